This design comes from an exercise in tuning for small area, a short achievable clock period and few clock cycles on the open sky130 flow, not from production work.
Where RTL was checked, it was by simulation tests only, not by an equivalence proof against the original.
Runs are listed by start time; runs that overlapped did not see each other's results, and the first one shown may already differ from the original design.
Not every run is shown, and edits may drop behaviour that the tests do not exercise.
No functional check of the RTL was part of run 3.

## run.sh

```bash
#!/bin/bash
# synth_recipe.tcl (not shown) runs the flow's synth.tcl, then flattens the netlist and writes it again
# the make line also repeats each setting of config.mk as NAME=value (left out here)
make -C /OpenROAD-flow-scripts/flow DESIGN_CONFIG=/design/flow/config.mk WORK_HOME=/design/flow/orfs CLKGATE_MAP_FILE= SYNTH_SCRIPT=/design/flow/synth_recipe.tcl finish
```

## design.v

```verilog
module tcore (
    input  wire        clk,
    input  wire        rst,
    input  wire        req_valid,
    input  wire        req_we,
    input  wire [8:0]  req_addr,
    input  wire [31:0] req_wdata,
    output reg         rsp_valid,
    output reg  [31:0] rsp_rdata
);
    localparam integer BUF_TRITS  = 96;
    localparam integer BUF_TRYTES = 32;
    localparam [3:0] E_NONE    = 4'd0;
    localparam [3:0] E_ILLEGAL = 4'd1;
    localparam [3:0] E_OPERAND = 4'd2;
    localparam [3:0] E_BOUNDS  = 4'd3;
    localparam [3:0] E_TRYTE   = 4'd4;
    localparam [3:0] E_TRIT    = 4'd5;
    localparam [3:0] E_INCOVF  = 4'd6;
    localparam [2:0] OP_DECODE = 3'd1;
    localparam [2:0] OP_ENCODE = 3'd2;
    localparam [2:0] OP_ADD    = 3'd3;
    localparam [2:0] OP_INC    = 3'd4;
    localparam [2:0] OP_TTEVAL = 3'd5;
    localparam [2:0] S_IDLE  = 3'd0;
    localparam [2:0] S_CHECK = 3'd1;
    localparam [2:0] S_SCAN  = 3'd2;
    localparam [2:0] S_INCCK = 3'd3;
    localparam [2:0] S_WRITE = 3'd4;
    reg [1:0]  tm [0:BUF_TRITS-1];
    reg [7:0]  ym [0:BUF_TRYTES-1];
    reg [31:0] opa, opb, opc, opd;
    reg [31:0] result;
    reg [3:0]  err;
    reg        err_any;
    reg [31:0] faddr;
    reg [2:0]  state;
    reg [2:0]  op;
    reg        op_illegal;
    reg [6:0]  idx;         
    reg [6:0]  wlen;        
    reg [6:0]  rbase;       
    reg [6:0]  wbase;       
    reg [6:0]  len_r;       
    reg [30:0] carry;       
    reg [1:0]  inc_t;       
    function automatic is_tryte(input [7:0] c);
        is_tryte = (c == 8'h39) || (c >= 8'h41 && c <= 8'h5A);
    endfunction
    function automatic [5:0] tryte_rom(input [7:0] c);
        reg [4:0] i;
        begin
            i = (c == 8'h39) ? 5'd0 : c[4:0];    
            case (i)
                5'd0:  tryte_rom = {2'b00, 2'b00, 2'b00};
                5'd1:  tryte_rom = {2'b00, 2'b00, 2'b01};
                5'd2:  tryte_rom = {2'b00, 2'b01, 2'b11};
                5'd3:  tryte_rom = {2'b00, 2'b01, 2'b00};
                5'd4:  tryte_rom = {2'b00, 2'b01, 2'b01};
                5'd5:  tryte_rom = {2'b01, 2'b11, 2'b11};
                5'd6:  tryte_rom = {2'b01, 2'b11, 2'b00};
                5'd7:  tryte_rom = {2'b01, 2'b11, 2'b01};
                5'd8:  tryte_rom = {2'b01, 2'b00, 2'b11};
                5'd9:  tryte_rom = {2'b01, 2'b00, 2'b00};
                5'd10: tryte_rom = {2'b01, 2'b00, 2'b01};
                5'd11: tryte_rom = {2'b01, 2'b01, 2'b11};
                5'd12: tryte_rom = {2'b01, 2'b01, 2'b00};
                5'd13: tryte_rom = {2'b01, 2'b01, 2'b01};
                5'd14: tryte_rom = {2'b11, 2'b11, 2'b11};
                5'd15: tryte_rom = {2'b11, 2'b11, 2'b00};
                5'd16: tryte_rom = {2'b11, 2'b11, 2'b01};
                5'd17: tryte_rom = {2'b11, 2'b00, 2'b11};
                5'd18: tryte_rom = {2'b11, 2'b00, 2'b00};
                5'd19: tryte_rom = {2'b11, 2'b00, 2'b01};
                5'd20: tryte_rom = {2'b11, 2'b01, 2'b11};
                5'd21: tryte_rom = {2'b11, 2'b01, 2'b00};
                5'd22: tryte_rom = {2'b11, 2'b01, 2'b01};
                5'd23: tryte_rom = {2'b00, 2'b11, 2'b11};
                5'd24: tryte_rom = {2'b00, 2'b11, 2'b00};
                5'd25: tryte_rom = {2'b00, 2'b11, 2'b01};
                5'd26: tryte_rom = {2'b00, 2'b00, 2'b11};
                default: tryte_rom = 6'b000000;
            endcase
        end
    endfunction
    function automatic signed [2:0] trit_val(input [1:0] t);
        trit_val = {t[1], t};
    endfunction
    wire neg_a = opa[31];
    wire neg_b = opb[31];
    wire neg_c = opc[31];
    wire neg_d = opd[31];
    wire [33:0] sum_ac   = {2'b00, opa} + {2'b00, opc};
    wire [33:0] sum_b3c  = {2'b00, opb} + {2'b00, opc} + {1'b0, opc, 1'b0};
    wire [6:0]  enc_groups = (opc[6:0] + 7'd2) / 7'd3;
    wire [33:0] sum_bg   = {2'b00, opb} + {27'd0, enc_groups};
    wire x1_ok = (opa == 32'h00000000) || (opa == 32'h00000001) || (opa == 32'hFFFFFFFF);
    wire x2_ok = (opb == 32'h00000000) || (opb == 32'h00000001) || (opb == 32'hFFFFFFFF);
    reg [31:0] tt_out;
    always @(*) begin
        case ({opa[1:0], opb[1:0]})
            {2'b11, 2'b11}: tt_out = 32'h00000001;
            {2'b00, 2'b11}: tt_out = 32'h00000001;
            {2'b01, 2'b11}: tt_out = 32'hFFFFFFFF;
            {2'b11, 2'b00}: tt_out = 32'h00000000;
            {2'b00, 2'b00}: tt_out = 32'hFFFFFFFF;
            {2'b01, 2'b00}: tt_out = 32'h00000001;
            {2'b11, 2'b01}: tt_out = 32'hFFFFFFFF;
            {2'b00, 2'b01}: tt_out = 32'h00000000;
            {2'b01, 2'b01}: tt_out = 32'h00000000;
            default:        tt_out = 32'h00000000;
        endcase
    end
    wire [6:0] scan_addr = rbase + idx;
    wire [1:0] scan_trit = (scan_addr < BUF_TRITS)  ? tm[scan_addr]      : 2'b00;
    wire [7:0] scan_code = (scan_addr < BUF_TRYTES) ? ym[scan_addr[4:0]] : 8'h39;
    wire [6:0] dec_waddr = wbase + idx + idx + idx;
    wire [5:0] dec_trits = tryte_rom(scan_code);
    wire [6:0] enc_raddr = rbase + idx + idx + idx;
    wire [6:0] enc_k     = idx + idx + idx;    
    wire [1:0] enc_t0 = (enc_k          < len_r && enc_raddr          < BUF_TRITS) ? tm[enc_raddr]          : 2'b00;
    wire [1:0] enc_t1 = (enc_k + 7'd1   < len_r && enc_raddr + 7'd1   < BUF_TRITS) ? tm[enc_raddr + 7'd1]   : 2'b00;
    wire [1:0] enc_t2 = (enc_k + 7'd2   < len_r && enc_raddr + 7'd2   < BUF_TRITS) ? tm[enc_raddr + 7'd2]   : 2'b00;
    wire signed [5:0] enc_v = trit_val(enc_t0) + 6'sd3 * trit_val(enc_t1) + 6'sd9 * trit_val(enc_t2);
    wire [5:0] enc_vn = (enc_v < 0) ? enc_v + 6'sd27 : enc_v;
    wire [7:0] enc_code = (enc_vn == 6'd0) ? 8'h39 : (8'h40 + {2'b00, enc_vn});
    wire [6:0] enc_waddr = wbase + idx;
    wire [30:0] add_q = carry / 31'd3;
    wire [1:0]  add_r = carry % 31'd3;
    wire signed [2:0] add_d = trit_val(scan_trit) + {1'b0, add_r};
    wire        add_ovf = (add_d > 3'sd1);
    wire signed [2:0] add_dn = add_ovf ? add_d - 3'sd3 : add_d;
    wire [30:0] add_nq = add_ovf ? add_q + 31'd1 : add_q;
    wire [6:0] inc_waddr = wbase + idx;
    wire [1:0] inc_wval  = (idx == wlen) ? (inc_t + 2'b01) : 2'b11;
    reg [31:0] rd_data;
    always @(*) begin
        rd_data = 32'h00000000;
        if (req_addr[8] == 1'b0) begin
            if (req_addr[7:3] == 5'd0) begin
                case (req_addr[2:0])
                    3'd1: rd_data = opa;
                    3'd2: rd_data = opb;
                    3'd3: rd_data = opc;
                    3'd4: rd_data = opd;
                    3'd5: rd_data = result;
                    3'd6: rd_data = {27'd0, err_any, err};
                    3'd7: rd_data = faddr;
                    default: rd_data = 32'h00000000;
                endcase
            end
        end else if (req_addr[7] == 1'b0) begin
            if (req_addr[6:0] < BUF_TRITS)
                rd_data = {30'd0, tm[req_addr[6:0]]};
        end else begin
            if (req_addr[6:0] < BUF_TRYTES)
                rd_data = {24'd0, ym[req_addr[4:0]]};
        end
    end
    wire host_wr = (state == S_IDLE) && req_valid && req_we && !rst;
    wire tm_host_wr = host_wr && req_addr[8:7] == 2'b10 && req_addr[6:0] < BUF_TRITS;
    wire ym_host_wr = host_wr && req_addr[8:7] == 2'b11 && req_addr[6:0] < BUF_TRYTES;
    wire in_write = (state == S_WRITE);
    integer a;
    always @(posedge clk) begin
        if (tm_host_wr)
            tm[req_addr[6:0]] <= req_wdata[1:0];
        if (ym_host_wr)
            ym[req_addr[4:0]] <= req_wdata[7:0];
        if (in_write && !rst) begin
            case (op)
                OP_DECODE: begin
                    for (a = 0; a < BUF_TRITS; a = a + 1) begin
                        if (a == dec_waddr)        tm[a] <= dec_trits[1:0];
                        if (a == dec_waddr + 7'd1) tm[a] <= dec_trits[3:2];
                        if (a == dec_waddr + 7'd2) tm[a] <= dec_trits[5:4];
                    end
                end
                OP_ENCODE: begin
                    if (enc_waddr < BUF_TRYTES)
                        ym[enc_waddr[4:0]] <= enc_code;
                end
                OP_ADD: begin
                    if (scan_addr < BUF_TRITS)
                        tm[scan_addr] <= add_dn[1:0];
                end
                OP_INC: begin
                    if (inc_waddr < BUF_TRITS)
                        tm[inc_waddr] <= inc_wval;
                end
                default: ;
            endcase
        end
    end
    task automatic fault(input [3:0] cause, input [31:0] where);
        begin
            result    <= 32'h00000000;
            err       <= cause;
            err_any   <= 1'b1;
            faddr     <= where;
            rsp_valid <= 1'b1;
            state     <= S_IDLE;
        end
    endtask
    task automatic complete(input [31:0] res);
        begin
            result    <= res;
            err       <= E_NONE;
            faddr     <= 32'h00000000;
            rsp_valid <= 1'b1;
            state     <= S_IDLE;
        end
    endtask
    always @(posedge clk) begin
        if (rst) begin
            opa        <= 32'h00000000;
            opb        <= 32'h00000000;
            opc        <= 32'h00000000;
            opd        <= 32'h00000000;
            result     <= 32'h00000000;
            err        <= E_NONE;
            err_any    <= 1'b0;
            faddr      <= 32'h00000000;
            state      <= S_IDLE;
            op         <= 3'd0;
            op_illegal <= 1'b0;
            idx        <= 7'd0;
            wlen       <= 7'd0;
            rbase      <= 7'd0;
            wbase      <= 7'd0;
            len_r      <= 7'd0;
            carry      <= 31'd0;
            inc_t      <= 2'b00;
            rsp_valid  <= 1'b0;
            rsp_rdata  <= 32'h00000000;
        end else begin
            rsp_valid <= 1'b0;
            case (state)
                S_IDLE: begin
                    if (req_valid) begin
                        if (req_we && req_addr == 9'h000) begin
                            op         <= req_wdata[2:0];
                            op_illegal <= (req_wdata[31:3] != 29'd0) ||
                                          (req_wdata[2:0] == 3'd0) ||
                                          (req_wdata[2:0] > 3'd5);
                            rsp_rdata  <= 32'h00000000;
                            state      <= S_CHECK;
                        end else begin
                            if (req_we) begin
                                case (req_addr)
                                    9'h001: opa <= req_wdata;
                                    9'h002: opb <= req_wdata;
                                    9'h003: opc <= req_wdata;
                                    9'h004: opd <= req_wdata;
                                    default: ;
                                endcase
                                rsp_rdata <= 32'h00000000;
                            end else begin
                                rsp_rdata <= rd_data;
                            end
                            rsp_valid <= 1'b1;
                        end
                    end
                end
                S_CHECK: begin
                    idx <= 7'd0;
                    if (op_illegal) begin
                        fault(E_ILLEGAL, 32'h0);
                    end else begin
                        case (op)
                            OP_DECODE: begin
                                if (neg_a || neg_b || neg_c)
                                    fault(E_OPERAND, 32'h0);
                                else if (sum_ac > BUF_TRYTES || sum_b3c > BUF_TRITS)
                                    fault(E_BOUNDS, 32'h0);
                                else if (opc[6:0] == 7'd0)
                                    complete(32'h0);
                                else begin
                                    rbase <= opa[6:0];
                                    wbase <= opb[6:0];
                                    wlen  <= opc[6:0];
                                    state <= S_SCAN;
                                end
                            end
                            OP_ENCODE: begin
                                if (neg_a || neg_b || neg_c)
                                    fault(E_OPERAND, 32'h0);
                                else if (sum_ac > BUF_TRITS || sum_bg > BUF_TRYTES)
                                    fault(E_BOUNDS, 32'h0);
                                else if (opc[6:0] == 7'd0)
                                    complete(32'h0);
                                else begin
                                    rbase <= opa[6:0];
                                    wbase <= opb[6:0];
                                    wlen  <= opc[6:0];
                                    len_r <= opc[6:0];
                                    state <= S_SCAN;
                                end
                            end
                            OP_ADD: begin
                                if (neg_a || neg_c || neg_d)
                                    fault(E_OPERAND, 32'h0);
                                else if (sum_ac > BUF_TRITS)
                                    fault(E_BOUNDS, 32'h0);
                                else if (opc[6:0] == 7'd0)
                                    complete(opd);
                                else begin
                                    rbase <= opa[6:0];
                                    wbase <= opa[6:0];
                                    wlen  <= opc[6:0];
                                    carry <= opd[30:0];
                                    state <= S_SCAN;
                                end
                            end
                            OP_INC: begin
                                if (neg_a || neg_c)
                                    fault(E_OPERAND, 32'h0);
                                else if (sum_ac > BUF_TRITS)
                                    fault(E_BOUNDS, 32'h0);
                                else begin
                                    rbase <= opa[6:0];
                                    wbase <= opa[6:0];
                                    len_r <= opc[6:0];
                                    state <= S_INCCK;
                                end
                            end
                            OP_TTEVAL: begin
                                if (!x1_ok || !x2_ok)
                                    fault(E_OPERAND, 32'h0);
                                else
                                    complete(tt_out);
                            end
                            default: fault(E_ILLEGAL, 32'h0);
                        endcase
                    end
                end
                S_SCAN: begin
                    if (op == OP_DECODE && !is_tryte(scan_code)) begin
                        fault(E_TRYTE, {25'd0, scan_addr});
                    end else if (op != OP_DECODE && scan_trit == 2'b10) begin
                        fault(E_TRIT, {25'd0, scan_addr});
                    end else if (idx == wlen - 7'd1) begin
                        idx   <= 7'd0;
                        state <= S_WRITE;
                        if (op == OP_ENCODE)
                            wlen <= (len_r + 7'd2) / 7'd3;
                    end else begin
                        idx <= idx + 7'd1;
                    end
                end
                S_INCCK: begin
                    if (idx < len_r && scan_trit == 2'b01) begin
                        idx <= idx + 7'd1;
                    end else if (idx == len_r && scan_addr >= BUF_TRITS) begin
                        fault(E_BOUNDS, 32'h0);
                    end else if (scan_trit == 2'b10) begin
                        fault(E_TRIT, {25'd0, scan_addr});
                    end else if (idx == len_r && scan_trit == 2'b01) begin
                        fault(E_INCOVF, {25'd0, scan_addr});
                    end else begin
                        inc_t <= scan_trit;
                        wlen  <= idx;
                        idx   <= 7'd0;
                        state <= S_WRITE;
                    end
                end
                S_WRITE: begin
                    case (op)
                        OP_ADD: carry <= add_nq;
                        default: ;
                    endcase
                    if ((op == OP_INC) ? (idx == wlen) : (idx == wlen - 7'd1)) begin
                        complete((op == OP_ADD) ? {1'b0, add_nq} : 32'h0);
                    end else begin
                        idx <= idx + 7'd1;
                    end
                end
                default: state <= S_IDLE;
            endcase
        end
    end
endmodule
```

## config.mk

```make
export PLATFORM = sky130hd
export DESIGN_NAME = tcore
export DESIGN_NICKNAME = tcore
export VERILOG_FILES = /design/flow/design.v
export SDC_FILE = /design/flow/constraint.sdc
export NUM_CORES = 4
export LEC_CHECK = 0
export CAP_MARGIN = 20
export CORE_MARGIN = 2
export CORE_UTILIZATION = 30
export PLACE_DENSITY = 0.5
export SLEW_MARGIN = 20
```

## constraint.sdc

```tcl
create_clock -name core_clock -period 11.0 [get_ports {clk}]
set_input_delay 2.2000 -clock core_clock [delete_from_list [all_inputs] [get_ports {clk}]]
set_output_delay 2.2000 -clock core_clock [all_outputs]
set_load 0.01 [all_outputs]
```

==> impl_metrics.env, run 1 <==
export IMPL_ant_nets=0
export IMPL_fin_util_pct=34.1
export IMPL_syn_area_per_cell_um2=9.22
export IMPL_wl_mm=254
export IMPL_multi_input_area_mm2=0.0388
export IMPL_grt_usage_pct=24.0
export IMPL_antenna_found_initial=4
export IMPL_drv_cap=0
export IMPL_syn_area_mm2=0.0602
export IMPL_clkTransAtPathRegs_ps=60
export IMPL_grt_first_pass_wirelength_mm=368
export IMPL_outcome="finished clean"
export IMPL_initial_core_util_pct=30.2
export IMPL_ys_warn_count=1
export IMPL_crit_top_cell="buf_4"
export IMPL_setup_viol=0
export IMPL_cts_buffers_inserted=91
export IMPL_die_area_mm2=0.204
export IMPL_dpl_cell_area_mm2=0.0644
export IMPL_numPortBuffers=77
export IMPL_drtIter0Drc=6091
export IMPL_endpoint_kind="register"
export IMPL_drcViolationCount=0
export IMPL_clock_sinks=753
export IMPL_met2_usage_pct=39.2
export IMPL_cts_tree="built"
export IMPL_drive_above_1_share_pct=15.5
export IMPL_hold_path_class="reg -> reg"
export IMPL_clock_latency_ps=760
export IMPL_gr_usage_met1_pct=30.9
export IMPL_yosysTopAreaCell="edfxtp_1"
export IMPL_gp_congestion=0.986
export IMPL_relSlewSlack_pct=16.5
export IMPL_startpoint="carry[25]$_SDFFE_PP0P_"
export IMPL_critPathSlowestCell="or4_4"
export IMPL_final_cell_area_mm2=0.0679
export IMPL_hold_viol_final=0
export IMPL_fin_crit_ps=10580
export IMPL_start_kind="register"
export IMPL_dr_pass1_iters=7
export IMPL_critical_path_max_stage_delay_ps=480
export IMPL_syn_nets=6773
export IMPL_fillers=20400
export IMPL_io_pins=78
export IMPL_arrival_ps=11210
export IMPL_htree_num_levels=3
export IMPL_ys_async_sr_fraction_pct=0
export IMPL_worstSetupPathType="reg -> reg"
export IMPL_place_hpwl_mm=179
export IMPL_clock_root_buffer="clkbuf_16"
export IMPL_cts_hold_buffers=0
export IMPL_tightest_slew_ps=1250
export IMPL_min_from="result[30]$_SDFFE_PP0P_"
export IMPL_synth_main_ff_cell="edfxtp_1"
export IMPL_ys_seq_elements=753
export IMPL_synth_distinct_cells=113
export IMPL_drt_vias_per_instance=6.08
export IMPL_cts_buffer_depth=3
export IMPL_core_rowCount=164
export IMPL_fin_crit_sh_pct=96.2
export IMPL_synthCells=6524
export IMPL_avgRoutedWirePerCell_um=27.7
export IMPL_worst_path_max_fanout=16
export IMPL_use_met3_pct=4.00
export IMPL_gr_max_usage_layer="met2"
export IMPL_synth_top_area_share_pct=22.4
export IMPL_worstPathRequired_ps=11630
export IMPL_slew_viol_final=0
export IMPL_grt_overflow=0
export IMPL_ys_seq_area_share_pct=32.5
export IMPL_core_area_mm2=0.199
export IMPL_r2r_start="carry[25]$_SDFFE_PP0P_"
export IMPL_grt_max_degree=141
export IMPL_die_w_um=452
export IMPL_grt_pass1_vias=53100
export IMPL_regArea_mm2=0.0196
export IMPL_hold_ws_ps=451
export IMPL_syn2layout_area_growth_pct=12.9
export IMPL_dr_total_vias=55800
export IMPL_synthTopCellsByArea="edfxtp_1, mux4_2, dfxtp_1"
export IMPL_setup_tns_ps=0
export IMPL_clock_skew_ps=86.2
export IMPL_fp_dieH_um=452
export IMPL_nNetsFinal=6701
export IMPL_synth_edf_count=448
export IMPL_fmax_mhz=94.5
## stage by stage
stage	worst slack (ps)	std cells
finish	420	9180
detailed placement	-17.1	8991
CTS	35.0	9155
global placement	176	8991
global route	-48.5	9178
floorplan	314	6524
## layout by cell type (no fill, tap or decap), drive strengths merged, types with 71 or more instances in the layout
cell type,instances
o211ai,80
clkbuf,124
o21ai,411
nand3,96
ha,158
nand2,831
a21oi,639
mux2i,204
nand2b,75
nor2,709
edfxtp,448
inv,168
mux4,421
xnor2,111
dfxtp,305
clkdlybuf4s50,71
o22ai,121
buf,232
nor3,161
a211oi,84
## per-layer routing
layer  wire (um)  vias up  part of all wire, %
li1            -    24600                    -
met1      102000    27800                   40
met2      118000     2767                   47
met3       20100      557                  7.9
met4       13200        6                  5.2
met5          41        -                0.016
## final timing paths
path / endpoint / slack [ps] / cells after the start
max reg2reg: carry[7]$_SDFFE_PP0P_ / 420 / 46
min reg2reg: result[30]$_SDFFE_PP0P_ / 450 / 2
min: result[30]$_SDFFE_PP0P_ / 450 / 2
max: carry[7]$_SDFFE_PP0P_ / 420 / 46
## cell type report
type / instances / share of cell area [%]
multi-input combinational: 5134 / 57.1
sequential: 753 / 28.8
tap: 2656 / 4.89
timing repair buffer: 304 / 3.85
clock buffer: 123 / 3.73
inverter: 168 / 0.934
clock inverter: 40 / 0.709
antenna: 2 / 0.00737
## logic make-up (layout without fill, tap and decap cells)
family                     Yosys count  count (layout)  synth area share (%)
and+or+nand+nor                   2200            2201                  16.2
AOI/OAI and AO/OA                 1877            1877                  19.6
DFF                                753             753                  32.5
muxes                              684             684                  20.3
buffers and inverters              638             635                  4.14
adders and majority gates          205             205                  4.83
xor gates and xnor gates           167             167                  2.43
other                                0               2                     0
## timing repair
item	in CTS	in global routing
resized for setup	0	61
pin swaps	1	16
endpoints found under the setup margin	2	294
gates cloned	0	1
setup buffers	1	19
endpoints found under the hold margin	0	0
## Yosys cell counts, types with 119 or more instances
cell,number
dfxtp_1,305
a21oi_1,636
nor2_1,708
o21ai_0,407
nor3_1,159
clkbuf_1,393
inv_1,165
ha_1,158
o22ai_1,119
mux2i_1,204
nand2_1,831
mux4_2,421
edfxtp_1,448
## state kept, by name (all words and copies together) (netlist names)
signal and count:
state 3, wbase 7, op_illegal 1, err 4, opb 32, ym 256, opa 32, rbase 7
wlen 7, len_r 7, faddr 32, idx 7, rsp_valid 1, err_any 1, rsp_rdata 32, tm 192
inc_t 2, carry 31, opd 32, opc 32, result 32, op 3
## critical path: cells and delay by family, from the launching register on
family,cells,cell delay [ps]
AO/OA/AOI/OAI,17,3920
XOR/XNOR,2,370
adder cells (fa/ha/maj),3,770
buffers and inverters,8,1200
flip-flops,1,400
multiplexers,2,540
AND/OR/NAND/NOR,14,3270
Testbench counts, summed over its fixed seeds: cycles 65,098.
Power of run 1 is not shown: the default activity estimate is doubtful for this run.
==> run 2: changes to the inputs <==
==> design.v (replaced) <==
module tcore (
    input  wire        clk,
    input  wire        rst,
    input  wire        req_valid,
    input  wire        req_we,
    input  wire [8:0]  req_addr,
    input  wire [31:0] req_wdata,
    output reg         rsp_valid,
    output reg  [31:0] rsp_rdata
);
    localparam [2:0] E_NONE    = 3'd0;
    localparam [2:0] E_ILLEGAL = 3'd1;
    localparam [2:0] E_OPERAND = 3'd2;
    localparam [2:0] E_BOUNDS  = 3'd3;
    localparam [2:0] E_TRYTE   = 3'd4;
    localparam [2:0] E_TRIT    = 3'd5;
    localparam [2:0] E_INCOVF  = 3'd6;
    localparam [3:0] S_IDLE   = 4'd0;
    localparam [3:0] S_LAUNCH = 4'd1;
    localparam [3:0] S_MRD    = 4'd2;
    localparam [3:0] S_DEC    = 4'd3;
    localparam [3:0] S_ENC    = 4'd4;
    localparam [3:0] S_ADD    = 4'd5;
    localparam [3:0] S_ADDF   = 4'd6;
    localparam [3:0] S_INC    = 4'd7;
    localparam [3:0] S_INCW   = 4'd8;
    localparam [3:0] S_SCANY  = 4'd9;
    localparam [3:0] S_SCANT  = 4'd10;
    genvar k, r, j;
    integer ik, ir;
    reg [191:0] tm;         
    reg [255:0] ym;         
    reg [31:0] opa, opb, opc, opd;
    reg [31:0] result;
    reg [2:0]  err;
    reg        err_any;
    reg [6:0]  faddr;
    reg [7:0]  esum;        
    reg [3:0]  state;
    reg [2:0]  op_r;        
    reg        ill_r;
    reg        mrd_tm;      
    reg [6:0]  trp;         
    reg [4:0]  yrp;         
    reg [6:0]  twp;         
    reg [15:0] twd;         
    reg [7:0]  twe;         
    reg [4:0]  ywp;
    reg [15:0] ywd;
    reg [1:0]  ywe;
    reg [6:0]  rem;         
    reg [15:0] wr_win;      
    reg [30:0] an;          
    reg        acy;         
    reg [6:0]  wbase;       
    reg        ifirst;      
    reg [1:0]  inc_v;       
    wire [3:0]  trow  = trp[6:3];
    wire [3:0]  trow1 = trp[6:3] + 4'd1;
    wire [15:0] tbank;
    wire [15:0] tlane;
    generate
        for (k = 0; k < 8; k = k + 1) begin : g_trd
            wire [31:0] bv;
            for (r = 0; r < 16; r = r + 1) begin : g_row
                if (r < 12) begin : g_in
                    assign bv[2*r +: 2] = tm[2*(8*r+k) +: 2];
                end else begin : g_out
                    assign bv[2*r +: 2] = 2'b00;
                end
            end
            wire [3:0] rr = (k < trp[2:0]) ? trow1 : trow;
            assign tbank[2*k +: 2] = bv[2*rr +: 2];
        end
        for (j = 0; j < 8; j = j + 1) begin : g_tlane
            wire [2:0] bj = trp[2:0] + j;
            assign tlane[2*j +: 2] = tbank[2*bj +: 2];
        end
    endgenerate
    wire [127:0] yb0v, yb1v;
    generate
        for (r = 0; r < 16; r = r + 1) begin : g_ybv
            assign yb0v[8*r +: 8] = ym[8*(2*r)   +: 8];
            assign yb1v[8*r +: 8] = ym[8*(2*r+1) +: 8];
        end
    endgenerate
    wire [4:0] y0row = {1'b0, yrp[4:1]} + {4'd0, yrp[0]};
    wire [7:0] yb0 = y0row[4] ? 8'h00 : yb0v[8*y0row[3:0] +: 8];
    wire [7:0] yb1 = yb1v[8*yrp[4:1] +: 8];
    wire [7:0] ylane0 = yrp[0] ? yb1 : yb0;
    wire [7:0] ylane1 = yrp[0] ? yb0 : yb1;
    wire [7:0]  t_wen;
    wire [39:0] t_wrow;
    wire [15:0] t_wdat;
    generate
        for (k = 0; k < 8; k = k + 1) begin : g_twr
            wire [2:0] lk = k - twp[2:0];
            assign t_wen[k] = twe[lk];
            assign t_wdat[2*k +: 2] = twd[2*lk +: 2];
            assign t_wrow[5*k +: 5] = {1'b0, twp[6:3]} + ((k < twp[2:0]) ? 5'd1 : 5'd0);
        end
    endgenerate
    wire       y_wen0 = ywp[0] ? ywe[1] : ywe[0];
    wire       y_wen1 = ywp[0] ? ywe[0] : ywe[1];
    wire [7:0] y_wd0  = ywp[0] ? ywd[15:8] : ywd[7:0];
    wire [7:0] y_wd1  = ywp[0] ? ywd[7:0]  : ywd[15:8];
    wire [4:0] y_wr0  = {1'b0, ywp[4:1]} + {4'd0, ywp[0]};
    wire [4:0] y_wr1  = {1'b0, ywp[4:1]};
    always @(posedge clk) begin
        for (ik = 0; ik < 8; ik = ik + 1)
            for (ir = 0; ir < 12; ir = ir + 1)
                if (t_wen[ik] && t_wrow[5*ik +: 5] == ir)
                    tm[2*(8*ir+ik) +: 2] <= t_wdat[2*ik +: 2];
        for (ir = 0; ir < 16; ir = ir + 1) begin
            if (y_wen0 && y_wr0 == ir) ym[8*(2*ir)   +: 8] <= y_wd0;
            if (y_wen1 && y_wr1 == ir) ym[8*(2*ir+1) +: 8] <= y_wd1;
        end
    end
    wire wpend = (|twe) || (|ywe);
    function automatic tryte_ok(input [7:0] c);
        tryte_ok = (c == 8'h39) || (c >= 8'h41 && c <= 8'h5A);
    endfunction
    function automatic [5:0] tryte_dec(input [7:0] c);
        reg [4:0] i;
        begin
            i = c[6] ? c[4:0] : 5'd0;
            case (i)
                5'd0:  tryte_dec = {2'b00, 2'b00, 2'b00};
                5'd1:  tryte_dec = {2'b00, 2'b00, 2'b01};
                5'd2:  tryte_dec = {2'b00, 2'b01, 2'b11};
                5'd3:  tryte_dec = {2'b00, 2'b01, 2'b00};
                5'd4:  tryte_dec = {2'b00, 2'b01, 2'b01};
                5'd5:  tryte_dec = {2'b01, 2'b11, 2'b11};
                5'd6:  tryte_dec = {2'b01, 2'b11, 2'b00};
                5'd7:  tryte_dec = {2'b01, 2'b11, 2'b01};
                5'd8:  tryte_dec = {2'b01, 2'b00, 2'b11};
                5'd9:  tryte_dec = {2'b01, 2'b00, 2'b00};
                5'd10: tryte_dec = {2'b01, 2'b00, 2'b01};
                5'd11: tryte_dec = {2'b01, 2'b01, 2'b11};
                5'd12: tryte_dec = {2'b01, 2'b01, 2'b00};
                5'd13: tryte_dec = {2'b01, 2'b01, 2'b01};
                5'd14: tryte_dec = {2'b11, 2'b11, 2'b11};
                5'd15: tryte_dec = {2'b11, 2'b11, 2'b00};
                5'd16: tryte_dec = {2'b11, 2'b11, 2'b01};
                5'd17: tryte_dec = {2'b11, 2'b00, 2'b11};
                5'd18: tryte_dec = {2'b11, 2'b00, 2'b00};
                5'd19: tryte_dec = {2'b11, 2'b00, 2'b01};
                5'd20: tryte_dec = {2'b11, 2'b01, 2'b11};
                5'd21: tryte_dec = {2'b11, 2'b01, 2'b00};
                5'd22: tryte_dec = {2'b11, 2'b01, 2'b01};
                5'd23: tryte_dec = {2'b00, 2'b11, 2'b11};
                5'd24: tryte_dec = {2'b00, 2'b11, 2'b00};
                5'd25: tryte_dec = {2'b00, 2'b11, 2'b01};
                5'd26: tryte_dec = {2'b00, 2'b00, 2'b11};
                default: tryte_dec = 6'b000000;
            endcase
        end
    endfunction
    function automatic [1:0] tplus(input [1:0] t);
        tplus = (t == 2'b01) ? 2'd2 : (t == 2'b11) ? 2'd0 : 2'd1;
    endfunction
    function automatic [7:0] tryte_enc(input [5:0] t);
        reg [4:0] w;      
        reg [4:0] vn;
        begin
            w  = {3'd0, tplus(t[1:0])} + 5'd3 * {3'd0, tplus(t[3:2])} + 5'd9 * {3'd0, tplus(t[5:4])};
            vn = (w < 5'd13) ? w + 5'd14 : w - 5'd13;
            tryte_enc = (vn == 5'd0) ? 8'h39 : {3'b010, vn};
        end
    endfunction
    function automatic [1:0] add3(input [1:0] x, input [1:0] y);
        reg [2:0] s;
        begin
            s = x + y;
            add3 = (s >= 3) ? s - 3'd3 : s[1:0];
        end
    endfunction
    wire [31:0] an32 = {1'b0, an};
    wire [31:0] pv;           
    generate
        for (k = 0; k < 16; k = k + 1) begin : g_pv
            wire [1:0] pr = an32[2*(15-k) +: 2];
            assign pv[2*k +: 2] = (pr == 2'b11) ? 2'b00 : pr;
        end
    endgenerate
    wire [31:0] ps0 = pv;
    wire [31:0] ps1, ps2, ps3, ps4;
    generate
        for (k = 0; k < 16; k = k + 1) begin : g_sk
            if ((k & 1) != 0) begin : g1a
                assign ps1[2*k +: 2] = add3(ps0[2*k +: 2], ps0[2*(k-1) +: 2]);
            end else begin : g1b
                assign ps1[2*k +: 2] = ps0[2*k +: 2];
            end
            if ((k & 2) != 0) begin : g2a
                assign ps2[2*k +: 2] = add3(ps1[2*k +: 2], ps1[2*((k & ~3) + 1) +: 2]);
            end else begin : g2b
                assign ps2[2*k +: 2] = ps1[2*k +: 2];
            end
            if ((k & 4) != 0) begin : g3a
                assign ps3[2*k +: 2] = add3(ps2[2*k +: 2], ps2[2*((k & ~7) + 3) +: 2]);
            end else begin : g3b
                assign ps3[2*k +: 2] = ps2[2*k +: 2];
            end
            if ((k & 8) != 0) begin : g4a
                assign ps4[2*k +: 2] = add3(ps3[2*k +: 2], ps3[2*7 +: 2]);
            end else begin : g4b
                assign ps4[2*k +: 2] = ps3[2*k +: 2];
            end
        end
    endgenerate
    wire [31:0] aq;
    generate
        for (k = 0; k < 16; k = k + 1) begin : g_q
            wire [1:0] rin;
            if (k == 0) begin : g0
                assign rin = 2'b00;
            end else begin : gn
                assign rin = ps4[2*(k-1) +: 2];
            end
            wire [1:0] b = an32[2*(15-k) +: 2];
            assign aq[2*(15-k) +: 2] = (rin == 2'd0) ? {1'b0, b[1] & b[0]} :
                                       (rin == 2'd1) ? {b[1], ~b[1]} :
                                                       {1'b1, b[1] | b[0]};
        end
    endgenerate
    wire [1:0]  a_r   = ps4[2*15 +: 2];         
    wire [30:0] a_q   = aq[30:0];               
    wire [1:0]  a_u   = add3(a_r, {1'b0, acy});
    wire        a_cdv = (a_r == 2'd2) && acy;
    wire [1:0]  a_t   = wr_win[1:0];
    wire [2:0]  a_s   = {1'b0, tplus(a_t)} + {1'b0, a_u};
    wire        a_ovf = (a_s > 3'd2);
    wire [1:0]  a_dn  = (a_s == 3'd0 || a_s == 3'd3) ? 2'b11 :
                        (a_s == 3'd1 || a_s == 3'd4) ? 2'b00 : 2'b01;
    wire        a_cn  = a_cdv | a_ovf;
    wire        a_term = (an[30:2] == 29'd0) && (an[1:0] != 2'b11) && !a_cn;
    wire [7:0] i_end;
    generate
        for (j = 0; j < 8; j = j + 1) begin : g_iend
            assign i_end[j] = (rem == j) || (wr_win[2*j +: 2] != 2'b01);
        end
    endgenerate
    wire [7:0] i_before;        
    assign i_before[0] = 1'b0;
    generate
        for (j = 1; j < 8; j = j + 1) begin : g_ibef
            assign i_before[j] = |i_end[j-1:0];
        end
    endgenerate
    wire [7:0] i_first = i_end & ~i_before;
    wire       i_found = |i_end;
    reg  [1:0] i_te;
    reg  [2:0] i_e;
    reg        i_atlen;
    always @(*) begin
        i_te = 2'b00;
        i_e = 3'd0;
        i_atlen = 1'b0;
        for (ik = 0; ik < 8; ik = ik + 1)
            if (i_first[ik]) begin
                i_te = wr_win[2*ik +: 2];
                i_e = ik;
                i_atlen = (rem == ik);
            end
    end
    wire [1:0] i_tn = i_te + 2'b01;
    wire lnch_idle = (state == S_IDLE) && req_valid && req_we && (req_addr == 9'h000);
    wire launch    = (lnch_idle && !wpend) || (state == S_LAUNCH);
    wire [2:0] in_op  = req_wdata[2:0];
    wire       in_ill = (req_wdata[31:3] != 29'd0) || (in_op == 3'd0) || (in_op > 3'd5);
    wire [2:0] l_op  = (state == S_LAUNCH) ? op_r : in_op;
    wire       l_ill = (state == S_LAUNCH) ? ill_r : in_ill;
    wire neg_a = opa[31], neg_b = opb[31], neg_c = opc[31], neg_d = opd[31];
    wire hi7_a = |opa[30:7];
    wire hi7_b = |opb[30:7];
    wire hi7_c = |opc[30:7];
    wire hi6_a = |opa[30:6];
    wire hi6_b = |opb[30:6];
    wire hi6_c = |opc[30:6];
    wire bnd_t96 = hi7_a || hi7_c || (esum > 8'd96);             
    wire bnd_y32 = hi6_a || hi6_c || (esum > 8'd32);             
    wire [8:0] dec_dend = {2'b00, opb[6:0]} + {3'b000, opc[5:0]} + {2'b00, opc[5:0], 1'b0};
    wire bnd_dec = bnd_y32 || hi7_b || (dec_dend > 9'd96);
    wire [6:0] enc_g = (opc[6:0] + 7'd2) / 7'd3;
    wire [7:0] enc_dend = {2'b00, opb[5:0]} + {1'b0, enc_g};
    wire bnd_enc = bnd_t96 || hi6_b || (enc_dend > 8'd32);
    wire x1_ok = (opa == 32'h00000000) || (opa == 32'h00000001) || (opa == 32'hFFFFFFFF);
    wire x2_ok = (opb == 32'h00000000) || (opb == 32'h00000001) || (opb == 32'hFFFFFFFF);
    reg [31:0] tt_out;
    always @(*) begin
        case ({opa[1:0], opb[1:0]})
            {2'b11, 2'b11}: tt_out = 32'h00000001;
            {2'b00, 2'b11}: tt_out = 32'h00000001;
            {2'b01, 2'b11}: tt_out = 32'hFFFFFFFF;
            {2'b11, 2'b00}: tt_out = 32'h00000000;
            {2'b00, 2'b00}: tt_out = 32'hFFFFFFFF;
            {2'b01, 2'b00}: tt_out = 32'h00000001;
            {2'b11, 2'b01}: tt_out = 32'hFFFFFFFF;
            {2'b00, 2'b01}: tt_out = 32'h00000000;
            {2'b01, 2'b01}: tt_out = 32'h00000000;
            default:        tt_out = 32'h00000000;
        endcase
    end
    wire [11:0] m_gt_h, m_eq_h, m_lt_eh, m_eq_eh;
    wire [7:0]  m_ge_l, m_lt_el;
    generate
        for (r = 0; r < 12; r = r + 1) begin : g_mh
            assign m_gt_h[r]  = (r >  opa[6:3]);
            assign m_eq_h[r]  = (r == opa[6:3]);
            assign m_lt_eh[r] = (r <  esum[7:3]);
            assign m_eq_eh[r] = (r == esum[7:3]);
        end
        for (j = 0; j < 8; j = j + 1) begin : g_ml
            assign m_ge_l[j]  = (j >= opa[2:0]);
            assign m_lt_el[j] = (j <  esum[2:0]);
        end
    endgenerate
    wire [95:0] t_bad;
    wire [31:0] y_bad;
    generate
        for (r = 0; r < 12; r = r + 1) begin : g_tb
            for (j = 0; j < 8; j = j + 1) begin : g_tbl
                wire inw = (m_gt_h[r] || (m_eq_h[r] && m_ge_l[j])) &&
                           (m_lt_eh[r] || (m_eq_eh[r] && m_lt_el[j]));
                assign t_bad[8*r+j] = inw && tm[2*(8*r+j)+1] && !tm[2*(8*r+j)];
                if (r < 4) begin : g_yb
                    assign y_bad[8*r+j] = inw && !tryte_ok(ym[8*(8*r+j) +: 8]);
                end
            end
        end
    endgenerate
    wire t_inv = |t_bad;
    wire y_inv = |y_bad;
    wire [11:0] dec_lanes = {tryte_dec(ylane1), tryte_dec(ylane0)};
    wire [6:0]  enc_rem = (state == S_ENC) ? rem : opc[6:0];
    wire [11:0] enc_t;
    generate
        for (j = 0; j < 6; j = j + 1) begin : g_encm
            assign enc_t[2*j +: 2] = (enc_rem > j) ? tlane[2*j +: 2] : 2'b00;
        end
    endgenerate
    wire [15:0] enc_codes = {tryte_enc(enc_t[11:6]), tryte_enc(enc_t[5:0])};
    reg [31:0] rd_reg;
    always @(*) begin
        rd_reg = 32'h00000000;
        if (req_addr[8:3] == 6'd0) begin
            case (req_addr[2:0])
                3'd1: rd_reg = opa;
                3'd2: rd_reg = opb;
                3'd3: rd_reg = opc;
                3'd4: rd_reg = opd;
                3'd5: rd_reg = result;
                3'd6: rd_reg = {27'd0, err_any, 1'b0, err};
                3'd7: rd_reg = {25'd0, faddr};
                default: rd_reg = 32'h00000000;
            endcase
        end
    end
    wire a_tm = (req_addr[8:7] == 2'b10) && (req_addr[6:0] < 7'd96);
    wire a_ym = (req_addr[8:7] == 2'b11) && (req_addr[6:5] == 2'b00);
    task automatic finish_cmd;
        begin
            rsp_valid <= 1'b1;
            state     <= S_IDLE;
            trp       <= opa[6:0];
            yrp       <= opa[4:0];
        end
    endtask
    task automatic fault(input [2:0] cause, input [6:0] where);
        begin
            result  <= 32'h00000000;
            err     <= cause;
            err_any <= 1'b1;
            faddr   <= where;
            finish_cmd;
        end
    endtask
    task automatic complete(input [31:0] res);
        begin
            result <= res;
            err    <= E_NONE;
            faddr  <= 7'd0;
            finish_cmd;
        end
    endtask
    always @(posedge clk) begin
        twe <= 8'd0;
        ywe <= 2'd0;
        rsp_valid <= 1'b0;
        if (rst) begin
            opa     <= 32'h0;
            opb     <= 32'h0;
            opc     <= 32'h0;
            opd     <= 32'h0;
            result  <= 32'h0;
            err     <= E_NONE;
            err_any <= 1'b0;
            faddr   <= 7'd0;
            esum    <= 8'd0;
            state   <= S_IDLE;
            op_r    <= 3'd0;
            ill_r   <= 1'b0;
            mrd_tm  <= 1'b0;
            trp     <= 7'd0;
            yrp     <= 5'd0;
            rsp_rdata <= 32'h0;
        end else begin
            case (state)
                S_IDLE: begin
                    if (req_valid) begin
                        if (req_we && req_addr == 9'h000) begin
                            op_r  <= in_op;
                            ill_r <= in_ill;
                            if (wpend)
                                state <= S_LAUNCH;
                        end else if (req_we) begin
                            case (req_addr)
                                9'h001: begin
                                    opa  <= req_wdata;
                                    trp  <= req_wdata[6:0];
                                    yrp  <= req_wdata[4:0];
                                    esum <= {1'b0, req_wdata[6:0]} + {1'b0, opc[6:0]};
                                end
                                9'h002: opb <= req_wdata;
                                9'h003: begin
                                    opc  <= req_wdata;
                                    esum <= {1'b0, opa[6:0]} + {1'b0, req_wdata[6:0]};
                                end
                                9'h004: opd <= req_wdata;
                                default: ;
                            endcase
                            if (a_tm) begin
                                twp <= req_addr[6:0];
                                twd <= {14'd0, req_wdata[1:0]};
                                twe <= 8'h01;
                            end
                            if (a_ym) begin
                                ywp <= req_addr[4:0];
                                ywd <= {8'd0, req_wdata[7:0]};
                                ywe <= 2'b01;
                            end
                            rsp_valid <= 1'b1;
                        end else begin
                            if (a_tm || a_ym) begin
                                mrd_tm <= a_tm;
                                trp    <= req_addr[6:0];
                                yrp    <= req_addr[4:0];
                                state  <= S_MRD;
                            end else begin
                                rsp_rdata <= rd_reg;
                                rsp_valid <= 1'b1;
                            end
                        end
                    end
                end
                S_MRD: begin
                    rsp_rdata <= mrd_tm ? {30'd0, tlane[1:0]} : {24'd0, ylane0};
                    finish_cmd;
                end
                S_DEC: begin
                    twp <= twp + 7'd6;
                    twd <= {4'd0, dec_lanes};
                    twe <= {2'b00, {3{rem > 7'd1}}, 3'b111};
                    yrp <= yrp + 5'd2;
                    rem <= rem - 7'd2;
                    if (rem <= 7'd2)
                        complete(32'h0);
                end
                S_ENC: begin
                    ywp <= ywp + 5'd2;
                    ywd <= enc_codes;
                    ywe <= {rem > 7'd3, 1'b1};
                    trp <= trp + 7'd6;
                    rem <= rem - 7'd6;
                    if (rem <= 7'd6)
                        complete(32'h0);
                end
                S_ADD: begin
                    twp <= twp + 7'd1;
                    twd <= {14'd0, a_dn};
                    twe <= 8'h01;
                    an  <= a_q;
                    acy <= a_cn;
                    wr_win <= tlane;
                    trp <= trp + 7'd1;
                    rem <= rem - 7'd1;
                    if (a_term)
                        complete(32'h0);
                    else if (rem == 7'd1)
                        state <= S_ADDF;
                end
                S_ADDF: begin
                    complete({1'b0, an} + {31'd0, acy});
                end
                S_INC: begin
                    if (!i_found) begin
                        wr_win <= tlane;
                        trp    <= trp + 7'd8;
                        rem    <= rem - 7'd8;
                        wbase  <= wbase + 7'd8;
                        ifirst <= 1'b0;
                    end else if (i_atlen && esum == 8'd96) begin
                        fault(E_BOUNDS, 7'd0);
                    end else if (i_te == 2'b10) begin
                        fault(E_TRIT, wbase + {4'd0, i_e});
                    end else if (i_atlen && i_te == 2'b01) begin
                        fault(E_INCOVF, wbase + {4'd0, i_e});
                    end else if (ifirst) begin
                        twp <= opa[6:0];
                        for (ik = 0; ik < 8; ik = ik + 1)
                            twd[2*ik +: 2] <= i_first[ik] ? i_tn : 2'b11;
                        twe <= ~i_before;
                        complete(32'h0);
                    end else begin
                        inc_v <= i_tn;
                        rem   <= wbase + {4'd0, i_e} - opa[6:0];
                        wbase <= opa[6:0];
                        state <= S_INCW;
                    end
                end
                S_INCW: begin
                    twp <= wbase;
                    for (ik = 0; ik < 8; ik = ik + 1)
                        twd[2*ik +: 2] <= (rem == ik) ? inc_v : 2'b11;
                    for (ik = 0; ik < 8; ik = ik + 1)
                        twe[ik] <= (rem >= ik);
                    wbase <= wbase + 7'd8;
                    rem   <= rem - 7'd8;
                    if (rem < 7'd8)
                        complete(32'h0);
                end
                S_SCANY: begin
                    if (!tryte_ok(ylane0))
                        fault(E_TRYTE, {2'b00, yrp});
                    else
                        yrp <= yrp + 5'd1;
                end
                S_SCANT: begin
                    if (tlane[1:0] == 2'b10)
                        fault(E_TRIT, trp);
                    else
                        trp <= trp + 7'd1;
                end
                default: state <= S_IDLE;
            endcase
            if (launch) begin
                if (l_ill) begin
                    fault(E_ILLEGAL, 7'd0);
                end else begin
                    case (l_op)
                        3'd1: begin  
                            if (neg_a || neg_b || neg_c)
                                fault(E_OPERAND, 7'd0);
                            else if (bnd_dec)
                                fault(E_BOUNDS, 7'd0);
                            else if (y_inv)
                                state <= S_SCANY;
                            else begin
                                twp <= opb[6:0];
                                twd <= {4'd0, dec_lanes};
                                twe <= {2'b00, {3{opc[5:0] > 6'd1}}, {3{opc[5:0] != 6'd0}}};
                                if (opc[5:0] <= 6'd2)
                                    complete(32'h0);
                                else begin
                                    yrp   <= yrp + 5'd2;
                                    rem   <= opc[6:0] - 7'd2;
                                    state <= S_DEC;
                                end
                            end
                        end
                        3'd2: begin  
                            if (neg_a || neg_b || neg_c)
                                fault(E_OPERAND, 7'd0);
                            else if (bnd_enc)
                                fault(E_BOUNDS, 7'd0);
                            else if (t_inv)
                                state <= S_SCANT;
                            else begin
                                ywp <= opb[4:0];
                                ywd <= enc_codes;
                                ywe <= {opc[6:0] > 7'd3, opc[6:0] != 7'd0};
                                if (opc[6:0] <= 7'd6)
                                    complete(32'h0);
                                else begin
                                    trp   <= trp + 7'd6;
                                    rem   <= opc[6:0] - 7'd6;
                                    state <= S_ENC;
                                end
                            end
                        end
                        3'd3: begin  
                            if (neg_a || neg_c || neg_d)
                                fault(E_OPERAND, 7'd0);
                            else if (bnd_t96)
                                fault(E_BOUNDS, 7'd0);
                            else if (t_inv)
                                state <= S_SCANT;
                            else if (opc[6:0] == 7'd0)
                                complete(opd);
                            else begin
                                wr_win <= tlane;
                                trp    <= trp + 7'd1;
                                twp    <= opa[6:0] - 7'd1;
                                an     <= opd[30:0];
                                acy    <= 1'b0;
                                rem    <= opc[6:0];
                                state  <= S_ADD;
                            end
                        end
                        3'd4: begin  
                            if (neg_a || neg_c)
                                fault(E_OPERAND, 7'd0);
                            else if (bnd_t96)
                                fault(E_BOUNDS, 7'd0);
                            else begin
                                wr_win <= tlane;
                                trp    <= trp + 7'd8;
                                rem    <= opc[6:0];
                                wbase  <= opa[6:0];
                                ifirst <= 1'b1;
                                state  <= S_INC;
                            end
                        end
                        3'd5: begin  
                            if (!x1_ok || !x2_ok)
                                fault(E_OPERAND, 7'd0);
                            else
                                complete(tt_out);
                        end
                        default: fault(E_ILLEGAL, 7'd0);
                    endcase
                end
            end
        end
    end
endmodule
==> impl_metrics.env, run 2 <==
export IMPL_outcome="finished clean"
export IMPL_netlist_top_cells_count="nand2_1, edfxtp_1, a21oi_1, nor2_1, o21ai_0"
export IMPL_synthCells=6350
export IMPL_fin_crit_ps=10330
export IMPL_gp_congestion=1.05
export IMPL_drt_vias_per_instance=6.16
export IMPL_die_w_um=443
export IMPL_clock_skew_ps=117
export IMPL_synth_xor_area_share_pct=1.94
export IMPL_ys_seq_area_share_pct=37.3
export IMPL_start_kind="register"
export IMPL_hold_path_class="reg -> reg"
export IMPL_muxShareOfSynthArea_pct=9.63
export IMPL_critPathSlowestCell="edfxtp_1"
export IMPL_multi_input_area_mm2=0.0339
export IMPL_drtIter0Drc=6734
export IMPL_clkTransAtPathRegs_ps=60
export IMPL_fillers=19900
export IMPL_synth_main_ff_cell="edfxtp_1"
export IMPL_fmax_mhz=96.9
export IMPL_grt_pass1_vias=52500
export IMPL_endpoint_kind="register"
export IMPL_cts_hold_buffers=0
export IMPL_worst_path_buf_inv=4
export IMPL_synth_distinct_cells=114
export IMPL_mostFrequentLayoutCells="nand2_1, edfxtp_1, a21oi_1"
export IMPL_min_path_cells=2
export IMPL_tightest_slew_ps=1280
export IMPL_syn_area_per_cell_um2=9.12
export IMPL_core_rowCount=161
export IMPL_dr_total_vias=54800
export IMPL_grt_usage_pct=27.0
export IMPL_htree_num_levels=3
export IMPL_ys_warn_count=1
export IMPL_relSlewSlack_pct=13.6
export IMPL_setup_viol=0
export IMPL_synth_top_area_share_pct=28.9
export IMPL_clock_latency_ps=800
export IMPL_yosysTopAreaCell="edfxtp_1"
export IMPL_synthTopCellsByArea="edfxtp_1, dfxtp_1, mux4_2"
export IMPL_hold_viol_final=0
export IMPL_clock_root_buffer="clkbuf_16"
export IMPL_crit_family="adder cells"
export IMPL_dr_pass1_iters=7
export IMPL_drv_cap=0
export IMPL_regArea_mm2=0.0216
export IMPL_syn2layout_area_growth_pct=12.3
export IMPL_avgRoutedWirePerCell_um=30.8
export IMPL_synth_most_common_cell="nand2_1"
export IMPL_initial_core_util_pct=30.1
export IMPL_cts_resized_gates=0
export IMPL_drcViolationCount=0
export IMPL_crit_cells=39
export IMPL_ys_async_sr_fraction_pct=0
export IMPL_place_hpwl_mm=205
export IMPL_setup_tns_ps=0
export IMPL_reg2regPathDepth=39
export IMPL_synthAdderAreaFrac_pct=6.04
export IMPL_synth_comb_area_leader="compound AO/OA/AOI/OAI gates"
export IMPL_drive_above_1_share_pct=10.5
export IMPL_ant_nets=0
export IMPL_die_area_mm2=0.197
export IMPL_wl_mm=274
export IMPL_synth_edf_count=557
export IMPL_nNetsFinal=6572
export IMPL_grt_first_pass_wirelength_mm=389
export IMPL_fp_dieH_um=443
export IMPL_core_area_mm2=0.192
export IMPL_synth_simple_area_share_pct=19.2
export IMPL_synth_compound_area_share_pct=21.4
export IMPL_slew_viol_final=0
export IMPL_largest_reg_flops=256
export IMPL_io_pins=78
export IMPL_rsz0062_at_grt="no"
export IMPL_worstPathRequired_ps=11670
export IMPL_clock_sinks=800
export IMPL_critical_path_max_stage_delay_ps=520
export IMPL_ys_seq_elements=800
export IMPL_final_common_cell="nand2_1"
export IMPL_grt_overflow=0
export IMPL_worstSetupPathType="reg -> reg"
export IMPL_crit_top_cell="ha_1"
export IMPL_antenna_found_initial=14
export IMPL_syn_area_mm2=0.0579
export IMPL_numPortBuffers=77
export IMPL_worst_path_max_fanout=28
export IMPL_cts_tree="built"
export IMPL_arrival_ps=11000
export IMPL_syn_nets=6640
export IMPL_fin_crit_sh_pct=93.9
export IMPL_grt_max_degree=93
export IMPL_postCtsSetupBuffers=0
export IMPL_cts_buffers_inserted=98
export IMPL_cts_buffer_depth=3
-- run 2: changes by cell type after synthesis, sizes merged, moves of 82 or more --
cell	before	now
mux4	421	134
nor2	709	514
edfxtp	448	557
a21oi	639	544
nand3	96	182
nand2	831	749
-- run 2: kinds of logic (layout without fill, tap and decap cells) --
kind of cell | count (synthesis) | in the layout
simple gates | 2280 | 2280
compound gates | 1875 | 1875
flops | 800 | 800
buf+inv | 639 | 652
mux | 378 | 378
fa+ha+maj | 250 | 250
xor+xnor | 128 | 128
other cells | 0 | 7
-- run 2: cell type report --
cell class	instances	area share [%]
Antenna cell	7	0.0269
Clock buffer	126	4.17
Clock inverter	55	1.13
Inverter	210	1.22
Multi-Input combinational cell	4911	52.1
Sequential cell	800	33.2
Tap cell	2526	4.86
Timing Repair Buffer	261	3.29
-- run 2: worst paths after layout --
kind	startpoint	to	slack (ps)
hold / removal	rsp_rdata[30]$_SDFFE_PP0P_	rsp_rdata[30]$_SDFFE_PP0P_	450
setup / recovery	an[27]$_DFFE_PN_	result[2]$_SDFF_PP0_	670
hold reg to reg	rsp_rdata[30]$_SDFFE_PP0P_	rsp_rdata[30]$_SDFFE_PP0P_	450
setup reg to reg	an[27]$_DFFE_PN_	result[2]$_SDFF_PP0_	670
-- run 2: worst reg2reg max path: cells and delay by family, from the launching register on --
family / cells / cell delay (ps)
adders and majority gates: 16 / 4700
and+or+nand+nor: 10 / 2320
AOI/OAI and AO/OA: 8 / 1650
buffers and inverters: 4 / 850
DFF: 1 / 520
xor gates and xnor gates: 1 / 180
-- run 2: routing by layer --
| metal | vias to the layer above | track usage, % | share of wire [%] |
|---|---|---|---|
| li1 | 24000 | - | - |
| met1 | 27300 | 34.5 | 40 |
| met2 | 2846 | 42.5 | 45 |
| met3 | 622 | 4.70 | 8.0 |
| met4 | 10 | 16.3 | 6.9 |
| met5 | - | 0 | 0.025 |
-- run 2: stage by stage --
stage / utilization, % / hold slack (ps) / setup slack [ps] / cell area, um2 / cells
after global routing: 33.8 / 474 / 53.5 / 65000 / 8891
final: 33.8 / 453 / 675 / 65000 / 8896
after global placement: 32.0 / 440 / 844 / 61600 / 8707
after detailed placement: 32.0 / 447 / 747 / 61600 / 8708
after CTS: 33.8 / 456 / 727 / 65000 / 8889
after floorplan: - / 432 / 1210 / 57900 / 6350
Testbench counts for the RTL of run 2, summed over its fixed seeds: cycles 17,805.
Power of run 2 is left out: the tool's default activity adds up to more than one toggle a clock period on the data nets, which glitch-free logic cannot reach.
==> run 3: changes to the inputs <==
--- a/design.v
+++ b/design.v
@@ -57,2 +57,3 @@
     reg [1:0]  inc_v;       
+    reg        skipchk;     
     wire [3:0]  trow  = trp[6:3];
@@ -91,2 +92,3 @@
     wire [7:0] ylane1 = yrp[0] ? yb0 : yb1;
+    wire [4:0]  twrow1 = {1'b0, twp[6:3]} + 5'd1;
     wire [7:0]  t_wen;
@@ -99,3 +101,3 @@
             assign t_wdat[2*k +: 2] = twd[2*lk +: 2];
-            assign t_wrow[5*k +: 5] = {1'b0, twp[6:3]} + ((k < twp[2:0]) ? 5'd1 : 5'd0);
+            assign t_wrow[5*k +: 5] = (k < twp[2:0]) ? twrow1 : {1'b0, twp[6:3]};
         end
@@ -158,20 +160,47 @@
     endfunction
-    function automatic [1:0] tplus(input [1:0] t);
-        tplus = (t == 2'b01) ? 2'd2 : (t == 2'b11) ? 2'd0 : 2'd1;
-    endfunction
     function automatic [7:0] tryte_enc(input [5:0] t);
-        reg [4:0] w;      
-        reg [4:0] vn;
-        begin
-            w  = {3'd0, tplus(t[1:0])} + 5'd3 * {3'd0, tplus(t[3:2])} + 5'd9 * {3'd0, tplus(t[5:4])};
-            vn = (w < 5'd13) ? w + 5'd14 : w - 5'd13;
-            tryte_enc = (vn == 5'd0) ? 8'h39 : {3'b010, vn};
-        end
+        case (t)
+                6'b111111: tryte_enc = 8'h4E;
+                6'b111100: tryte_enc = 8'h4F;
+                6'b111101: tryte_enc = 8'h50;
+                6'b110011: tryte_enc = 8'h51;
+                6'b110000: tryte_enc = 8'h52;
+                6'b110001: tryte_enc = 8'h53;
+                6'b110111: tryte_enc = 8'h54;
+                6'b110100: tryte_enc = 8'h55;
+                6'b110101: tryte_enc = 8'h56;
+                6'b001111: tryte_enc = 8'h57;
+                6'b001100: tryte_enc = 8'h58;
+                6'b001101: tryte_enc = 8'h59;
+                6'b000011: tryte_enc = 8'h5A;
+                6'b000000: tryte_enc = 8'h39;
+                6'b000001: tryte_enc = 8'h41;
+                6'b000111: tryte_enc = 8'h42;
+                6'b000100: tryte_enc = 8'h43;
+                6'b000101: tryte_enc = 8'h44;
+                6'b011111: tryte_enc = 8'h45;
+                6'b011100: tryte_enc = 8'h46;
+                6'b011101: tryte_enc = 8'h47;
+                6'b010011: tryte_enc = 8'h48;
+                6'b010000: tryte_enc = 8'h49;
+                6'b010001: tryte_enc = 8'h4A;
+                6'b010111: tryte_enc = 8'h4B;
+                6'b010100: tryte_enc = 8'h4C;
+                6'b010101: tryte_enc = 8'h4D;
+            default: tryte_enc = 8'h39;
+        endcase
     endfunction
     function automatic [1:0] add3(input [1:0] x, input [1:0] y);
-        reg [2:0] s;
-        begin
-            s = x + y;
-            add3 = (s >= 3) ? s - 3'd3 : s[1:0];
-        end
+        case ({x, y})
+            4'b0000: add3 = 2'd0;
+            4'b0001: add3 = 2'd1;
+            4'b0010: add3 = 2'd2;
+            4'b0100: add3 = 2'd1;
+            4'b0101: add3 = 2'd2;
+            4'b0110: add3 = 2'd0;
+            4'b1000: add3 = 2'd2;
+            4'b1001: add3 = 2'd0;
+            4'b1010: add3 = 2'd1;
+            default: add3 = 2'd0;
+        endcase
     endfunction
@@ -231,6 +260,18 @@
     wire [1:0]  a_t   = wr_win[1:0];
-    wire [2:0]  a_s   = {1'b0, tplus(a_t)} + {1'b0, a_u};
-    wire        a_ovf = (a_s > 3'd2);
-    wire [1:0]  a_dn  = (a_s == 3'd0 || a_s == 3'd3) ? 2'b11 :
-                        (a_s == 3'd1 || a_s == 3'd4) ? 2'b00 : 2'b01;
+    reg  [1:0]  a_dn;
+    reg         a_ovf;
+    always @(*) begin
+        case ({a_t, a_u})
+            4'b1100: begin a_dn = 2'b11; a_ovf = 1'b0; end   
+            4'b1101: begin a_dn = 2'b00; a_ovf = 1'b0; end   
+            4'b1110: begin a_dn = 2'b01; a_ovf = 1'b0; end   
+            4'b0000: begin a_dn = 2'b00; a_ovf = 1'b0; end   
+            4'b0001: begin a_dn = 2'b01; a_ovf = 1'b0; end   
+            4'b0010: begin a_dn = 2'b11; a_ovf = 1'b1; end   
+            4'b0100: begin a_dn = 2'b01; a_ovf = 1'b0; end   
+            4'b0101: begin a_dn = 2'b11; a_ovf = 1'b1; end   
+            4'b0110: begin a_dn = 2'b00; a_ovf = 1'b1; end   
+            default: begin a_dn = 2'b00; a_ovf = 1'b0; end
+        endcase
+    end
     wire        a_cn  = a_cdv | a_ovf;
@@ -284,5 +325,4 @@
     wire bnd_dec = bnd_y32 || hi7_b || (dec_dend > 9'd96);
-    wire [6:0] enc_g = (opc[6:0] + 7'd2) / 7'd3;
-    wire [7:0] enc_dend = {2'b00, opb[5:0]} + {1'b0, enc_g};
-    wire bnd_enc = bnd_t96 || hi6_b || (enc_dend > 8'd32);
+    wire [8:0] enc_dend = {2'b00, opc[6:0]} + {3'b000, opb[5:0]} + {2'b00, opb[5:0], 1'b0};
+    wire bnd_enc = bnd_t96 || hi6_b || (enc_dend > 9'd96);
     wire x1_ok = (opa == 32'h00000000) || (opa == 32'h00000001) || (opa == 32'hFFFFFFFF);
@@ -304,16 +344,2 @@
     end
-    wire [11:0] m_gt_h, m_eq_h, m_lt_eh, m_eq_eh;
-    wire [7:0]  m_ge_l, m_lt_el;
-    generate
-        for (r = 0; r < 12; r = r + 1) begin : g_mh
-            assign m_gt_h[r]  = (r >  opa[6:3]);
-            assign m_eq_h[r]  = (r == opa[6:3]);
-            assign m_lt_eh[r] = (r <  esum[7:3]);
-            assign m_eq_eh[r] = (r == esum[7:3]);
-        end
-        for (j = 0; j < 8; j = j + 1) begin : g_ml
-            assign m_ge_l[j]  = (j >= opa[2:0]);
-            assign m_lt_el[j] = (j <  esum[2:0]);
-        end
-    endgenerate
     wire [95:0] t_bad;
@@ -321,15 +347,11 @@
     generate
-        for (r = 0; r < 12; r = r + 1) begin : g_tb
-            for (j = 0; j < 8; j = j + 1) begin : g_tbl
-                wire inw = (m_gt_h[r] || (m_eq_h[r] && m_ge_l[j])) &&
-                           (m_lt_eh[r] || (m_eq_eh[r] && m_lt_el[j]));
-                assign t_bad[8*r+j] = inw && tm[2*(8*r+j)+1] && !tm[2*(8*r+j)];
-                if (r < 4) begin : g_yb
-                    assign y_bad[8*r+j] = inw && !tryte_ok(ym[8*(8*r+j) +: 8]);
-                end
-            end
+        for (j = 0; j < 96; j = j + 1) begin : g_tb
+            assign t_bad[j] = tm[2*j+1] && !tm[2*j];
+        end
+        for (j = 0; j < 32; j = j + 1) begin : g_yb
+            assign y_bad[j] = !tryte_ok(ym[8*j +: 8]);
         end
     endgenerate
-    wire t_inv = |t_bad;
-    wire y_inv = |y_bad;
+    wire t_inv = (|t_bad) && !skipchk;
+    wire y_inv = (|y_bad) && !skipchk;
     wire [11:0] dec_lanes = {tryte_dec(ylane1), tryte_dec(ylane0)};
@@ -403,2 +425,3 @@
             ill_r   <= 1'b0;
+            skipchk <= 1'b0;
             mrd_tm  <= 1'b0;
@@ -479,3 +502,4 @@
                 S_ADD: begin
-                    twp <= twp + 7'd1;
+                    twp <= wbase;
+                    wbase <= wbase + 7'd1;
                     twd <= {14'd0, a_dn};
@@ -533,12 +557,24 @@
                 S_SCANY: begin
-                    if (!tryte_ok(ylane0))
+                    if (rem == 7'd0) begin
+                        yrp     <= opa[4:0];
+                        skipchk <= 1'b1;
+                        state   <= S_LAUNCH;
+                    end else if (!tryte_ok(ylane0))
                         fault(E_TRYTE, {2'b00, yrp});
-                    else
+                    else begin
                         yrp <= yrp + 5'd1;
+                        rem <= rem - 7'd1;
+                    end
                 end
                 S_SCANT: begin
-                    if (tlane[1:0] == 2'b10)
+                    if (rem == 7'd0) begin
+                        trp     <= opa[6:0];
+                        skipchk <= 1'b1;
+                        state   <= S_LAUNCH;
+                    end else if (tlane[1:0] == 2'b10)
                         fault(E_TRIT, trp);
-                    else
+                    else begin
                         trp <= trp + 7'd1;
+                        rem <= rem - 7'd1;
+                    end
                 end
@@ -547,2 +583,15 @@
             if (launch) begin
+                twp    <= opb[6:0];
+                twd    <= {4'd0, dec_lanes};
+                ywp    <= opb[4:0];
+                ywd    <= enc_codes;
+                wr_win <= tlane;
+                an     <= opd[30:0];
+                acy    <= 1'b0;
+                wbase  <= opa[6:0];
+                ifirst <= 1'b1;
+                result <= 32'h0;
+                err    <= E_NONE;
+                faddr  <= 7'd0;
+                skipchk <= 1'b0;
                 if (l_ill) begin
@@ -556,7 +605,7 @@
                                 fault(E_BOUNDS, 7'd0);
-                            else if (y_inv)
+                            else if (y_inv) begin
+                                rem   <= opc[6:0];
                                 state <= S_SCANY;
+                            end
                             else begin
-                                twp <= opb[6:0];
-                                twd <= {4'd0, dec_lanes};
                                 twe <= {2'b00, {3{opc[5:0] > 6'd1}}, {3{opc[5:0] != 6'd0}}};
@@ -576,7 +625,7 @@
                                 fault(E_BOUNDS, 7'd0);
-                            else if (t_inv)
+                            else if (t_inv) begin
+                                rem   <= opc[6:0];
                                 state <= S_SCANT;
+                            end
                             else begin
-                                ywp <= opb[4:0];
-                                ywd <= enc_codes;
                                 ywe <= {opc[6:0] > 7'd3, opc[6:0] != 7'd0};
@@ -596,4 +645,6 @@
                                 fault(E_BOUNDS, 7'd0);
-                            else if (t_inv)
+                            else if (t_inv) begin
+                                rem   <= opc[6:0];
                                 state <= S_SCANT;
+                            end
                             else if (opc[6:0] == 7'd0)
@@ -601,7 +652,3 @@
                             else begin
-                                wr_win <= tlane;
                                 trp    <= trp + 7'd1;
-                                twp    <= opa[6:0] - 7'd1;
-                                an     <= opd[30:0];
-                                acy    <= 1'b0;
                                 rem    <= opc[6:0];
@@ -616,7 +663,4 @@
                             else begin
-                                wr_win <= tlane;
                                 trp    <= trp + 7'd8;
                                 rem    <= opc[6:0];
-                                wbase  <= opa[6:0];
-                                ifirst <= 1'b1;
                                 state  <= S_INC;
--- a/config.mk
+++ b/config.mk
@@ -9,4 +9,4 @@
 export CORE_MARGIN = 2
-export CORE_UTILIZATION = 30
-export PLACE_DENSITY = 0.5
+export CORE_UTILIZATION = 50
+export PLACE_DENSITY = 0.65
 export SLEW_MARGIN = 20
==> impl_metrics.env, run 3 <==
export IMPL_gr_max_usage_layer="met2"
export IMPL_fmax_mhz=135
export IMPL_relSlewSlack_pct=14.8
export IMPL_antenna_found_initial=6
export IMPL_syn_nets=5942
export IMPL_drt_vias_per_instance=6.99
export IMPL_grt_first_pass_wirelength_mm=322
export IMPL_endpoint_kind="register"
export IMPL_ant_nets=0
export IMPL_fp_dieH_um=331
export IMPL_synth_most_common_cell="nand2_1"
export IMPL_ys_warn_count=1
export IMPL_syn2layout_area_growth_pct=9.82
export IMPL_synth_edf_count=556
export IMPL_cts_tree="built"
export IMPL_drv_cap=0
export IMPL_core_rowCount=119
export IMPL_ys_seq_area_share_pct=40.4
export IMPL_netlist_top_cells_count="nand2_1, edfxtp_1, nor2_1, a21oi_1, o21ai_0"
export IMPL_drcViolationCount=0
export IMPL_outcome="finished clean"
export IMPL_grt_max_degree=191
export IMPL_met2_usage_pct=60.7
export IMPL_io_pins=78
export IMPL_clock_skew_ps=59.7
export IMPL_mostFrequentLayoutCells="nand2_1, edfxtp_1, nor2_1"
export IMPL_pre_cts_ws_ps=3380
export IMPL_start_kind="register"
export IMPL_fin_crit_ps=7400
export IMPL_clock_sinks=800
export IMPL_largest_reg_flops=256
export IMPL_yosysTopAreaCell="edfxtp_1"
export IMPL_initial_core_util_pct=50.6
export IMPL_synth_distinct_cells=106
export IMPL_reg2regPathDepth=23
export IMPL_hold_viol_final=0
export IMPL_wl_mm=225
export IMPL_nNetsFinal=5880
export IMPL_fin_util_pct=55.6
export IMPL_synth_main_ff_cell="edfxtp_1"
export IMPL_worst_path_buf_inv=4
export IMPL_numPortBuffers=77
export IMPL_crit_cells=23
export IMPL_synth_top_area_share_pct=31.3
export IMPL_grt_usage_pct=40.0
export IMPL_syn_area_mm2=0.0534
export IMPL_hold_path_class="reg -> reg"
export IMPL_htree_num_levels=3
export IMPL_cts_resized_gates=0
export IMPL_rsz0062_at_grt="no"
export IMPL_grt_overflow=0
export IMPL_clock_latency_ps=720
export IMPL_fin_crit_sh_pct=67.2
export IMPL_arrival_ps=7890
export IMPL_place_hpwl_mm=169
export IMPL_cts_buffer_depth=3
export IMPL_ys_async_sr_fraction_pct=0
export IMPL_synthCells=5730
export IMPL_postCtsSetupBuffers=0
export IMPL_min_path_cells=2
export IMPL_worstPathRequired_ps=11500
export IMPL_critical_path_max_stage_delay_ps=730
export IMPL_gr_usage_met1_pct=52.8
export IMPL_die_w_um=331
export IMPL_crit_family="compound AO/OA/AOI/OAI gates"
export IMPL_syn_area_per_cell_um2=9.32
export IMPL_gp_congestion=1.05
export IMPL_fin_ws_ps=3600
export IMPL_critPathSlowestCell="a21oi_1"
export IMPL_worst_path_max_fanout=38
export IMPL_synthTopCellsByArea="edfxtp_1, dfxtp_1, mux4_2"
export IMPL_dpl_cell_area_mm2=0.0555
export IMPL_drive_above_1_share_pct=10.9
export IMPL_drtIter0Drc=7545
export IMPL_cp_cell_sequence="inv_1 -> ha_1 -> or2_2 -> a21oi_1 -> o21ai_0 -> a32o_1 -> a21oi_1 -> o311a_1 -> a31oi_1 -> a211o_1 -> a22oi_1 -> ha_1 -> nand2_1 -> a21oi_1 -> nor2b_1 -> inv_1 -> a2111o_1 -> and3_4 -> nor4b_4 -> buf_4 -> a21boi_4 -> buf_4 -> a211oi_1"
export IMPL_final_common_cell="nand2_1"
export IMPL_avgRoutedWirePerCell_um=31.5
export IMPL_dr_pass1_iters=9
export IMPL_tightest_slew_ps=1250
export IMPL_core_area_mm2=0.106
export IMPL_setup_viol=0
export IMPL_worstSetupPathType="reg -> reg"
export IMPL_slew_viol_final=0
export IMPL_crit_top_cell="a21oi_1"
export IMPL_use_met3_pct=9.71
export IMPL_clkTransAtPathRegs_ps=60
export IMPL_setup_tns_ps=0
export IMPL_dr_total_vias=49900
export IMPL_grt_pass1_vias=46200
export IMPL_clock_root_buffer="clkbuf_16"
export IMPL_die_area_mm2=0.109
export IMPL_cts_buffers_inserted=89
export IMPL_ys_seq_elements=800
export IMPL_cts_hold_buffers=0
export IMPL_final_cell_area_mm2=0.0587
==> run 3: changes by cell type after synthesis, moves of 27 or more <==
cell | before | now
mux4_2 | 132 | 162
nand2b_1 | 105 | 66
a21oi_1 | 544 | 500
nand3b_1 | 57 | 11
nand3_1 | 181 | 133
nand4b_1 | 31 | 4
ha_1 | 194 | 152
nand2_1 | 748 | 716
or3_1 | 49 | 12
mux2i_1 | 159 | 125
o22ai_1 | 117 | 73
fa_1 | 51 | 15
o21ai_0 | 328 | 292
clkbuf_1 | 311 | 263
==> run 3: final timing paths <==
| path | from | end | slack (ps) |
|---|---|---|---|
| hold / removal | rsp_rdata[7]$_SDFFE_PP0P_ | rsp_rdata[7]$_SDFFE_PP0P_ | 460 |
| setup / recovery | an[27]$_DFFE_PP_ | result[8]$_SDFFE_PP0P_ | 3600 |
| hold reg to reg | rsp_rdata[7]$_SDFFE_PP0P_ | rsp_rdata[7]$_SDFFE_PP0P_ | 460 |
| setup reg to reg | an[27]$_DFFE_PP_ | result[8]$_SDFFE_PP0P_ | 3600 |
==> run 3: metrics by stage <==
stage / hold WS, ps / cells
floorplan: 436 / 5730
global placement: 440 / 6967
detailed placement: 454 / 6968
CTS: 466 / 7131
global route: 490 / 7132
finish: 458 / 7132
==> run 3: cells by family (layout without fill, tap and decap cells) <==
kind of cell / Yosys count / count (layout) / share of synthesized area, %
AOI/OAI and AO/OA: 1636 / 1636 / 20.2
xor gates and xnor gates: 111 / 111 / 1.83
DFF: 800 / 800 / 40.4
muxes: 368 / 368 / 10.9
and+or+nand+nor: 2087 / 2087 / 18.3
other: 0 / 1 / 0
adders and majority gates: 169 / 169 / 4.16
buffers and inverters: 559 / 569 / 4.19
==> run 3: final cells by class <==
| class | count | area [um2] |
|---|---|---|
| antenna | 1 | 2.50 |
| clock buffer | 116 | 2480 |
| clock inverter | 47 | 609 |
| fill | 9514 | 46900 |
| inverter | 198 | 743 |
| multi-input combinational | 4371 | 29700 |
| sequential | 800 | 21600 |
| tap | 1391 | 1740 |
| timing repair buffer | 208 | 1760 |
==> run 3: worst min-delay path: cells and delay by family (launching register included) <==
family / cells / cell delay, ps
flops: 1 / 310
simple gates: 1 / 50
compound gates: 1 / 50
==> run 3: layer usage <==
metal	up-vias	share of wire (%)
met5	-	0.029
met4	8	6.5
met3	700	11
met2	3348	43
met1	24300	39
li1	21500	-
Power of run 3 is not shown: the default activity estimate is doubtful for this run.
==> run 4: changes to the inputs <==
==> design.v (replaced) <==
module tcore (
    input  wire        clk,
    input  wire        rst,
    input  wire        req_valid,
    input  wire        req_we,
    input  wire [8:0]  req_addr,
    input  wire [31:0] req_wdata,
    output reg         rsp_valid,
    output reg  [31:0] rsp_rdata
);
    localparam [2:0] E_NONE    = 3'd0;
    localparam [2:0] E_ILLEGAL = 3'd1;
    localparam [2:0] E_OPERAND = 3'd2;
    localparam [2:0] E_BOUNDS  = 3'd3;
    localparam [2:0] E_TRYTE   = 3'd4;
    localparam [2:0] E_TRIT    = 3'd5;
    localparam [2:0] E_INCOVF  = 3'd6;
    localparam integer S_IDLE   = 0;
    localparam integer S_LAUNCH = 1;
    localparam integer S_MRD    = 2;
    localparam integer S_DEC    = 3;
    localparam integer S_ENC    = 4;
    localparam integer S_ADD    = 5;
    localparam integer S_ADDF   = 6;
    localparam integer S_INC    = 7;
    localparam integer S_INCW   = 8;
    localparam integer S_SCANI  = 9;
    localparam integer S_SCANY  = 10;
    localparam integer S_SCANT  = 11;
    localparam integer NS       = 12;
    genvar k, r, j;
    integer ik, ir;
    reg [191:0] tm;         
    reg [255:0] ym;         
    reg [31:0] opa, opb, opc, opd;
    reg [31:0] result;
    reg [2:0]  err;
    reg        err_any;
    reg [6:0]  faddr;
    reg [7:0]  esum;        
    reg [NS-1:0] st;
    reg        fresh;       
    reg [4:0]  opr;         
    reg        mrd_tm;      
    reg        scan_y;      
    reg        skipchk;     
    reg [6:0]  trp;         
    reg [4:0]  yrp;         
    reg [6:0]  rem;         
    reg [6:0]  wbase;       
    reg [30:0] an;          
    reg        acy;         
    reg [1:0]  inc_v;       
    reg [6:0]  twp;         
    reg [15:0] twd;         
    reg [7:0]  twe;         
    reg [4:0]  ywp;
    reg [15:0] ywd;
    reg [1:0]  ywe;
    wire idle = st[S_IDLE];
    wire [3:0]  trow  = trp[6:3];
    wire [3:0]  trow1 = trp[6:3] + 4'd1;
    wire [15:0] tbank;
    wire [15:0] tlane;
    generate
        for (k = 0; k < 8; k = k + 1) begin : g_trd
            wire [31:0] bv;
            for (r = 0; r < 16; r = r + 1) begin : g_row
                if (r < 12) begin : g_in
                    assign bv[2*r +: 2] = tm[2*(8*r+k) +: 2];
                end else begin : g_out
                    assign bv[2*r +: 2] = 2'b00;
                end
            end
            wire [3:0] rr = (k < trp[2:0]) ? trow1 : trow;
            assign tbank[2*k +: 2] = bv[2*rr +: 2];
        end
        for (j = 0; j < 8; j = j + 1) begin : g_tlane
            wire [2:0] bj = trp[2:0] + j;
            assign tlane[2*j +: 2] = tbank[2*bj +: 2];
        end
    endgenerate
    wire [127:0] yb0v, yb1v;
    generate
        for (r = 0; r < 16; r = r + 1) begin : g_ybv
            assign yb0v[8*r +: 8] = ym[8*(2*r)   +: 8];
            assign yb1v[8*r +: 8] = ym[8*(2*r+1) +: 8];
        end
    endgenerate
    wire [4:0] y0row = {1'b0, yrp[4:1]} + {4'd0, yrp[0]};
    wire [7:0] yb0 = y0row[4] ? 8'h00 : yb0v[8*y0row[3:0] +: 8];
    wire [7:0] yb1 = yb1v[8*yrp[4:1] +: 8];
    wire [7:0] ylane0 = yrp[0] ? yb1 : yb0;
    wire [7:0] ylane1 = yrp[0] ? yb0 : yb1;
    wire [4:0]  twrow1 = {1'b0, twp[6:3]} + 5'd1;
    wire [7:0]  t_wen;
    wire [39:0] t_wrow;
    wire [15:0] t_wdat;
    generate
        for (k = 0; k < 8; k = k + 1) begin : g_twr
            wire [2:0] lk = k - twp[2:0];
            assign t_wen[k] = twe[lk];
            assign t_wdat[2*k +: 2] = twd[2*lk +: 2];
            assign t_wrow[5*k +: 5] = (k < twp[2:0]) ? twrow1 : {1'b0, twp[6:3]};
        end
    endgenerate
    wire       y_wen0 = ywp[0] ? ywe[1] : ywe[0];
    wire       y_wen1 = ywp[0] ? ywe[0] : ywe[1];
    wire [7:0] y_wd0  = ywp[0] ? ywd[15:8] : ywd[7:0];
    wire [7:0] y_wd1  = ywp[0] ? ywd[7:0]  : ywd[15:8];
    wire [4:0] y_wr0  = {1'b0, ywp[4:1]} + {4'd0, ywp[0]};
    wire [4:0] y_wr1  = {1'b0, ywp[4:1]};
    always @(posedge clk) begin
        for (ik = 0; ik < 8; ik = ik + 1)
            for (ir = 0; ir < 12; ir = ir + 1)
                if (t_wen[ik] && t_wrow[5*ik +: 5] == ir)
                    tm[2*(8*ir+ik) +: 2] <= t_wdat[2*ik +: 2];
        for (ir = 0; ir < 16; ir = ir + 1) begin
            if (y_wen0 && y_wr0 == ir) ym[8*(2*ir)   +: 8] <= y_wd0;
            if (y_wen1 && y_wr1 == ir) ym[8*(2*ir+1) +: 8] <= y_wd1;
        end
    end
    wire wpend = (|twe) || (|ywe);
    function automatic tryte_ok(input [7:0] c);
        tryte_ok = (c == 8'h39) || (c >= 8'h41 && c <= 8'h5A);
    endfunction
    function automatic [5:0] tryte_dec(input [7:0] c);
        reg [4:0] i;
        begin
            i = c[6] ? c[4:0] : 5'd0;
            case (i)
                5'd0:  tryte_dec = {2'b00, 2'b00, 2'b00};
                5'd1:  tryte_dec = {2'b00, 2'b00, 2'b01};
                5'd2:  tryte_dec = {2'b00, 2'b01, 2'b11};
                5'd3:  tryte_dec = {2'b00, 2'b01, 2'b00};
                5'd4:  tryte_dec = {2'b00, 2'b01, 2'b01};
                5'd5:  tryte_dec = {2'b01, 2'b11, 2'b11};
                5'd6:  tryte_dec = {2'b01, 2'b11, 2'b00};
                5'd7:  tryte_dec = {2'b01, 2'b11, 2'b01};
                5'd8:  tryte_dec = {2'b01, 2'b00, 2'b11};
                5'd9:  tryte_dec = {2'b01, 2'b00, 2'b00};
                5'd10: tryte_dec = {2'b01, 2'b00, 2'b01};
                5'd11: tryte_dec = {2'b01, 2'b01, 2'b11};
                5'd12: tryte_dec = {2'b01, 2'b01, 2'b00};
                5'd13: tryte_dec = {2'b01, 2'b01, 2'b01};
                5'd14: tryte_dec = {2'b11, 2'b11, 2'b11};
                5'd15: tryte_dec = {2'b11, 2'b11, 2'b00};
                5'd16: tryte_dec = {2'b11, 2'b11, 2'b01};
                5'd17: tryte_dec = {2'b11, 2'b00, 2'b11};
                5'd18: tryte_dec = {2'b11, 2'b00, 2'b00};
                5'd19: tryte_dec = {2'b11, 2'b00, 2'b01};
                5'd20: tryte_dec = {2'b11, 2'b01, 2'b11};
                5'd21: tryte_dec = {2'b11, 2'b01, 2'b00};
                5'd22: tryte_dec = {2'b11, 2'b01, 2'b01};
                5'd23: tryte_dec = {2'b00, 2'b11, 2'b11};
                5'd24: tryte_dec = {2'b00, 2'b11, 2'b00};
                5'd25: tryte_dec = {2'b00, 2'b11, 2'b01};
                5'd26: tryte_dec = {2'b00, 2'b00, 2'b11};
                default: tryte_dec = 6'b000000;
            endcase
        end
    endfunction
    function automatic [7:0] tryte_enc(input [5:0] t);
        case (t)
            6'b111111: tryte_enc = 8'h4E;
            6'b111100: tryte_enc = 8'h4F;
            6'b111101: tryte_enc = 8'h50;
            6'b110011: tryte_enc = 8'h51;
            6'b110000: tryte_enc = 8'h52;
            6'b110001: tryte_enc = 8'h53;
            6'b110111: tryte_enc = 8'h54;
            6'b110100: tryte_enc = 8'h55;
            6'b110101: tryte_enc = 8'h56;
            6'b001111: tryte_enc = 8'h57;
            6'b001100: tryte_enc = 8'h58;
            6'b001101: tryte_enc = 8'h59;
            6'b000011: tryte_enc = 8'h5A;
            6'b000000: tryte_enc = 8'h39;
            6'b000001: tryte_enc = 8'h41;
            6'b000111: tryte_enc = 8'h42;
            6'b000100: tryte_enc = 8'h43;
            6'b000101: tryte_enc = 8'h44;
            6'b011111: tryte_enc = 8'h45;
            6'b011100: tryte_enc = 8'h46;
            6'b011101: tryte_enc = 8'h47;
            6'b010011: tryte_enc = 8'h48;
            6'b010000: tryte_enc = 8'h49;
            6'b010001: tryte_enc = 8'h4A;
            6'b010111: tryte_enc = 8'h4B;
            6'b010100: tryte_enc = 8'h4C;
            6'b010101: tryte_enc = 8'h4D;
            default:   tryte_enc = 8'h39;
        endcase
    endfunction
    function automatic [1:0] add3(input [1:0] x, input [1:0] y);
        case ({x, y})
            4'b0000: add3 = 2'd0;
            4'b0001: add3 = 2'd1;
            4'b0010: add3 = 2'd2;
            4'b0100: add3 = 2'd1;
            4'b0101: add3 = 2'd2;
            4'b0110: add3 = 2'd0;
            4'b1000: add3 = 2'd2;
            4'b1001: add3 = 2'd0;
            4'b1010: add3 = 2'd1;
            default: add3 = 2'd0;
        endcase
    endfunction
    wire [31:0] an32 = {1'b0, an};
    wire [31:0] pv;           
    generate
        for (k = 0; k < 16; k = k + 1) begin : g_pv
            wire [1:0] pr = an32[2*(15-k) +: 2];
            assign pv[2*k +: 2] = (pr == 2'b11) ? 2'b00 : pr;
        end
    endgenerate
    wire [31:0] ps0 = pv;
    wire [31:0] ps1, ps2, ps3, ps4;
    generate
        for (k = 0; k < 16; k = k + 1) begin : g_sk
            if ((k & 1) != 0) begin : g1a
                assign ps1[2*k +: 2] = add3(ps0[2*k +: 2], ps0[2*(k-1) +: 2]);
            end else begin : g1b
                assign ps1[2*k +: 2] = ps0[2*k +: 2];
            end
            if ((k & 2) != 0) begin : g2a
                assign ps2[2*k +: 2] = add3(ps1[2*k +: 2], ps1[2*((k & ~3) + 1) +: 2]);
            end else begin : g2b
                assign ps2[2*k +: 2] = ps1[2*k +: 2];
            end
            if ((k & 4) != 0) begin : g3a
                assign ps3[2*k +: 2] = add3(ps2[2*k +: 2], ps2[2*((k & ~7) + 3) +: 2]);
            end else begin : g3b
                assign ps3[2*k +: 2] = ps2[2*k +: 2];
            end
            if ((k & 8) != 0) begin : g4a
                assign ps4[2*k +: 2] = add3(ps3[2*k +: 2], ps3[2*7 +: 2]);
            end else begin : g4b
                assign ps4[2*k +: 2] = ps3[2*k +: 2];
            end
        end
    endgenerate
    wire [31:0] aq;
    generate
        for (k = 0; k < 16; k = k + 1) begin : g_q
            wire [1:0] rin;       
            if (k == 0) begin : g0
                assign rin = 2'b00;
            end else begin : gn
                assign rin = ps4[2*(k-1) +: 2];
            end
            wire [1:0] b = an32[2*(15-k) +: 2];
            assign aq[2*(15-k) +: 2] = (rin == 2'd0) ? {1'b0, b[1] & b[0]} :
                                       (rin == 2'd1) ? {b[1], ~b[1]} :
                                                       {1'b1, b[1] | b[0]};
        end
    endgenerate
    wire [1:0]  a_r   = ps4[2*15 +: 2];         
    wire [30:0] a_q   = aq[30:0];               
    wire [1:0]  a_u   = add3(a_r, {1'b0, acy});
    wire        a_cdv = (a_r == 2'd2) && acy;
    wire [1:0]  a_t   = tlane[1:0];
    reg  [1:0]  a_dn;
    reg         a_ovf;
    always @(*) begin
        case ({a_t, a_u})
            4'b1100: begin a_dn = 2'b11; a_ovf = 1'b0; end   
            4'b1101: begin a_dn = 2'b00; a_ovf = 1'b0; end   
            4'b1110: begin a_dn = 2'b01; a_ovf = 1'b0; end   
            4'b0000: begin a_dn = 2'b00; a_ovf = 1'b0; end   
            4'b0001: begin a_dn = 2'b01; a_ovf = 1'b0; end   
            4'b0010: begin a_dn = 2'b11; a_ovf = 1'b1; end   
            4'b0100: begin a_dn = 2'b01; a_ovf = 1'b0; end   
            4'b0101: begin a_dn = 2'b11; a_ovf = 1'b1; end   
            4'b0110: begin a_dn = 2'b00; a_ovf = 1'b1; end   
            default: begin a_dn = 2'b00; a_ovf = 1'b0; end
        endcase
    end
    wire        a_cn   = a_cdv | a_ovf;
    wire        a_small = (an[30:2] == 29'd0) && (an[1:0] != 2'b11);    
    wire        a_term = a_small && !a_cn;
    wire [7:0] i_end;
    wire [7:0] i_len;
    generate
        for (j = 0; j < 8; j = j + 1) begin : g_iend
            assign i_len[j] = (rem == j);
            assign i_end[j] = i_len[j] || (tlane[2*j +: 2] != 2'b01);
        end
    endgenerate
    wire [7:0] i_before;        
    assign i_before[0] = 1'b0;
    generate
        for (j = 1; j < 8; j = j + 1) begin : g_ibef
            assign i_before[j] = |i_end[j-1:0];
        end
    endgenerate
    wire [7:0] i_first = i_end & ~i_before;
    wire       i_found = |i_end;
    reg  [1:0] i_te;
    reg  [2:0] i_e;
    always @(*) begin
        i_te = 2'b00;
        i_e = 3'd0;
        for (ik = 0; ik < 8; ik = ik + 1)
            if (i_first[ik]) begin
                i_te = tlane[2*ik +: 2];
                i_e = ik;
            end
    end
    wire       i_atlen = |(i_first & i_len);
    wire [1:0] i_tn    = i_te + 2'b01;
    wire       i_bnd   = i_atlen && (esum == 8'd96);
    wire       i_trit  = (i_te == 2'b10);
    wire       i_ovf   = i_atlen && (i_te == 2'b01);
    wire       i_bad   = i_bnd || i_trit || i_ovf;
    wire [2:0] i_cause = i_bnd ? E_BOUNDS : i_trit ? E_TRIT : E_INCOVF;
    wire [6:0] i_faddr = i_bnd ? 7'd0 : (wbase + {4'd0, i_e});
    wire in_cmd = req_valid && req_we && (req_addr == 9'h000);
    wire in_hi  = (req_wdata[31:3] != 29'd0);
    wire [4:0] in_op;           
    assign in_op[0] = !in_hi && (req_wdata[2:0] == 3'd1);
    assign in_op[1] = !in_hi && (req_wdata[2:0] == 3'd2);
    assign in_op[2] = !in_hi && (req_wdata[2:0] == 3'd3);
    assign in_op[3] = !in_hi && (req_wdata[2:0] == 3'd4);
    assign in_op[4] = !in_hi && (req_wdata[2:0] == 3'd5);
    wire stall   = wpend || fresh;
    wire go      = (idle && in_cmd && !stall) || st[S_LAUNCH];
    wire [4:0] lop = st[S_LAUNCH] ? opr : in_op;
    wire l_dec = lop[0], l_enc = lop[1], l_add = lop[2], l_inc = lop[3], l_tt = lop[4];
    wire l_ill = !(|lop);
    wire neg_ab = opa[31] || opb[31];
    wire neg_c  = opc[31];
    wire neg_d  = opd[31];
    wire hi7_a = |opa[30:7];
    wire hi7_b = |opb[30:7];
    wire hi7_c = |opc[30:7];
    wire hi6_a = |opa[30:6];
    wire hi6_b = |opb[30:6];
    wire hi6_c = |opc[30:6];
    wire bnd_t96 = hi7_a || hi7_c || (esum > 8'd96);             
    wire bnd_y32 = hi6_a || hi6_c || (esum > 8'd32);             
    wire [8:0] dec_dend = {2'b00, opb[6:0]} + {3'b000, opc[5:0]} + {2'b00, opc[5:0], 1'b0};
    wire bnd_dec = bnd_y32 || hi7_b || (dec_dend > 9'd96);
    wire [8:0] enc_dend = {2'b00, opc[6:0]} + {3'b000, opb[5:0]} + {2'b00, opb[5:0], 1'b0};
    wire bnd_enc = bnd_t96 || hi6_b || (enc_dend > 9'd96);
    wire x1_ok = (opa == 32'h00000000) || (opa == 32'h00000001) || (opa == 32'hFFFFFFFF);
    wire x2_ok = (opb == 32'h00000000) || (opb == 32'h00000001) || (opb == 32'hFFFFFFFF);
    reg [31:0] tt_out;
    always @(*) begin
        case ({opa[1:0], opb[1:0]})
            {2'b11, 2'b11}: tt_out = 32'h00000001;
            {2'b00, 2'b11}: tt_out = 32'h00000001;
            {2'b01, 2'b11}: tt_out = 32'hFFFFFFFF;
            {2'b11, 2'b00}: tt_out = 32'h00000000;
            {2'b00, 2'b00}: tt_out = 32'hFFFFFFFF;
            {2'b01, 2'b00}: tt_out = 32'h00000001;
            {2'b11, 2'b01}: tt_out = 32'hFFFFFFFF;
            {2'b00, 2'b01}: tt_out = 32'h00000000;
            {2'b01, 2'b01}: tt_out = 32'h00000000;
            default:        tt_out = 32'h00000000;
        endcase
    end
    wire [95:0] t_bad;
    wire [31:0] y_bad;
    generate
        for (j = 0; j < 96; j = j + 1) begin : g_tb
            assign t_bad[j] = tm[2*j+1] && !tm[2*j];
        end
        for (j = 0; j < 32; j = j + 1) begin : g_yb
            assign y_bad[j] = !tryte_ok(ym[8*j +: 8]);
        end
    endgenerate
    wire t_inv = (|t_bad) && !skipchk;
    wire y_inv = (|y_bad) && !skipchk;
    wire d_flt  = neg_ab || neg_c || bnd_dec;
    wire d_ok   = !d_flt && !y_inv;
    wire d_last = (rem <= 7'd2);
    wire e_flt  = neg_ab || neg_c || bnd_enc;
    wire e_ok   = !e_flt && !t_inv;
    wire e_last = (rem <= 7'd6);
    wire a_flt  = opa[31] || neg_c || neg_d || bnd_t96;
    wire a_ok   = !a_flt && !t_inv;
    wire a_zero = (rem == 7'd0);
    wire a_one  = (rem == 7'd1);
    wire n_flt  = opa[31] || neg_c || bnd_t96;
    wire t_flt  = !x1_ok || !x2_ok;
    wire [2:0] d_cause = (neg_ab || neg_c) ? E_OPERAND : E_BOUNDS;
    wire [2:0] a_cause = (opa[31] || neg_c || neg_d) ? E_OPERAND : E_BOUNDS;
    wire [2:0] n_cause = (opa[31] || neg_c) ? E_OPERAND : E_BOUNDS;
    wire [2:0] e_cause = (neg_ab || neg_c) ? E_OPERAND : E_BOUNDS;
    wire l_resp = l_ill
                || (l_dec && (d_flt || (d_ok && d_last)))
                || (l_enc && (e_flt || (e_ok && e_last)))
                || (l_add && (a_flt || (a_ok && (a_zero || a_term))))
                || (l_inc && (n_flt || i_found))
                || l_tt;
    wire l_fault = l_ill
                || (l_dec && d_flt)
                || (l_enc && e_flt)
                || (l_add && a_flt)
                || (l_inc && (n_flt || (i_found && i_bad)))
                || (l_tt && t_flt);
    wire [2:0] l_cause = l_ill ? E_ILLEGAL :
                         l_dec ? d_cause :
                         l_enc ? e_cause :
                         l_add ? a_cause :
                         l_inc ? (n_flt ? n_cause : i_cause) :
                                 E_OPERAND;
    wire [6:0] l_faddr = (l_inc && !n_flt) ? i_faddr : 7'd0;
    wire [11:0] dec_lanes = {tryte_dec(ylane1), tryte_dec(ylane0)};
    wire [11:0] enc_t;
    generate
        for (j = 0; j < 6; j = j + 1) begin : g_encm
            assign enc_t[2*j +: 2] = (rem > j) ? tlane[2*j +: 2] : 2'b00;
        end
    endgenerate
    wire [15:0] enc_codes = {tryte_enc(enc_t[11:6]), tryte_enc(enc_t[5:0])};
    reg [15:0] inc_lanes;
    always @(*)
        for (ik = 0; ik < 8; ik = ik + 1)
            inc_lanes[2*ik +: 2] = i_first[ik] ? i_tn : 2'b11;
    reg [31:0] rd_reg;
    always @(*) begin
        rd_reg = 32'h00000000;
        if (req_addr[8:3] == 6'd0) begin
            case (req_addr[2:0])
                3'd1: rd_reg = opa;
                3'd2: rd_reg = opb;
                3'd3: rd_reg = opc;
                3'd4: rd_reg = opd;
                3'd5: rd_reg = result;
                3'd6: rd_reg = {27'd0, err_any, 1'b0, err};
                3'd7: rd_reg = {25'd0, faddr};
                default: rd_reg = 32'h00000000;
            endcase
        end
    end
    wire a_tm = (req_addr[8:7] == 2'b10) && (req_addr[6:0] < 7'd96);
    wire a_ym = (req_addr[8:7] == 2'b11) && (req_addr[6:5] == 2'b00);
    wire h_wr  = idle && req_valid && req_we && (req_addr != 9'h000);
    wire h_rd  = idle && req_valid && !req_we;
    wire h_mrd = h_rd && (a_tm || a_ym);
    wire dec_done  = st[S_DEC] && d_last;
    wire enc_done  = st[S_ENC] && e_last;
    wire add_done  = st[S_ADD] && a_term;
    wire incw_done = st[S_INCW] && (rem < 7'd8);
    wire inc_flt   = st[S_INC] && i_found && i_bad;
    wire scy_flt   = st[S_SCANY] && !a_zero && !tryte_ok(ylane0);
    wire sct_flt   = st[S_SCANT] && !a_zero && (tlane[1:0] == 2'b10);
    wire scan_end  = (st[S_SCANY] || st[S_SCANT]) && a_zero;
    always @(posedge clk) begin
        if (rst) begin
            opa     <= 32'h0;
            opb     <= 32'h0;
            opc     <= 32'h0;
            opd     <= 32'h0;
            result  <= 32'h0;
            err     <= E_NONE;
            err_any <= 1'b0;
            faddr   <= 7'd0;
            esum    <= 8'd0;
            st      <= {{(NS-1){1'b0}}, 1'b1};
            fresh   <= 1'b1;
            opr     <= 5'd0;
            mrd_tm  <= 1'b0;
            scan_y  <= 1'b0;
            skipchk <= 1'b0;
            trp     <= 7'd0;
            yrp     <= 5'd0;
            rem     <= 7'd0;
            wbase   <= 7'd0;
            an      <= 31'd0;
            acy     <= 1'b0;
            twe     <= 8'd0;
            ywe     <= 2'd0;
            rsp_valid <= 1'b0;
            rsp_rdata <= 32'h0;
        end else begin
            fresh <= !idle || go;
            rsp_valid <= (idle && req_valid && !(req_we && req_addr == 9'h000) && !h_mrd)
                      || st[S_MRD]
                      || (go && l_resp)
                      || dec_done || enc_done || add_done || st[S_ADDF]
                      || incw_done || inc_flt || scy_flt || sct_flt;
            if (idle) begin
                trp   <= opa[6:0];
                yrp   <= opa[4:0];
                wbase <= opa[6:0];
                rem   <= opc[6:0];
                an    <= opd[30:0];
                acy   <= 1'b0;
                if (in_cmd)
                    opr <= in_op;
                if (h_wr) begin
                    case (req_addr)
                        9'h001: begin
                            opa   <= req_wdata;
                            trp   <= req_wdata[6:0];
                            yrp   <= req_wdata[4:0];
                            wbase <= req_wdata[6:0];
                            esum  <= {1'b0, req_wdata[6:0]} + {1'b0, opc[6:0]};
                        end
                        9'h002: opb <= req_wdata;
                        9'h003: begin
                            opc  <= req_wdata;
                            rem  <= req_wdata[6:0];
                            esum <= {1'b0, opa[6:0]} + {1'b0, req_wdata[6:0]};
                        end
                        9'h004: begin
                            opd <= req_wdata;
                            an  <= req_wdata[30:0];
                        end
                        default: ;
                    endcase
                end
                if (h_rd && !h_mrd)
                    rsp_rdata <= rd_reg;
                if (h_mrd) begin
                    mrd_tm <= a_tm;
                    trp    <= req_addr[6:0];
                    yrp    <= req_addr[4:0];
                end
            end
            if (st[S_MRD])
                rsp_rdata <= mrd_tm ? {30'd0, tlane[1:0]} : {24'd0, ylane0};
            twe <= 8'd0;
            ywe <= 2'd0;
            if (h_wr && a_tm) begin
                twp <= req_addr[6:0];
                twd <= {14'd0, req_wdata[1:0]};
                twe <= 8'h01;
            end
            if (h_wr && a_ym) begin
                ywp <= req_addr[4:0];
                ywd <= {8'd0, req_wdata[7:0]};
                ywe <= 2'b01;
            end
            if (st[S_DEC]) begin
                twp <= twp + 7'd6;
                twd <= {4'd0, dec_lanes};
                twe <= {2'b00, {3{rem > 7'd1}}, 3'b111};
                yrp <= yrp + 5'd2;
                rem <= rem - 7'd2;
            end
            if (st[S_ENC]) begin
                ywp <= ywp + 5'd2;
                ywd <= enc_codes;
                ywe <= {rem > 7'd3, 1'b1};
                trp <= trp + 7'd6;
                rem <= rem - 7'd6;
            end
            if (st[S_ADD]) begin
                twp   <= wbase;
                twd   <= {14'd0, a_dn};
                twe   <= 8'h01;
                wbase <= wbase + 7'd1;
                an    <= a_q;
                acy   <= a_cn;
                trp   <= trp + 7'd1;
                rem   <= rem - 7'd1;
            end
            if (st[S_ADDF])
                result <= {1'b0, an} + {31'd0, acy};
            if (st[S_INC]) begin
                trp   <= trp + 7'd8;
                rem   <= rem - 7'd8;
                wbase <= wbase + 7'd8;
                if (i_found) begin
                    inc_v <= i_tn;
                    rem   <= wbase + {4'd0, i_e} - opa[6:0];
                    wbase <= opa[6:0];
                end
            end
            if (st[S_INCW]) begin
                twp <= wbase;
                for (ik = 0; ik < 8; ik = ik + 1) begin
                    twd[2*ik +: 2] <= (rem == ik) ? inc_v : 2'b11;
                    twe[ik] <= (rem >= ik);
                end
                wbase <= wbase + 7'd8;
                rem   <= rem - 7'd8;
            end
            if (st[S_SCANI]) begin
                trp   <= opa[6:0];
                yrp   <= opa[4:0];
                rem   <= opc[6:0];
                wbase <= opa[6:0];
                an    <= opd[30:0];
                acy   <= 1'b0;
            end
            if (st[S_SCANY]) begin
                yrp <= yrp + 5'd1;
                rem <= rem - 7'd1;
                if (a_zero) begin
                    yrp <= opa[4:0];
                    rem <= opc[6:0];
                end
            end
            if (st[S_SCANT]) begin
                trp <= trp + 7'd1;
                rem <= rem - 7'd1;
                if (a_zero) begin
                    trp <= opa[6:0];
                    rem <= opc[6:0];
                end
            end
            if (go) begin
                skipchk <= 1'b0;
                result  <= (l_tt && !t_flt) ? tt_out :
                           (l_add && a_ok && a_zero) ? opd : 32'h0;
                err     <= l_fault ? l_cause : E_NONE;
                faddr   <= l_fault ? l_faddr : 7'd0;
                if (l_fault)
                    err_any <= 1'b1;
                scan_y  <= l_dec;
                if (l_dec) begin
                    twp <= opb[6:0];
                    twd <= {4'd0, dec_lanes};
                    twe <= d_ok ? {2'b00, {3{opc[5:0] > 6'd1}}, {3{opc[5:0] != 6'd0}}} : 8'd0;
                    yrp <= yrp + 5'd2;
                    rem <= rem - 7'd2;
                end
                if (l_enc) begin
                    ywp <= opb[4:0];
                    ywd <= enc_codes;
                    ywe <= e_ok ? {rem > 7'd3, rem != 7'd0} : 2'b00;
                    trp <= trp + 7'd6;
                    rem <= rem - 7'd6;
                end
                if (l_add) begin
                    twp   <= wbase;
                    twd   <= {14'd0, a_dn};
                    twe   <= {7'd0, a_ok && !a_zero};
                    wbase <= wbase + 7'd1;
                    an    <= a_q;
                    acy   <= a_cn;
                    trp   <= trp + 7'd1;
                    rem   <= rem - 7'd1;
                end
                if (l_inc) begin
                    twp   <= wbase;
                    twd   <= inc_lanes;
                    twe   <= (!n_flt && i_found && !i_bad) ? ~i_before : 8'd0;
                    trp   <= trp + 7'd8;
                    rem   <= rem - 7'd8;
                    wbase <= wbase + 7'd8;
                end
            end
            st <= {NS{1'b0}};
            st[S_IDLE] <= (idle && !(in_cmd && stall) && !h_mrd && !(go && !l_resp))
                       || (go && l_resp)
                       || st[S_MRD] || dec_done || enc_done || add_done || st[S_ADDF]
                       || incw_done || inc_flt || scy_flt || sct_flt;
            st[S_LAUNCH] <= (idle && in_cmd && stall) || scan_end;
            st[S_MRD]    <= h_mrd;
            st[S_DEC]    <= (go && l_dec && d_ok && !d_last) || (st[S_DEC] && !d_last);
            st[S_ENC]    <= (go && l_enc && e_ok && !e_last) || (st[S_ENC] && !e_last);
            st[S_ADD]    <= (go && l_add && a_ok && !a_zero && !a_term && !a_one)
                         || (st[S_ADD] && !a_term && !a_one);
            st[S_ADDF]   <= (go && l_add && a_ok && !a_zero && !a_term && a_one)
                         || (st[S_ADD] && !a_term && a_one);
            st[S_INC]    <= (go && l_inc && !n_flt && !i_found) || (st[S_INC] && !i_found);
            st[S_INCW]   <= (st[S_INC] && i_found && !i_bad) || (st[S_INCW] && !incw_done);
            st[S_SCANI]  <= go && ((l_dec && !d_flt && y_inv) ||
                                   (l_enc && !e_flt && t_inv) ||
                                   (l_add && !a_flt && t_inv));
            st[S_SCANY]  <= (st[S_SCANI] && scan_y) || (st[S_SCANY] && !a_zero && tryte_ok(ylane0));
            st[S_SCANT]  <= (st[S_SCANI] && !scan_y) || (st[S_SCANT] && !a_zero && tlane[1:0] != 2'b10);
            if (scan_end)
                skipchk <= 1'b1;
            if (inc_flt) begin
                result  <= 32'h0;
                err     <= i_cause;
                err_any <= 1'b1;
                faddr   <= i_faddr;
            end
            if (scy_flt || sct_flt) begin
                result  <= 32'h0;
                err     <= scy_flt ? E_TRYTE : E_TRIT;
                err_any <= 1'b1;
                faddr   <= scy_flt ? {2'b00, yrp} : trp;
            end
        end
    end
endmodule
--- a/config.mk
+++ b/config.mk
@@ -7,6 +7,9 @@
 export LEC_CHECK = 0
+export ABC_CLOCK_PERIOD_IN_PS = 3500
 export CAP_MARGIN = 20
 export CORE_MARGIN = 2
-export CORE_UTILIZATION = 50
-export PLACE_DENSITY = 0.65
+export CORE_UTILIZATION = 35
+export PLACE_DENSITY = 0.55
+export SETUP_SLACK_MARGIN = 5
 export SLEW_MARGIN = 20
+export TNS_END_PERCENT = 100
==> impl_metrics.env, run 4 <==
export IMPL_multi_input_area_mm2=0.0309
export IMPL_dr_total_vias=50400
export IMPL_cts_buffers_inserted=94
export IMPL_setup_tns_ps=0
export IMPL_fillers=14900
export IMPL_ys_seq_elements=795
export IMPL_hold_viol_final=0
export IMPL_synth_edf_count=494
export IMPL_netlist_top_cells_count="nand2_1, nor2_1, a21oi_1, edfxtp_1, clkbuf_1"
export IMPL_grt_usage_pct=29.5
export IMPL_tightest_slew_ps=1270
export IMPL_muxShareOfSynthArea_pct=12.0
export IMPL_drt_vias_per_instance=6.32
export IMPL_fp_dieH_um=393
export IMPL_r2r_end="rem[6]$_SDFF_PP0_"
export IMPL_htree_num_levels=3
export IMPL_numPortBuffers=77
export IMPL_drcViolationCount=0
export IMPL_cts_hold_buffers=0
export IMPL_startpoint="trp[3]$_SDFF_PP0_"
export IMPL_fmax_mhz=152
export IMPL_regArea_mm2=0.0209
export IMPL_clock_sinks=795
export IMPL_die_w_um=393
export IMPL_cts_tree="built"
export IMPL_grt_pass1_vias=46600
export IMPL_drive_above_1_share_pct=15.8
export IMPL_wl_met1_mm=96.7
export IMPL_worst_path_max_fanout=10
export IMPL_worst_path_buf_inv=5
export IMPL_largest_reg_flops=256
export IMPL_clkTransAtPathRegs_ps=60
export IMPL_final_common_cell="nand2_1"
export IMPL_relSlewSlack_pct=14.3
export IMPL_mostFrequentLayoutCells="nand2_1, nor2_1, edfxtp_1"
export IMPL_syn_area_mm2=0.0529
export IMPL_syn_nets=6041
export IMPL_wl_met3_mm=20.0
export IMPL_synth_simple_area_share_pct=17.4
export IMPL_gp_congestion=1.02
export IMPL_synthTopCellsByArea="edfxtp_1, dfxtp_1, mux4_2"
export IMPL_dr_wl_met2_mm=104
export IMPL_yosysTopAreaCell="edfxtp_1"
export IMPL_syn2layout_area_growth_pct=17.3
export IMPL_core_rowCount=142
export IMPL_antenna_found_initial=9
export IMPL_slew_viol_final=0
export IMPL_critical_path_max_stage_delay_ps=510
export IMPL_reg2regPathDepth=32
export IMPL_fin_crit_sh_pct=59.6
export IMPL_synth_comb_area_leader="compound AO/OA/AOI/OAI gates"
export IMPL_ant_nets=0
export IMPL_drtIter0Drc=6433
export IMPL_wl_mm=236
export IMPL_syn_area_per_cell_um2=9.06
export IMPL_clock_skew_ps=100
export IMPL_clock_root_buffer="clkbuf_16"
export IMPL_grt_max_degree=168
export IMPL_synth_most_common_cell="nand2_1"
export IMPL_worstSetupPathType="reg -> reg"
export IMPL_fin_crit_ps=6560
export IMPL_synth_xor_area_share_pct=1.75
export IMPL_outcome="finished clean"
export IMPL_setup_viol=0
export IMPL_crit_family="compound AO/OA/AOI/OAI gates"
export IMPL_holdPathEnd="esum[3]$_SDFFE_PP0P_"
export IMPL_nNetsFinal=6094
export IMPL_grt_first_pass_wirelength_mm=335
export IMPL_hold_path_class="reg -> reg"
export IMPL_critPathSlowestCell="mux4_2"
export IMPL_start_kind="register"
export IMPL_min_from="esum[3]$_SDFFE_PP0P_"
export IMPL_grt_overflow=0
export IMPL_synth_main_ff_cell="edfxtp_1"
export IMPL_core_area_mm2=0.150
export IMPL_endpoint_kind="register"
export IMPL_arrival_ps=7210
export IMPL_top_layer_used="met5"
export IMPL_synthCells=5835
export IMPL_dr_pass1_iters=8
export IMPL_drv_cap=0
export IMPL_min_path_cells=2
export IMPL_ys_warn_count=1
export IMPL_die_area_mm2=0.154
export IMPL_synthAdderAreaFrac_pct=4.08
export IMPL_synth_compound_area_share_pct=20.5
export IMPL_rsz0062_at_grt="yes"
export IMPL_avgRoutedWirePerCell_um=29.6
export IMPL_initial_core_util_pct=35.3
export IMPL_clock_latency_ps=790
export IMPL_worstPathRequired_ps=11650
export IMPL_cts_buffer_depth=3
export IMPL_rrSetupSlack_ps=4440
export IMPL_io_pins=78
export IMPL_synth_distinct_cells=100
export IMPL_place_hpwl_mm=172
export IMPL_ys_async_sr_fraction_pct=0
export IMPL_r2r_start="trp[3]$_SDFF_PP0_"
export IMPL_synth_top_area_share_pct=28.1
export IMPL_ys_seq_area_share_pct=39.5
[run 4: worst min-delay path, delay by kind of cell (launching register included)]
kind | cells | cell delay, ps
AND/OR/NAND/NOR | 1 | 50
flip-flops | 1 | 310
AO/OA/AOI/OAI | 1 | 50
[run 4: how the worst max path moves through the flow]
stage | endpoint | slack [ps] | cells after the start
2_1_floorplan | rem[6]$_SDFF_PP0_ | 4970 | 31
3_3_place_gp | rem[6]$_SDFF_PP0_ | 2440 | 28
3_5_place_dp | rem[6]$_SDFF_PP0_ | 2450 | 28
4_1_cts | rem[6]$_SDFF_PP0_ | 4490 | 30
5_1_grt | rem[6]$_SDFF_PP0_ | 4350 | 32
6_report | rem[6]$_SDFF_PP0_ | 4440 | 32
[run 4: stage by stage]
step / area, um2 / util, % / hold WS, ps / std cells / setup slack [ps]
6_report: 62000 / 41.3 / 454 / 7982 / 4440
5_1_grt: 62000 / 41.3 / 491 / 7980 / 4350
4_1_cts: 60500 / 40.4 / 453 / 7908 / 4490
3_5_place_dp: 55600 / 37.1 / 445 / 7651 / 2450
3_3_place_gp: 55600 / 37.1 / 442 / 7650 / 2440
2_1_floorplan: 53000 / - / 432 / 5835 / 4970
[run 4: logic make-up (layout without fill, tap and decap cells)]
| logic type | after synthesis | after routing |
|---|---|---|
| AO/OA/AOI/OAI | 1691 | 1691 |
| XOR/XNOR | 105 | 105 |
| adder cells (fa/ha/maj) | 164 | 164 |
| buffers and inverters | 624 | 753 |
| flip-flops | 795 | 795 |
| multiplexers | 461 | 461 |
| other | 0 | 2 |
| AND/OR/NAND/NOR | 1995 | 1995 |
[run 4: cell type report]
cell class	instances	share of cell area, %
Timing Repair Buffer	354	5.50
Multi-Input combinational cell	4416	49.9
Sequential cell	795	33.7
Antenna cell	2	0.00807
Clock buffer	124	4.21
Inverter	227	1.41
Clock inverter	48	1.24
Tap cell	2016	4.07
[run 4: timing repair]
item                                    CTS  global route
endpoints found under the setup margin   98            99
gates resized for setup                 155           176
setup buffers                            80            67
cloned                                    5             5
pin swaps                                74            87
[run 4: layer usage]
| metal | GRT usage [%] | vias to the layer above |
|---|---|---|
| li1 | - | 22100 |
| met1 | 39.2 | 25000 |
| met2 | 45.5 | 2781 |
| met3 | 5.09 | 608 |
| met4 | 16.0 | 6 |
| met5 | 0 | - |
Testbench counts for the RTL of run 4, summed over its fixed seeds: cycles 16,845.
Power of run 4 is not shown: the default activity estimate is doubtful for this run.
==> run 5: changes to the inputs <==
--- a/design.v
+++ b/design.v
@@ -29,3 +29,5 @@
     localparam integer S_SCANT  = 11;
-    localparam integer NS       = 12;
+    localparam integer S_SCANP  = 12;
+    localparam integer S_MRDT   = 13;
+    localparam integer NS       = 14;
     genvar k, r, j;
@@ -38,4 +40,7 @@
     reg        err_any;
-    reg [6:0]  faddr;
+    reg [6:0]  fbase;       
+    reg [2:0]  foff;
     reg [7:0]  esum;        
+    reg [7:0]  thr_b;       
+    reg [7:0]  thr_c;       
     reg [NS-1:0] st;
@@ -46,2 +51,4 @@
     reg        skipchk;     
+    reg        tw_ok;       
+    reg        inc_fin;     
     reg [6:0]  trp;         
@@ -52,3 +59,5 @@
     reg        acy;         
+    reg [1:0]  ar;          
     reg [1:0]  inc_v;       
+    reg [3:0]  iwin;        
     reg [6:0]  twp;         
@@ -60,4 +69,112 @@
     wire idle = st[S_IDLE];
+    function automatic [7:0] add8(input [7:0] a, input [7:0] b);
+        reg [7:0] g, p, c;
+        reg t;
+        integer i, m, q;
+        begin
+            g = a & b;
+            p = a ^ b;
+            for (i = 0; i < 8; i = i + 1) begin
+                c[i] = 1'b0;
+                for (m = 0; m < i; m = m + 1) begin
+                    t = g[m];
+                    for (q = m + 1; q < i; q = q + 1)
+                        t = t & p[q];
+                    c[i] = c[i] | t;
+                end
+            end
+            add8 = p ^ c;
+        end
+    endfunction
+    function automatic [6:0] add7(input [6:0] a, input [6:0] b);
+        reg [7:0] s8;
+        begin
+            s8 = add8({1'b0, a}, {1'b0, b});
+            add7 = s8[6:0];
+        end
+    endfunction
+    function automatic gt8(input [7:0] a, input [7:0] b);
+        reg r, e;
+        integer i;
+        begin
+            r = 1'b0;
+            e = 1'b1;
+            for (i = 7; i >= 0; i = i - 1) begin
+                r = r | (e & a[i] & ~b[i]);
+                e = e & ~(a[i] ^ b[i]);
+            end
+            gt8 = r;
+        end
+    endfunction
+    function automatic [7:0] dthr(input [5:0] c);
+        case (c)
+            6'd0: dthr = {1'b0, 7'd96};
+            6'd1: dthr = {1'b0, 7'd93};
+            6'd2: dthr = {1'b0, 7'd90};
+            6'd3: dthr = {1'b0, 7'd87};
+            6'd4: dthr = {1'b0, 7'd84};
+            6'd5: dthr = {1'b0, 7'd81};
+            6'd6: dthr = {1'b0, 7'd78};
+            6'd7: dthr = {1'b0, 7'd75};
+            6'd8: dthr = {1'b0, 7'd72};
+            6'd9: dthr = {1'b0, 7'd69};
+            6'd10: dthr = {1'b0, 7'd66};
+            6'd11: dthr = {1'b0, 7'd63};
+            6'd12: dthr = {1'b0, 7'd60};
+            6'd13: dthr = {1'b0, 7'd57};
+            6'd14: dthr = {1'b0, 7'd54};
+            6'd15: dthr = {1'b0, 7'd51};
+            6'd16: dthr = {1'b0, 7'd48};
+            6'd17: dthr = {1'b0, 7'd45};
+            6'd18: dthr = {1'b0, 7'd42};
+            6'd19: dthr = {1'b0, 7'd39};
+            6'd20: dthr = {1'b0, 7'd36};
+            6'd21: dthr = {1'b0, 7'd33};
+            6'd22: dthr = {1'b0, 7'd30};
+            6'd23: dthr = {1'b0, 7'd27};
+            6'd24: dthr = {1'b0, 7'd24};
+            6'd25: dthr = {1'b0, 7'd21};
+            6'd26: dthr = {1'b0, 7'd18};
+            6'd27: dthr = {1'b0, 7'd15};
+            6'd28: dthr = {1'b0, 7'd12};
+            6'd29: dthr = {1'b0, 7'd9};
+            6'd30: dthr = {1'b0, 7'd6};
+            6'd31: dthr = {1'b0, 7'd3};
+            6'd32: dthr = {1'b0, 7'd0};
+            6'd33: dthr = {1'b1, 7'd0};
+            6'd34: dthr = {1'b1, 7'd0};
+            6'd35: dthr = {1'b1, 7'd0};
+            6'd36: dthr = {1'b1, 7'd0};
+            6'd37: dthr = {1'b1, 7'd0};
+            6'd38: dthr = {1'b1, 7'd0};
+            6'd39: dthr = {1'b1, 7'd0};
+            6'd40: dthr = {1'b1, 7'd0};
+            6'd41: dthr = {1'b1, 7'd0};
+            6'd42: dthr = {1'b1, 7'd0};
+            6'd43: dthr = {1'b1, 7'd0};
+            6'd44: dthr = {1'b1, 7'd0};
+            6'd45: dthr = {1'b1, 7'd0};
+            6'd46: dthr = {1'b1, 7'd0};
+            6'd47: dthr = {1'b1, 7'd0};
+            6'd48: dthr = {1'b1, 7'd0};
+            6'd49: dthr = {1'b1, 7'd0};
+            6'd50: dthr = {1'b1, 7'd0};
+            6'd51: dthr = {1'b1, 7'd0};
+            6'd52: dthr = {1'b1, 7'd0};
+            6'd53: dthr = {1'b1, 7'd0};
+            6'd54: dthr = {1'b1, 7'd0};
+            6'd55: dthr = {1'b1, 7'd0};
+            6'd56: dthr = {1'b1, 7'd0};
+            6'd57: dthr = {1'b1, 7'd0};
+            6'd58: dthr = {1'b1, 7'd0};
+            6'd59: dthr = {1'b1, 7'd0};
+            6'd60: dthr = {1'b1, 7'd0};
+            6'd61: dthr = {1'b1, 7'd0};
+            6'd62: dthr = {1'b1, 7'd0};
+            6'd63: dthr = {1'b1, 7'd0};
+            default: dthr = 8'd0;
+        endcase
+    endfunction
     wire [3:0]  trow  = trp[6:3];
-    wire [3:0]  trow1 = trp[6:3] + 4'd1;
+    wire [3:0]  trow1 = {trp[6] ^ (&trp[5:3]), trp[5] ^ (&trp[4:3]), trp[4] ^ trp[3], ~trp[3]};
     wire [15:0] tbank;
@@ -77,7 +194,11 @@
         end
-        for (j = 0; j < 8; j = j + 1) begin : g_tlane
-            wire [2:0] bj = trp[2:0] + j;
-            assign tlane[2*j +: 2] = tbank[2*bj +: 2];
-        end
     endgenerate
+    wire [15:0] trot0 = trp[0] ? {tbank[1:0], tbank[15:2]} : tbank;
+    wire [15:0] trot1 = trp[1] ? {trot0[3:0], trot0[15:4]} : trot0;
+    assign tlane      = trp[2] ? {trot1[7:0], trot1[15:8]} : trot1;
+    reg [15:0]  tw;
+    wire        tw_byp = (twp == trp);
+    always @(posedge clk)
+        for (ik = 0; ik < 8; ik = ik + 1)
+            tw[2*ik +: 2] <= (tw_byp && twe[ik]) ? twd[2*ik +: 2] : tlane[2*ik +: 2];
     wire [127:0] yb0v, yb1v;
@@ -89,3 +210,4 @@
     endgenerate
-    wire [4:0] y0row = {1'b0, yrp[4:1]} + {4'd0, yrp[0]};
+    wire [4:0] y0row = yrp[0] ? {&yrp[4:1], yrp[4] ^ (&yrp[3:1]), yrp[3] ^ (&yrp[2:1]), yrp[2] ^ yrp[1], ~yrp[1]}
+                             : {1'b0, yrp[4:1]};
     wire [7:0] yb0 = y0row[4] ? 8'h00 : yb0v[8*y0row[3:0] +: 8];
@@ -94,3 +216,9 @@
     wire [7:0] ylane1 = yrp[0] ? yb0 : yb1;
-    wire [4:0]  twrow1 = {1'b0, twp[6:3]} + 5'd1;
+    wire [4:0]  twrow1 = {&twp[6:3], twp[6] ^ (&twp[5:3]), twp[5] ^ (&twp[4:3]), twp[4] ^ twp[3], ~twp[3]};
+    wire [15:0] twd0 = twp[0] ? {twd[13:0], twd[15:14]} : twd;
+    wire [15:0] twd1 = twp[1] ? {twd0[11:0], twd0[15:12]} : twd0;
+    wire [15:0] twd2 = twp[2] ? {twd1[7:0], twd1[15:8]} : twd1;
+    wire [7:0]  twe0 = twp[0] ? {twe[6:0], twe[7]} : twe;
+    wire [7:0]  twe1 = twp[1] ? {twe0[5:0], twe0[7:6]} : twe0;
+    wire [7:0]  twe2 = twp[2] ? {twe1[3:0], twe1[7:4]} : twe1;
     wire [7:0]  t_wen;
@@ -100,5 +228,4 @@
         for (k = 0; k < 8; k = k + 1) begin : g_twr
-            wire [2:0] lk = k - twp[2:0];
-            assign t_wen[k] = twe[lk];
-            assign t_wdat[2*k +: 2] = twd[2*lk +: 2];
+            assign t_wen[k] = twe2[k];
+            assign t_wdat[2*k +: 2] = twd2[2*k +: 2];
             assign t_wrow[5*k +: 5] = (k < twp[2:0]) ? twrow1 : {1'b0, twp[6:3]};
@@ -110,3 +237,4 @@
     wire [7:0] y_wd1  = ywp[0] ? ywd[7:0]  : ywd[15:8];
-    wire [4:0] y_wr0  = {1'b0, ywp[4:1]} + {4'd0, ywp[0]};
+    wire [4:0] y_wr0  = ywp[0] ? {&ywp[4:1], ywp[4] ^ (&ywp[3:1]), ywp[3] ^ (&ywp[2:1]), ywp[2] ^ ywp[1], ~ywp[1]}
+                              : {1'b0, ywp[4:1]};
     wire [4:0] y_wr1  = {1'b0, ywp[4:1]};
@@ -259,5 +387,5 @@
     wire [30:0] a_q   = aq[30:0];               
-    wire [1:0]  a_u   = add3(a_r, {1'b0, acy});
-    wire        a_cdv = (a_r == 2'd2) && acy;
-    wire [1:0]  a_t   = tlane[1:0];
+    wire [1:0]  a_u   = add3(ar, {1'b0, acy});
+    wire        a_cdv = (ar == 2'd2) && acy;
+    wire [1:0]  a_t   = tw[1:0];
     reg  [1:0]  a_dn;
@@ -279,3 +407,9 @@
     wire        a_cn   = a_cdv | a_ovf;
-    wire        a_small = (an[30:2] == 29'd0) && (an[1:0] != 2'b11);    
+    wire [30:0] an_cy;
+    generate
+        for (k = 0; k < 31; k = k + 1) begin : g_ancy
+            assign an_cy[k] = acy && (&an[k:0]);
+        end
+    endgenerate
+    wire        a_small = (an == 31'd0);
     wire        a_term = a_small && !a_cn;
@@ -286,3 +420,3 @@
             assign i_len[j] = (rem == j);
-            assign i_end[j] = i_len[j] || (tlane[2*j +: 2] != 2'b01);
+            assign i_end[j] = i_len[j] || (tw[2*j +: 2] != 2'b01);
         end
@@ -305,3 +439,3 @@
             if (i_first[ik]) begin
-                i_te = tlane[2*ik +: 2];
+                i_te = tw[2*ik +: 2];
                 i_e = ik;
@@ -310,3 +444,3 @@
     wire       i_atlen = |(i_first & i_len);
-    wire [1:0] i_tn    = i_te + 2'b01;
+    wire [1:0] i_tn    = {1'b0, ~i_te[0]};        
     wire       i_bnd   = i_atlen && (esum == 8'd96);
@@ -316,3 +450,2 @@
     wire [2:0] i_cause = i_bnd ? E_BOUNDS : i_trit ? E_TRIT : E_INCOVF;
-    wire [6:0] i_faddr = i_bnd ? 7'd0 : (wbase + {4'd0, i_e});
     wire in_cmd = req_valid && req_we && (req_addr == 9'h000);
@@ -330,2 +463,8 @@
     wire l_ill = !(|lop);
+    wire use_tw = idle && tw_ok && !stall;
+    wire l_incnow = l_inc && use_tw && i_found;
+    wire [2:0] rop_in = req_wdata[2:0];
+    reg  [2:0] ropr;
+    wire [2:0] rop = st[S_LAUNCH] ? ropr : rop_in;
+    wire r_dec = (rop == 3'd1), r_enc = (rop == 3'd2), r_add = (rop == 3'd3), r_inc = (rop == 3'd4);
     wire neg_ab = opa[31] || opb[31];
@@ -339,8 +478,6 @@
     wire hi6_c = |opc[30:6];
-    wire bnd_t96 = hi7_a || hi7_c || (esum > 8'd96);             
-    wire bnd_y32 = hi6_a || hi6_c || (esum > 8'd32);             
-    wire [8:0] dec_dend = {2'b00, opb[6:0]} + {3'b000, opc[5:0]} + {2'b00, opc[5:0], 1'b0};
-    wire bnd_dec = bnd_y32 || hi7_b || (dec_dend > 9'd96);
-    wire [8:0] enc_dend = {2'b00, opc[6:0]} + {3'b000, opb[5:0]} + {2'b00, opb[5:0], 1'b0};
-    wire bnd_enc = bnd_t96 || hi6_b || (enc_dend > 9'd96);
+    wire bnd_t96 = hi7_a || hi7_c || gt8(esum, 8'd96);           
+    wire bnd_y32 = hi6_a || hi6_c || gt8(esum, 8'd32);           
+    wire bnd_dec = bnd_y32 || hi7_b || thr_c[7] || gt8({1'b0, opb[6:0]}, {1'b0, thr_c[6:0]});
+    wire bnd_enc = bnd_t96 || hi6_b || thr_b[7] || gt8({1'b0, opc[6:0]}, {1'b0, thr_b[6:0]});
     wire x1_ok = (opa == 32'h00000000) || (opa == 32'h00000001) || (opa == 32'hFFFFFFFF);
@@ -376,6 +513,6 @@
     wire d_ok   = !d_flt && !y_inv;
-    wire d_last = (rem <= 7'd2);
+    wire d_last = (rem[6:2] == 5'd0) && (rem[1:0] != 2'b11);      
     wire e_flt  = neg_ab || neg_c || bnd_enc;
     wire e_ok   = !e_flt && !t_inv;
-    wire e_last = (rem <= 7'd6);
+    wire e_last = (rem[6:3] == 4'd0) && (rem[2:0] != 3'b111);     
     wire a_flt  = opa[31] || neg_c || neg_d || bnd_t96;
@@ -392,5 +529,5 @@
                 || (l_dec && (d_flt || (d_ok && d_last)))
-                || (l_enc && (e_flt || (e_ok && e_last)))
-                || (l_add && (a_flt || (a_ok && (a_zero || a_term))))
-                || (l_inc && (n_flt || i_found))
+                || (l_enc && (e_flt || (e_ok && a_zero)))
+                || (l_add && (a_flt || (a_ok && a_zero)))
+                || (l_inc && (n_flt || l_incnow))
                 || l_tt;
@@ -400,3 +537,3 @@
                 || (l_add && a_flt)
-                || (l_inc && (n_flt || (i_found && i_bad)))
+                || (l_inc && (n_flt || (l_incnow && i_bad)))
                 || (l_tt && t_flt);
@@ -408,3 +545,2 @@
                                  E_OPERAND;
-    wire [6:0] l_faddr = (l_inc && !n_flt) ? i_faddr : 7'd0;
     wire [11:0] dec_lanes = {tryte_dec(ylane1), tryte_dec(ylane0)};
@@ -413,3 +549,3 @@
         for (j = 0; j < 6; j = j + 1) begin : g_encm
-            assign enc_t[2*j +: 2] = (rem > j) ? tlane[2*j +: 2] : 2'b00;
+            assign enc_t[2*j +: 2] = gt8({1'b0, rem}, j) ? tw[2*j +: 2] : 2'b00;
         end
@@ -432,3 +568,3 @@
                 3'd6: rd_reg = {27'd0, err_any, 1'b0, err};
-                3'd7: rd_reg = {25'd0, faddr};
+                3'd7: rd_reg = {25'd0, add7(fbase, {4'd0, foff})};
                 default: rd_reg = 32'h00000000;
@@ -437,3 +573,3 @@
     end
-    wire a_tm = (req_addr[8:7] == 2'b10) && (req_addr[6:0] < 7'd96);
+    wire a_tm = (req_addr[8:7] == 2'b10) && !(req_addr[6] && req_addr[5]);
     wire a_ym = (req_addr[8:7] == 2'b11) && (req_addr[6:5] == 2'b00);
@@ -445,6 +581,7 @@
     wire add_done  = st[S_ADD] && a_term;
-    wire incw_done = st[S_INCW] && (rem < 7'd8);
+    wire incw_done = st[S_INCW] && (rem[6:3] == 4'd0);
     wire inc_flt   = st[S_INC] && i_found && i_bad;
     wire scy_flt   = st[S_SCANY] && !a_zero && !tryte_ok(ylane0);
-    wire sct_flt   = st[S_SCANT] && !a_zero && (tlane[1:0] == 2'b10);
+    wire sct_flt   = st[S_SCANT] && !a_zero && (tw[1:0] == 2'b10);
+    wire inc_now   = st[S_INC] && i_found && !i_bad && (iwin == 4'd0);
     wire scan_end  = (st[S_SCANY] || st[S_SCANT]) && a_zero;
@@ -459,4 +596,9 @@
             err_any <= 1'b0;
-            faddr   <= 7'd0;
+            fbase   <= 7'd0;
+            foff    <= 3'd0;
+            tw_ok   <= 1'b0;
+            inc_fin <= 1'b0;
             esum    <= 8'd0;
+            thr_b   <= 8'd96;
+            thr_c   <= 8'd96;
             st      <= {{(NS-1){1'b0}}, 1'b1};
@@ -479,2 +621,5 @@
             fresh <= !idle || go;
+            inc_fin <= inc_now || (go && l_inc && !n_flt && l_incnow && !i_bad);
+            tw_ok   <= idle && !(h_wr && req_addr == 9'h001) && (!fresh || inc_fin)
+                    && (!(|twe) || tw_byp);
             rsp_valid <= (idle && req_valid && !(req_we && req_addr == 9'h000) && !h_mrd)
@@ -483,3 +628,3 @@
                       || dec_done || enc_done || add_done || st[S_ADDF]
-                      || incw_done || inc_flt || scy_flt || sct_flt;
+                      || incw_done || inc_flt || inc_now || scy_flt || sct_flt;
             if (idle) begin
@@ -491,4 +636,6 @@
                 acy   <= 1'b0;
-                if (in_cmd)
-                    opr <= in_op;
+                if (in_cmd) begin
+                    opr  <= in_op;
+                    ropr <= rop_in;
+                end
                 if (h_wr) begin
@@ -500,5 +647,8 @@
                             wbase <= req_wdata[6:0];
-                            esum  <= {1'b0, req_wdata[6:0]} + {1'b0, opc[6:0]};
+                            esum  <= add8({1'b0, req_wdata[6:0]}, {1'b0, opc[6:0]});
+                        end
+                        9'h002: begin
+                            opb   <= req_wdata;
+                            thr_b <= dthr(req_wdata[5:0]);
                         end
-                        9'h002: opb <= req_wdata;
                         9'h003: begin
@@ -506,3 +656,4 @@
                             rem  <= req_wdata[6:0];
-                            esum <= {1'b0, opa[6:0]} + {1'b0, req_wdata[6:0]};
+                            esum  <= add8({1'b0, opa[6:0]}, {1'b0, req_wdata[6:0]});
+                            thr_c <= dthr(req_wdata[5:0]);
                         end
@@ -515,4 +666,3 @@
                 end
-                if (h_rd && !h_mrd)
-                    rsp_rdata <= rd_reg;
+                rsp_rdata <= rd_reg;
                 if (h_mrd) begin
@@ -524,21 +674,21 @@
             if (st[S_MRD])
-                rsp_rdata <= mrd_tm ? {30'd0, tlane[1:0]} : {24'd0, ylane0};
+                rsp_rdata <= mrd_tm ? {30'd0, tw[1:0]} : {24'd0, ylane0};
             twe <= 8'd0;
             ywe <= 2'd0;
-            if (h_wr && a_tm) begin
+            if (idle) begin
                 twp <= req_addr[6:0];
                 twd <= {14'd0, req_wdata[1:0]};
-                twe <= 8'h01;
-            end
-            if (h_wr && a_ym) begin
                 ywp <= req_addr[4:0];
                 ywd <= {8'd0, req_wdata[7:0]};
-                ywe <= 2'b01;
             end
+            if (h_wr && a_tm)
+                twe <= 8'h01;
+            if (h_wr && a_ym)
+                ywe <= 2'b01;
             if (st[S_DEC]) begin
-                twp <= twp + 7'd6;
+                twp <= add7(twp, 7'd6);
                 twd <= {4'd0, dec_lanes};
-                twe <= {2'b00, {3{rem > 7'd1}}, 3'b111};
+                twe <= {2'b00, {3{|rem[6:1]}}, 3'b111};
                 yrp <= yrp + 5'd2;
-                rem <= rem - 7'd2;
+                rem <= add7(rem, 7'h7E);
             end
@@ -547,5 +697,5 @@
                 ywd <= enc_codes;
-                ywe <= {rem > 7'd3, 1'b1};
-                trp <= trp + 7'd6;
-                rem <= rem - 7'd6;
+                ywe <= {|rem[6:2], 1'b1};
+                trp <= add7(trp, 7'd6);
+                rem <= add7(rem, 7'h7A);
             end
@@ -555,18 +705,25 @@
                 twe   <= 8'h01;
-                wbase <= wbase + 7'd1;
-                an    <= a_q;
+                wbase <= add7(wbase, 7'd1);
+                if (!a_one)
+                    an <= a_q;      
+                ar    <= a_r;
                 acy   <= a_cn;
-                trp   <= trp + 7'd1;
-                rem   <= rem - 7'd1;
+                trp   <= add7(trp, 7'd1);
+                rem   <= add7(rem, 7'h7F);
             end
             if (st[S_ADDF])
-                result <= {1'b0, an} + {31'd0, acy};
+                result <= {an_cy[30], an ^ {an_cy[29:0], acy}};
             if (st[S_INC]) begin
-                trp   <= trp + 7'd8;
-                rem   <= rem - 7'd8;
-                wbase <= wbase + 7'd8;
+                trp   <= add7(trp, 7'd8);
+                rem   <= add7(rem, 7'h78);
+                wbase <= add7(wbase, 7'd8);
+                iwin  <= iwin + 4'd1;
                 if (i_found) begin
                     inc_v <= i_tn;
-                    rem   <= wbase + {4'd0, i_e} - opa[6:0];
+                    rem   <= {iwin, i_e};
                     wbase <= opa[6:0];
+                    trp   <= opa[6:0];
+                    twp   <= wbase;
+                    twd   <= inc_lanes;
+                    twe   <= (iwin == 4'd0 && !i_bad) ? ~i_before : 8'd0;
                 end
@@ -577,6 +734,6 @@
                     twd[2*ik +: 2] <= (rem == ik) ? inc_v : 2'b11;
-                    twe[ik] <= (rem >= ik);
+                    twe[ik] <= !gt8(ik, {1'b0, rem});
                 end
-                wbase <= wbase + 7'd8;
-                rem   <= rem - 7'd8;
+                wbase <= add7(wbase, 7'd8);
+                rem   <= add7(rem, 7'h78);
             end
@@ -592,3 +749,3 @@
                 yrp <= yrp + 5'd1;
-                rem <= rem - 7'd1;
+                rem <= add7(rem, 7'h7F);
                 if (a_zero) begin
@@ -598,5 +755,7 @@
             end
+            if (st[S_SCANP])
+                trp <= add7(trp, 7'd1);
             if (st[S_SCANT]) begin
-                trp <= trp + 7'd1;
-                rem <= rem - 7'd1;
+                trp <= add7(trp, 7'd1);
+                rem <= add7(rem, 7'h7F);
                 if (a_zero) begin
@@ -606,4 +765,3 @@
             end
-            if (go) begin
-                skipchk <= 1'b0;
+            if ((idle && in_cmd) || st[S_LAUNCH]) begin
                 result  <= (l_tt && !t_flt) ? tt_out :
@@ -611,38 +769,22 @@
                 err     <= l_fault ? l_cause : E_NONE;
-                faddr   <= l_fault ? l_faddr : 7'd0;
+                fbase   <= (l_inc && !n_flt && l_incnow && i_bad && !i_bnd) ? wbase : 7'd0;
+                foff    <= (l_inc && !n_flt && l_incnow && i_bad && !i_bnd) ? i_e : 3'd0;
                 if (l_fault)
                     err_any <= 1'b1;
+            end
+            if (go) begin
+                skipchk <= 1'b0;
                 scan_y  <= l_dec;
-                if (l_dec) begin
-                    twp <= opb[6:0];
-                    twd <= {4'd0, dec_lanes};
-                    twe <= d_ok ? {2'b00, {3{opc[5:0] > 6'd1}}, {3{opc[5:0] != 6'd0}}} : 8'd0;
-                    yrp <= yrp + 5'd2;
-                    rem <= rem - 7'd2;
-                end
-                if (l_enc) begin
-                    ywp <= opb[4:0];
-                    ywd <= enc_codes;
-                    ywe <= e_ok ? {rem > 7'd3, rem != 7'd0} : 2'b00;
-                    trp <= trp + 7'd6;
-                    rem <= rem - 7'd6;
-                end
-                if (l_add) begin
-                    twp   <= wbase;
-                    twd   <= {14'd0, a_dn};
-                    twe   <= {7'd0, a_ok && !a_zero};
-                    wbase <= wbase + 7'd1;
-                    an    <= a_q;
-                    acy   <= a_cn;
-                    trp   <= trp + 7'd1;
-                    rem   <= rem - 7'd1;
-                end
-                if (l_inc) begin
-                    twp   <= wbase;
-                    twd   <= inc_lanes;
-                    twe   <= (!n_flt && i_found && !i_bad) ? ~i_before : 8'd0;
-                    trp   <= trp + 7'd8;
-                    rem   <= rem - 7'd8;
-                    wbase <= wbase + 7'd8;
-                end
+                twe <= (l_dec && d_ok) ? {2'b00, {3{|opc[5:1]}}, {3{opc[5:0] != 6'd0}}} :
+                       (l_inc && !n_flt && l_incnow && !i_bad) ? ~i_before : 8'd0;
+                yrp   <= yrp + 5'd2;
+                ywp   <= opb[4:0] + 5'd30;      
+                iwin  <= 4'd0;
+                ar    <= a_r;           
+                an    <= a_q;           
+                twp   <= r_inc ? wbase : opb[6:0];
+                twd   <= r_inc ? inc_lanes : {4'd0, dec_lanes};
+                trp   <= r_enc ? add7(trp, 7'd6) : r_add ? add7(trp, 7'd1) :
+                         (r_inc && !(use_tw && i_found)) ? add7(trp, 7'd8) : trp;
+                rem   <= r_dec ? add7(rem, 7'h7E) : rem;
             end
@@ -652,13 +794,12 @@
                        || st[S_MRD] || dec_done || enc_done || add_done || st[S_ADDF]
-                       || incw_done || inc_flt || scy_flt || sct_flt;
+                       || incw_done || inc_flt || inc_now || scy_flt || sct_flt;
             st[S_LAUNCH] <= (idle && in_cmd && stall) || scan_end;
-            st[S_MRD]    <= h_mrd;
+            st[S_MRDT]   <= h_mrd && a_tm;
+            st[S_MRD]    <= (h_mrd && !a_tm) || st[S_MRDT];
             st[S_DEC]    <= (go && l_dec && d_ok && !d_last) || (st[S_DEC] && !d_last);
-            st[S_ENC]    <= (go && l_enc && e_ok && !e_last) || (st[S_ENC] && !e_last);
-            st[S_ADD]    <= (go && l_add && a_ok && !a_zero && !a_term && !a_one)
-                         || (st[S_ADD] && !a_term && !a_one);
-            st[S_ADDF]   <= (go && l_add && a_ok && !a_zero && !a_term && a_one)
-                         || (st[S_ADD] && !a_term && a_one);
-            st[S_INC]    <= (go && l_inc && !n_flt && !i_found) || (st[S_INC] && !i_found);
-            st[S_INCW]   <= (st[S_INC] && i_found && !i_bad) || (st[S_INCW] && !incw_done);
+            st[S_ENC]    <= (go && l_enc && e_ok && !a_zero) || (st[S_ENC] && !e_last);
+            st[S_ADD]    <= (go && l_add && a_ok && !a_zero) || (st[S_ADD] && !a_term && !a_one);
+            st[S_ADDF]   <= st[S_ADD] && !a_term && a_one;
+            st[S_INC]    <= (go && l_inc && !n_flt && !l_incnow) || (st[S_INC] && !i_found);
+            st[S_INCW]   <= (st[S_INC] && i_found && !i_bad && iwin != 4'd0) || (st[S_INCW] && !incw_done);
             st[S_SCANI]  <= go && ((l_dec && !d_flt && y_inv) ||
@@ -667,3 +808,4 @@
             st[S_SCANY]  <= (st[S_SCANI] && scan_y) || (st[S_SCANY] && !a_zero && tryte_ok(ylane0));
-            st[S_SCANT]  <= (st[S_SCANI] && !scan_y) || (st[S_SCANT] && !a_zero && tlane[1:0] != 2'b10);
+            st[S_SCANP]  <= st[S_SCANI] && !scan_y;
+            st[S_SCANT]  <= st[S_SCANP] || (st[S_SCANT] && !a_zero && tw[1:0] != 2'b10);
             if (scan_end)
@@ -671,12 +813,12 @@
             if (inc_flt) begin
-                result  <= 32'h0;
                 err     <= i_cause;
                 err_any <= 1'b1;
-                faddr   <= i_faddr;
+                fbase   <= i_bnd ? 7'd0 : wbase;
+                foff    <= i_bnd ? 3'd0 : i_e;
             end
             if (scy_flt || sct_flt) begin
-                result  <= 32'h0;
                 err     <= scy_flt ? E_TRYTE : E_TRIT;
                 err_any <= 1'b1;
-                faddr   <= scy_flt ? {2'b00, yrp} : trp;
+                fbase   <= scy_flt ? {2'b00, yrp} : add7(trp, 7'h7F);
+                foff    <= 3'd0;
             end
==> flow/run.sh (new file) <==
#!/bin/bash
set -euo pipefail
bash standard.sh \
    "BUFFER_PORTS_ARGS=-buffer_cell sky130_fd_sc_hd__buf_4" \
    MATCH_CELL_FOOTPRINT=0 \
    SETUP_SLACK_MARGIN=6.5 \
    finish > standard_finish.log 2>&1
==> standard.sh (new file) <==
#!/bin/bash
# synth_recipe.tcl (not shown) runs the flow's synth.tcl, then flattens the netlist and writes it again
# the make line also repeats each setting of config.mk as NAME=value (left out here)
make -C /OpenROAD-flow-scripts/flow DESIGN_CONFIG=/design/flow/config.mk WORK_HOME=/design/flow/orfs CLKGATE_MAP_FILE= SYNTH_SCRIPT=/design/flow/synth_recipe.tcl "${@:-finish}"
removed: run.sh
==> impl_metrics.env, run 5 <==
export IMPL_outcome="finished clean"
export IMPL_initial_core_util_pct=35.1
export IMPL_critPathSlowestCell="or4_4"
export IMPL_min_from="st[13]$_SDFF_PP0_"
export IMPL_cts_buffers_inserted=94
export IMPL_gp_congestion=0.976
export IMPL_fin_ws_ps=6540
export IMPL_mostFrequentLayoutCells="nand2_1, nor2_1, edfxtp_1"
export IMPL_r2r_start="yrp[2]$_SDFFE_PP0P_"
export IMPL_grt_overflow=0
export IMPL_synth_top_area_share_pct=29.1
export IMPL_core_rowCount=141
export IMPL_clock_latency_ps=780
export IMPL_arrival_ps=5120
export IMPL_hold_path_class="reg -> reg"
export IMPL_clock_sinks=841
export IMPL_antenna_found_initial=4
export IMPL_tightest_slew_ps=1340
export IMPL_min_path_cells=2
export IMPL_worstPathRequired_ps=11660
export IMPL_drv_cap=0
export IMPL_start_kind="primary input"
export IMPL_htree_num_levels=3
export IMPL_drtIter0Drc=6047
export IMPL_final_common_cell="nand2_1"
export IMPL_reg2regPathDepth=15
export IMPL_core_area_mm2=0.147
export IMPL_wl_mm=210
export IMPL_crit_family="compound AO/OA/AOI/OAI gates"
export IMPL_worst_path_max_fanout=5
export IMPL_hold_viol_final=0
export IMPL_largest_reg_flops=256
export IMPL_synth_main_ff_cell="edfxtp_1"
export IMPL_fin_util_pct=39.6
export IMPL_netlist_top_cells_count="nand2_1, nor2_1, edfxtp_1, a21oi_1, dfxtp_1"
export IMPL_place_hpwl_mm=151
export IMPL_drt_vias_per_instance=6.21
export IMPL_io_pins=78
export IMPL_synth_comb_area_leader="compound AO/OA/AOI/OAI gates"
export IMPL_slew_viol_final=0
export IMPL_die_area_mm2=0.151
export IMPL_r2r_end="st[0]$_SDFF_PP1_"
export IMPL_fin_crit_sh_pct=40.6
export IMPL_synthCells=5579
export IMPL_synthAdderAreaFrac_pct=4.06
export IMPL_synth_edf_count=501
export IMPL_cp_cell_sequence="buf_6 -> or4_4 -> or3_4 -> nor4_4 -> buf_6 -> nand2_1 -> a311oi_1 -> o21ai_1 -> o221ai_1 -> o21ai_1 -> a21oi_1 -> a21oi_1 -> a211oi_1"
export IMPL_synth_compound_area_share_pct=18.8
export IMPL_pre_cts_ws_ps=5110
export IMPL_dr_total_vias=46800
export IMPL_ant_nets=0
export IMPL_fmax_mhz=224
export IMPL_avgRoutedWirePerCell_um=27.8
export IMPL_synth_distinct_cells=93
export IMPL_grt_usage_pct=26.6
export IMPL_syn2layout_area_growth_pct=12.7
export IMPL_dr_pass1_iters=8
export IMPL_drcViolationCount=0
export IMPL_setup_viol=0
export IMPL_ys_seq_area_share_pct=42.2
export IMPL_yosysTopAreaCell="edfxtp_1"
export IMPL_clock_root_buffer="clkbuf_16"
export IMPL_grt_pass1_vias=44000
export IMPL_ys_async_sr_fraction_pct=0
export IMPL_syn_area_mm2=0.0518
export IMPL_clkTransAtPathRegs_ps=60
export IMPL_hold_ws_ps=443
export IMPL_grt_first_pass_wirelength_mm=302
export IMPL_nNetsFinal=5740
export IMPL_rsz0062_at_grt="yes"
export IMPL_die_w_um=389
export IMPL_synth_xor_area_share_pct=1.89
export IMPL_synthTopCellsByArea="edfxtp_1, dfxtp_1, mux4_2"
export IMPL_worst_path_buf_inv=2
export IMPL_syn_nets=5782
export IMPL_drive_above_1_share_pct=12.5
export IMPL_syn_area_per_cell_um2=9.28
export IMPL_fp_dieH_um=389
export IMPL_setup_tns_ps=0
export IMPL_synth_simple_area_share_pct=16.4
export IMPL_ys_warn_count=1
export IMPL_synth_most_common_cell="nand2_1"
export IMPL_fin_crit_ps=4460
export IMPL_muxShareOfSynthArea_pct=12.3
export IMPL_rrSetupSlack_ps=6580
export IMPL_crit_cells=13
export IMPL_ys_seq_elements=841
export IMPL_cts_tree="built"
export IMPL_endpoint_kind="register"
export IMPL_cts_buffer_depth=3
export IMPL_grt_max_degree=130
export IMPL_holdPathEnd="st[2]$_SDFF_PP0_"
export IMPL_cts_hold_buffers=0
export IMPL_numPortBuffers=77
export IMPL_clock_skew_ps=88.6
export IMPL_relSlewSlack_pct=10.1
export IMPL_critical_path_max_stage_delay_ps=570
export IMPL_worstSetupPathType="in -> reg"
-- run 5: cell count changes after synthesis, sizes merged, moves of 18 or more --
| cell | before | now |
|---|---|---|
| nor2b | 78 | 42 |
| a22oi | 120 | 91 |
| nand3 | 118 | 84 |
| a211oi | 97 | 75 |
| a2111oi | 35 | 5 |
| a31oi | 70 | 113 |
| dfxtp | 301 | 340 |
| buf | 88 | 65 |
| a21oi | 508 | 490 |
| mux2 | 106 | 88 |
| mux2i | 228 | 258 |
| o21ai | 321 | 271 |
-- run 5: stage by stage --
step | cell area [um2] | instances
6_report | 58300 | 7542
5_1_grt | 58300 | 7541
4_1_cts | 57700 | 7506
3_5_place_dp | 54200 | 7317
3_3_place_gp | 54200 | 7316
2_1_floorplan | 51900 | 5579
-- run 5: worst max path at each step --
stage / from / end / slack, ps
finish: req_addr[8] / trp[5]$_SDFFE_PP0P_ / 6540
global route: req_addr[8] / trp[2]$_SDFFE_PP0P_ / 6460
CTS: req_addr[3] / trp[5]$_SDFFE_PP0P_ / 6500
detailed placement: req_addr[3] / twp[0]$_DFFE_PN_ / 5110
global placement: req_addr[3] / rem[1]$_SDFFE_PP0P_ / 5220
floorplan: req_addr[3] / trp[1]$_SDFFE_PP0P_ / 6220
-- run 5: repair_timing --
item / 4_1_cts / 5_1_grt
setup endpoints to repair: 130 / 108
cloned: 4 / 5
gates resized for setup: 64 / 68
setup buffers: 15 / 29
pin swaps: 4 / 18
-- run 5: worst reg2reg max path, cell delays in order, from the launching register on --
cell       delay (ps)
dfxtp_4           390
buf_12            140
ha_2              190
ha_1              340
mux2i_4           220
buf_4             180
clkbuf_16         180
mux4_2            590
mux4_2            570
or2_4             290
a2111oi_4         180
a31oi_1           100
or3_4             420
a21oi_4           240
nand2_4           100
nand4b_4          190
-- run 5: layer usage --
metal  track usage [%]  vias to the layer above  wire [um]  part of all wire, %
met5                 0                        -         24                0.011
met1              34.4                    22900      82600                   39
met4              12.9                        4      11600                  5.5
li1                  -                    20800          -                    -
met3              4.29                      526      18400                  8.8
met2              43.0                     2648      97000                   46
-- run 5: area by class of cell --
type                            instances  area (um2)
Tap cell                             1930        2410
Fill cell                           14600       89000
Antenna cell                            1        2.50
Clock inverter                         51         624
Inverter                              221         833
Sequential cell                       841       21900
Clock buffer                          119        2500
Timing Repair Buffer                  216        1840
Multi-Input combinational cell       4163       28300
-- run 5: kinds of logic after synthesis --
group	after synthesis
AO/OA/AOI/OAI	1535
AND/OR/NAND/NOR	1878
adder cells (fa/ha/maj)	168
flip-flops	841
buffers and inverters	578
multiplexers	468
XOR/XNOR	111
Testbench counts for the RTL of run 5, summed over its fixed seeds: cycles 17,325.
Power of run 5 is not shown: the default activity estimate is doubtful for this run.
==> run 6: changes to the inputs <==
--- a/design.v
+++ b/design.v
@@ -43,4 +43,2 @@
     reg [7:0]  esum;        
-    reg [7:0]  thr_b;       
-    reg [7:0]  thr_c;       
     reg [NS-1:0] st;
@@ -480,2 +478,4 @@
     wire bnd_y32 = hi6_a || hi6_c || gt8(esum, 8'd32);           
+    wire [7:0] thr_b = dthr(opb[5:0]);
+    wire [7:0] thr_c = dthr(opc[5:0]);
     wire bnd_dec = bnd_y32 || hi7_b || thr_c[7] || gt8({1'b0, opb[6:0]}, {1'b0, thr_c[6:0]});
@@ -601,4 +601,2 @@
             esum    <= 8'd0;
-            thr_b   <= 8'd96;
-            thr_c   <= 8'd96;
             st      <= {{(NS-1){1'b0}}, 1'b1};
@@ -649,6 +647,3 @@
                         end
-                        9'h002: begin
-                            opb   <= req_wdata;
-                            thr_b <= dthr(req_wdata[5:0]);
-                        end
+                        9'h002: opb <= req_wdata;
                         9'h003: begin
@@ -657,3 +652,2 @@
                             esum  <= add8({1'b0, opa[6:0]}, {1'b0, req_wdata[6:0]});
-                            thr_c <= dthr(req_wdata[5:0]);
                         end
==> impl_metrics.env, run 6 <==
export IMPL_outcome="finished clean"
export IMPL_holdPathEnd="st[2]$_SDFF_PP0_"
export IMPL_hold_path_class="reg -> reg"
export IMPL_ys_seq_elements=841
export IMPL_fin_crit_ps=4480
export IMPL_min_from="st[13]$_SDFF_PP0_"
export IMPL_io_pins=78
export IMPL_initial_core_util_pct=35.2
export IMPL_crit_family="compound AO/OA/AOI/OAI gates"
export IMPL_fp_dieH_um=391
export IMPL_ys_seq_area_share_pct=41.6
export IMPL_die_area_mm2=0.153
export IMPL_core_area_mm2=0.149
export IMPL_clock_skew_ps=63.6
export IMPL_clock_latency_ps=740
export IMPL_setup_tns_ps=0
export IMPL_syn2layout_area_growth_pct=14.0
export IMPL_netlist_top_cells_count="nand2_1, nor2_1, edfxtp_1, a21oi_1, dfxtp_1"
export IMPL_place_hpwl_mm=156
export IMPL_final_common_cell="nand2_1"
export IMPL_cts_tree="built"
export IMPL_cts_buffers_inserted=101
export IMPL_endpoint_kind="register"
export IMPL_synth_main_ff_cell="edfxtp_1"
export IMPL_fin_cells=7726
export IMPL_min_path_cells=2
export IMPL_start_kind="primary input"
export IMPL_grt_pass1_vias=45000
export IMPL_fmax_mhz=223
export IMPL_drtIter0Drc=6300
export IMPL_drive_above_1_share_pct=14.0
export IMPL_cts_buffer_depth=3
export IMPL_dr_pass1_iters=8
export IMPL_core_rowCount=142
export IMPL_tightest_slew_ps=1120
export IMPL_antenna_found_initial=8
export IMPL_synth_edf_count=501
export IMPL_drcViolationCount=0
export IMPL_wl_mm=215
export IMPL_worstSetupPathType="in -> reg"
export IMPL_relSlewSlack_pct=24.9
export IMPL_avgRoutedWirePerCell_um=27.8
export IMPL_worst_path_buf_inv=1
export IMPL_crit_cells=9
export IMPL_syn_area_mm2=0.0525
export IMPL_synth_most_common_cell="nand2_1"
export IMPL_ant_nets=0
export IMPL_setup_viol=0
export IMPL_fin_crit_sh_pct=40.7
export IMPL_largest_reg_flops=256
export IMPL_grt_usage_pct=26.9
export IMPL_arrival_ps=5150
export IMPL_critical_path_max_stage_delay_ps=930
export IMPL_synth_top_area_share_pct=28.6
export IMPL_cp_cell_sequence="buf_6 -> nor4_4 -> nand4_1 -> o31a_1 -> nor2_2 -> nand2_2 -> a2111oi_0 -> mux2i_1 -> nor3_1"
export IMPL_clkTransAtPathRegs_ps=60
export IMPL_grt_first_pass_wirelength_mm=308
export IMPL_hold_viol_final=0
export IMPL_ys_async_sr_fraction_pct=0
export IMPL_worstPathRequired_ps=11660
export IMPL_yosysTopAreaCell="edfxtp_1"
export IMPL_synth_distinct_cells=116
export IMPL_clock_sinks=841
export IMPL_nNetsFinal=5825
export IMPL_r2r_end="twd[4]$_DFFE_PN_"
export IMPL_reg2regPathDepth=12
export IMPL_cts_hold_buffers=0
export IMPL_dr_total_vias=48100
export IMPL_r2r_start="rem[5]$_SDFFE_PP0P_"
export IMPL_worst_path_max_fanout=9
export IMPL_htree_num_levels=3
export IMPL_rsz0062_at_grt="yes"
export IMPL_syn_nets=5863
export IMPL_syn_area_per_cell_um2=9.29
export IMPL_slew_viol_final=0
export IMPL_grt_max_degree=113
export IMPL_critPathSlowestCell="a2111oi_0"
export IMPL_synthTopCellsByArea="edfxtp_1, dfxtp_1, mux4_2"
export IMPL_clock_root_buffer="clkbuf_16"
export IMPL_mostFrequentLayoutCells="nand2_1, nor2_1, edfxtp_1"
export IMPL_drv_cap=0
export IMPL_die_w_um=391
export IMPL_ys_warn_count=1
export IMPL_rrSetupSlack_ps=6570
export IMPL_numPortBuffers=77
export IMPL_drt_vias_per_instance=6.22
export IMPL_gp_congestion=0.980
export IMPL_synthCells=5658
export IMPL_dpl_cell_count=7461
export IMPL_grt_overflow=0
==> run 6: cell count changes after synthesis, moves of 19 or more <==
| cell | change |
|---|---|
| nand2_1 | -50 |
| o22ai_1 | +19 |
| buf_2 | +23 |
| mux2i_1 | -37 |
| o221ai_1 | -19 |
| nor3_1 | +24 |
==> run 6: worst register-to-register path: stages (launching register included) <==
cell,delay (ps)
dfxtp_1,880
nor3_4,260
a311oi_1,600
nand4_1,320
or2_2,440
and2_1,310
buf_4,280
nor2_1,340
a31oi_1,80
o221a_1,260
a21oi_1,170
or3_1,130
nand2_1,50
==> run 6: per-layer routing <==
layer | vias up | routed length [um] | global-route usage, %
li1 | 21200 | - | -
met1 | 23600 | 83200 | 34.0
met2 | 2656 | 99000 | 43.7
met3 | 631 | 18600 | 4.33
met4 | 8 | 13600 | 15.2
met5 | - | 61 | 0
==> run 6: area by class of cell <==
| type | instances | area (um2) |
|---|---|---|
| repair buffers | 223 | 2000 |
| flip-flops and latches | 841 | 21900 |
| fillers | 14700 | 89500 |
| inverters | 228 | 863 |
| diodes | 4 | 10.0 |
| clock buffers | 128 | 2760 |
| well taps | 2016 | 2520 |
| multi-input cells | 4225 | 29100 |
| clock inverters | 61 | 781 |
==> run 6: what timing repair did <==
action,in CTS,in global routing
gates resized for setup,83,89
setup buffers,22,36
gates cloned,3,9
endpoints found under the setup margin,214,112
pin swaps,11,12
==> run 6: cells by family (layout without fill, tap and decap cells) <==
logic type | count (synthesis) | count (layout) | share of synthesized area [%]
buffers and inverters | 597 | 640 | 4.52
AOI/OAI and AO/OA | 1585 | 1586 | 19.4
xor gates and xnor gates | 118 | 118 | 1.97
adders and majority gates | 168 | 168 | 4.00
DFF | 841 | 841 | 41.6
and+or+nand+nor | 1918 | 1922 | 17.0
muxes | 431 | 431 | 11.5
other | 0 | 4 | 0
==> run 6: through the flow <==
step	util, %	area [um2]	hold slack, ps	setup slack (ps)
6_report	40.1	59900	457	6520
5_1_grt	40.1	59900	476	6420
4_1_cts	39.5	59000	456	6470
3_5_place_dp	36.8	55000	436	4680
3_3_place_gp	36.8	55000	433	4630
2_1_floorplan	-	52700	413	6450
==> run 6: worst max-delay path by stage <==
| stage | slack (ps) | end | startpoint |
|---|---|---|---|
| finish | 6520 | foff[2]$_SDFFE_PP0P_ | req_wdata[3] |
| global route | 6420 | an[5]$_SDFF_PP0_ | an[28]$_SDFF_PP0_ |
| CTS | 6470 | twd[1]$_DFFE_PN_ | yrp[1]$_SDFFE_PP0P_ |
| detailed placement | 4680 | rem[1]$_SDFFE_PP0P_ | req_addr[0] |
| global placement | 4630 | rem[1]$_SDFFE_PP0P_ | req_addr[0] |
| floorplan | 6450 | rem[4]$_SDFFE_PP0P_ | req_addr[3] |
Testbench counts for the RTL of run 6, summed over its fixed seeds: cycles 17,325.
Power of run 6 is not shown: the default activity estimate is doubtful for this run.
==> run 7: changes to the inputs <==
--- a/config.mk
+++ b/config.mk
@@ -10,4 +10,4 @@
 export CORE_MARGIN = 2
-export CORE_UTILIZATION = 35
-export PLACE_DENSITY = 0.55
+export CORE_UTILIZATION = 40
+export PLACE_DENSITY = 0.6
 export SETUP_SLACK_MARGIN = 5
==> impl_metrics.env, run 7 <==
export IMPL_rsz0062_at_grt="yes"
export IMPL_die_w_um=366
export IMPL_drtIter0Drc=7025
export IMPL_reg2regPathDepth=12
export IMPL_cp_cell_sequence="buf_4 -> or4_4 -> nor3_4 -> buf_4 -> buf_4 -> nand3_1 -> a21boi_1 -> a211oi_2 -> o31ai_1 -> o21ai_0 -> o21ai_0 -> a21oi_1 -> nor3_1 -> a211oi_1"
export IMPL_ys_seq_area_share_pct=41.6
export IMPL_arrival_ps=5110
export IMPL_final_common_cell="nand2_1"
export IMPL_synth_compound_area_share_pct=19.4
export IMPL_hold_viol_final=0
export IMPL_drv_cap=0
export IMPL_r2r_end="fbase[4]$_SDFFE_PP0P_"
export IMPL_nNetsFinal=5784
export IMPL_relSlewSlack_pct=16.1
export IMPL_synth_xor_area_share_pct=1.97
export IMPL_clkTransAtPathRegs_ps=60
export IMPL_clock_sinks=841
export IMPL_min_path_cells=1
export IMPL_synthCells=5658
export IMPL_endpoint_kind="register"
export IMPL_worst_path_max_fanout=4
export IMPL_dr_pass1_iters=8
export IMPL_avgRoutedWirePerCell_um=28.0
export IMPL_grt_usage_pct=29.5
export IMPL_holdPathEnd="st[12]$_SDFF_PP0_"
export IMPL_worstPathRequired_ps=11610
export IMPL_numPortBuffers=77
export IMPL_drcViolationCount=0
export IMPL_syn_area_mm2=0.0525
export IMPL_critical_path_max_stage_delay_ps=560
export IMPL_fin_crit_ps=4500
export IMPL_fp_dieH_um=366
export IMPL_netlist_top_cells_count="nand2_1, nor2_1, edfxtp_1, a21oi_1, dfxtp_1"
export IMPL_largest_reg_flops=256
export IMPL_r2r_start="rem[1]$_SDFFE_PP0P_"
export IMPL_wl_mm=207
export IMPL_synthAdderAreaFrac_pct=4.00
export IMPL_synth_simple_area_share_pct=17.0
export IMPL_rrSetupSlack_ps=6510
export IMPL_cts_tree="built"
export IMPL_synth_comb_area_leader="compound AO/OA/AOI/OAI gates"
export IMPL_synth_main_ff_cell="edfxtp_1"
export IMPL_outcome="finished clean"
export IMPL_start_kind="primary input"
export IMPL_fmax_mhz=222
export IMPL_cts_buffer_depth=3
export IMPL_core_area_mm2=0.130
export IMPL_antenna_found_initial=8
export IMPL_yosysTopAreaCell="edfxtp_1"
export IMPL_setup_viol=0
export IMPL_htree_num_levels=3
export IMPL_clock_root_buffer="clkbuf_16"
export IMPL_synth_edf_count=501
export IMPL_ant_nets=0
export IMPL_muxShareOfSynthArea_pct=11.5
export IMPL_dr_total_vias=48300
export IMPL_cts_buffers_inserted=98
export IMPL_synthTopCellsByArea="edfxtp_1, dfxtp_1, mux4_2"
export IMPL_cts_hold_buffers=0
export IMPL_drive_above_1_share_pct=12.8
export IMPL_worstSetupPathType="in -> reg"
export IMPL_slew_viol_final=0
export IMPL_crit_top_cell="buf_4"
export IMPL_clock_latency_ps=770
export IMPL_ys_seq_elements=841
export IMPL_syn_area_per_cell_um2=9.29
export IMPL_hold_path_class="reg -> reg"
export IMPL_ys_async_sr_fraction_pct=0
export IMPL_gp_congestion=1.02
export IMPL_synth_most_common_cell="nand2_1"
export IMPL_antennaDiodeCount=0
export IMPL_tightest_slew_ps=1240
export IMPL_ys_warn_count=1
export IMPL_fin_util_pct=45.1
export IMPL_grt_pass1_vias=44600
export IMPL_syn_nets=5863
export IMPL_critPathSlowestCell="or4_4"
export IMPL_grt_overflow=0
export IMPL_place_hpwl_mm=151
export IMPL_setup_tns_ps=0
export IMPL_mostFrequentLayoutCells="nand2_1, nor2_1, edfxtp_1"
export IMPL_grt_first_pass_wirelength_mm=301
export IMPL_die_area_mm2=0.134
export IMPL_synth_top_area_share_pct=28.6
export IMPL_syn2layout_area_growth_pct=11.5
export IMPL_grt_max_degree=101
export IMPL_min_from="scan_y$_SDFFE_PP0N_"
export IMPL_clock_skew_ps=79.6
export IMPL_core_rowCount=132
export IMPL_fin_crit_sh_pct=40.9
export IMPL_io_pins=78
export IMPL_drt_vias_per_instance=6.53
export IMPL_initial_core_util_pct=40.4
export IMPL_synth_distinct_cells=116
run 7: cells by family after synthesis:
family | count (synthesis)
simple gates | 1918
compound gates | 1585
flops | 841
buf+inv | 597
mux | 431
fa+ha+maj | 168
xor+xnor | 118
run 7: how the worst max path moves through the flow:
stage	start	end	slack (ps)	cells after the start
after global routing	req_addr[3]	rem[4]$_SDFFE_PP0P_	6470	13
after floorplan	req_addr[3]	rem[4]$_SDFFE_PP0P_	6450	11
final	req_addr[4]	trp[4]$_SDFFE_PP0P_	6500	14
after detailed placement	req_addr[4]	twd[6]$_DFFE_PN_	4440	11
after global placement	req_addr[4]	twp[2]$_DFFE_PN_	4500	11
after CTS	req_addr[4]	an[24]$_SDFF_PP0_	6450	12
run 7: timing repair:
action | in CTS | in global routing
setup buffers | 6 | 24
gates cloned | 2 | 3
endpoints found under the setup margin | 169 | 117
pin swaps | 3 | 13
resized for setup | 59 | 67
run 7: layout make-up:
cell class                      instances  area (um2)
Tap cell                             1742        2180
Clock buffer                          126        2640
Clock inverter                         52         557
Multi-Input combinational cell       4223       29000
Sequential cell                       841       21900
Timing Repair Buffer                  187        1560
Inverter                              228         860
Fill cell                           12400       71400
run 7: layer usage:
metal | share of wire (%) | up-vias | global-route usage [%]
met4 | 4.6 | 12 | 11.7
met1 | 41 | 23600 | 41.8
li1 | - | 21000 | -
met3 | 12 | 523 | 7.26
met2 | 42 | 3072 | 43.0
met5 | 0.039 | - | 0
run 7: worst max-delay path: cells and delay by family:
family | cells | cell delay, ps
simple gates | 4 | 1150
buf+inv | 3 | 490
compound gates | 7 | 1250
run 7: stage by stage:
step           hold slack, ps  cell area [um2]  setup slack (ps)  cells
5_1_grt                   461            58600              6470   7399
2_1_floorplan             413            52700              6450   5658
3_3_place_gp              432            54600              4500   7184
4_1_cts                   442            58100              6450   7370
6_report                  446            58600              6500   7399
3_5_place_dp              432            54600              4440   7184
Power of run 7 is not shown: the default activity estimate is doubtful for this run.
==> run 8: changes to the inputs <==
--- a/config.mk
+++ b/config.mk
@@ -10,4 +10,6 @@
 export CORE_MARGIN = 2
-export CORE_UTILIZATION = 40
-export PLACE_DENSITY = 0.6
+export CORE_UTILIZATION = 35
+export CTS_CLUSTER_DIAMETER = 80
+export CTS_CLUSTER_SIZE = 30
+export PLACE_DENSITY = 0.55
 export SETUP_SLACK_MARGIN = 5
==> impl_metrics.env, run 8 <==
export IMPL_grt_pass1_vias=44700
export IMPL_htree_num_levels=2
export IMPL_antenna_found_initial=9
export IMPL_ys_seq_area_share_pct=41.6
export IMPL_clock_sinks=841
export IMPL_final_common_cell="nand2_1"
export IMPL_fmax_mhz=220
export IMPL_relSlewSlack_pct=23.5
export IMPL_critPathSlowestCell="a2111oi_0"
export IMPL_syn_nets=5863
export IMPL_clock_latency_ps=820
export IMPL_hold_viol_final=0
export IMPL_clock_skew_ps=163
export IMPL_mostFrequentLayoutCells="nand2_1, nor2_1, edfxtp_1"
export IMPL_wl_mm=213
export IMPL_syn_area_mm2=0.0525
export IMPL_arrival_ps=5290
export IMPL_synth_most_common_cell="nand2_1"
export IMPL_dr_total_vias=47700
export IMPL_synth_main_ff_cell="edfxtp_1"
export IMPL_fin_crit_ps=4550
export IMPL_tightest_slew_ps=1140
export IMPL_worst_path_max_fanout=9
export IMPL_place_hpwl_mm=156
export IMPL_nNetsFinal=5774
export IMPL_clkTransAtPathRegs_ps=100
export IMPL_setup_tns_ps=0
export IMPL_r2r_start="rem[0]$_SDFFE_PP0P_"
export IMPL_die_area_mm2=0.153
export IMPL_min_from="fresh$_SDFF_PP1_"
export IMPL_drtIter0Drc=5897
export IMPL_synth_distinct_cells=116
export IMPL_fp_dieH_um=391
export IMPL_core_area_mm2=0.149
export IMPL_initial_core_util_pct=35.2
export IMPL_syn_area_per_cell_um2=9.29
export IMPL_largest_reg_flops=256
export IMPL_cts_buffers_inserted=61
export IMPL_io_pins=78
export IMPL_cp_cell_sequence="buf_4 -> nor4_2 -> nand4_1 -> o31a_1 -> nor2_1 -> nand2_2 -> a2111oi_0 -> mux2i_1 -> nor3_1"
export IMPL_drt_vias_per_instance=6.24
export IMPL_numPortBuffers=77
export IMPL_grt_usage_pct=26.8
export IMPL_setup_viol=0
export IMPL_ys_async_sr_fraction_pct=0
export IMPL_synth_edf_count=501
export IMPL_yosysTopAreaCell="edfxtp_1"
export IMPL_grt_max_degree=113
export IMPL_endpoint_kind="register"
export IMPL_rsz0062_at_grt="yes"
export IMPL_clock_root_buffer="clkbuf_16"
export IMPL_hold_path_class="reg -> reg"
export IMPL_slew_viol_final=0
export IMPL_cts_buffer_depth=3
export IMPL_syn2layout_area_growth_pct=11.9
export IMPL_drcViolationCount=0
export IMPL_critical_path_max_stage_delay_ps=920
export IMPL_grt_first_pass_wirelength_mm=307
export IMPL_gp_congestion=0.980
export IMPL_cts_hold_buffers=0
export IMPL_synthTopCellsByArea="edfxtp_1, dfxtp_1, mux4_2"
export IMPL_outcome="finished clean"
export IMPL_synth_top_area_share_pct=28.6
export IMPL_drive_above_1_share_pct=13.2
export IMPL_core_rowCount=142
export IMPL_fin_crit_sh_pct=41.4
export IMPL_die_w_um=391
export IMPL_avgRoutedWirePerCell_um=27.9
export IMPL_startpoint="req_wdata[3]"
export IMPL_synthCells=5658
export IMPL_grt_overflow=0
export IMPL_start_kind="primary input"
export IMPL_ys_seq_elements=841
export IMPL_netlist_top_cells_count="nand2_1, nor2_1, edfxtp_1, a21oi_1, dfxtp_1"
export IMPL_ys_warn_count=1
export IMPL_worstPathRequired_ps=11730
export IMPL_drv_cap=0
export IMPL_cts_tree="built"
export IMPL_worstSetupPathType="in -> reg"
export IMPL_dr_pass1_iters=6
export IMPL_ant_nets=0
## run 8: cell counts after synthesis
No cell type changed its count.
## run 8: what timing repair did
action / CTS / global route
pin swaps: 12 / 9
setup buffers: 26 / 23
resized for setup: 88 / 74
cloned: 5 / 5
endpoints found under the setup margin: 198 / 93
## run 8: final cells by class
type | count | area, um2
fillers | 14800 | 90600
multi-input cells | 4224 | 29100
flip-flops and latches | 841 | 21900
well taps | 2016 | 2520
repair buffers | 213 | 1920
clock buffers | 62 | 1530
clock inverters | 54 | 1020
inverters | 228 | 863
diodes | 4 | 10.0
## run 8: cells by family (layout without fill, tap and decap cells)
kind of cell             count (synthesis)  count (layout)  synth area share [%]
XOR/XNOR                               118             118                  1.97
multiplexers                           431             431                  11.5
other                                    0               4                     0
buffers and inverters                  597             557                  4.52
AO/OA/AOI/OAI                         1585            1586                  19.4
adder cells (fa/ha/maj)                168             168                  4.00
flip-flops                             841             841                  41.6
AND/OR/NAND/NOR                       1918            1921                  17.0
## run 8: per-layer routing
metal	up-vias	wire length (um)	GRT usage (%)	share of wire, %
met1	23500	82800	34.0	39
li1	21000	-	-	-
met5	-	69	0	0.032
met4	10	13800	14.6	6.5
met3	601	18200	4.22	8.5
met2	2596	98200	43.5	46
## run 8: per-stage QoR
stage | utilization, % | worst slack, ps | std cells | hold WS [ps] | instance area [um2]
detailed placement | 36.8 | 4680 | 7461 | 436 | 55000
floorplan | - | 6450 | 5658 | 413 | 52700
finish | 39.4 | 6450 | 7642 | 458 | 58800
global placement | 36.8 | 4630 | 7461 | 433 | 55000
global route | 39.3 | 6340 | 7638 | 482 | 58800
CTS | 39.0 | 6490 | 7608 | 442 | 58200
## run 8: worst max-delay path, delay by kind of cell
family | cells | cell delay, ps
compound gates | 2 | 1380
buf+inv | 1 | 230
mux | 1 | 170
simple gates | 5 | 1290
## run 8: worst paths after layout
| check | endpoint | slack, ps | cells past startpoint |
|---|---|---|---|
| setup reg to reg | twd[10]$_DFFE_PN_ | 6530 | 12 |
| hold / removal | tw_ok$_SDFF_PP0_ | 460 | 1 |
| setup / recovery | foff[2]$_SDFFE_PP0P_ | 6450 | 9 |
| hold reg to reg | tw_ok$_SDFF_PP0_ | 460 | 1 |
Power of run 8 is not shown: the default activity estimate is doubtful for this run.
==> run 9: changes to the inputs <==
--- a/config.mk
+++ b/config.mk
@@ -10,6 +10,6 @@
 export CORE_MARGIN = 2
-export CORE_UTILIZATION = 35
-export CTS_CLUSTER_DIAMETER = 80
+export CORE_UTILIZATION = 40
+export CTS_CLUSTER_DIAMETER = 60
 export CTS_CLUSTER_SIZE = 30
-export PLACE_DENSITY = 0.55
+export PLACE_DENSITY = 0.6
 export SETUP_SLACK_MARGIN = 5
==> impl_metrics.env, run 9 <==
export IMPL_outcome="finished clean"
export IMPL_nNetsFinal=5783
export IMPL_syn_area_mm2=0.0525
export IMPL_synthCells=5658
export IMPL_relSlewSlack_pct=16.6
export IMPL_drive_above_1_share_pct=13.4
export IMPL_crit_family="simple AND/OR/NAND/NOR gates"
export IMPL_dr_total_vias=48500
export IMPL_clock_sinks=841
export IMPL_mostFrequentLayoutCells="nand2_1, nor2_1, edfxtp_1"
export IMPL_setup_tns_ps=0
export IMPL_start_kind="primary input"
export IMPL_cts_buffers_inserted=93
export IMPL_place_hpwl_mm=151
export IMPL_clock_latency_ps=770
export IMPL_ys_warn_count=1
export IMPL_cts_hold_buffers=0
export IMPL_drtIter0Drc=7023
export IMPL_drt_vias_per_instance=6.55
export IMPL_clock_skew_ps=103
export IMPL_final_common_cell="nand2_1"
export IMPL_numPortBuffers=77
export IMPL_gp_congestion=1.02
export IMPL_antenna_found_initial=6
export IMPL_synthTopCellsByArea="edfxtp_1, dfxtp_1, mux4_2"
export IMPL_worst_path_buf_inv=5
export IMPL_htree_num_levels=3
export IMPL_die_w_um=366
export IMPL_cts_buffer_depth=3
export IMPL_critical_path_max_stage_delay_ps=590
export IMPL_synth_edf_count=501
export IMPL_syn2layout_area_growth_pct=12.2
export IMPL_worstPathRequired_ps=11620
export IMPL_hold_viol_final=0
export IMPL_grt_first_pass_wirelength_mm=300
export IMPL_setup_viol=0
export IMPL_yosysTopAreaCell="edfxtp_1"
export IMPL_largest_reg_flops=256
export IMPL_worstSetupPathType="in -> reg"
export IMPL_fmax_mhz=222
export IMPL_ys_async_sr_fraction_pct=0
export IMPL_core_rowCount=132
export IMPL_grt_pass1_vias=44500
export IMPL_ant_nets=0
export IMPL_die_area_mm2=0.134
export IMPL_drcViolationCount=0
export IMPL_drv_cap=0
export IMPL_synth_most_common_cell="nand2_1"
export IMPL_wl_mm=206
export IMPL_core_area_mm2=0.130
export IMPL_syn_nets=5863
export IMPL_dr_pass1_iters=9
export IMPL_arrival_ps=5130
export IMPL_grt_overflow=0
export IMPL_crit_top_cell="buf_4"
export IMPL_grt_max_degree=101
export IMPL_ys_seq_area_share_pct=41.6
export IMPL_fp_dieH_um=366
export IMPL_clkTransAtPathRegs_ps=70
export IMPL_cp_cell_sequence="buf_4 -> or4_4 -> nor3_4 -> buf_4 -> buf_4 -> buf_6 -> nand3_1 -> buf_4 -> nand2_1 -> nand3_1 -> o211ai_1 -> a21oi_1 -> o221ai_1 -> a221o_1 -> a21oi_1"
export IMPL_grt_usage_pct=29.4
export IMPL_clock_root_buffer="clkbuf_16"
export IMPL_fin_crit_ps=4500
export IMPL_synth_top_area_share_pct=28.6
export IMPL_initial_core_util_pct=40.4
export IMPL_netlist_top_cells_count="nand2_1, nor2_1, edfxtp_1, a21oi_1, dfxtp_1"
export IMPL_avgRoutedWirePerCell_um=27.9
export IMPL_syn_area_per_cell_um2=9.29
export IMPL_ys_seq_elements=841
export IMPL_io_pins=78
export IMPL_endpoint_kind="register"
export IMPL_synth_distinct_cells=116
export IMPL_tightest_slew_ps=1240
export IMPL_critPathSlowestCell="or4_4"
export IMPL_rsz0062_at_grt="yes"
export IMPL_worst_path_max_fanout=29
export IMPL_fin_crit_sh_pct=40.9
export IMPL_hold_path_class="reg -> reg"
export IMPL_slew_viol_final=0
export IMPL_synth_main_ff_cell="edfxtp_1"
export IMPL_hold_ws_ps=448
export IMPL_cts_tree="built"
run 9: cell counts after synthesis:
Identical to the previous run, type by type.
run 9: tightest hold or removal path, stage by stage (launching register included):
cell	delay, ps
dfxtp_1	310
a21oi_1	40
nor2_1	70
run 9: final cells by class:
cell class,count,area (um2)
Multi-Input combinational cell,4223,29000
Antenna cell,3,7.51
Fill cell,12400,71000
Sequential cell,841,21900
Inverter,228,860
Clock inverter,74,1040
Tap cell,1742,2180
Clock buffer,100,2370
Timing Repair Buffer,191,1650
run 9: final timing paths:
path | slack, ps | endpoint | start | depth (start not counted)
worst min-delay path | 450 | st[2]$_SDFF_PP0_ | st[13]$_SDFF_PP0_ | 2
worst max register to register | 6590 | twd[4]$_DFFE_PN_ | rem[1]$_SDFFE_PP0P_ | 14
worst min register to register | 450 | st[2]$_SDFF_PP0_ | st[13]$_SDFF_PP0_ | 2
worst max-delay path | 6500 | trp[5]$_SDFFE_PP0P_ | req_addr[3] | 15
run 9: routing by layer:
layer	GRT usage, %	up-vias	share of wire [%]
met1	41.6	23700	41
met5	0	-	0.027
met2	42.9	3214	42
li1	-	21100	-
met4	11.5	8	4.4
met3	7.30	495	12
run 9: cells by family (layout without fill, tap and decap cells):
group | Yosys count | count (layout) | synth area share (%)
other | 0 | 3 | 0
flip-flops | 841 | 841 | 41.6
AO/OA/AOI/OAI | 1585 | 1585 | 19.4
AND/OR/NAND/NOR | 1918 | 1921 | 17.0
adder cells (fa/ha/maj) | 168 | 168 | 4.00
buffers and inverters | 597 | 593 | 4.52
XOR/XNOR | 118 | 118 | 1.97
multiplexers | 431 | 431 | 11.5
run 9: metrics by stage:
| stage | instance area, um2 | utilization, % | setup WS [ps] | std cells |
|---|---|---|---|---|
| 3_3_place_gp | 54600 | 42.0 | 4500 | 7184 |
| 6_report | 58900 | 45.3 | 6500 | 7402 |
| 3_5_place_dp | 54600 | 42.0 | 4440 | 7184 |
| 2_1_floorplan | 52700 | - | 6450 | 5658 |
| 5_1_grt | 58900 | 45.3 | 6420 | 7399 |
| 4_1_cts | 58300 | 44.9 | 6500 | 7366 |
run 9: repair_timing:
action                     in CTS  in global routing
gates resized for setup        60                 82
hold endpoints to repair        0                  0
pin swaps                       3                 14
setup buffers                   6                 26
setup endpoints to repair     169                111
gates cloned                    2                  5
Power of run 9 is not shown: the default activity estimate is doubtful for this run.
==> run 10: changes to the inputs <==
--- a/flow/run.sh
+++ b/flow/run.sh
@@ -5,3 +5,3 @@
     MATCH_CELL_FOOTPRINT=0 \
-    SETUP_SLACK_MARGIN=6.5 \
+    SETUP_SLACK_MARGIN=7.0 \
     finish > standard_finish.log 2>&1
==> impl_metrics.env, run 10 <==
export IMPL_netlist_top_cells_count="nand2_1, nor2_1, edfxtp_1, a21oi_1, dfxtp_1"
export IMPL_drtIter0Drc=6870
export IMPL_nNetsFinal=5987
export IMPL_relSlewSlack_pct=22.3
export IMPL_mostFrequentLayoutCells="nand2_1, nor2_1, edfxtp_1"
export IMPL_r2r_start="rem[1]$_SDFFE_PP0P_"
export IMPL_synthTopCellsByArea="edfxtp_1, dfxtp_1, mux4_2"
export IMPL_tightest_slew_ps=1160
export IMPL_clock_sinks=841
export IMPL_ys_async_sr_fraction_pct=0
export IMPL_ys_seq_elements=841
export IMPL_syn_nets=5863
export IMPL_die_area_mm2=0.134
export IMPL_final_common_cell="nand2_1"
export IMPL_antenna_found_initial=10
export IMPL_core_area_mm2=0.130
export IMPL_dr_total_vias=49900
export IMPL_fin_crit_ps=4250
export IMPL_crit_end="thr_c[4]$_SDFF_PP0_"
export IMPL_worstPathRequired_ps=11630
export IMPL_worst_path_max_fanout=7
export IMPL_grt_usage_pct=30.8
export IMPL_drt_vias_per_instance=6.57
export IMPL_outcome="finished clean"
export IMPL_synthCells=5658
export IMPL_cts_buffers_inserted=88
export IMPL_ant_nets=0
export IMPL_grt_max_degree=88
export IMPL_clock_skew_ps=76.4
export IMPL_rrSetupSlack_ps=6850
export IMPL_fin_crit_sh_pct=38.6
export IMPL_endpoint_kind="register"
export IMPL_numPortBuffers=77
export IMPL_cts_tree="built"
export IMPL_hold_viol_final=0
export IMPL_hold_path_class="reg -> reg"
export IMPL_rsz0062_at_grt="yes"
export IMPL_slew_viol_final=0
export IMPL_dr_pass1_iters=9
export IMPL_clkTransAtPathRegs_ps=70
export IMPL_largest_reg_flops=256
export IMPL_synth_main_ff_cell="edfxtp_1"
export IMPL_synth_most_common_cell="nand2_1"
export IMPL_core_rowCount=132
export IMPL_cts_hold_buffers=0
export IMPL_startpoint="req_addr[7]"
export IMPL_gp_congestion=1.03
export IMPL_io_pins=78
export IMPL_yosysTopAreaCell="edfxtp_1"
export IMPL_synth_edf_count=501
export IMPL_min_from="st[13]$_SDFF_PP0_"
export IMPL_wl_mm=219
export IMPL_drv_cap=0
export IMPL_ys_warn_count=1
export IMPL_place_hpwl_mm=149
export IMPL_grt_first_pass_wirelength_mm=312
export IMPL_fillers=11900
export IMPL_setup_tns_ps=0
export IMPL_grt_pass1_vias=46300
export IMPL_synth_distinct_cells=116
export IMPL_worstSetupPathType="in -> reg"
export IMPL_initial_core_util_pct=40.4
export IMPL_drcViolationCount=0
export IMPL_start_kind="primary input"
export IMPL_htree_num_levels=3
export IMPL_syn_area_per_cell_um2=9.29
export IMPL_syn2layout_area_growth_pct=21.1
export IMPL_cts_buffer_depth=3
export IMPL_syn_area_mm2=0.0525
export IMPL_fp_dieH_um=366
export IMPL_avgRoutedWirePerCell_um=28.8
export IMPL_arrival_ps=4870
export IMPL_clock_root_buffer="clkbuf_16"
export IMPL_grt_overflow=0
export IMPL_synth_top_area_share_pct=28.6
export IMPL_drive_above_1_share_pct=21.9
export IMPL_reg2regPathDepth=13
export IMPL_clock_latency_ps=760
export IMPL_fmax_mhz=235
export IMPL_r2r_end="twd[8]$_DFFE_PN_"
export IMPL_die_w_um=366
export IMPL_setup_viol=0
export IMPL_ys_seq_area_share_pct=41.6
-- run 10: cell counts after synthesis --
No cell type changed its count.
-- run 10: how the worst min path moves through the flow --
| stage | slack, ps | endpoint | cells past startpoint |
|---|---|---|---|
| final | 460 | st[2]$_SDFF_PP0_ | 2 |
| after global routing | 480 | tw_ok$_SDFF_PP0_ | 2 |
| after CTS | 450 | tw_ok$_SDFF_PP0_ | 2 |
| after detailed placement | 440 | st[2]$_SDFF_PP0_ | 2 |
| after global placement | 440 | st[2]$_SDFF_PP0_ | 2 |
| after floorplan | 410 | st[2]$_SDFF_PP0_ | 2 |
-- run 10: area by class of cell --
type | count | area, um2 | area share [%]
Multi-Input combinational cell | 4233 | 31300 | 49.2
Tap cell | 1742 | 2180 | 3.43
Sequential cell | 841 | 21900 | 34.4
Antenna cell | 2 | 5.00 | 0.00787
Timing Repair Buffer | 390 | 4200 | 6.60
Clock inverter | 70 | 887 | 1.39
Clock buffer | 95 | 2300 | 3.62
Inverter | 228 | 878 | 1.38
-- run 10: what timing repair did --
action                     CTS  global route
pin swaps                   68           127
gates resized for setup    333           294
setup buffers              140            71
setup endpoints to repair  351           183
gates cloned                26            14
-- run 10: kinds of logic (layout without fill, tap and decap cells) --
kind of cell	count (synthesis)	count (layout)	synth area share, %
DFF	841	841	41.6
xor gates and xnor gates	118	118	1.97
adders and majority gates	168	168	4.00
other	0	2	0
and+or+nand+nor	1918	1931	17.0
buffers and inverters	597	783	4.52
muxes	431	431	11.5
AOI/OAI and AO/OA	1585	1585	19.4
-- run 10: routing by layer --
metal / part of all wire (%) / global-route usage [%]
met3: 11 / 6.37
met2: 45 / 48.3
met5: 0.031 / 0
met1: 38 / 40.0
met4: 6.5 / 16.1
-- run 10: through the flow --
step,hold WS [ps],area [um2],setup WS (ps),utilization (%),std cells
floorplan,413,53500,6500,-,5658
global placement,439,55100,4810,42.4,7181
detailed placement,442,55100,4730,42.4,7181
CTS,454,61400,6770,47.2,7512
global route,478,63600,6690,48.9,7599
finish,456,63600,6750,48.9,7601
-- run 10: worst max-delay path, stage by stage --
cell and delay (ps):
buf_6 100, or4_4 570, nor3_4 220, buf_8 180
nand2_8 110, mux2i_4 270, buf_4 170, buf_6 110
nor2_4 130, buf_4 150, ha_4 140, nor2_4 40
nor2_4 130, a21oi_2 40, nor2_1 80, nor2_1 50
o32a_1 160
Power of run 10 is not shown: the default activity estimate is doubtful for this run.

## static timing again, ports no longer ideal
Ports are ideal in the flow. The routed layouts listed here were re-timed in OpenROAD. Step 1 assumes that a clkbuf_16 drives the clock port and a buf_2 every other input. Step 2, shift: input delay + t, output delay - t, t = (earliest + latest rising clock arrival at the registers) / 2. This alone moves slack from input paths to output paths. Three values: ideal ports, drivers, drivers and shift; two values: the first two.
| run | t (ns) | setup WS [ns] | latest minus earliest clock arrival (ns) |
|---|---|---|---|
| run 1 | 0.805 | 0.420 / 0.420 / 0.420 | 0.086 / 0.087 |
| run 2 | 0.833 | 0.675 / 0.675 / 0.675 | 0.117 / 0.117 |
| run 3 | 0.772 | 3.603 / 3.603 / 2.985 | 0.059 / 0.059 |
| run 4 | 0.825 | 4.442 / 4.442 / 3.938 | 0.100 / 0.100 |
| run 5 | 0.806 | 6.537 / 6.517 / 5.711 | 0.089 / 0.088 |
| run 6 | 0.785 | 6.518 / 6.521 / 5.735 | 0.065 / 0.065 |
| run 7 | 0.807 | 6.501 / 6.513 / 5.706 | 0.081 / 0.080 |
| run 8 | 0.810 | 6.447 / 6.450 / 5.639 | 0.170 / 0.169 |
| run 9 | 0.806 | 6.496 / 6.445 / 5.638 | 0.103 / 0.103 |
| run 10 | 0.804 | 6.751 / 6.738 / 5.934 | 0.077 / 0.077 |
After both steps every run listed still meets setup and hold. For run 9, which loses most, drivers alone change the setup slack by -0.051 ns; drivers and shift together by -0.858 ns.
